From an optimization exercise on the open Yosys and OpenROAD flow, aimed at small area; shortcuts taken in it are not production practice.
Where RTL was checked, it was by simulation tests only, not by an equivalence proof against the original.
Runs are listed by start time; runs that overlapped did not see each other's results, and the first one shown may already differ from the original design.
The series may have gaps, and a smaller design here may also do less where the tests do not look.
No functional check of the RTL was part of runs 1 to 8.

<file path="flow/config.mk">
export PLATFORM = sky130hd
export DESIGN_NAME = dmr_framer
export DESIGN_NICKNAME = dmr_framer
export VERILOG_FILES = /design/flow/design.v
export SDC_FILE = /design/flow/constraint.sdc
export NUM_CORES = 4
export LEC_CHECK = 0
export CAP_MARGIN = 20
export CORE_MARGIN = 2
export CORE_UTILIZATION = 40
export SLEW_MARGIN = 20
</file>
<file path="flow/constraint.sdc">
create_clock -name core_clock -period 12.0 [get_ports {clk}]
set_input_delay 2.4000 -clock core_clock [delete_from_list [all_inputs] [get_ports {clk}]]
set_output_delay 2.4000 -clock core_clock [all_outputs]
set_load 0.01 [all_outputs]
</file>
<file path="flow/design.v">
module dmr_framer (
    input  wire         clk,
    input  wire         rst,            
    input  wire         in_valid,
    input  wire [1:0]   in_dibit,
    input  wire [4:0]   search_thr,     
    input  wire [4:0]   sync_thr,       
    output reg          pll_valid,
    output reg  [15:0]  pll_offset,     
    output reg          loss_valid,
    output reg  [13:0]  loss_bits,
    output reg          burst_valid,
    output reg  [287:0] burst_bits,
    output reg  [4:0]   burst_sync,
    output reg  [1:0]   burst_lock,
    output reg  [7:0]   burst_errors
);
    localparam [1:0] L_NORMAL = 2'd0, L_PLUS90 = 2'd1, L_MINUS90 = 2'd2, L_INVERTED = 2'd3;
    localparam [4:0] P_BS_VOICE = 5'd1, P_MS_VOICE = 5'd3, P_DIRECT_V0 = 5'd6, P_DIRECT_V1 = 5'd7,
                     P_VOICE_B_BS = 5'd10, P_VOICE_F_BS = 5'd14,
                     P_VOICE_B_MS = 5'd15, P_VOICE_F_MS = 5'd19, P_UNKNOWN = 5'd20;
    function [47:0] canonical(input integer id);
        case (id)
            0: canonical = 48'hDFF57D75DF5D;
            1: canonical = 48'h755FD7DF75F7;
            2: canonical = 48'hD5D7F77FD757;
            3: canonical = 48'h7F7D5DD57DFD;
            4: canonical = 48'hF7FDD5DDFD55;
            5: canonical = 48'hD7557F5FF7F5;
            6: canonical = 48'h5D577F7757FF;
            7: canonical = 48'h7DFFD5F55D5F;
            8: canonical = 48'h77D55F7DFD77;
            default: canonical = 48'hDD7FF5D757DD;
        endcase
    endfunction
    function [1:0] rot_plus90(input [1:0] d);
        case (d)
            2'd0: rot_plus90 = 2'd1;
            2'd1: rot_plus90 = 2'd3;
            2'd2: rot_plus90 = 2'd0;
            default: rot_plus90 = 2'd2;
        endcase
    endfunction
    function [1:0] rot_minus90(input [1:0] d);
        case (d)
            2'd0: rot_minus90 = 2'd2;
            2'd1: rot_minus90 = 2'd0;
            2'd2: rot_minus90 = 2'd3;
            default: rot_minus90 = 2'd1;
        endcase
    endfunction
    function [47:0] word_plus90(input [47:0] w);
        integer k;
        for (k = 0; k < 24; k = k + 1)
            word_plus90[2*k +: 2] = rot_plus90(w[2*k +: 2]);
    endfunction
    function [47:0] word_minus90(input [47:0] w);
        integer k;
        for (k = 0; k < 24; k = k + 1)
            word_minus90[2*k +: 2] = rot_minus90(w[2*k +: 2]);
    endfunction
    function [5:0] popcount48(input [47:0] v);
        integer k;
        begin
            popcount48 = 6'd0;
            for (k = 0; k < 48; k = k + 1)
                popcount48 = popcount48 + {5'd0, v[k]};
        end
    endfunction
    function [4:0] next_voice(input [4:0] p);
        if (p == P_BS_VOICE)
            next_voice = P_VOICE_B_BS;
        else if (p >= P_VOICE_B_BS && p < P_VOICE_F_BS)
            next_voice = p + 5'd1;
        else if (p == P_MS_VOICE || p == P_DIRECT_V0 || p == P_DIRECT_V1)
            next_voice = P_VOICE_B_MS;
        else if (p >= P_VOICE_B_MS && p < P_VOICE_F_MS)
            next_voice = p + 5'd1;
        else
            next_voice = P_UNKNOWN;
    endfunction
    reg [287:0] mb;         
    reg [107:0] db;         
    reg [47:0]  sreg;       
    reg [12:0]  cnt;        
    reg         synced;     
    reg [4:0]   trk_pat [0:1];
    reg [7:0]   trk_err [0:1];
    reg         cur;
    wire [287:0] mb_put  = {mb[285:0], in_dibit};
    wire [1:0]   delayed = db[107:106];
    wire [47:0]  reg_fed = {sreg[45:0], delayed};
    wire [47:0]  field   = mb_put[155:108];
    wire [12:0]  cnt1    = cnt + 13'd1;
    reg         s_hit;
    reg [4:0]   s_id;
    reg [1:0]   s_lock;
    reg [5:0]   s_err;
    reg [5:0]   s_dist;
    reg [47:0]  s_pat;
    integer     i;
    always @* begin
        s_hit  = 1'b0;
        s_id   = 5'd0;
        s_lock = L_NORMAL;
        s_err  = 6'd0;
        for (i = 9; i >= 0; i = i - 1) begin
            s_pat  = canonical(i);
            s_dist = popcount48(reg_fed ^ s_pat);
            if (s_dist <= {1'b0, search_thr}) begin
                s_hit = 1'b1; s_id = i[4:0]; s_lock = L_NORMAL; s_err = s_dist;
            end else if (reg_fed == word_plus90(s_pat)) begin
                s_hit = 1'b1; s_id = i[4:0]; s_lock = L_PLUS90; s_err = 6'd0;
            end else if (reg_fed == word_minus90(s_pat)) begin
                s_hit = 1'b1; s_id = i[4:0]; s_lock = L_MINUS90; s_err = 6'd0;
            end else if (reg_fed == ~s_pat) begin
                s_hit = 1'b1; s_id = i[4:0]; s_lock = L_INVERTED; s_err = 6'd0;
            end
        end
    end
    reg         t_hit;
    reg [4:0]   t_id;
    reg [5:0]   t_err;
    reg         t_exact;
    reg [4:0]   t_exact_id;
    reg         t_soft;
    reg [4:0]   t_soft_id;
    reg [5:0]   t_soft_err;
    reg [5:0]   t_dist;
    integer     j;
    always @* begin
        t_exact = 1'b0; t_exact_id = 5'd0;
        t_soft  = 1'b0; t_soft_id  = 5'd0; t_soft_err = 6'd0;
        for (j = 9; j >= 0; j = j - 1) begin
            t_dist = popcount48(field ^ canonical(j));
            if (t_dist == 6'd0) begin
                t_exact = 1'b1; t_exact_id = j[4:0];
            end
            if (t_dist <= {1'b0, sync_thr}) begin
                t_soft = 1'b1; t_soft_id = j[4:0]; t_soft_err = t_dist;
            end
        end
        t_hit = t_exact | t_soft;
        t_id  = t_exact ? t_exact_id : t_soft_id;
        t_err = t_exact ? 6'd0 : t_soft_err;
    end
    reg [287:0] mb_fix;
    integer     k;
    always @* begin
        for (k = 0; k < 144; k = k + 1) begin
            case (s_lock)
                L_PLUS90:   mb_fix[2*k +: 2] = rot_minus90(mb_put[2*k +: 2]);
                L_MINUS90:  mb_fix[2*k +: 2] = rot_plus90(mb_put[2*k +: 2]);
                L_INVERTED: mb_fix[2*k +: 2] = ~mb_put[2*k +: 2];
                default:    mb_fix[2*k +: 2] = mb_put[2*k +: 2];
            endcase
        end
    end
    wire [4:0] cur_pat   = trk_pat[cur];
    wire [4:0] cur_next  = next_voice(cur_pat);
    wire       other_ok  = trk_pat[~cur] != P_UNKNOWN;
    always @(posedge clk) begin
        if (rst) begin
            mb          <= 288'd0;
            db          <= 108'd0;
            sreg        <= 48'd0;
            cnt         <= 13'd0;
            synced      <= 1'b0;
            trk_pat[0]  <= P_UNKNOWN;
            trk_pat[1]  <= P_UNKNOWN;
            trk_err[0]  <= 8'd0;
            trk_err[1]  <= 8'd0;
            cur         <= 1'b0;
            pll_valid   <= 1'b0;
            pll_offset  <= 16'd0;
            loss_valid  <= 1'b0;
            loss_bits   <= 14'd0;
            burst_valid <= 1'b0;
            burst_bits  <= 288'd0;
            burst_sync  <= 5'd0;
            burst_lock  <= 2'd0;
            burst_errors <= 8'd0;
        end else begin
            pll_valid   <= 1'b0;
            loss_valid  <= 1'b0;
            burst_valid <= 1'b0;
            if (in_valid) begin
                mb  <= mb_put;
                db  <= {db[105:0], in_dibit};
                cnt <= cnt1;
                if (synced) begin
                    if (cnt1 == 13'd144) begin
                        cur <= ~cur;
                        if (t_hit) begin
                            trk_pat[cur] <= t_id;
                            trk_err[cur] <= {2'b00, t_err};
                            burst_valid  <= 1'b1;
                            burst_bits   <= mb_put;
                            burst_sync   <= t_id;
                            burst_lock   <= L_NORMAL;
                            burst_errors <= {2'b00, t_err};
                            cnt          <= 13'd0;
                        end else if (cur_next != P_UNKNOWN) begin
                            trk_pat[cur] <= cur_next;
                            trk_err[cur] <= 8'd0;
                            burst_valid  <= 1'b1;
                            burst_bits   <= mb_put;
                            burst_sync   <= cur_next;
                            burst_lock   <= L_NORMAL;
                            burst_errors <= 8'd0;
                            cnt          <= 13'd0;
                        end else begin
                            trk_pat[cur] <= P_UNKNOWN;
                            trk_err[cur] <= 8'd0;
                            if (other_ok) begin
                                burst_valid  <= 1'b1;
                                burst_bits   <= mb_put;
                                burst_sync   <= P_UNKNOWN;
                                burst_lock   <= L_NORMAL;
                                burst_errors <= 8'd0;
                                cnt          <= 13'd0;
                            end else begin
                                synced <= 1'b0;
                                sreg   <= field;
                            end
                        end
                    end
                end else begin
                    sreg <= reg_fed;
                    if (s_hit) begin
                        trk_pat[cur] <= s_id;
                        trk_err[cur] <= {2'b00, s_err};
                        if (s_lock != L_NORMAL) begin
                            pll_valid  <= 1'b1;
                            pll_offset <= (s_lock == L_PLUS90)  ? -16'sd1200 :
                                          (s_lock == L_MINUS90) ?  16'sd1200 : 16'sd2400;
                            mb         <= mb_fix;
                        end
                        if (cnt1 > 13'd144) begin
                            loss_valid <= 1'b1;
                            loss_bits  <= {cnt1 - 13'd144, 1'b0};
                        end
                        burst_valid  <= 1'b1;
                        burst_bits   <= mb_fix;
                        burst_sync   <= s_id;
                        burst_lock   <= s_lock;
                        burst_errors <= {2'b00, s_err};
                        cnt          <= 13'd0;
                        synced       <= 1'b1;
                    end else if (cnt1 > 13'd4944) begin
                        loss_valid <= 1'b1;
                        loss_bits  <= 14'd9600;
                        cnt        <= cnt1 - 13'd4800;
                    end
                end
            end
        end
    end
endmodule
</file>
<file path="flow/run.sh">
#!/bin/bash
# synth_recipe.tcl (not shown) runs the flow's synth.tcl, then flattens the netlist and writes it again
# the make line also repeats each setting of config.mk as NAME=value (left out here)
make -C /OpenROAD-flow-scripts/flow DESIGN_CONFIG=/design/flow/config.mk WORK_HOME=/design/flow/orfs CLKGATE_MAP_FILE= SYNTH_SCRIPT=/design/flow/synth_recipe.tcl finish
</file>
==> flow_summary.yaml, run 1 <==
run_status:
  outcome: "no timing/DRC/antenna violations"
clock_network:
  cts_setup_buffers: 0
  cts_buffer_depth: 3
  cts_tree: "built"
  clk_latency_ps: 760
  clk_pin_slew_ps: 60
  cts.sinks: 788
  htreeDepth: 3
  cts_resized: 0
  cts-root-buf: "clkbuf_16"
  ctsHoldBuffers: 0
  cts_made_buffers: 88
floorplanning:
  io_pins: 351
  dieArea_sq_mm: 0.174
  die_height_microns: 417
  core_sq_mm: 0.169
  start_util: 0.403
  dieWidth_microns: 417
  fp-row-count: 151
run:
  max_cap_violations: 0
placed_design:
  dp_hpwl_microns: 190000
  io_buffer_count: 343
  place_congestion: 1.03
grt:
  antenna_found_initial: 5
  overflow: 0
  grt-busiest-layer: "met2"
  grtUsageMet1: 0.419
  grt_max_degree: 204
  met3_usage: 0.0571
  grt_pass1_vias: 59900
  grt_pass1_wl_microns: 401000
  grt.total_usage: 0.304
  grt_util_met2: 0.460
final_layout:
  syn_to_final_growth_pct: 13.4
  n_fill_cell: 16300
  final_net_count: 8888
  drive_gt1_frac: 0.0746
  ff_latch_area_sq_mm: 0.0159
  mostFrequentLayoutCell: "inv_1"
  multi_input_area_sq_mm: 0.0463
  layout_common_cells: "inv_1 (938), nand2_1 (884), dfxtp_1 (772)"
worst_setup_path:
  cp.arrival_ps: 11410
  cp_max_fo: 51
  slowest_delay_ps: 1050
  cp-end-kind: "register"
  worst_path_max_delay_cell: "dfxtp_1"
  critical_path_class: "register to register"
  start_kind: "register"
  crit_required_ps: 12670
drt:
  routedWlPerCell_microns: 26.8
  drt_iter0_drc: 6850
  drc: 0
  drt_pass1_iterations: 9
  ant_nets: 0
  routed_via_density: 6.08
  wl_microns: 270000
  vias: 61400
timing:
  timing.fmax_mhz: 93.1
  fin_tns_setup_ps: 0
  tightest_slew_ps: 1160
  rsz0062_at_grt: "no"
  fin_crit_sh: 0.895
  hold_viol: 0
  finClkSkew_ps: 80.6
  period_needed_ps: 10740
  slew_viol_final: 0
  setup_violations: 0
  max-slew-margin-rel: 0.226
yosys:
  synthDistinctLibCells: 100
  ys_ff_latch: 788
  seq_area_frac_synth: 0.232
  syn_area_per_cell_sq_um: 8.85
  synth_flop_cell: "dfxtp_1"
  yosysWarnings: 1
  synthesis.area_sq_mm: 0.0683
  ys_async_sr_fraction: 0
  postSynthCellCount: 7717
  synth_edf_count: 10
hold_path:
  min_path_type: "register to register"
## Yosys cell counts (115+ instances only)
| cell type | count | area (sq um) |
|---|---|---|
| inv_1 | 941 | 3530 |
| nand2_1 | 884 | 3320 |
| dfxtp_1 | 778 | 15600 |
| fa_1 | 754 | 15100 |
| a21oi_1 | 733 | 3670 |
| clkbuf_1 | 404 | 1520 |
| nor2_1 | 391 | 1470 |
| o221ai_1 | 381 | 3340 |
| ha_1 | 315 | 3940 |
| mux2i_1 | 293 | 2930 |
| o211ai_1 | 138 | 1040 |
| buf_2 | 121 | 606 |
| o22ai_1 | 115 | 719 |
## critical path: cells and delay by family (launching register included)
kind | cells | cell delay (ps)
adders and majority gates | 9 | 4060
AOI/OAI and AO/OA | 9 | 2130
buffers and inverters | 8 | 1840
and+or+nand+nor | 2 | 1180
DFF | 1 | 1050
xor gates and xnor gates | 1 | 400
## through the flow
| stage | cell area, sq um | hold WS (ps) | setup WS (ps) | instances | utilization |
|---|---|---|---|---|---|
| finish | 77500 | 439 | 1260 | 10100 | 0.457 |
| global route | 77500 | 470 | 901 | 10100 | 0.457 |
| CTS | 77500 | 422 | 1290 | 10100 | 0.457 |
| detailed placement | 74300 | 444 | 1380 | 9932 | 0.438 |
| global placement | 74300 | 439 | 1450 | 9932 | 0.438 |
| floorplan | 68300 | 454 | 1720 | 7723 | - |
## path summary, 6_finish.rpt
| check | slack, ps | cells after the start | to | from |
|---|---|---|---|---|
| min | 440 | 2 | db[66]$_SDFFE_PP0P_ | db[64]$_SDFFE_PP0P_ |
| min reg2reg | 440 | 2 | db[66]$_SDFFE_PP0P_ | db[64]$_SDFFE_PP0P_ |
| max | 1260 | 29 | burst_bits[285]$_SDFFE_PP0P_ | mb[137]$_SDFFE_PP0P_ |
| max reg2reg | 1260 | 29 | burst_bits[285]$_SDFFE_PP0P_ | mb[137]$_SDFFE_PP0P_ |
## flip-flops by register name (all words and copies together) (netlist names), 2 cells and up, named ones only
signal,cells
cnt,13
mb,286
loss_bits,13
db,108
burst_bits,288
burst_lock,2
pll_offset,5
burst_sync,5
burst_errors,6
sreg,46
trk_pat,10
## cell families (layout without fill, tap and decap cells)
kind of cell    after synthesis  after routing  share of synthesized area
fa+ha+maj                  1069           1069                      0.279
mux                         297            297                     0.0436
xor+xnor                     78             78                     0.0100
simple gates               1867           1867                      0.127
compound gates             2061           2061                      0.216
flops                       788            788                      0.232
other cells                   1              9                  0.0000549
buf+inv                    1556           1713                     0.0921
## area by class of cell
class | instances | share of cell area
Multi-Input combinational cell | 5379 | 0.597
Sequential cell | 788 | 0.205
Timing Repair Buffer | 605 | 0.0753
Inverter | 942 | 0.0459
Tap cell | 2218 | 0.0358
Clock buffer | 120 | 0.0323
Clock inverter | 46 | 0.00833
Antenna cell | 2 | 0.0000646
## metal layers
layer	vias to the layer above	routed length, microns
li1	27300	-
met1	30500	114000
met2	3028	119000
met3	549	24100
met4	2	13100
met5	-	12
Power of run 1 is not shown: default switching activity piles up to over one toggle a cycle in this logic, so the estimate is an artifact.
==> run 2, diff against run 1 <==
==> flow/design.v (replaced) <==
module dmr_framer (
    input  wire         clk,
    input  wire         rst,            
    input  wire         in_valid,
    input  wire [1:0]   in_dibit,
    input  wire [4:0]   search_thr,     
    input  wire [4:0]   sync_thr,       
    output wire         pll_valid,
    output wire [15:0]  pll_offset,     
    output reg          loss_valid,
    output wire [13:0]  loss_bits,
    output reg          burst_valid,
    output wire [287:0] burst_bits,
    output wire [4:0]   burst_sync,
    output reg  [1:0]   burst_lock,
    output wire [7:0]   burst_errors
);
    localparam [4:0] P_UNKNOWN = 5'd20;
    function [23:0] phi(input integer id);
        case (id)
            0: phi = 24'hbc64b2;
            1: phi = 24'h439b4d;
            2: phi = 24'h89d791;
            3: phi = 24'h76286e;
            4: phi = 24'hde8ae0;
            5: phi = 24'h9073dc;
            6: phi = 24'h21751f;
            7: phi = 24'h6f8c23;
            8: phi = 24'h5836e5;
            default: phi = 24'ha7c91a;
        endcase
    endfunction
    function integer rep(input integer k);
        case (k) 0: rep = 0; 1: rep = 2; 2: rep = 4; 3: rep = 5; default: rep = 8; endcase
    endfunction
    function integer mate(input integer k);
        case (k) 0: mate = 1; 1: mate = 3; 2: mate = 6; 3: mate = 7; default: mate = 9; endcase
    endfunction
    function [4:0] pc24(input [23:0] v);
        integer k;
        begin
            pc24 = 5'd0;
            for (k = 0; k < 24; k = k + 1) pc24 = pc24 + {4'd0, v[k]};
        end
    endfunction
    function [3:0] pc12sel(input [23:0] v, input [23:0] m);
        integer k;
        begin
            pc12sel = 4'd0;
            for (k = 0; k < 24; k = k + 1)
                if (m[k]) pc12sel = pc12sel + {3'd0, v[k]};
        end
    endfunction
    function [4:0] next_voice(input [4:0] p);
        if (p == 5'd1)
            next_voice = 5'd10;
        else if (p >= 5'd10 && p < 5'd14)
            next_voice = p + 5'd1;
        else if (p == 5'd3 || p == 5'd6 || p == 5'd7)
            next_voice = 5'd15;
        else if (p >= 5'd15 && p < 5'd19)
            next_voice = p + 5'd1;
        else
            next_voice = P_UNKNOWN;
    endfunction
    reg [287:0] mb;         
    reg [12:0]  q;          
    reg         z;          
    reg         synced;
    reg [4:0]   trc;        
    reg [4:0]   tro;        
    reg         fb;         
    reg [4:0]   err;
    wire [47:0] W = mb[153:106];
    reg  [23:0] h, l;
    integer k;
    always @* begin
        for (k = 0; k < 24; k = k + 1) begin
            h[k] = W[2*k+1];
            l[k] = W[2*k];
        end
    end
    wire [4:0] pc_l = pc24(l);
    wire [4:0] pc_h = pc24(h);
    wire signed [7:0] G  = 8'sd36 - $signed({3'd0, pc_l}) + $signed({3'd0, pc_h});
    wire signed [7:0] G2 = 8'sd36 - $signed({3'd0, pc_l}) - $signed({3'd0, pc_h});
    wire [4:0] thr = synced ? sync_thr : search_thr;
    wire signed [7:0] U  = G - $signed({3'd0, thr});     
    wire signed [7:0] Vv = $signed({3'd0, thr}) - G2;    
    reg  [3:0] A [0:4];
    reg  [9:0] n;           
    integer p;
    always @* begin
        for (p = 0; p < 5; p = p + 1) begin
            A[p] = pc12sel(h, phi(rep(p)));
            n[rep(p)]  = $signed({3'd0, A[p], 1'b0}) >= U;
            n[mate(p)] = $signed({3'd0, A[p], 1'b0}) <= Vv;
        end
    end
    wire h1 = &h, h0 = ~|h, l1 = &l, l0 = ~|l;
    wire [23:0] V = (h1 | h0) ? l : h;
    reg  [9:0] eq;
    integer e;
    always @* for (e = 0; e < 10; e = e + 1) eq[e] = (V == phi(e));
    reg  [9:0] rm;          
    reg  [9:0] x;           
    always @* begin
        for (p = 0; p < 5; p = p + 1) begin
            rm[rep(p)]  = ((h1 | l0) & eq[mate(p)]) | (h0 & eq[rep(p)]);
            rm[mate(p)] = ((h1 | l0) & eq[rep(p)])  | (h0 & eq[mate(p)]);
        end
        x = l1 ? eq : 10'd0;
    end
    wire [1:0] rl = h1 ? 2'd1 : h0 ? 2'd2 : 2'd3;
    wire [9:0] hits = n | (synced ? 10'd0 : rm);
    reg  [9:0] first;
    reg        seen;
    always @* begin
        seen = 1'b0;
        for (e = 0; e < 10; e = e + 1) begin
            first[e] = hits[e] & ~seen;
            seen = seen | hits[e];
        end
    end
    wire       xany = synced & (|x);
    wire [9:0] win  = xany ? x : first;
    wire       hit  = |hits;
    reg  [4:0] wid;
    reg  [3:0] wA;
    reg        wrep;
    always @* begin
        wid = 5'd0; wA = 4'd0; wrep = 1'b0;
        for (p = 0; p < 5; p = p + 1) begin
            if (win[rep(p)])  begin wid = wid | rep(p);  wA = wA | A[p]; wrep = 1'b1; end
            if (win[mate(p)]) begin wid = wid | mate(p); wA = wA | A[p]; end
        end
    end
    wire       wn   = |(win & n);
    wire [4:0] wdist = wrep ? (G[4:0] - {wA, 1'b0}) : (G2[4:0] + {wA, 1'b0});
    wire [1:0] wlock = wn ? 2'd0 : rl;
    wire [12:0] qe   = z ? 13'h1F70 : q;      
    wire [12:0] q1   = qe + 13'd1;
    wire        bnd  = synced & (q1 == 13'd0);
    wire        fire = ~synced & hit;
    wire [4:0]  nv   = next_voice(trc);
    wire        bnd_burst = hit | (nv != P_UNKNOWN) | (tro != P_UNKNOWN);
    wire [4:0]  bnd_val = hit ? wid : nv;
    wire        burst_now = fire | (bnd & bnd_burst);
    wire        fire_loss = fire & (q1 != 13'd0) & ~(&q1[12:8]);
    wire        thr_loss  = ~synced & ~hit & (q1 == 13'd4801);
    wire        rot  = in_valid & fire & (wlock != 2'd0);
    wire        swp  = rot & (wlock[0] ^ wlock[1]);
    wire        ih   = rot & wlock[0];
    wire        il   = rot & wlock[1];
    wire        gh1  = ~rst & ~ih, gh0 = ~rst & ih;
    wire        gl1  = ~rst & ~il, gl0 = ~rst & il;
    wire [287:0] put = {mb[285:0], in_dibit};
    reg  [287:0] mb_d;
    integer j;
    always @* begin
        for (j = 0; j < 144; j = j + 1) begin
            mb_d[2*j+1] = (swp ? put[2*j]   : put[2*j+1]) ? gh1 : gh0;
            mb_d[2*j]   = (swp ? put[2*j+1] : put[2*j])   ? gl1 : gl0;
        end
    end
    always @(posedge clk) begin
        if (rst | in_valid) mb <= mb_d;
    end
    always @(posedge clk) begin
        err <= wn ? wdist : 5'd0;
        burst_lock <= fire ? wlock : 2'd0;
        if (rst) begin
            z           <= 1'b1;
            synced      <= 1'b0;
            trc         <= P_UNKNOWN;
            tro         <= P_UNKNOWN;
            burst_valid <= 1'b0;
            loss_valid  <= 1'b0;
        end else begin
            burst_valid <= in_valid & burst_now;
            loss_valid  <= in_valid & (fire_loss | thr_loss);
            if (in_valid) begin
                q <= thr_loss ? 13'd1 : q1;
                z <= burst_now;
                fb <= fire;
                if (fire) begin
                    trc    <= wid;
                    synced <= 1'b1;
                end else if (bnd) begin
                    trc <= tro;
                    tro <= bnd_val;
                    if (!bnd_burst) synced <= 1'b0;
                end
            end
        end
    end
    assign burst_bits   = mb;
    assign burst_sync   = fb ? trc : tro;
    assign burst_errors = {3'd0, err};
    assign pll_valid    = burst_valid & (burst_lock != 2'd0);
    assign pll_offset   = (burst_lock == 2'd1) ? 16'hFB50 :
                          (burst_lock == 2'd2) ? 16'h04B0 : 16'h0960;
    assign loss_bits    = {burst_valid ? q : 13'd4800, 1'b0};
endmodule
==> run 2 against run 1 <==
Effect of this change: final cell count is 67% lower; design area is 61% lower; critical path depth is 11 higher; sequential share of layout area is 11 points higher; via count is 69% lower; global-route usage is 6.9 points lower; synthesized area is 63% lower; register-to-register slack worse by 410 ps; clock skew is 38 ps lower.
==> flow_summary.yaml, run 2 <==
grt:
  grt.total_usage: 0.235
  antenna_found_initial: 1
  grt_pass1_vias: 18900
  overflow: 0
  grt_max_degree: 161
  grt_pass1_wl_microns: 118000
worst_setup_path:
  cp-end-kind: "register"
  cp_max_fo: 49
  slowest_delay_ps: 530
  cp.arrival_ps: 11440
  crit_required_ps: 12290
  r2r_cells: 40
  worst_path_max_delay_cell: "edfxtp_1"
  start_kind: "register"
  critical_path_class: "register to register"
clock_network:
  ctsHoldBuffers: 0
  cts_made_buffers: 40
  htreeDepth: 2
  clk_latency_ps: 580
  clk_pin_slew_ps: 60
  cts_tree: "built"
  cts-root-buf: "clkbuf_16"
  cts_resized: 0
  cts.sinks: 323
  cts_setup_buffers: 0
  cts_buffer_depth: 3
floorplanning:
  dieWidth_microns: 255
  fp-row-count: 92
  die_height_microns: 255
  core_sq_mm: 0.0627
  dieArea_sq_mm: 0.0651
  io_pins: 351
  start_util: 0.402
drt:
  vias: 19000
  drc: 0
  routedWlPerCell_microns: 23.3
  drt_iter0_drc: 1577
  drt_pass1_iterations: 5
  ant_nets: 0
  routed_via_density: 5.62
  wl_microns: 78600
hold_path:
  min_path_type: "register to register"
  worstHoldPathCells: 2
final_layout:
  drive_gt1_frac: 0.0585
  final_net_count: 2722
  utilization: 0.484
  mostFrequentLayoutCell: "mux2i_1"
  fin_cells: 3374
  top_register: "mb"
  num_antenna_cells: 0
  reg_top3: "mb: 288 flops, q: 13 flops"
  n_fill_cell: 5675
  layout_common_cells: "mux2i_1 (585), clkdlybuf4s50_1 (342), edfxtp_1 (302)"
  largest_reg_flops: 288
  syn_to_final_growth_pct: 20.3
yosys:
  postSynthCellCount: 2226
  seq_area_frac_synth: 0.376
  synth_flop_cell: "edfxtp_1"
  yosysTopAreaCellShare: 0.359
  ys_ff_latch: 323
  synthDistinctLibCells: 99
  synth_most_common_cell: "mux2i_1"
  synth_edf_count: 302
  synth_top_cells_by_area: "edfxtp_1 (36%), mux2i_1 (23%), ha_1 (6.6%), fa_1 (6.0%), inv_1 (2.6%)"
  syn_area_per_cell_sq_um: 11.3
  ys_async_sr_fraction: 0
  yosysWarnings: 2
  synthesis.area_sq_mm: 0.0252
  yosys.area.top_type: "edfxtp_1"
  synth.top_cells.by_count: "mux2i_1 (585), edfxtp_1 (302), inv_1 (176)"
timing:
  finClkSkew_ps: 42.5
  setup_violations: 0
  period_needed_ps: 11150
  fin_crit_sh: 0.929
  rsz0062_at_grt: "no"
  max-slew-margin-rel: 0.252
  tightest_slew_ps: 1120
  fin_tns_setup_ps: 0
  slew_viol_final: 0
  fin_ws_ps: 847
  hold_viol: 0
  timing.fmax_mhz: 89.7
placed_design:
  place_congestion: 0.994
  io_buffer_count: 342
  dp.cells: 3302
  place_ws_ps: 775
  dp_hpwl_microns: 57100
run:
  max_cap_violations: 0
run_status:
  outcome: "no timing/DRC/antenna violations"
## run 2: layout make-up
cell class,instances,area (sq um),share of cell area
Inverter,178,668,0.0220
Clock inverter,24,220,0.00725
Multi-Input combinational cell,1570,14000,0.460
Timing Repair Buffer,385,3930,0.129
Clock buffer,48,1030,0.0339
Tap cell,846,1060,0.0349
Sequential cell,323,9490,0.312
## run 2: metrics by stage
step / cell area (sq um) / hold WS, ps
4_1_cts: 30400 / 496
3_5_place_dp: 29100 / 487
3_3_place_gp: 29100 / 489
6_report: 30400 / 491
5_1_grt: 30400 / 526
2_1_floorplan: 25300 / 448
## run 2: kinds of logic after synthesis
| kind of cell | after synthesis | synth area share |
|---|---|---|
| adder cells (fa/ha/maj) | 209 | 0.126 |
| AND/OR/NAND/NOR | 442 | 0.0968 |
| multiplexers | 592 | 0.235 |
| XOR/XNOR | 29 | 0.0101 |
| AO/OA/AOI/OAI | 290 | 0.0827 |
| other | 1 | 0.000149 |
| buffers and inverters | 340 | 0.0730 |
| flip-flops | 323 | 0.376 |
## run 2: routing by layer
layer / GRT usage / up-vias / part of all wire
li1: - / 8771 / -
met1: 0.297 / 9393 / 0.41
met2: 0.382 / 628 / 0.47
met3: 0.0644 / 170 / 0.073
met4: 0.0892 / 2 / 0.038
met5: 0 / - / 0.00018
## run 2: worst max-delay path: cells and delay by family (launching register included)
family	cells	cell delay, ps
compound gates	9	1410
mux	2	370
buf+inv	9	1410
xor+xnor	1	320
fa+ha+maj	13	4880
simple gates	6	1850
flops	1	530
## run 2: worst paths after layout
check                        endpoint  slack (ps)           startpoint
setup reg to reg     mb[34]$_DFFE_PP_         850    mb[116]$_DFFE_PP_
hold reg to reg   tro[3]$_SDFFE_PP0P_         490  tro[3]$_SDFFE_PP0P_
hold / removal    tro[3]$_SDFFE_PP0P_         490  tro[3]$_SDFFE_PP0P_
setup / recovery     mb[34]$_DFFE_PP_         850    mb[116]$_DFFE_PP_
Power of run 2 is left out for the same reason.
==> run 3, diff against run 2 <==
--- a/flow/config.mk
+++ b/flow/config.mk
@@ -9,3 +9,4 @@
 export CORE_MARGIN = 2
 export CORE_UTILIZATION = 40
+export CTS_BUF_LIST = sky130_fd_sc_hd__clkbuf_4
 export SLEW_MARGIN = 20
==> run 3 against run 2 <==
Effect of this change: still clean; register-to-register slack got worse by 40 ps; via count rose by 2.0%; clock-buffer cell count rose by 79; worst setup slack got worse by 39 ps; first-iteration DRC count rose by 4.9%; critical path type unchanged.
==> flow_summary.yaml, run 3 <==
timing:
  finClkSkew_ps: 88.1
  max-slew-margin-rel: 0.251
  rsz0062_at_grt: "no"
  timing.fmax_mhz: 89.4
  fin_tns_setup_ps: 0
  period_needed_ps: 11190
  slew_viol_final: 0
  fin_crit_sh: 0.933
  hold_viol: 0
  tightest_slew_ps: 1110
  setup_violations: 0
clock_network:
  ctsHoldBuffers: 0
  cts_tree: "built"
  cts_resized: 0
  cts_buffer_depth: 3
  cts_made_buffers: 89
  cts-root-buf: "clkbuf_4"
  clk_pin_slew_ps: 60
  cts_setup_buffers: 0
  htreeDepth: 3
  clk_latency_ps: 870
  cts.sinks: 323
floorplanning:
  start_util: 0.402
  fp-row-count: 92
  dieArea_sq_mm: 0.0651
  dieWidth_microns: 255
  die_height_microns: 255
  core_sq_mm: 0.0627
  io_pins: 351
placed_design:
  dp_hpwl_microns: 57100
  dp.cells: 3302
  io_buffer_count: 342
  place_congestion: 0.994
worst_setup_path:
  critical_path_class: "register to register"
  start_kind: "register"
  cp.arrival_ps: 11700
  crit_required_ps: 12510
  worst_path_max_delay_cell: "nor3_1"
  cp-end-kind: "register"
  cp_max_fo: 49
  slowest_delay_ps: 570
  r2r_cells: 40
final_layout:
  reg_top3: "mb: 288 flops, q: 13 flops"
  drive_gt1_frac: 0.0878
  syn_to_final_growth_pct: 19.7
  layout_common_cells: "mux2i_1 (585), clkdlybuf4s50_1 (342), edfxtp_1 (302)"
  mostFrequentLayoutCell: "mux2i_1"
  n_fill_cell: 5716
  final_net_count: 2771
  top_register: "mb"
  largest_reg_flops: 288
  fin_cells: 3457
yosys:
  synth.top_cells.by_count: "mux2i_1 (585), edfxtp_1 (302), inv_1 (176)"
  muxShareOfSynthArea: 0.235
  postSynthCellCount: 2226
  synthesis.area_sq_mm: 0.0252
  yosys.area.top_type: "edfxtp_1"
  synth_fa_ha_area_frac: 0.126
  yosysTopAreaCellShare: 0.359
  synth_comb_area_leader: "multiplexers"
  synth-compound-area-share: 0.0827
  seq_area_frac_synth: 0.376
  yosysWarnings: 2
  ys_ff_latch: 323
  syn_area_per_cell_sq_um: 11.3
  synth_xor_area_frac: 0.0101
  synth_edf_count: 302
  ys_async_sr_fraction: 0
  synth_flop_cell: "edfxtp_1"
  synthSimpleGateAreaFrac: 0.0968
  synthDistinctLibCells: 99
  synth_most_common_cell: "mux2i_1"
  synth_top_cells_by_area: "edfxtp_1 (36%), mux2i_1 (23%), ha_1 (6.6%), fa_1 (6.0%), inv_1 (2.6%)"
drt:
  routed_via_density: 5.60
  routedWlPerCell_microns: 22.9
  wl_microns: 79300
  drt_iter0_drc: 1654
  ant_nets: 0
  drc: 0
  vias: 19300
  drt_pass1_iterations: 6
hold_path:
  worstHoldPathCells: 2
  min_path_type: "register to register"
grt:
  overflow: 0
  grt_max_degree: 161
  antenna_found_initial: 3
  grt_pass1_wl_microns: 119000
  grt_pass1_vias: 19400
  grt.total_usage: 0.238
run_status:
  outcome: "no timing/DRC/antenna violations"
run:
  max_cap_violations: 0
==> run 3: cell types whose count changed in the layout (fill, tap and decap cells not counted), sizes merged <==
cell      previous run  this run
bufinv               2         0
inv                179       182
clkinvlp             2         1
diode                0         2
clkinv              19        21
clkbuf              48       127
==> run 3: metrics by stage <==
| stage | hold slack [ps] | worst slack, ps | utilization | cell area, sq um |
|---|---|---|---|---|
| after floorplan | 448 | 2330 | - | 25300 |
| after global placement | 489 | 832 | 0.464 | 29100 |
| after detailed placement | 487 | 775 | 0.464 | 29100 |
| after CTS | 497 | 700 | 0.481 | 30200 |
| after global routing | 527 | 60.7 | 0.482 | 30200 |
| final | 495 | 808 | 0.482 | 30200 |
==> run 3: cells by family (layout without fill, tap and decap cells) <==
| family | Yosys count | in the layout |
|---|---|---|
| fa+ha+maj | 209 | 209 |
| mux | 592 | 592 |
| compound gates | 290 | 290 |
| buf+inv | 340 | 716 |
| flops | 323 | 323 |
| other cells | 1 | 10 |
| xor+xnor | 29 | 29 |
| simple gates | 442 | 442 |
==> run 3: cell type report <==
| class | count | area, sq um | area share |
|---|---|---|---|
| antenna | 2 | 5.00 | 0.000166 |
| clock buffer | 127 | 953 | 0.0316 |
| clock inverter | 26 | 135 | 0.00447 |
| inverter | 178 | 668 | 0.0221 |
| multi-input combinational | 1570 | 14000 | 0.463 |
| sequential | 323 | 9490 | 0.314 |
| tap | 846 | 1060 | 0.0350 |
| timing repair buffer | 385 | 3930 | 0.130 |
==> run 3: per-layer routing <==
layer | up-vias | global-route usage | routed length, microns | part of all wire
met5 | - | 0 | 14 | 0.00018
met4 | 2 | 0.103 | 3100 | 0.039
met3 | 188 | 0.0734 | 6390 | 0.081
met2 | 703 | 0.382 | 37100 | 0.47
met1 | 9527 | 0.296 | 32700 | 0.41
li1 | 8923 | - | - | -
==> run 3: path summary, 6_finish.rpt <==
kind | start | endpoint | slack, ps
worst max-delay path | mb[116]$_DFFE_PP_ | mb[52]$_DFFE_PP_ | 810
worst min-delay path | tro[0]$_SDFFE_PP0P_ | tro[0]$_SDFFE_PP0P_ | 490
worst max register to register | mb[116]$_DFFE_PP_ | mb[52]$_DFFE_PP_ | 810
worst min register to register | tro[0]$_SDFFE_PP0P_ | tro[0]$_SDFFE_PP0P_ | 490
==> run 3: critical path, delay by kind of cell (launching register included) <==
family | cells | cell delay [ps]
adders and majority gates | 13 | 4880
DFF | 1 | 530
xor gates and xnor gates | 1 | 320
AOI/OAI and AO/OA | 9 | 1400
and+or+nand+nor | 6 | 1870
buffers and inverters | 9 | 1420
muxes | 2 | 370
Power of run 3 is left out for the same reason.
==> run 4, diff against run 3 <==
==> flow/flow/run.sh (new file) <==
#!/bin/bash
# The standard layout, with the port buffers made from the smallest buffer cell.
set -euo pipefail
bash standard.sh BUFFER_PORTS_ARGS="-buffer_cell sky130_fd_sc_hd__buf_1" finish > make_finish.log 2>&1
==> flow/standard.sh (new file) <==
#!/bin/bash
# synth_recipe.tcl (not shown) runs the flow's synth.tcl, then flattens the netlist and writes it again
# the make line also repeats each setting of config.mk as NAME=value (left out here)
make -C /OpenROAD-flow-scripts/flow DESIGN_CONFIG=/design/flow/config.mk WORK_HOME=/design/flow/orfs CLKGATE_MAP_FILE= SYNTH_SCRIPT=/design/flow/synth_recipe.tcl "${@:-finish}"
removed: flow/run.sh
==> run 4 against run 3 <==
Effect of this change: flip-flop and latch count unchanged; critical endpoint is now err[4]$_SDFF_PN0_; global-route usage shrank 0.96 points; critical path type unchanged; still clean on timing, DRC and antenna; maximum frequency down 0.17%.
==> flow_summary.yaml, run 4 <==
worst_setup_path:
  crit_required_ps: 12750
  critical_path_class: "register to register"
  start_kind: "register"
  cp.arrival_ps: 11960
  cp_max_fo: 10
  worst_path_max_delay_cell: "nor4_1"
  cpLargestDelayFamily: "adder cells"
  cp-end-kind: "register"
  path_buf_inv: 7
  slowest_delay_ps: 870
final_layout:
  reg_top3: "mb: 288 flops, q: 13 flops"
  syn_to_final_growth_pct: 11.6
  largest_reg_flops: 288
  ff_latch_area_sq_mm: 0.00949
  fin_cells: 3468
  n_fill_cell: 6023
  final_net_count: 2781
  drive_gt1_frac: 0.0916
  layout_common_cells: "mux2i_1 (585), buf_1 (342), edfxtp_1 (302)"
  mostFrequentLayoutCell: "mux2i_1"
  multi_input_area_sq_mm: 0.0140
  top_register: "mb"
floorplanning:
  io_pins: 351
  dieWidth_microns: 255
  core_sq_mm: 0.0627
  die_height_microns: 255
  start_util: 0.402
  dieArea_sq_mm: 0.0651
  fp-row-count: 92
drt:
  drt_pass1_iterations: 7
  routedWlPerCell_microns: 22.1
  drt_iter0_drc: 1424
  drc: 0
  ant_nets: 0
  routed_via_density: 5.59
  wl_microns: 76600
  vias: 19400
yosys:
  synth_xor_area_frac: 0.0101
  yosysTopAreaCellShare: 0.359
  synthesis.area_sq_mm: 0.0252
  synth_most_common_cell: "mux2i_1"
  synth_flop_cell: "edfxtp_1"
  synth.top_cells.by_count: "mux2i_1 (585), edfxtp_1 (302), inv_1 (176)"
  synthDistinctLibCells: 99
  synthSimpleGateAreaFrac: 0.0968
  synth-compound-area-share: 0.0827
  ys_async_sr_fraction: 0
  yosysWarnings: 2
  postSynthCellCount: 2226
  synth_fa_ha_area_frac: 0.126
  synth_edf_count: 302
  seq_area_frac_synth: 0.376
  syn_area_per_cell_sq_um: 11.3
  yosys.area.top_type: "edfxtp_1"
  ys_ff_latch: 323
  muxShareOfSynthArea: 0.235
  synth_comb_area_leader: "multiplexers"
  synth_top_cells_by_area: "edfxtp_1 (36%), mux2i_1 (23%), ha_1 (6.6%), fa_1 (6.0%), inv_1 (2.6%)"
timing:
  fin_tns_setup_ps: 0
  tightest_slew_ps: 1010
  max-slew-margin-rel: 0.321
  period_needed_ps: 11210
  rsz0062_at_grt: "no"
  setup_violations: 0
  finClkSkew_ps: 105
  hold_viol: 0
  fin_crit_sh: 0.934
  slew_viol_final: 0
  timing.fmax_mhz: 89.2
grt:
  grt_pass1_vias: 19400
  grtUsageMet1: 0.290
  grt_util_met2: 0.365
  grt-busiest-layer: "met2"
  met3_usage: 0.0641
  grt_max_degree: 162
  grt.total_usage: 0.228
  antenna_found_initial: 2
  overflow: 0
  grt_pass1_wl_microns: 115000
hold_path:
  min_path_type: "register to register"
clock_network:
  cts_buffer_depth: 3
  cts_tree: "built"
  cts_made_buffers: 95
  ctsHoldBuffers: 0
  cts-root-buf: "clkbuf_4"
  htreeDepth: 3
  cts_resized: 0
  cts_setup_buffers: 0
  clk_pin_slew_ps: 60
  clk_latency_ps: 890
  cts.sinks: 323
placed_design:
  dp.cells: 3305
  place_congestion: 0.958
  io_buffer_count: 342
  dp_hpwl_microns: 55200
run:
  max_cap_violations: 0
run_status:
  outcome: "no timing/DRC/antenna violations"
-- run 4: logic make-up (layout without fill, tap and decap cells) --
family	count (synthesis)	count (layout)
mux	592	592
simple gates	442	442
buf+inv	340	726
flops	323	323
compound gates	290	290
fa+ha+maj	209	209
xor+xnor	29	29
other cells	1	11
-- run 4: through the flow --
stage               setup WS [ps]  hold slack (ps)  area, sq um   util
floorplan                    2330              448        25300      -
global placement             1190              475        27000  0.430
detailed placement            875              485        27000  0.430
CTS                           811              493        28100  0.448
global route                  137              527        28200  0.449
finish                        790              491        28200  0.449
-- run 4: worst paths after layout --
| path | startpoint | to | slack [ps] | cells past startpoint |
|---|---|---|---|---|
| worst min-delay path | tro[1]$_SDFFE_PP0P_ | tro[1]$_SDFFE_PP0P_ | 490 | 2 |
| worst max register to register | mb[116]$_DFFE_PP_ | err[4]$_SDFF_PN0_ | 790 | 41 |
| worst max-delay path | mb[116]$_DFFE_PP_ | err[4]$_SDFF_PN0_ | 790 | 41 |
| worst min register to register | tro[1]$_SDFFE_PP0P_ | tro[1]$_SDFFE_PP0P_ | 490 | 2 |
-- run 4: layout make-up --
cell class              instances  area share
well taps                     846      0.0376
inverters                     178      0.0237
repair buffers                389      0.0637
multi-input cells            1570       0.497
diodes                          3    0.000267
clock inverters                24     0.00520
flip-flops and latches        323       0.337
clock buffers                 135      0.0360
-- run 4: per-layer routing --
layer  part of all wire  routed length (microns)
met5                  0                        0
met4              0.033                     2560
met1               0.42                    32100
met3              0.077                     5900
met2               0.47                    36000
-- run 4: worst reg2reg max path, delay by kind of cell (launching register included) --
kind / cells / cell delay (ps)
compound gates: 7 / 1320
flops: 1 / 590
simple gates: 12 / 3010
buf+inv: 7 / 840
fa+ha+maj: 13 / 4930
xor+xnor: 2 / 450
Power of run 4 is left out for the same reason.
==> run 5, diff against run 4 <==
==> flow/design.v (replaced) <==
module dmr_framer (
    input  wire         clk,
    input  wire         rst,            
    input  wire         in_valid,
    input  wire [1:0]   in_dibit,
    input  wire [4:0]   search_thr,     
    input  wire [4:0]   sync_thr,       
    output wire         pll_valid,
    output wire [15:0]  pll_offset,     
    output reg          loss_valid,
    output wire [13:0]  loss_bits,
    output reg          burst_valid,
    output wire [287:0] burst_bits,
    output wire [4:0]   burst_sync,
    output reg  [1:0]   burst_lock,
    output wire [7:0]   burst_errors
);
    localparam [4:0] P_UNKNOWN = 5'd20;
    function ge4(input [3:0] x, input [3:0] y);
        integer i;
        reg c;
        begin
            c = 1'b1;
            for (i = 0; i < 4; i = i + 1) c = (x[i] & ~y[i]) | ((x[i] | ~y[i]) & c);
            ge4 = c;
        end
    endfunction
    function [4:0] next_voice(input [4:0] p);
        if (p == 5'd1)
            next_voice = 5'd10;
        else if (p >= 5'd10 && p < 5'd14)
            next_voice = p + 5'd1;
        else if (p == 5'd3 || p == 5'd6 || p == 5'd7)
            next_voice = 5'd15;
        else if (p >= 5'd15 && p < 5'd19)
            next_voice = p + 5'd1;
        else
            next_voice = P_UNKNOWN;
    endfunction
    reg [287:0] mb;         
    reg [12:0]  q;          
    reg         z;          
    reg         synced;
    reg [4:0]   trc;        
    reg [4:0]   tro;        
    reg         fb;         
    reg [4:0]   err;
    reg         r_hit;      
    reg [4:0]   r_wid;
    reg [1:0]   r_lock;
    reg [4:0]   r_err;
    wire [47:0] W = mb[151:104];
    reg  [23:0] h, l;
    integer k;
    always @* begin
        for (k = 0; k < 24; k = k + 1) begin
            h[k] = W[2*k+1];
            l[k] = W[2*k];
        end
    end
    wire t0_s = h[2] ^ h[3] ^ h[13];
    wire t0_c = (h[2] & h[3]) | (h[13] & (h[2] ^ h[3]));
    wire t1_s = h[11] ^ h[15] ^ h[17];
    wire t1_c = (h[11] & h[15]) | (h[17] & (h[11] ^ h[15]));
    wire t2_s = h[4] ^ h[14] ^ h[23];
    wire t2_c = (h[4] & h[14]) | (h[23] & (h[4] ^ h[14]));
    wire t3_s = h[0] ^ h[10] ^ h[16];
    wire t3_c = (h[0] & h[10]) | (h[16] & (h[0] ^ h[10]));
    wire t4_s = h[5] ^ h[19] ^ h[20];
    wire t4_c = (h[5] & h[19]) | (h[20] & (h[5] ^ h[19]));
    wire t5_s = h[7] ^ h[8] ^ h[12];
    wire t5_c = (h[7] & h[8]) | (h[12] & (h[7] ^ h[8]));
    wire t6_s = h[1] ^ h[18] ^ h[21];
    wire t6_c = (h[1] & h[18]) | (h[21] & (h[1] ^ h[18]));
    wire t7_s = h[6] ^ h[9] ^ h[22];
    wire t7_c = (h[6] & h[9]) | (h[22] & (h[6] ^ h[9]));
    wire pc_h_1 = t0_s ^ t1_s ^ t2_s;
    wire pc_h_2 = (t0_s & t1_s) | (t2_s & (t0_s ^ t1_s));
    wire pc_h_3 = t3_s ^ t4_s ^ t5_s;
    wire pc_h_4 = (t3_s & t4_s) | (t5_s & (t3_s ^ t4_s));
    wire pc_h_5 = t6_s ^ t7_s ^ pc_h_1;
    wire pc_h_6 = (t6_s & t7_s) | (pc_h_1 & (t6_s ^ t7_s));
    wire pc_h_7 = pc_h_3 ^ pc_h_5;
    wire pc_h_8 = pc_h_3 & pc_h_5;
    wire pc_h_9 = t0_c ^ t1_c ^ t2_c;
    wire pc_h_10 = (t0_c & t1_c) | (t2_c & (t0_c ^ t1_c));
    wire pc_h_11 = t3_c ^ t4_c ^ t5_c;
    wire pc_h_12 = (t3_c & t4_c) | (t5_c & (t3_c ^ t4_c));
    wire pc_h_13 = t6_c ^ t7_c ^ pc_h_2;
    wire pc_h_14 = (t6_c & t7_c) | (pc_h_2 & (t6_c ^ t7_c));
    wire pc_h_15 = pc_h_4 ^ pc_h_6 ^ pc_h_8;
    wire pc_h_16 = (pc_h_4 & pc_h_6) | (pc_h_8 & (pc_h_4 ^ pc_h_6));
    wire pc_h_17 = pc_h_9 ^ pc_h_11 ^ pc_h_13;
    wire pc_h_18 = (pc_h_9 & pc_h_11) | (pc_h_13 & (pc_h_9 ^ pc_h_11));
    wire pc_h_19 = pc_h_15 ^ pc_h_17;
    wire pc_h_20 = pc_h_15 & pc_h_17;
    wire pc_h_21 = pc_h_10 ^ pc_h_12 ^ pc_h_14;
    wire pc_h_22 = (pc_h_10 & pc_h_12) | (pc_h_14 & (pc_h_10 ^ pc_h_12));
    wire pc_h_23 = pc_h_16 ^ pc_h_18 ^ pc_h_20;
    wire pc_h_24 = (pc_h_16 & pc_h_18) | (pc_h_20 & (pc_h_16 ^ pc_h_18));
    wire pc_h_25 = pc_h_21 ^ pc_h_23;
    wire pc_h_26 = pc_h_21 & pc_h_23;
    wire pc_h_27 = pc_h_22 ^ pc_h_24 ^ pc_h_26;
    wire pc_h_28 = (pc_h_22 & pc_h_24) | (pc_h_26 & (pc_h_22 ^ pc_h_24));
    wire [4:0] pc_h = {pc_h_28, pc_h_27, pc_h_25, pc_h_19, pc_h_7};
    wire pc_l_1 = l[0] ^ l[1] ^ l[2];
    wire pc_l_2 = (l[0] & l[1]) | (l[2] & (l[0] ^ l[1]));
    wire pc_l_3 = l[3] ^ l[4] ^ l[5];
    wire pc_l_4 = (l[3] & l[4]) | (l[5] & (l[3] ^ l[4]));
    wire pc_l_5 = l[6] ^ l[7] ^ l[8];
    wire pc_l_6 = (l[6] & l[7]) | (l[8] & (l[6] ^ l[7]));
    wire pc_l_7 = l[9] ^ l[10] ^ l[11];
    wire pc_l_8 = (l[9] & l[10]) | (l[11] & (l[9] ^ l[10]));
    wire pc_l_9 = l[12] ^ l[13] ^ l[14];
    wire pc_l_10 = (l[12] & l[13]) | (l[14] & (l[12] ^ l[13]));
    wire pc_l_11 = l[15] ^ l[16] ^ l[17];
    wire pc_l_12 = (l[15] & l[16]) | (l[17] & (l[15] ^ l[16]));
    wire pc_l_13 = l[18] ^ l[19] ^ l[20];
    wire pc_l_14 = (l[18] & l[19]) | (l[20] & (l[18] ^ l[19]));
    wire pc_l_15 = l[21] ^ l[22] ^ l[23];
    wire pc_l_16 = (l[21] & l[22]) | (l[23] & (l[21] ^ l[22]));
    wire pc_l_17 = pc_l_1 ^ pc_l_3 ^ pc_l_5;
    wire pc_l_18 = (pc_l_1 & pc_l_3) | (pc_l_5 & (pc_l_1 ^ pc_l_3));
    wire pc_l_19 = pc_l_7 ^ pc_l_9 ^ pc_l_11;
    wire pc_l_20 = (pc_l_7 & pc_l_9) | (pc_l_11 & (pc_l_7 ^ pc_l_9));
    wire pc_l_21 = pc_l_13 ^ pc_l_15 ^ pc_l_17;
    wire pc_l_22 = (pc_l_13 & pc_l_15) | (pc_l_17 & (pc_l_13 ^ pc_l_15));
    wire pc_l_23 = pc_l_19 ^ pc_l_21;
    wire pc_l_24 = pc_l_19 & pc_l_21;
    wire pc_l_25 = pc_l_2 ^ pc_l_4 ^ pc_l_6;
    wire pc_l_26 = (pc_l_2 & pc_l_4) | (pc_l_6 & (pc_l_2 ^ pc_l_4));
    wire pc_l_27 = pc_l_8 ^ pc_l_10 ^ pc_l_12;
    wire pc_l_28 = (pc_l_8 & pc_l_10) | (pc_l_12 & (pc_l_8 ^ pc_l_10));
    wire pc_l_29 = pc_l_14 ^ pc_l_16 ^ pc_l_18;
    wire pc_l_30 = (pc_l_14 & pc_l_16) | (pc_l_18 & (pc_l_14 ^ pc_l_16));
    wire pc_l_31 = pc_l_20 ^ pc_l_22 ^ pc_l_24;
    wire pc_l_32 = (pc_l_20 & pc_l_22) | (pc_l_24 & (pc_l_20 ^ pc_l_22));
    wire pc_l_33 = pc_l_25 ^ pc_l_27 ^ pc_l_29;
    wire pc_l_34 = (pc_l_25 & pc_l_27) | (pc_l_29 & (pc_l_25 ^ pc_l_27));
    wire pc_l_35 = pc_l_31 ^ pc_l_33;
    wire pc_l_36 = pc_l_31 & pc_l_33;
    wire pc_l_37 = pc_l_26 ^ pc_l_28 ^ pc_l_30;
    wire pc_l_38 = (pc_l_26 & pc_l_28) | (pc_l_30 & (pc_l_26 ^ pc_l_28));
    wire pc_l_39 = pc_l_32 ^ pc_l_34 ^ pc_l_36;
    wire pc_l_40 = (pc_l_32 & pc_l_34) | (pc_l_36 & (pc_l_32 ^ pc_l_34));
    wire pc_l_41 = pc_l_37 ^ pc_l_39;
    wire pc_l_42 = pc_l_37 & pc_l_39;
    wire pc_l_43 = pc_l_38 ^ pc_l_40 ^ pc_l_42;
    wire pc_l_44 = (pc_l_38 & pc_l_40) | (pc_l_42 & (pc_l_38 ^ pc_l_40));
    wire [4:0] pc_l = {pc_l_44, pc_l_43, pc_l_41, pc_l_35, pc_l_23};
    wire A0_1 = t2_s ^ t4_s ^ t6_s;
    wire A0_2 = (t2_s & t4_s) | (t6_s & (t2_s ^ t4_s));
    wire A0_3 = h[7] ^ h[10] ^ h[13];
    wire A0_4 = (h[7] & h[10]) | (h[13] & (h[7] ^ h[10]));
    wire A0_5 = A0_1 ^ A0_3;
    wire A0_6 = A0_1 & A0_3;
    wire A0_7 = t2_c ^ t4_c ^ t6_c;
    wire A0_8 = (t2_c & t4_c) | (t6_c & (t2_c ^ t4_c));
    wire A0_9 = A0_2 ^ A0_4 ^ A0_6;
    wire A0_10 = (A0_2 & A0_4) | (A0_6 & (A0_2 ^ A0_4));
    wire A0_11 = A0_7 ^ A0_9;
    wire A0_12 = A0_7 & A0_9;
    wire A0_13 = A0_8 ^ A0_10 ^ A0_12;
    wire A0_14 = (A0_8 & A0_10) | (A0_12 & (A0_8 ^ A0_10));
    wire [3:0] A0 = {A0_14, A0_13, A0_11, A0_5};
    wire A1_1 = t2_s ^ t3_s ^ t5_s;
    wire A1_2 = (t2_s & t3_s) | (t5_s & (t2_s ^ t3_s));
    wire A1_3 = h[9] ^ h[15] ^ h[19];
    wire A1_4 = (h[9] & h[15]) | (h[19] & (h[9] ^ h[15]));
    wire A1_5 = A1_1 ^ A1_3;
    wire A1_6 = A1_1 & A1_3;
    wire A1_7 = t2_c ^ t3_c ^ t5_c;
    wire A1_8 = (t2_c & t3_c) | (t5_c & (t2_c ^ t3_c));
    wire A1_9 = A1_2 ^ A1_4 ^ A1_6;
    wire A1_10 = (A1_2 & A1_4) | (A1_6 & (A1_2 ^ A1_4));
    wire A1_11 = A1_7 ^ A1_9;
    wire A1_12 = A1_7 & A1_9;
    wire A1_13 = A1_8 ^ A1_10 ^ A1_12;
    wire A1_14 = (A1_8 & A1_10) | (A1_12 & (A1_8 ^ A1_10));
    wire [3:0] A1 = {A1_14, A1_13, A1_11, A1_5};
    wire A2_1 = t1_s ^ t4_s ^ t7_s;
    wire A2_2 = (t1_s & t4_s) | (t7_s & (t1_s ^ t4_s));
    wire A2_3 = h[7] ^ h[18] ^ h[23];
    wire A2_4 = (h[7] & h[18]) | (h[23] & (h[7] ^ h[18]));
    wire A2_5 = A2_1 ^ A2_3;
    wire A2_6 = A2_1 & A2_3;
    wire A2_7 = t1_c ^ t4_c ^ t7_c;
    wire A2_8 = (t1_c & t4_c) | (t7_c & (t1_c ^ t4_c));
    wire A2_9 = A2_2 ^ A2_4 ^ A2_6;
    wire A2_10 = (A2_2 & A2_4) | (A2_6 & (A2_2 ^ A2_4));
    wire A2_11 = A2_7 ^ A2_9;
    wire A2_12 = A2_7 & A2_9;
    wire A2_13 = A2_8 ^ A2_10 ^ A2_12;
    wire A2_14 = (A2_8 & A2_10) | (A2_12 & (A2_8 ^ A2_10));
    wire [3:0] A2 = {A2_14, A2_13, A2_11, A2_5};
    wire A3_1 = t0_s ^ t2_s ^ t5_s;
    wire A3_2 = (t0_s & t2_s) | (t5_s & (t0_s ^ t2_s));
    wire A3_3 = h[6] ^ h[9] ^ h[20];
    wire A3_4 = (h[6] & h[9]) | (h[20] & (h[6] ^ h[9]));
    wire A3_5 = A3_1 ^ A3_3;
    wire A3_6 = A3_1 & A3_3;
    wire A3_7 = t0_c ^ t2_c ^ t5_c;
    wire A3_8 = (t0_c & t2_c) | (t5_c & (t0_c ^ t2_c));
    wire A3_9 = A3_2 ^ A3_4 ^ A3_6;
    wire A3_10 = (A3_2 & A3_4) | (A3_6 & (A3_2 ^ A3_4));
    wire A3_11 = A3_7 ^ A3_9;
    wire A3_12 = A3_7 & A3_9;
    wire A3_13 = A3_8 ^ A3_10 ^ A3_12;
    wire A3_14 = (A3_8 & A3_10) | (A3_12 & (A3_8 ^ A3_10));
    wire [3:0] A3 = {A3_14, A3_13, A3_11, A3_5};
    wire A4_1 = t1_s ^ t2_s ^ t6_s;
    wire A4_2 = (t1_s & t2_s) | (t6_s & (t1_s ^ t2_s));
    wire A4_3 = h[3] ^ h[8] ^ h[16];
    wire A4_4 = (h[3] & h[8]) | (h[16] & (h[3] ^ h[8]));
    wire A4_5 = A4_1 ^ A4_3;
    wire A4_6 = A4_1 & A4_3;
    wire A4_7 = t1_c ^ t2_c ^ t6_c;
    wire A4_8 = (t1_c & t2_c) | (t6_c & (t1_c ^ t2_c));
    wire A4_9 = A4_2 ^ A4_4 ^ A4_6;
    wire A4_10 = (A4_2 & A4_4) | (A4_6 & (A4_2 ^ A4_4));
    wire A4_11 = A4_7 ^ A4_9;
    wire A4_12 = A4_7 & A4_9;
    wire A4_13 = A4_8 ^ A4_10 ^ A4_12;
    wire A4_14 = (A4_8 & A4_10) | (A4_12 & (A4_8 ^ A4_10));
    wire [3:0] A4 = {A4_14, A4_13, A4_11, A4_5};
    wire h1 = pc_h == 5'd24, h0 = pc_h == 5'd0;
    wire l1 = pc_l == 5'd24, l0 = pc_l == 5'd0;
    wire pc_h12 = pc_h == 5'd12;
    wire [9:0] leq;         
    assign leq[0] = (l == 24'hbc64b2);
    assign leq[1] = (l == 24'h439b4d);
    assign leq[2] = (l == 24'h89d791);
    assign leq[3] = (l == 24'h76286e);
    assign leq[4] = (l == 24'hde8ae0);
    assign leq[5] = (l == 24'h9073dc);
    assign leq[6] = (l == 24'h21751f);
    assign leq[7] = (l == 24'h6f8c23);
    assign leq[8] = (l == 24'h5836e5);
    assign leq[9] = (l == 24'ha7c91a);
    wire [4:0] thr = synced_n ? sync_thr : search_thr;
    wire signed [7:0] T1 = $signed({3'd0, pc_h}) - $signed({3'd0, pc_l}) - $signed({3'd0, thr}) + 8'sd37;
    wire signed [7:0] T2 = $signed({3'd0, pc_h}) + $signed({3'd0, pc_l}) + $signed({3'd0, thr}) - 8'sd36;
    wire [7:0] uc = T1 >>> 1;           
    wire [7:0] vc = T2 >>> 1;           
    wire uc_neg = uc[7];
    wire uc_small = uc[7:4] == 4'd0;
    wire vc_neg = vc[7];
    wire vc_big = ~vc[7] & (vc[6:4] != 3'd0);
    wire [9:0] n;           
    wire [9:0] x;           
    wire [9:0] rm;          
    wire hb0 = pc_h12 & (A0 == 4'd12);      
    wire ho0 = pc_h12 & (A0 == 4'd0);       
    assign n[0]  = uc_neg | (uc_small & ge4(A0, uc[3:0]));
    assign n[1]  = ~vc_neg & (vc_big | ge4(vc[3:0], A0));
    assign x[0]  = l1 & hb0;
    assign x[1]  = l1 & ho0;
    assign rm[0] = (h1 & leq[1]) | (h0 & leq[0]) | (l0 & ho0);
    assign rm[1] = (h1 & leq[0]) | (h0 & leq[1]) | (l0 & hb0);
    wire hb1 = pc_h12 & (A1 == 4'd12);      
    wire ho1 = pc_h12 & (A1 == 4'd0);       
    assign n[2]  = uc_neg | (uc_small & ge4(A1, uc[3:0]));
    assign n[3]  = ~vc_neg & (vc_big | ge4(vc[3:0], A1));
    assign x[2]  = l1 & hb1;
    assign x[3]  = l1 & ho1;
    assign rm[2] = (h1 & leq[3]) | (h0 & leq[2]) | (l0 & ho1);
    assign rm[3] = (h1 & leq[2]) | (h0 & leq[3]) | (l0 & hb1);
    wire hb2 = pc_h12 & (A2 == 4'd12);      
    wire ho2 = pc_h12 & (A2 == 4'd0);       
    assign n[4]  = uc_neg | (uc_small & ge4(A2, uc[3:0]));
    assign n[6]  = ~vc_neg & (vc_big | ge4(vc[3:0], A2));
    assign x[4]  = l1 & hb2;
    assign x[6]  = l1 & ho2;
    assign rm[4] = (h1 & leq[6]) | (h0 & leq[4]) | (l0 & ho2);
    assign rm[6] = (h1 & leq[4]) | (h0 & leq[6]) | (l0 & hb2);
    wire hb3 = pc_h12 & (A3 == 4'd12);      
    wire ho3 = pc_h12 & (A3 == 4'd0);       
    assign n[5]  = uc_neg | (uc_small & ge4(A3, uc[3:0]));
    assign n[7]  = ~vc_neg & (vc_big | ge4(vc[3:0], A3));
    assign x[5]  = l1 & hb3;
    assign x[7]  = l1 & ho3;
    assign rm[5] = (h1 & leq[7]) | (h0 & leq[5]) | (l0 & ho3);
    assign rm[7] = (h1 & leq[5]) | (h0 & leq[7]) | (l0 & hb3);
    wire hb4 = pc_h12 & (A4 == 4'd12);      
    wire ho4 = pc_h12 & (A4 == 4'd0);       
    assign n[9]  = uc_neg | (uc_small & ge4(A4, uc[3:0]));
    assign n[8]  = ~vc_neg & (vc_big | ge4(vc[3:0], A4));
    assign x[9]  = l1 & hb4;
    assign x[8]  = l1 & ho4;
    assign rm[9] = (h1 & leq[8]) | (h0 & leq[9]) | (l0 & ho4);
    assign rm[8] = (h1 & leq[9]) | (h0 & leq[8]) | (l0 & hb4);
    wire [1:0] rl = h1 ? 2'd1 : h0 ? 2'd2 : 2'd3;
    wire       xany = synced_n & (|x);
    wire [9:0] hits = xany ? x : (n | (synced_n ? 10'd0 : rm));
    reg  [9:0] win;
    reg        seen;
    integer e;
    always @* begin
        seen = 1'b0;
        for (e = 0; e < 10; e = e + 1) begin
            win[e] = hits[e] & ~seen;
            seen = seen | hits[e];
        end
    end
    wire       m_hit = |hits;
    wire [4:0] wid   = {1'b0, win[8] | win[9], win[4] | win[5] | win[6] | win[7], win[2] | win[3] | win[6] | win[7], win[1] | win[3] | win[5] | win[7] | win[9]};
    wire [3:0] wA    = ({4{win[0] | win[1]}} & A0) |
                      ({4{win[2] | win[3]}} & A1) |
                      ({4{win[4] | win[6]}} & A2) |
                      ({4{win[5] | win[7]}} & A3) |
                      ({4{win[9] | win[8]}} & A4);
    wire       wbase = win[0] | win[2] | win[4] | win[5] | win[9];
    wire       wn    = |(win & n);
    wire [4:0] ebase = 5'd4 - pc_l;                  
    wire [4:0] eh    = pc_h - {wA, 1'b0};
    wire [4:0] wdist = wbase ? ebase + eh : ebase - eh;
    wire [1:0] wlock = wn ? 2'd0 : rl;
    wire        hit  = r_hit;
    wire [12:0] qe   = z ? 13'h1F70 : q;      
    wire [12:0] q1   = qe + 13'd1;
    wire        bnd  = synced & (q1 == 13'd0);
    wire        fire = ~synced & hit;
    wire [4:0]  nv   = next_voice(trc);
    wire        bnd_burst = hit | (nv != P_UNKNOWN) | (tro != P_UNKNOWN);
    wire [4:0]  bnd_val = hit ? r_wid : nv;
    wire        burst_now = fire | (bnd & bnd_burst);
    wire        fire_loss = fire & (q1 != 13'd0) & ~(&q1[12:8]);
    wire        thr_loss  = ~synced & ~hit & (q1 == 13'd4801);
    wire        synced_n  = fire | (synced & ~(bnd & ~bnd_burst));
    wire        rot  = in_valid & fire;
    wire        swp  = rot & (r_lock[0] ^ r_lock[1]);
    wire        ih   = rot & r_lock[0];
    wire        il   = rot & r_lock[1];
    wire        gh1  = ~rst & ~ih, gh0 = ~rst & ih;
    wire        gl1  = ~rst & ~il, gl0 = ~rst & il;
    wire [287:0] put = {mb[285:0], in_dibit};
    reg  [287:0] mb_d;
    integer j;
    always @* begin
        for (j = 0; j < 144; j = j + 1) begin
            mb_d[2*j+1] = (swp ? put[2*j]   : put[2*j+1]) ? gh1 : gh0;
            mb_d[2*j]   = (swp ? put[2*j+1] : put[2*j])   ? gl1 : gl0;
        end
    end
    always @(posedge clk) begin
        if (rst | in_valid) mb <= mb_d;
    end
    always @(posedge clk) begin
        err <= r_err;
        burst_lock <= fire ? r_lock : 2'd0;
        if (rst) begin
            r_hit       <= 1'b0;
            z           <= 1'b1;
            synced      <= 1'b0;
            trc         <= P_UNKNOWN;
            tro         <= P_UNKNOWN;
            burst_valid <= 1'b0;
            loss_valid  <= 1'b0;
        end else begin
            burst_valid <= in_valid & burst_now;
            loss_valid  <= in_valid & (fire_loss | thr_loss);
            if (in_valid) begin
                r_hit  <= m_hit;
                r_wid  <= wid;
                r_lock <= wlock;
                r_err  <= wn ? wdist : 5'd0;
                q <= thr_loss ? 13'd1 : q1;
                z <= burst_now;
                fb <= fire;
                if (fire) begin
                    trc    <= r_wid;
                    synced <= 1'b1;
                end else if (bnd) begin
                    trc <= tro;
                    tro <= bnd_val;
                    if (!bnd_burst) synced <= 1'b0;
                end
            end
        end
    end
    assign burst_bits   = mb;
    assign burst_sync   = fb ? trc : tro;
    assign burst_errors = {3'd0, err};
    assign pll_valid    = burst_valid & (burst_lock != 2'd0);
    assign pll_offset   = (burst_lock == 2'd1) ? 16'hFB50 :
                          (burst_lock == 2'd2) ? 16'h04B0 : 16'h0960;
    assign loss_bits    = {burst_valid ? q : 13'd4800, 1'b0};
endmodule
--- a/flow/config.mk
+++ b/flow/config.mk
@@ -9,4 +9,6 @@
 export CORE_MARGIN = 2
 export CORE_UTILIZATION = 40
-export CTS_BUF_LIST = sky130_fd_sc_hd__clkbuf_4
+export CTS_BUF_LIST = sky130_fd_sc_hd__clkbuf_8
+export CTS_CLUSTER_DIAMETER = 50
+export CTS_CLUSTER_SIZE = 16
 export SLEW_MARGIN = 20
==> run 5 against run 4 <==
Effect of this change: flip-flop and latch count increased by 12; synthesized cell count decreased by 14%; final cell count decreased by 13%; critical endpoint is now r_err[4]$_SDFFCE_PN0P_; wire length decreased by 11%; first-iteration DRC count decreased by 14%; clock skew decreased by 54 ps; worst hold slack got worse by 140 ps; design area decreased by 7.0%; maximum frequency decreased by 1.9%.
==> flow_summary.yaml, run 5 <==
final_layout:
  syn_to_final_growth_pct: 14.2
  mostFrequentLayoutCell: "mux2i_1"
  utilization: 0.464
  largest_reg_flops: 288
  final_net_count: 2391
  layout_common_cells: "mux2i_1 (591), buf_1 (342), edfxtp_1 (313)"
  fin_cells: 3022
  drive_gt1_frac: 0.0777
  reg_top3: "mb: 288 flops, q: 13 flops"
  top_register: "mb"
yosys:
  syn_area_per_cell_sq_um: 12.0
  synthDistinctLibCells: 89
  synth.top_cells.by_count: "mux2i_1 (591), edfxtp_1 (313), inv_1 (150)"
  postSynthCellCount: 1918
  seq_area_frac_synth: 0.429
  synth_top_cells_by_area: "edfxtp_1 (41%), mux2i_1 (26%), fa_1 (6.2%), ha_1 (4.3%), inv_1 (2.5%)"
  yosysTopAreaCellShare: 0.410
  ys_async_sr_fraction: 0
  yosysWarnings: 1
  synth_edf_count: 313
  synthesis.area_sq_mm: 0.0229
  ys_ff_latch: 335
  yosys.area.top_type: "edfxtp_1"
  synth_most_common_cell: "mux2i_1"
  synth_flop_cell: "edfxtp_1"
worst_setup_path:
  r2r_cells: 44
  cp_max_fo: 6
  crit_required_ps: 12480
  cp.arrival_ps: 11910
  crit_top_cell: "inv_1"
  slowest_delay_ps: 660
  cp-end-kind: "register"
  start_kind: "register"
  worst_path_max_delay_cell: "fa_2"
  critical_path_class: "register to register"
placed_design:
  io_buffer_count: 342
  dp_hpwl_microns: 47400
  dp.cells: 2930
  place_congestion: 0.915
run:
  max_cap_violations: 0
drt:
  drt_iter0_drc: 1221
  wl_microns: 67900
  ant_nets: 0
  drt_pass1_iterations: 5
  drc: 0
  routed_via_density: 5.50
  vias: 16600
  routedWlPerCell_microns: 22.5
grt:
  overflow: 0
  grt_pass1_vias: 16800
  grt.total_usage: 0.223
  grt_pass1_wl_microns: 103000
  antenna_found_initial: 1
  grt_max_degree: 156
timing:
  rsz0062_at_grt: "no"
  max-slew-margin-rel: 0.326
  fin_crit_sh: 0.952
  hold_viol: 0
  tightest_slew_ps: 1000
  fin_tns_setup_ps: 0
  slew_viol_final: 0
  period_needed_ps: 11430
  setup_violations: 0
  holdWs_ps: 346
  timing.fmax_mhz: 87.5
  finClkSkew_ps: 50.9
clock_network:
  cts_tree: "built"
  htreeDepth: 2
  cts-root-buf: "clkbuf_8"
  clk_latency_ps: 660
  cts_buffer_depth: 3
  cts.sinks: 335
  clk_pin_slew_ps: 80
  cts_made_buffers: 45
floorplanning:
  io_pins: 351
  fp-row-count: 87
  die_height_microns: 243
  start_util: 0.406
  dieArea_sq_mm: 0.0593
  dieWidth_microns: 243
  core_sq_mm: 0.0565
run_status:
  outcome: "no timing/DRC/antenna violations"
hold_path:
  min_path_type: "register to register"
  worstHoldPathCells: 0
[run 5: changes by cell type after synthesis, sizes merged, moves of 11 or more]
cell,before,now
clkbuf,52,81
nor2,92,69
nand2,84,58
buf,110,46
edfxtp,302,313
ha,133,78
a21oi,62,31
o21ai,47,27
nand4,36,13
or4,19,4
inv,178,151
a21o,32,10
nand3,49,26
maj3,0,19
[run 5: worst max-delay path, delay by kind of cell (launching register included)]
kind                     cells  cell delay, ps
adder cells (fa/ha/maj)     15            5590
AO/OA/AOI/OAI                8            2040
AND/OR/NAND/NOR              8            1750
buffers and inverters       10             850
flip-flops                   1             480
XOR/XNOR                     2             320
multiplexers                 1             210
[run 5: layout make-up]
type / count / area (sq um)
Antenna cell: 2 / 5.00
Clock buffer: 45 / 619
Clock inverter: 39 / 402
Fill cell: 5296 / 30300
Inverter: 151 / 567
Multi-Input combinational cell: 1312 / 12200
Sequential cell: 335 / 9840
Tap cell: 756 / 946
Timing Repair Buffer: 382 / 1650
[run 5: per-stage QoR]
| step | cell area (sq um) | setup WS, ps |
|---|---|---|
| 2_1_floorplan | 23000 | 1190 |
| 3_3_place_gp | 25000 | 371 |
| 3_5_place_dp | 25000 | 181 |
| 4_1_cts | 26000 | 141 |
| 5_1_grt | 26200 | 3.22 |
| 6_report | 26200 | 574 |
[run 5: timing repair]
item	in CTS	in global routing
hold buffers	0	0
setup endpoints to repair	0	1
setup buffers	0	4
gates resized for setup	0	22
[run 5: worst paths after layout]
kind | startpoint | end | slack, ps
setup reg to reg | mb[118]$_DFFE_PP_ | r_err[4]$_SDFFCE_PN0P_ | 570
setup / recovery | mb[118]$_DFFE_PP_ | r_err[4]$_SDFFCE_PN0P_ | 570
hold reg to reg | r_err[0]$_SDFFCE_PN0P_ | err[0]$_DFF_P_ | 350
hold / removal | r_err[0]$_SDFFCE_PN0P_ | err[0]$_DFF_P_ | 350
[run 5: layer usage]
layer | global-route usage | part of all wire
met5 | 0 | 0
met4 | 0.0864 | 0.039
met1 | 0.299 | 0.44
met2 | 0.349 | 0.45
met3 | 0.0547 | 0.068
[run 5: kinds of logic after synthesis]
logic type | count (synthesis) | synth area share
fa+ha+maj | 168 | 0.113
xor+xnor | 30 | 0.0115
other cells | 1 | 0.000163
buf+inv | 278 | 0.0483
flops | 335 | 0.429
mux | 602 | 0.263
compound gates | 181 | 0.0588
simple gates | 323 | 0.0761
Power of run 5 is left out for the same reason.
==> run 6, diff against run 5 <==
--- a/flow/config.mk
+++ b/flow/config.mk
@@ -9,6 +9,6 @@
 export CORE_MARGIN = 2
 export CORE_UTILIZATION = 40
-export CTS_BUF_LIST = sky130_fd_sc_hd__clkbuf_8
-export CTS_CLUSTER_DIAMETER = 50
-export CTS_CLUSTER_SIZE = 16
+export CTS_BUF_LIST = sky130_fd_sc_hd__clkbuf_16
+export CTS_CLUSTER_DIAMETER = 60
+export CTS_CLUSTER_SIZE = 20
 export SLEW_MARGIN = 20
==> run 6 against run 5 <==
Effect of this change: highest routed layer unchanged; sequential share of layout area fell by 0.28 points; critical path depth up 2; synthesized cell count stayed put; via count down 0.69%; first-iteration DRC count grew 0.74%; clock skew fell by 8.2 ps.
==> flow_summary.yaml, run 6 <==
run_status:
  outcome: "no timing/DRC/antenna violations"
yosys:
  postSynthCellCount: 1918
  seq_area_frac_synth: 0.429
  synthesis.area_sq_mm: 0.0229
  ys_ff_latch: 335
  syn_area_per_cell_sq_um: 12.0
  synth.top_cells.by_count: "mux2i_1 (591), edfxtp_1 (313), inv_1 (150)"
  yosysTopAreaCellShare: 0.410
  synth_most_common_cell: "mux2i_1"
  synthDistinctLibCells: 89
  yosys.area.top_type: "edfxtp_1"
  ys_async_sr_fraction: 0
  synth_flop_cell: "edfxtp_1"
  yosysWarnings: 1
  synth_edf_count: 313
  synth_top_cells_by_area: "edfxtp_1 (41%), mux2i_1 (26%), fa_1 (6.2%), ha_1 (4.3%), inv_1 (2.5%)"
final_layout:
  largest_reg_flops: 288
  syn_to_final_growth_pct: 15.1
  num_antenna_cells: 0
  n_fill_cell: 5268
  top_register: "mb"
  reg_top3: "mb: 288 flops, q: 13 flops"
  final_net_count: 2383
  mostFrequentLayoutCell: "mux2i_1"
  drive_gt1_frac: 0.0690
  layout_common_cells: "mux2i_1 (591), buf_1 (342), edfxtp_1 (313)"
  utilization: 0.467
grt:
  antenna_found_initial: 0
  grt_pass1_wl_microns: 102000
  grt.total_usage: 0.221
  grt_max_degree: 156
  grt_pass1_vias: 16600
  overflow: 0
clock_network:
  cts-root-buf: "clkbuf_16"
  cts_buffer_depth: 3
  clk_pin_slew_ps: 70
  cts_made_buffers: 37
  ctsHoldBuffers: 0
  cts.sinks: 335
  clk_latency_ps: 570
  htreeDepth: 2
  cts_tree: "built"
drt:
  drt_pass1_iterations: 5
  drc: 0
  vias: 16500
  routedWlPerCell_microns: 22.5
  ant_nets: 0
  drt_iter0_drc: 1230
  wl_microns: 67400
  routed_via_density: 5.50
floorplanning:
  start_util: 0.406
  fp-row-count: 87
  core_sq_mm: 0.0565
  die_height_microns: 243
  dieWidth_microns: 243
  dieArea_sq_mm: 0.0593
  io_pins: 351
timing:
  finClkSkew_ps: 42.8
  setup_violations: 0
  period_needed_ps: 11430
  fin_crit_sh: 0.953
  max-slew-margin-rel: 0.334
  timing.fmax_mhz: 87.5
  tightest_slew_ps: 989
  hold_viol: 0
  slew_viol_final: 0
worst_setup_path:
  crit_required_ps: 12390
  cp.arrival_ps: 11820
  crit_top_cell: "ha_1"
  start_kind: "register"
  slowest_delay_ps: 660
  cp-end-kind: "register"
  critical_path_class: "register to register"
  timing.rr.start: "mb[118]$_DFFE_PP_"
  worst_path_max_delay_cell: "fa_2"
  cp_max_fo: 6
  crit_start: "mb[118]$_DFFE_PP_"
placed_design:
  dp_hpwl_microns: 47400
  io_buffer_count: 342
  place_congestion: 0.915
hold_path:
  min_path_type: "register to register"
  min_from: "r_err[0]$_SDFFCE_PN0P_"
run:
  max_cap_violations: 0
[run 6: cells by family after synthesis]
group,count (synthesis),synth area share
mux,602,0.263
fa+ha+maj,168,0.113
other cells,1,0.000163
buf+inv,278,0.0483
xor+xnor,30,0.0115
simple gates,323,0.0761
compound gates,181,0.0588
flops,335,0.429
[run 6: final cells by class]
type / count / area [sq um] / area share
clock buffer: 38 / 951 / 0.0360
clock inverter: 29 / 272 / 0.0103
inverter: 151 / 567 / 0.0215
multi-input combinational: 1312 / 12200 / 0.461
timing repair buffer: 382 / 1650 / 0.0626
tap: 756 / 946 / 0.0358
sequential: 335 / 9840 / 0.373
[run 6: path summary, 6_finish.rpt]
check | endpoint | slack (ps) | cells after the start
max | r_err[4]$_SDFFCE_PN0P_ | 570 | 46
min | err[0]$_DFF_P_ | 340 | 0
max reg2reg | r_err[4]$_SDFFCE_PN0P_ | 570 | 46
min reg2reg | err[0]$_DFF_P_ | 340 | 0
[run 6: critical path, delay by kind of cell, from the launching register on]
kind / cells / cell delay (ps)
flops: 1 / 470
compound gates: 9 / 1980
fa+ha+maj: 15 / 5420
mux: 1 / 210
simple gates: 9 / 1860
xor+xnor: 3 / 440
buf+inv: 9 / 830
[run 6: what timing repair did]
item / CTS / global route
setup buffers: 0 / 4
endpoints found under the setup margin: 0 / 1
resized for setup: 0 / 22
[run 6: metrics by stage]
stage | hold WS [ps] | TNS (ps) | cells | worst slack [ps] | cell area, sq um
floorplan | 323 | 0 | 1925 | 1190 | 23000
global placement | 330 | 0 | 2930 | 371 | 25000
detailed placement | 329 | 0 | 2930 | 181 | 25000
CTS | 346 | 0 | 2997 | 130 | 26200
global route | 354 | -1.41 | 3003 | -1.41 | 26400
finish | 343 | 0 | 3003 | 566 | 26400
[run 6: metal layers]
metal	up-vias	global-route usage	routed length [microns]	part of all wire
met1	8236	0.300	29600	0.44
met3	115	0.0518	4810	0.071
met2	523	0.345	30500	0.45
met4	0	0.0816	2470	0.037
li1	7646	-	-	-
met5	-	0	0	0
Power of run 6 is left out for the same reason.
==> run 7, diff against run 6 <==
--- a/flow/design.v
+++ b/flow/design.v
@@ -59,168 +59,168 @@
         end
     end
-    wire t0_s = h[2] ^ h[3] ^ h[13];
-    wire t0_c = (h[2] & h[3]) | (h[13] & (h[2] ^ h[3]));
-    wire t1_s = h[11] ^ h[15] ^ h[17];
-    wire t1_c = (h[11] & h[15]) | (h[17] & (h[11] ^ h[15]));
-    wire t2_s = h[4] ^ h[14] ^ h[23];
-    wire t2_c = (h[4] & h[14]) | (h[23] & (h[4] ^ h[14]));
-    wire t3_s = h[0] ^ h[10] ^ h[16];
-    wire t3_c = (h[0] & h[10]) | (h[16] & (h[0] ^ h[10]));
-    wire t4_s = h[5] ^ h[19] ^ h[20];
-    wire t4_c = (h[5] & h[19]) | (h[20] & (h[5] ^ h[19]));
-    wire t5_s = h[7] ^ h[8] ^ h[12];
-    wire t5_c = (h[7] & h[8]) | (h[12] & (h[7] ^ h[8]));
-    wire t6_s = h[1] ^ h[18] ^ h[21];
-    wire t6_c = (h[1] & h[18]) | (h[21] & (h[1] ^ h[18]));
-    wire t7_s = h[6] ^ h[9] ^ h[22];
-    wire t7_c = (h[6] & h[9]) | (h[22] & (h[6] ^ h[9]));
-    wire pc_h_1 = t0_s ^ t1_s ^ t2_s;
-    wire pc_h_2 = (t0_s & t1_s) | (t2_s & (t0_s ^ t1_s));
-    wire pc_h_3 = t3_s ^ t4_s ^ t5_s;
-    wire pc_h_4 = (t3_s & t4_s) | (t5_s & (t3_s ^ t4_s));
-    wire pc_h_5 = t6_s ^ t7_s ^ pc_h_1;
-    wire pc_h_6 = (t6_s & t7_s) | (pc_h_1 & (t6_s ^ t7_s));
-    wire pc_h_7 = pc_h_3 ^ pc_h_5;
-    wire pc_h_8 = pc_h_3 & pc_h_5;
-    wire pc_h_9 = t0_c ^ t1_c ^ t2_c;
-    wire pc_h_10 = (t0_c & t1_c) | (t2_c & (t0_c ^ t1_c));
-    wire pc_h_11 = t3_c ^ t4_c ^ t5_c;
-    wire pc_h_12 = (t3_c & t4_c) | (t5_c & (t3_c ^ t4_c));
-    wire pc_h_13 = t6_c ^ t7_c ^ pc_h_2;
-    wire pc_h_14 = (t6_c & t7_c) | (pc_h_2 & (t6_c ^ t7_c));
-    wire pc_h_15 = pc_h_4 ^ pc_h_6 ^ pc_h_8;
-    wire pc_h_16 = (pc_h_4 & pc_h_6) | (pc_h_8 & (pc_h_4 ^ pc_h_6));
-    wire pc_h_17 = pc_h_9 ^ pc_h_11 ^ pc_h_13;
-    wire pc_h_18 = (pc_h_9 & pc_h_11) | (pc_h_13 & (pc_h_9 ^ pc_h_11));
-    wire pc_h_19 = pc_h_15 ^ pc_h_17;
-    wire pc_h_20 = pc_h_15 & pc_h_17;
-    wire pc_h_21 = pc_h_10 ^ pc_h_12 ^ pc_h_14;
-    wire pc_h_22 = (pc_h_10 & pc_h_12) | (pc_h_14 & (pc_h_10 ^ pc_h_12));
-    wire pc_h_23 = pc_h_16 ^ pc_h_18 ^ pc_h_20;
-    wire pc_h_24 = (pc_h_16 & pc_h_18) | (pc_h_20 & (pc_h_16 ^ pc_h_18));
-    wire pc_h_25 = pc_h_21 ^ pc_h_23;
-    wire pc_h_26 = pc_h_21 & pc_h_23;
-    wire pc_h_27 = pc_h_22 ^ pc_h_24 ^ pc_h_26;
-    wire pc_h_28 = (pc_h_22 & pc_h_24) | (pc_h_26 & (pc_h_22 ^ pc_h_24));
+    wire t0_s, t0_c;
+    dmr_fa u_t0 (.a(h[2]), .b(h[3]), .c(h[13]), .s(t0_s), .co(t0_c));
+    wire t1_s, t1_c;
+    dmr_fa u_t1 (.a(h[11]), .b(h[15]), .c(h[17]), .s(t1_s), .co(t1_c));
+    wire t2_s, t2_c;
+    dmr_fa u_t2 (.a(h[4]), .b(h[14]), .c(h[23]), .s(t2_s), .co(t2_c));
+    wire t3_s, t3_c;
+    dmr_fa u_t3 (.a(h[0]), .b(h[10]), .c(h[16]), .s(t3_s), .co(t3_c));
+    wire t4_s, t4_c;
+    dmr_fa u_t4 (.a(h[5]), .b(h[19]), .c(h[20]), .s(t4_s), .co(t4_c));
+    wire t5_s, t5_c;
+    dmr_fa u_t5 (.a(h[7]), .b(h[8]), .c(h[12]), .s(t5_s), .co(t5_c));
+    wire t6_s, t6_c;
+    dmr_fa u_t6 (.a(h[1]), .b(h[18]), .c(h[21]), .s(t6_s), .co(t6_c));
+    wire t7_s, t7_c;
+    dmr_fa u_t7 (.a(h[6]), .b(h[9]), .c(h[22]), .s(t7_s), .co(t7_c));
+    wire pc_h_1, pc_h_2;
+    dmr_fa u_pc_h_1 (.a(t0_s), .b(t1_s), .c(t2_s), .s(pc_h_1), .co(pc_h_2));
+    wire pc_h_3, pc_h_4;
+    dmr_fa u_pc_h_3 (.a(t3_s), .b(t4_s), .c(t5_s), .s(pc_h_3), .co(pc_h_4));
+    wire pc_h_5, pc_h_6;
+    dmr_fa u_pc_h_5 (.a(t6_s), .b(t7_s), .c(pc_h_1), .s(pc_h_5), .co(pc_h_6));
+    wire pc_h_7, pc_h_8;
+    dmr_ha u_pc_h_7 (.a(pc_h_3), .b(pc_h_5), .s(pc_h_7), .co(pc_h_8));
+    wire pc_h_9, pc_h_10;
+    dmr_fa u_pc_h_9 (.a(t0_c), .b(t1_c), .c(t2_c), .s(pc_h_9), .co(pc_h_10));
+    wire pc_h_11, pc_h_12;
+    dmr_fa u_pc_h_11 (.a(t3_c), .b(t4_c), .c(t5_c), .s(pc_h_11), .co(pc_h_12));
+    wire pc_h_13, pc_h_14;
+    dmr_fa u_pc_h_13 (.a(t6_c), .b(t7_c), .c(pc_h_2), .s(pc_h_13), .co(pc_h_14));
+    wire pc_h_15, pc_h_16;
+    dmr_fa u_pc_h_15 (.a(pc_h_4), .b(pc_h_6), .c(pc_h_8), .s(pc_h_15), .co(pc_h_16));
+    wire pc_h_17, pc_h_18;
+    dmr_fa u_pc_h_17 (.a(pc_h_9), .b(pc_h_11), .c(pc_h_13), .s(pc_h_17), .co(pc_h_18));
+    wire pc_h_19, pc_h_20;
+    dmr_ha u_pc_h_19 (.a(pc_h_15), .b(pc_h_17), .s(pc_h_19), .co(pc_h_20));
+    wire pc_h_21, pc_h_22;
+    dmr_fa u_pc_h_21 (.a(pc_h_10), .b(pc_h_12), .c(pc_h_14), .s(pc_h_21), .co(pc_h_22));
+    wire pc_h_23, pc_h_24;
+    dmr_fa u_pc_h_23 (.a(pc_h_16), .b(pc_h_18), .c(pc_h_20), .s(pc_h_23), .co(pc_h_24));
+    wire pc_h_25, pc_h_26;
+    dmr_ha u_pc_h_25 (.a(pc_h_21), .b(pc_h_23), .s(pc_h_25), .co(pc_h_26));
+    wire pc_h_27, pc_h_28;
+    dmr_fa u_pc_h_27 (.a(pc_h_22), .b(pc_h_24), .c(pc_h_26), .s(pc_h_27), .co(pc_h_28));
     wire [4:0] pc_h = {pc_h_28, pc_h_27, pc_h_25, pc_h_19, pc_h_7};
-    wire pc_l_1 = l[0] ^ l[1] ^ l[2];
-    wire pc_l_2 = (l[0] & l[1]) | (l[2] & (l[0] ^ l[1]));
-    wire pc_l_3 = l[3] ^ l[4] ^ l[5];
-    wire pc_l_4 = (l[3] & l[4]) | (l[5] & (l[3] ^ l[4]));
-    wire pc_l_5 = l[6] ^ l[7] ^ l[8];
-    wire pc_l_6 = (l[6] & l[7]) | (l[8] & (l[6] ^ l[7]));
-    wire pc_l_7 = l[9] ^ l[10] ^ l[11];
-    wire pc_l_8 = (l[9] & l[10]) | (l[11] & (l[9] ^ l[10]));
-    wire pc_l_9 = l[12] ^ l[13] ^ l[14];
-    wire pc_l_10 = (l[12] & l[13]) | (l[14] & (l[12] ^ l[13]));
-    wire pc_l_11 = l[15] ^ l[16] ^ l[17];
-    wire pc_l_12 = (l[15] & l[16]) | (l[17] & (l[15] ^ l[16]));
-    wire pc_l_13 = l[18] ^ l[19] ^ l[20];
-    wire pc_l_14 = (l[18] & l[19]) | (l[20] & (l[18] ^ l[19]));
-    wire pc_l_15 = l[21] ^ l[22] ^ l[23];
-    wire pc_l_16 = (l[21] & l[22]) | (l[23] & (l[21] ^ l[22]));
-    wire pc_l_17 = pc_l_1 ^ pc_l_3 ^ pc_l_5;
-    wire pc_l_18 = (pc_l_1 & pc_l_3) | (pc_l_5 & (pc_l_1 ^ pc_l_3));
-    wire pc_l_19 = pc_l_7 ^ pc_l_9 ^ pc_l_11;
-    wire pc_l_20 = (pc_l_7 & pc_l_9) | (pc_l_11 & (pc_l_7 ^ pc_l_9));
-    wire pc_l_21 = pc_l_13 ^ pc_l_15 ^ pc_l_17;
-    wire pc_l_22 = (pc_l_13 & pc_l_15) | (pc_l_17 & (pc_l_13 ^ pc_l_15));
-    wire pc_l_23 = pc_l_19 ^ pc_l_21;
-    wire pc_l_24 = pc_l_19 & pc_l_21;
-    wire pc_l_25 = pc_l_2 ^ pc_l_4 ^ pc_l_6;
-    wire pc_l_26 = (pc_l_2 & pc_l_4) | (pc_l_6 & (pc_l_2 ^ pc_l_4));
-    wire pc_l_27 = pc_l_8 ^ pc_l_10 ^ pc_l_12;
-    wire pc_l_28 = (pc_l_8 & pc_l_10) | (pc_l_12 & (pc_l_8 ^ pc_l_10));
-    wire pc_l_29 = pc_l_14 ^ pc_l_16 ^ pc_l_18;
-    wire pc_l_30 = (pc_l_14 & pc_l_16) | (pc_l_18 & (pc_l_14 ^ pc_l_16));
-    wire pc_l_31 = pc_l_20 ^ pc_l_22 ^ pc_l_24;
-    wire pc_l_32 = (pc_l_20 & pc_l_22) | (pc_l_24 & (pc_l_20 ^ pc_l_22));
-    wire pc_l_33 = pc_l_25 ^ pc_l_27 ^ pc_l_29;
-    wire pc_l_34 = (pc_l_25 & pc_l_27) | (pc_l_29 & (pc_l_25 ^ pc_l_27));
-    wire pc_l_35 = pc_l_31 ^ pc_l_33;
-    wire pc_l_36 = pc_l_31 & pc_l_33;
-    wire pc_l_37 = pc_l_26 ^ pc_l_28 ^ pc_l_30;
-    wire pc_l_38 = (pc_l_26 & pc_l_28) | (pc_l_30 & (pc_l_26 ^ pc_l_28));
-    wire pc_l_39 = pc_l_32 ^ pc_l_34 ^ pc_l_36;
-    wire pc_l_40 = (pc_l_32 & pc_l_34) | (pc_l_36 & (pc_l_32 ^ pc_l_34));
-    wire pc_l_41 = pc_l_37 ^ pc_l_39;
-    wire pc_l_42 = pc_l_37 & pc_l_39;
-    wire pc_l_43 = pc_l_38 ^ pc_l_40 ^ pc_l_42;
-    wire pc_l_44 = (pc_l_38 & pc_l_40) | (pc_l_42 & (pc_l_38 ^ pc_l_40));
+    wire pc_l_1, pc_l_2;
+    dmr_fa u_pc_l_1 (.a(l[0]), .b(l[1]), .c(l[2]), .s(pc_l_1), .co(pc_l_2));
+    wire pc_l_3, pc_l_4;
+    dmr_fa u_pc_l_3 (.a(l[3]), .b(l[4]), .c(l[5]), .s(pc_l_3), .co(pc_l_4));
+    wire pc_l_5, pc_l_6;
+    dmr_fa u_pc_l_5 (.a(l[6]), .b(l[7]), .c(l[8]), .s(pc_l_5), .co(pc_l_6));
+    wire pc_l_7, pc_l_8;
+    dmr_fa u_pc_l_7 (.a(l[9]), .b(l[10]), .c(l[11]), .s(pc_l_7), .co(pc_l_8));
+    wire pc_l_9, pc_l_10;
+    dmr_fa u_pc_l_9 (.a(l[12]), .b(l[13]), .c(l[14]), .s(pc_l_9), .co(pc_l_10));
+    wire pc_l_11, pc_l_12;
+    dmr_fa u_pc_l_11 (.a(l[15]), .b(l[16]), .c(l[17]), .s(pc_l_11), .co(pc_l_12));
+    wire pc_l_13, pc_l_14;
+    dmr_fa u_pc_l_13 (.a(l[18]), .b(l[19]), .c(l[20]), .s(pc_l_13), .co(pc_l_14));
+    wire pc_l_15, pc_l_16;
+    dmr_fa u_pc_l_15 (.a(l[21]), .b(l[22]), .c(l[23]), .s(pc_l_15), .co(pc_l_16));
+    wire pc_l_17, pc_l_18;
+    dmr_fa u_pc_l_17 (.a(pc_l_1), .b(pc_l_3), .c(pc_l_5), .s(pc_l_17), .co(pc_l_18));
+    wire pc_l_19, pc_l_20;
+    dmr_fa u_pc_l_19 (.a(pc_l_7), .b(pc_l_9), .c(pc_l_11), .s(pc_l_19), .co(pc_l_20));
+    wire pc_l_21, pc_l_22;
+    dmr_fa u_pc_l_21 (.a(pc_l_13), .b(pc_l_15), .c(pc_l_17), .s(pc_l_21), .co(pc_l_22));
+    wire pc_l_23, pc_l_24;
+    dmr_ha u_pc_l_23 (.a(pc_l_19), .b(pc_l_21), .s(pc_l_23), .co(pc_l_24));
+    wire pc_l_25, pc_l_26;
+    dmr_fa u_pc_l_25 (.a(pc_l_2), .b(pc_l_4), .c(pc_l_6), .s(pc_l_25), .co(pc_l_26));
+    wire pc_l_27, pc_l_28;
+    dmr_fa u_pc_l_27 (.a(pc_l_8), .b(pc_l_10), .c(pc_l_12), .s(pc_l_27), .co(pc_l_28));
+    wire pc_l_29, pc_l_30;
+    dmr_fa u_pc_l_29 (.a(pc_l_14), .b(pc_l_16), .c(pc_l_18), .s(pc_l_29), .co(pc_l_30));
+    wire pc_l_31, pc_l_32;
+    dmr_fa u_pc_l_31 (.a(pc_l_20), .b(pc_l_22), .c(pc_l_24), .s(pc_l_31), .co(pc_l_32));
+    wire pc_l_33, pc_l_34;
+    dmr_fa u_pc_l_33 (.a(pc_l_25), .b(pc_l_27), .c(pc_l_29), .s(pc_l_33), .co(pc_l_34));
+    wire pc_l_35, pc_l_36;
+    dmr_ha u_pc_l_35 (.a(pc_l_31), .b(pc_l_33), .s(pc_l_35), .co(pc_l_36));
+    wire pc_l_37, pc_l_38;
+    dmr_fa u_pc_l_37 (.a(pc_l_26), .b(pc_l_28), .c(pc_l_30), .s(pc_l_37), .co(pc_l_38));
+    wire pc_l_39, pc_l_40;
+    dmr_fa u_pc_l_39 (.a(pc_l_32), .b(pc_l_34), .c(pc_l_36), .s(pc_l_39), .co(pc_l_40));
+    wire pc_l_41, pc_l_42;
+    dmr_ha u_pc_l_41 (.a(pc_l_37), .b(pc_l_39), .s(pc_l_41), .co(pc_l_42));
+    wire pc_l_43, pc_l_44;
+    dmr_fa u_pc_l_43 (.a(pc_l_38), .b(pc_l_40), .c(pc_l_42), .s(pc_l_43), .co(pc_l_44));
     wire [4:0] pc_l = {pc_l_44, pc_l_43, pc_l_41, pc_l_35, pc_l_23};
-    wire A0_1 = t2_s ^ t4_s ^ t6_s;
-    wire A0_2 = (t2_s & t4_s) | (t6_s & (t2_s ^ t4_s));
-    wire A0_3 = h[7] ^ h[10] ^ h[13];
-    wire A0_4 = (h[7] & h[10]) | (h[13] & (h[7] ^ h[10]));
-    wire A0_5 = A0_1 ^ A0_3;
-    wire A0_6 = A0_1 & A0_3;
-    wire A0_7 = t2_c ^ t4_c ^ t6_c;
-    wire A0_8 = (t2_c & t4_c) | (t6_c & (t2_c ^ t4_c));
-    wire A0_9 = A0_2 ^ A0_4 ^ A0_6;
-    wire A0_10 = (A0_2 & A0_4) | (A0_6 & (A0_2 ^ A0_4));
-    wire A0_11 = A0_7 ^ A0_9;
-    wire A0_12 = A0_7 & A0_9;
-    wire A0_13 = A0_8 ^ A0_10 ^ A0_12;
-    wire A0_14 = (A0_8 & A0_10) | (A0_12 & (A0_8 ^ A0_10));
+    wire A0_1, A0_2;
+    dmr_fa u_A0_1 (.a(t2_s), .b(t4_s), .c(t6_s), .s(A0_1), .co(A0_2));
+    wire A0_3, A0_4;
+    dmr_fa u_A0_3 (.a(h[7]), .b(h[10]), .c(h[13]), .s(A0_3), .co(A0_4));
+    wire A0_5, A0_6;
+    dmr_ha u_A0_5 (.a(A0_1), .b(A0_3), .s(A0_5), .co(A0_6));
+    wire A0_7, A0_8;
+    dmr_fa u_A0_7 (.a(t2_c), .b(t4_c), .c(t6_c), .s(A0_7), .co(A0_8));
+    wire A0_9, A0_10;
+    dmr_fa u_A0_9 (.a(A0_2), .b(A0_4), .c(A0_6), .s(A0_9), .co(A0_10));
+    wire A0_11, A0_12;
+    dmr_ha u_A0_11 (.a(A0_7), .b(A0_9), .s(A0_11), .co(A0_12));
+    wire A0_13, A0_14;
+    dmr_fa u_A0_13 (.a(A0_8), .b(A0_10), .c(A0_12), .s(A0_13), .co(A0_14));
     wire [3:0] A0 = {A0_14, A0_13, A0_11, A0_5};
-    wire A1_1 = t2_s ^ t3_s ^ t5_s;
-    wire A1_2 = (t2_s & t3_s) | (t5_s & (t2_s ^ t3_s));
-    wire A1_3 = h[9] ^ h[15] ^ h[19];
-    wire A1_4 = (h[9] & h[15]) | (h[19] & (h[9] ^ h[15]));
-    wire A1_5 = A1_1 ^ A1_3;
-    wire A1_6 = A1_1 & A1_3;
-    wire A1_7 = t2_c ^ t3_c ^ t5_c;
-    wire A1_8 = (t2_c & t3_c) | (t5_c & (t2_c ^ t3_c));
-    wire A1_9 = A1_2 ^ A1_4 ^ A1_6;
-    wire A1_10 = (A1_2 & A1_4) | (A1_6 & (A1_2 ^ A1_4));
-    wire A1_11 = A1_7 ^ A1_9;
-    wire A1_12 = A1_7 & A1_9;
-    wire A1_13 = A1_8 ^ A1_10 ^ A1_12;
-    wire A1_14 = (A1_8 & A1_10) | (A1_12 & (A1_8 ^ A1_10));
+    wire A1_1, A1_2;
+    dmr_fa u_A1_1 (.a(t2_s), .b(t3_s), .c(t5_s), .s(A1_1), .co(A1_2));
+    wire A1_3, A1_4;
+    dmr_fa u_A1_3 (.a(h[9]), .b(h[15]), .c(h[19]), .s(A1_3), .co(A1_4));
+    wire A1_5, A1_6;
+    dmr_ha u_A1_5 (.a(A1_1), .b(A1_3), .s(A1_5), .co(A1_6));
+    wire A1_7, A1_8;
+    dmr_fa u_A1_7 (.a(t2_c), .b(t3_c), .c(t5_c), .s(A1_7), .co(A1_8));
+    wire A1_9, A1_10;
+    dmr_fa u_A1_9 (.a(A1_2), .b(A1_4), .c(A1_6), .s(A1_9), .co(A1_10));
+    wire A1_11, A1_12;
+    dmr_ha u_A1_11 (.a(A1_7), .b(A1_9), .s(A1_11), .co(A1_12));
+    wire A1_13, A1_14;
+    dmr_fa u_A1_13 (.a(A1_8), .b(A1_10), .c(A1_12), .s(A1_13), .co(A1_14));
     wire [3:0] A1 = {A1_14, A1_13, A1_11, A1_5};
-    wire A2_1 = t1_s ^ t4_s ^ t7_s;
-    wire A2_2 = (t1_s & t4_s) | (t7_s & (t1_s ^ t4_s));
-    wire A2_3 = h[7] ^ h[18] ^ h[23];
-    wire A2_4 = (h[7] & h[18]) | (h[23] & (h[7] ^ h[18]));
-    wire A2_5 = A2_1 ^ A2_3;
-    wire A2_6 = A2_1 & A2_3;
-    wire A2_7 = t1_c ^ t4_c ^ t7_c;
-    wire A2_8 = (t1_c & t4_c) | (t7_c & (t1_c ^ t4_c));
-    wire A2_9 = A2_2 ^ A2_4 ^ A2_6;
-    wire A2_10 = (A2_2 & A2_4) | (A2_6 & (A2_2 ^ A2_4));
-    wire A2_11 = A2_7 ^ A2_9;
-    wire A2_12 = A2_7 & A2_9;
-    wire A2_13 = A2_8 ^ A2_10 ^ A2_12;
-    wire A2_14 = (A2_8 & A2_10) | (A2_12 & (A2_8 ^ A2_10));
+    wire A2_1, A2_2;
+    dmr_fa u_A2_1 (.a(t1_s), .b(t4_s), .c(t7_s), .s(A2_1), .co(A2_2));
+    wire A2_3, A2_4;
+    dmr_fa u_A2_3 (.a(h[7]), .b(h[18]), .c(h[23]), .s(A2_3), .co(A2_4));
+    wire A2_5, A2_6;
+    dmr_ha u_A2_5 (.a(A2_1), .b(A2_3), .s(A2_5), .co(A2_6));
+    wire A2_7, A2_8;
+    dmr_fa u_A2_7 (.a(t1_c), .b(t4_c), .c(t7_c), .s(A2_7), .co(A2_8));
+    wire A2_9, A2_10;
+    dmr_fa u_A2_9 (.a(A2_2), .b(A2_4), .c(A2_6), .s(A2_9), .co(A2_10));
+    wire A2_11, A2_12;
+    dmr_ha u_A2_11 (.a(A2_7), .b(A2_9), .s(A2_11), .co(A2_12));
+    wire A2_13, A2_14;
+    dmr_fa u_A2_13 (.a(A2_8), .b(A2_10), .c(A2_12), .s(A2_13), .co(A2_14));
     wire [3:0] A2 = {A2_14, A2_13, A2_11, A2_5};
-    wire A3_1 = t0_s ^ t2_s ^ t5_s;
-    wire A3_2 = (t0_s & t2_s) | (t5_s & (t0_s ^ t2_s));
-    wire A3_3 = h[6] ^ h[9] ^ h[20];
-    wire A3_4 = (h[6] & h[9]) | (h[20] & (h[6] ^ h[9]));
-    wire A3_5 = A3_1 ^ A3_3;
-    wire A3_6 = A3_1 & A3_3;
-    wire A3_7 = t0_c ^ t2_c ^ t5_c;
-    wire A3_8 = (t0_c & t2_c) | (t5_c & (t0_c ^ t2_c));
-    wire A3_9 = A3_2 ^ A3_4 ^ A3_6;
-    wire A3_10 = (A3_2 & A3_4) | (A3_6 & (A3_2 ^ A3_4));
-    wire A3_11 = A3_7 ^ A3_9;
-    wire A3_12 = A3_7 & A3_9;
-    wire A3_13 = A3_8 ^ A3_10 ^ A3_12;
-    wire A3_14 = (A3_8 & A3_10) | (A3_12 & (A3_8 ^ A3_10));
+    wire A3_1, A3_2;
+    dmr_fa u_A3_1 (.a(t0_s), .b(t2_s), .c(t5_s), .s(A3_1), .co(A3_2));
+    wire A3_3, A3_4;
+    dmr_fa u_A3_3 (.a(h[6]), .b(h[9]), .c(h[20]), .s(A3_3), .co(A3_4));
+    wire A3_5, A3_6;
+    dmr_ha u_A3_5 (.a(A3_1), .b(A3_3), .s(A3_5), .co(A3_6));
+    wire A3_7, A3_8;
+    dmr_fa u_A3_7 (.a(t0_c), .b(t2_c), .c(t5_c), .s(A3_7), .co(A3_8));
+    wire A3_9, A3_10;
+    dmr_fa u_A3_9 (.a(A3_2), .b(A3_4), .c(A3_6), .s(A3_9), .co(A3_10));
+    wire A3_11, A3_12;
+    dmr_ha u_A3_11 (.a(A3_7), .b(A3_9), .s(A3_11), .co(A3_12));
+    wire A3_13, A3_14;
+    dmr_fa u_A3_13 (.a(A3_8), .b(A3_10), .c(A3_12), .s(A3_13), .co(A3_14));
     wire [3:0] A3 = {A3_14, A3_13, A3_11, A3_5};
-    wire A4_1 = t1_s ^ t2_s ^ t6_s;
-    wire A4_2 = (t1_s & t2_s) | (t6_s & (t1_s ^ t2_s));
-    wire A4_3 = h[3] ^ h[8] ^ h[16];
-    wire A4_4 = (h[3] & h[8]) | (h[16] & (h[3] ^ h[8]));
-    wire A4_5 = A4_1 ^ A4_3;
-    wire A4_6 = A4_1 & A4_3;
-    wire A4_7 = t1_c ^ t2_c ^ t6_c;
-    wire A4_8 = (t1_c & t2_c) | (t6_c & (t1_c ^ t2_c));
-    wire A4_9 = A4_2 ^ A4_4 ^ A4_6;
-    wire A4_10 = (A4_2 & A4_4) | (A4_6 & (A4_2 ^ A4_4));
-    wire A4_11 = A4_7 ^ A4_9;
-    wire A4_12 = A4_7 & A4_9;
-    wire A4_13 = A4_8 ^ A4_10 ^ A4_12;
-    wire A4_14 = (A4_8 & A4_10) | (A4_12 & (A4_8 ^ A4_10));
+    wire A4_1, A4_2;
+    dmr_fa u_A4_1 (.a(t1_s), .b(t2_s), .c(t6_s), .s(A4_1), .co(A4_2));
+    wire A4_3, A4_4;
+    dmr_fa u_A4_3 (.a(h[3]), .b(h[8]), .c(h[16]), .s(A4_3), .co(A4_4));
+    wire A4_5, A4_6;
+    dmr_ha u_A4_5 (.a(A4_1), .b(A4_3), .s(A4_5), .co(A4_6));
+    wire A4_7, A4_8;
+    dmr_fa u_A4_7 (.a(t1_c), .b(t2_c), .c(t6_c), .s(A4_7), .co(A4_8));
+    wire A4_9, A4_10;
+    dmr_fa u_A4_9 (.a(A4_2), .b(A4_4), .c(A4_6), .s(A4_9), .co(A4_10));
+    wire A4_11, A4_12;
+    dmr_ha u_A4_11 (.a(A4_7), .b(A4_9), .s(A4_11), .co(A4_12));
+    wire A4_13, A4_14;
+    dmr_fa u_A4_13 (.a(A4_8), .b(A4_10), .c(A4_12), .s(A4_13), .co(A4_14));
     wire [3:0] A4 = {A4_14, A4_13, A4_11, A4_5};
     wire h1 = pc_h == 5'd24, h0 = pc_h == 5'd0;
@@ -387,2 +387,10 @@
     assign loss_bits    = {burst_valid ? q : 13'd4800, 1'b0};
 endmodule
+module dmr_fa (input wire a, input wire b, input wire c, output wire s, output wire co);
+    assign s  = a ^ b ^ c;
+    assign co = (a & b) | (c & (a ^ b));
+endmodule
+module dmr_ha (input wire a, input wire b, output wire s, output wire co);
+    assign s  = a ^ b;
+    assign co = a & b;
+endmodule
--- a/flow/config.mk
+++ b/flow/config.mk
@@ -8,7 +8,9 @@
 export CAP_MARGIN = 20
 export CORE_MARGIN = 2
-export CORE_UTILIZATION = 40
-export CTS_BUF_LIST = sky130_fd_sc_hd__clkbuf_16
-export CTS_CLUSTER_DIAMETER = 60
-export CTS_CLUSTER_SIZE = 20
+export CORE_UTILIZATION = 65
+export CTS_BUF_LIST = sky130_fd_sc_hd__clkbuf_8
+export CTS_CLUSTER_DIAMETER = 50
+export CTS_CLUSTER_SIZE = 16
 export SLEW_MARGIN = 20
+export SYNTH_HIERARCHICAL = 1
+export SYNTH_MINIMUM_KEEP_SIZE = 0
==> run 7 against run 6 <==
Effect of this change: still clean; flip-flop and latch count did not move; worst setup slack gained 400 ps; die area fell by 39%; non-clock buffer count down 24; wire length down 12%; maximum frequency grew 3.6%; largest cell class unchanged.
==> flow_summary.yaml, run 7 <==
final_layout:
  drive_gt1_frac: 0.0555
  fin_cells: 2580
  syn_to_final_growth_pct: 10.7
  n_fill_cell: 2394
  utilization: 0.727
  largest_reg_flops: 288
  mostFrequentLayoutCell: "mux2i_1"
  num_antenna_cells: 0
  reg_top3: "mb: 288 flops, q: 13 flops"
  layout_common_cells: "mux2i_1 (583), buf_1 (342), edfxtp_1 (313)"
  fin_area_sq_mm: 0.0249
  top_register: "mb"
  final_net_count: 2246
timing:
  fin_crit_sh: 0.920
  rsz0062_at_grt: "no"
  timing.fmax_mhz: 90.6
  hold_viol: 0
  setup_violations: 0
  tightest_slew_ps: 1120
  fin_tns_setup_ps: 0
  finClkSkew_ps: 26.2
  period_needed_ps: 11030
  max-slew-margin-rel: 0.256
  slew_viol_final: 0
placed_design:
  io_buffer_count: 342
  dp_hpwl_microns: 40600
  dp.cells: 2514
  place_congestion: 0.995
  place_area_sq_mm: 0.0240
grt:
  grt_pass1_vias: 15600
  grt_max_degree: 173
  antenna_found_initial: 0
  overflow: 0
  grt.total_usage: 0.321
  grt_pass1_wl_microns: 89900
floorplanning:
  fp-row-count: 68
  dieWidth_microns: 190
  io_pins: 351
  core_sq_mm: 0.0343
  dieArea_sq_mm: 0.0361
  start_util: 0.656
  die_height_microns: 190
drt:
  drt_pass1_iterations: 6
  drc: 0
  ant_nets: 0
  vias: 16300
  drt_iter0_drc: 1490
  wl_microns: 59500
  routedWlPerCell_microns: 23.1
  routed_via_density: 6.32
worst_setup_path:
  critical_path_class: "register to register"
  start_kind: "register"
  slowest_delay_ps: 810
  cp.arrival_ps: 11470
  crit_required_ps: 12430
  cp_max_fo: 8
  cp-end-kind: "register"
  cpLargestDelayFamily: "adder cells"
  path_buf_inv: 4
  worst_path_max_delay_cell: "a21boi_0"
clock_network:
  cts_tree: "built"
  cts.sinks: 335
  cts_made_buffers: 37
  clk_pin_slew_ps: 90
  cts-root-buf: "clkbuf_8"
  ctsHoldBuffers: 0
  cts_setup_buffers: 0
  clk_latency_ps: 600
  htreeDepth: 2
  cts_resized: 0
  cts_buffer_depth: 3
yosys:
  synth_most_common_cell: "mux2i_1"
  ys_ff_latch: 335
  seq_area_frac_synth: 0.437
  yosysWarnings: 7
  ys_async_sr_fraction: 0
  yosysTopAreaCellShare: 0.418
  synth_edf_count: 313
  yosys.area.top_type: "edfxtp_1"
  synth.top_cells.by_count: "mux2i_1 (583), edfxtp_1 (313), clkbuf_1 (81)"
  postSynthCellCount: 1822
  synth_flop_cell: "edfxtp_1"
  synth_top_cells_by_area: "edfxtp_1 (42%), mux2i_1 (26%), fa_1 (6.3%), ha_1 (3.4%), dfxtp_1 (2.0%)"
  synthesis.area_sq_mm: 0.0225
  syn_area_per_cell_sq_um: 12.3
  synthDistinctLibCells: 92
run_status:
  outcome: "no timing/DRC/antenna violations"
hold_path:
  min_path_type: "register to register"
run:
  max_cap_violations: 0
==> run 7: routing by layer <==
metal | GRT usage | vias to the layer above | part of all wire | wire length, microns
met2 | 0.512 | 700 | 0.47 | 28000
li1 | - | 7406 | - | -
met5 | 0 | - | 0 | 0
met4 | 0.119 | 0 | 0.036 | 2130
met3 | 0.0849 | 136 | 0.087 | 5160
met1 | 0.425 | 8074 | 0.41 | 24200
==> run 7: cells by family after synthesis <==
group                    share of synthesized area
buffers and inverters                       0.0360
flip-flops                                   0.437
multiplexers                                 0.264
AO/OA/AOI/OAI                               0.0694
adder cells (fa/ha/maj)                     0.0998
XOR/XNOR                                    0.0109
AND/OR/NAND/NOR                             0.0821
other                                     0.000167
==> run 7: final cells by class <==
class                           instances  area, sq um  area share
Clock buffer                           37          509      0.0204
Clock inverter                         28          378      0.0152
Inverter                               64          240     0.00964
Multi-Input combinational cell       1303        11900       0.479
Sequential cell                       335         9840       0.395
Tap cell                              455          569      0.0229
Timing Repair Buffer                  358         1440      0.0579
==> run 7: Yosys stat by module (local to each module, per instance) <==
module      times used  cell area (sq um)
dmr_fa              63               20.0
dmr_ha              16               12.5
dmr_framer           1              21000
==> run 7: final timing paths <==
path                           from                      to  slack (ps)  depth (start not counted)
max               mb[113]$_DFFE_PP_  r_err[4]$_SDFFCE_PN0P_         970                         36
min          r_err[2]$_SDFFCE_PN0P_          err[2]$_DFF_P_         340                          0
max reg2reg       mb[113]$_DFFE_PP_  r_err[4]$_SDFFCE_PN0P_         970                         36
min reg2reg  r_err[2]$_SDFFCE_PN0P_          err[2]$_DFF_P_         340                          0
==> run 7: through the flow <==
stage / hold WS (ps) / worst slack, ps
finish: 343 / 965
global route: 351 / 364
CTS: 344 / 1060
detailed placement: 328 / 1100
global placement: 324 / 1420
floorplan: 323 / 2140
==> run 7: worst register-to-register path: cells and delay by family (launching register included) <==
family | cells | cell delay (ps)
buf+inv | 4 | 390
compound gates | 9 | 2780
fa+ha+maj | 14 | 5730
simple gates | 4 | 680
flops | 1 | 470
mux | 1 | 210
xor+xnor | 4 | 620
Power of run 7 is left out for the same reason.
==> run 8, diff against run 7 <==
--- a/flow/config.mk
+++ b/flow/config.mk
@@ -8,5 +8,5 @@
 export CAP_MARGIN = 20
 export CORE_MARGIN = 2
-export CORE_UTILIZATION = 65
+export CORE_UTILIZATION = 40
 export CTS_BUF_LIST = sky130_fd_sc_hd__clkbuf_8
 export CTS_CLUSTER_DIAMETER = 50
==> run 8 against run 7 <==
Effect of this change: sequential share of layout area fell by 0.72 points; clock-buffer cell count up 9; flip-flop and latch count did not move; critical path depth down 1; worst hold slack worse by 1.1 ps; maximum frequency is 1.1% higher; via count is 2.1% lower; non-clock buffer count rose by 1.
==> flow_summary.yaml, run 8 <==
run_status:
  outcome: "no timing/DRC/antenna violations"
worst_setup_path:
  cp-end-kind: "register"
  cp.arrival_ps: 11300
  reg2reg_slack_ps: 1080
  cp_max_fo: 9
  cpLargestDelayFamily: "adder cells"
  critical_path_class: "register to register"
  slowest_delay_ps: 790
  r2r_end: "r_err[4]$_SDFFCE_PN0P_"
  crit_required_ps: 12380
  crit_top_cell: "fa_1"
  path_buf_inv: 4
  worst_path_max_delay_cell: "fa_1"
  timing.rr.start: "mb[113]$_DFFE_PP_"
  r2r_cells: 35
  start_kind: "register"
yosys:
  synth_top_cells_by_area: "edfxtp_1 (42%), mux2i_1 (26%), fa_1 (6.3%), ha_1 (3.4%), dfxtp_1 (2.0%)"
  synthesis.area_sq_mm: 0.0225
  yosys.area.top_type: "edfxtp_1"
  seq_area_frac_synth: 0.437
  syn_area_per_cell_sq_um: 12.3
  synth_comb_area_leader: "multiplexers"
  postSynthCellCount: 1822
  yosysWarnings: 7
  synth_xor_area_frac: 0.0109
  synthDistinctLibCells: 92
  synthSimpleGateAreaFrac: 0.0821
  synth_edf_count: 313
  synth_most_common_cell: "mux2i_1"
  yosysTopAreaCellShare: 0.418
  synth-compound-area-share: 0.0694
  synth_fa_ha_area_frac: 0.0998
  ys_async_sr_fraction: 0
  muxShareOfSynthArea: 0.264
  synth_flop_cell: "edfxtp_1"
  synth.top_cells.by_count: "mux2i_1 (583), edfxtp_1 (313), clkbuf_1 (81)"
  ys_ff_latch: 335
placed_design:
  io_buffer_count: 342
  dp_hpwl_microns: 44800
  dp.cells: 2809
  place_area_sq_mm: 0.0244
  place_congestion: 0.917
timing:
  rsz0062_at_grt: "no"
  tightest_slew_ps: 1200
  setup_violations: 0
  slew_viol_final: 0
  fin_crit_sh: 0.910
  finClkSkew_ps: 33.5
  period_needed_ps: 10920
  max-slew-margin-rel: 0.197
  fin_tns_setup_ps: 0
  hold_viol: 0
  timing.fmax_mhz: 91.6
hold_path:
  min_path_type: "register to register"
  min_delay_worst_endpoint: "err[4]$_DFF_P_"
  min_from: "r_err[4]$_SDFFCE_PN0P_"
  worstHoldPathCells: 0
grt:
  antenna_found_initial: 1
  grt_pass1_vias: 16000
  grt_max_degree: 157
  grt_pass1_wl_microns: 97300
  grt.total_usage: 0.216
  grtUsageMet1: 0.278
  overflow: 0
  grt-busiest-layer: "met2"
  grt_util_met2: 0.357
  met3_usage: 0.0530
final_layout:
  layout_common_cells: "mux2i_1 (583), buf_1 (342), edfxtp_1 (313)"
  top_register: "mb"
  syn_to_final_growth_pct: 12.8
  drive_gt1_frac: 0.0587
  n_fill_cell: 5222
  final_net_count: 2255
  largest_reg_flops: 288
  reg_top3: "mb: 288 flops, q: 13 flops"
  utilization: 0.459
  fin_cells: 2894
  mostFrequentLayoutCell: "mux2i_1"
  fin_area_sq_mm: 0.0254
floorplanning:
  start_util: 0.407
  fp-row-count: 86
  dieWidth_microns: 241
  io_pins: 351
  dieArea_sq_mm: 0.0582
  die_height_microns: 241
  core_sq_mm: 0.0553
drt:
  drc: 0
  drt_iter0_drc: 1074
  routed_via_density: 5.52
  vias: 16000
  drt_pass1_iterations: 6
  ant_nets: 0
  wl_microns: 64700
  routedWlPerCell_microns: 22.4
clock_network:
  clk_pin_slew_ps: 80
  cts_tree: "built"
  cts.sinks: 335
  clk_latency_ps: 650
  cts-root-buf: "clkbuf_8"
  htreeDepth: 2
  ctsHoldBuffers: 0
  cts_buffer_depth: 3
  cts_resized: 0
  cts_setup_buffers: 0
  cts_made_buffers: 45
run:
  max_cap_violations: 0
## run 8: changes by cell type in the layout (fill, tap and decap cells not counted), moves of 3 or more
cell,before,now
clkinvlp_4,2,10
clkbuf_8,37,46
clkinv_8,0,3
inv_1,64,74
inv_6,8,0
## run 8: final cells by class
type | count | area (sq um) | share of cell area
Inverter | 64 | 240 | 0.00947
Antenna cell | 1 | 2.50 | 0.0000986
Tap cell | 748 | 936 | 0.0369
Multi-Input combinational cell | 1303 | 11900 | 0.470
Clock buffer | 46 | 633 | 0.0249
Sequential cell | 335 | 9840 | 0.388
Clock inverter | 38 | 374 | 0.0147
Timing Repair Buffer | 359 | 1430 | 0.0563
## run 8: metrics by stage
step                      hold slack (ps)  worst slack (ps)
after global placement                328              1240
after global routing                  360               364
final                                 341              1080
after detailed placement              331              1090
after floorplan                       323              2140
after CTS                             345              1060
## run 8: how the worst max path moves through the flow
stage                           start                     end  slack (ps)  cells past startpoint
floorplan           mb[113]$_DFFE_PP_  r_err[4]$_SDFFCE_PN0P_        2140                     35
global placement    mb[113]$_DFFE_PP_  r_err[4]$_SDFFCE_PN0P_        1240                     33
detailed placement  mb[113]$_DFFE_PP_  r_err[4]$_SDFFCE_PN0P_        1090                     35
CTS                 mb[113]$_DFFE_PP_  r_err[4]$_SDFFCE_PN0P_        1060                     35
global route        mb[113]$_DFFE_PP_  r_err[4]$_SDFFCE_PN0P_         360                     35
finish              mb[113]$_DFFE_PP_  r_err[4]$_SDFFCE_PN0P_        1080                     35
## run 8: cell families after synthesis
group,count (synthesis)
xor+xnor,28
fa+ha+maj,138
mux,593
buf+inv,191
compound gates,201
flops,335
other cells,1
simple gates,335
## run 8: layer usage
layer,part of all wire,routed length [microns]
met5,0,0
met4,0.030,1970
met3,0.067,4360
met2,0.48,31200
met1,0.42,27200
## run 8: modules after synthesis, one instance, submodules excluded
module / cells inside / copies in the design / cell area [sq um]
dmr_framer: 1743 / 1 / 21000
dmr_fa: 1 / 63 / 20.0
dmr_ha: 1 / 16 / 12.5
## run 8: worst reg2reg max path: cells and delay by family (launching register included)
family	cells	cell delay (ps)
simple gates	4	800
flops	1	460
fa+ha+maj	16	6260
mux	1	90
xor+xnor	4	1120
buf+inv	4	360
compound gates	6	1560
Power of run 8 is left out for the same reason.
==> run 9, diff against run 8 <==
--- a/flow/design.v
+++ b/flow/design.v
@@ -13,5 +13,5 @@
     output wire [287:0] burst_bits,
     output wire [4:0]   burst_sync,
-    output reg  [1:0]   burst_lock,
+    output wire [1:0]   burst_lock,
     output wire [7:0]   burst_errors
 );
@@ -45,5 +45,4 @@
     reg [4:0]   tro;        
     reg         fb;         
-    reg [4:0]   err;
     reg         r_hit;      
     reg [4:0]   r_wid;
@@ -59,4 +58,5 @@
         end
     end
+    wire [4:0] thr = synced_n ? sync_thr : search_thr;
     wire t0_s, t0_c;
     dmr_fa u_t0 (.a(h[2]), .b(h[3]), .c(h[13]), .s(t0_s), .co(t0_c));
@@ -224,4 +224,69 @@
     dmr_fa u_A4_13 (.a(A4_8), .b(A4_10), .c(A4_12), .s(A4_13), .co(A4_14));
     wire [3:0] A4 = {A4_14, A4_13, A4_11, A4_5};
+    wire T1_1 = ~(pc_h[0] ^ ~pc_l[0]);
+    wire T1_2 = pc_h[0] | ~pc_l[0];
+    wire T1_3, T1_4;
+    dmr_ha u_T1_3 (.a(~thr[0]), .b(T1_1), .s(T1_3), .co(T1_4));
+    wire T1_5 = ~(pc_h[1] ^ ~pc_l[1]);
+    wire T1_6 = pc_h[1] | ~pc_l[1];
+    wire T1_7, T1_8;
+    dmr_fa u_T1_7 (.a(~thr[1]), .b(T1_2), .c(T1_4), .s(T1_7), .co(T1_8));
+    wire T1_9, T1_10;
+    dmr_ha u_T1_9 (.a(T1_5), .b(T1_7), .s(T1_9), .co(T1_10));
+    wire T1_11 = ~(pc_h[2] ^ ~pc_l[2]);
+    wire T1_12 = pc_h[2] | ~pc_l[2];
+    wire T1_13, T1_14;
+    dmr_fa u_T1_13 (.a(~thr[2]), .b(T1_6), .c(T1_8), .s(T1_13), .co(T1_14));
+    wire T1_15, T1_16;
+    dmr_fa u_T1_15 (.a(T1_10), .b(T1_11), .c(T1_13), .s(T1_15), .co(T1_16));
+    wire T1_17, T1_18;
+    dmr_fa u_T1_17 (.a(pc_h[3]), .b(~pc_l[3]), .c(~thr[3]), .s(T1_17), .co(T1_18));
+    wire T1_19, T1_20;
+    dmr_fa u_T1_19 (.a(T1_12), .b(T1_14), .c(T1_16), .s(T1_19), .co(T1_20));
+    wire T1_21, T1_22;
+    dmr_ha u_T1_21 (.a(T1_17), .b(T1_19), .s(T1_21), .co(T1_22));
+    wire T1_23, T1_24;
+    dmr_fa u_T1_23 (.a(pc_h[4]), .b(~pc_l[4]), .c(~thr[4]), .s(T1_23), .co(T1_24));
+    wire T1_25, T1_26;
+    dmr_fa u_T1_25 (.a(T1_18), .b(T1_20), .c(T1_22), .s(T1_25), .co(T1_26));
+    wire T1_27, T1_28;
+    dmr_ha u_T1_27 (.a(T1_23), .b(T1_25), .s(T1_27), .co(T1_28));
+    wire T1_29 = ~(T1_24 ^ T1_26);
+    wire T1_30 = T1_24 | T1_26;
+    wire T1_31, T1_32;
+    dmr_ha u_T1_31 (.a(T1_28), .b(T1_29), .s(T1_31), .co(T1_32));
+    wire T1_33 = ~(T1_30 ^ T1_32);
+    wire T1_34 = T1_30 | T1_32;
+    wire T1_35 = ~T1_34;
+    wire [7:0] T1 = {T1_35, T1_33, T1_31, T1_27, T1_21, T1_15, T1_9, T1_3};
+    wire T2_1, T2_2;
+    dmr_fa u_T2_1 (.a(pc_h[0]), .b(pc_l[0]), .c(thr[0]), .s(T2_1), .co(T2_2));
+    wire T2_3, T2_4;
+    dmr_fa u_T2_3 (.a(pc_h[1]), .b(pc_l[1]), .c(thr[1]), .s(T2_3), .co(T2_4));
+    wire T2_5, T2_6;
+    dmr_ha u_T2_5 (.a(T2_2), .b(T2_3), .s(T2_5), .co(T2_6));
+    wire T2_7 = ~(pc_h[2] ^ pc_l[2]);
+    wire T2_8 = pc_h[2] | pc_l[2];
+    wire T2_9, T2_10;
+    dmr_fa u_T2_9 (.a(thr[2]), .b(T2_4), .c(T2_6), .s(T2_9), .co(T2_10));
+    wire T2_11, T2_12;
+    dmr_ha u_T2_11 (.a(T2_7), .b(T2_9), .s(T2_11), .co(T2_12));
+    wire T2_13 = ~(pc_h[3] ^ pc_l[3]);
+    wire T2_14 = pc_h[3] | pc_l[3];
+    wire T2_15, T2_16;
+    dmr_fa u_T2_15 (.a(thr[3]), .b(T2_8), .c(T2_10), .s(T2_15), .co(T2_16));
+    wire T2_17, T2_18;
+    dmr_fa u_T2_17 (.a(T2_12), .b(T2_13), .c(T2_15), .s(T2_17), .co(T2_18));
+    wire T2_19 = ~(pc_h[4] ^ pc_l[4]);
+    wire T2_20 = pc_h[4] | pc_l[4];
+    wire T2_21, T2_22;
+    dmr_fa u_T2_21 (.a(thr[4]), .b(T2_14), .c(T2_16), .s(T2_21), .co(T2_22));
+    wire T2_23, T2_24;
+    dmr_fa u_T2_23 (.a(T2_18), .b(T2_19), .c(T2_21), .s(T2_23), .co(T2_24));
+    wire T2_25, T2_26;
+    dmr_fa u_T2_25 (.a(T2_20), .b(T2_22), .c(T2_24), .s(T2_25), .co(T2_26));
+    wire T2_27 = ~T2_26;
+    wire T2_28 = ~T2_26;
+    wire [7:0] T2 = {T2_28, T2_27, T2_25, T2_23, T2_17, T2_11, T2_5, T2_1};
     wire h1 = pc_h == 5'd24, h0 = pc_h == 5'd0;
     wire l1 = pc_l == 5'd24, l0 = pc_l == 5'd0;
@@ -238,13 +303,10 @@
     assign leq[8] = (l == 24'h5836e5);
     assign leq[9] = (l == 24'ha7c91a);
-    wire [4:0] thr = synced_n ? sync_thr : search_thr;
-    wire signed [7:0] T1 = $signed({3'd0, pc_h}) - $signed({3'd0, pc_l}) - $signed({3'd0, thr}) + 8'sd37;
-    wire signed [7:0] T2 = $signed({3'd0, pc_h}) + $signed({3'd0, pc_l}) + $signed({3'd0, thr}) - 8'sd36;
-    wire [7:0] uc = T1 >>> 1;           
-    wire [7:0] vc = T2 >>> 1;           
-    wire uc_neg = uc[7];
-    wire uc_small = uc[7:4] == 4'd0;
-    wire vc_neg = vc[7];
-    wire vc_big = ~vc[7] & (vc[6:4] != 3'd0);
+    wire [3:0] uc = T1[4:1];
+    wire [3:0] vc = T2[4:1];
+    wire uc_neg = T1[7];
+    wire uc_small = T1[7:5] == 3'd0;
+    wire vc_neg = T2[7];
+    wire vc_big = ~T2[7] & (T2[6:5] != 2'd0);
     wire [9:0] n;           
     wire [9:0] x;           
@@ -312,11 +374,60 @@
     wire       wbase = win[0] | win[2] | win[4] | win[5] | win[9];
     wire       wn    = |(win & n);
-    wire [4:0] ebase = 5'd4 - pc_l;                  
-    wire [4:0] eh    = pc_h - {wA, 1'b0};
-    wire [4:0] wdist = wbase ? ebase + eh : ebase - eh;
+    wire Y_1 = ~pc_h[0];
+    wire Y_2, Y_3;
+    dmr_fa u_Y_2 (.a(pc_h[1]), .b(~wA[0]), .c(pc_h[0]), .s(Y_2), .co(Y_3));
+    wire Y_4, Y_5;
+    dmr_fa u_Y_4 (.a(pc_h[2]), .b(~wA[1]), .c(Y_3), .s(Y_4), .co(Y_5));
+    wire Y_6, Y_7;
+    dmr_fa u_Y_6 (.a(pc_h[3]), .b(~wA[2]), .c(Y_5), .s(Y_6), .co(Y_7));
+    wire Y_8 = pc_h[4] ^ ~wA[3] ^ Y_7;
+    wire [4:0] Y = {Y_8, Y_6, Y_4, Y_2, Y_1};
+    wire wdist_1 = ~(~pc_l[0] ^ Y[0] ^ ~wbase);
+    wire wdist_2 = ~pc_l[0] | Y[0] ^ ~wbase;
+    wire wdist_3, wdist_4;
+    dmr_ha u_wdist_3 (.a(wbase), .b(wdist_1), .s(wdist_3), .co(wdist_4));
+    wire wdist_5, wdist_6;
+    dmr_fa u_wdist_5 (.a(~pc_l[1]), .b(Y[1] ^ ~wbase), .c(wdist_2), .s(wdist_5), .co(wdist_6));
+    wire wdist_7, wdist_8;
+    dmr_ha u_wdist_7 (.a(wdist_4), .b(wdist_5), .s(wdist_7), .co(wdist_8));
+    wire wdist_9 = ~(~pc_l[2] ^ Y[2] ^ ~wbase);
+    wire wdist_10 = ~pc_l[2] | Y[2] ^ ~wbase;
+    wire wdist_11, wdist_12;
+    dmr_fa u_wdist_11 (.a(wdist_6), .b(wdist_8), .c(wdist_9), .s(wdist_11), .co(wdist_12));
+    wire wdist_13, wdist_14;
+    dmr_fa u_wdist_13 (.a(~pc_l[3]), .b(Y[3] ^ ~wbase), .c(wdist_10), .s(wdist_13), .co(wdist_14));
+    wire wdist_15, wdist_16;
+    dmr_ha u_wdist_15 (.a(wdist_12), .b(wdist_13), .s(wdist_15), .co(wdist_16));
+    wire wdist_17 = ~pc_l[4] ^ Y[4] ^ ~wbase ^ wdist_14;
+    wire wdist_18 = wdist_16 ^ wdist_17;
+    wire [4:0] wdist = {wdist_18, wdist_15, wdist_11, wdist_7, wdist_3};
     wire [1:0] wlock = wn ? 2'd0 : rl;
     wire        hit  = r_hit;
     wire [12:0] qe   = z ? 13'h1F70 : q;      
-    wire [12:0] q1   = qe + 13'd1;
+    wire q1_1 = ~qe[0];
+    wire q1_2, q1_3;
+    dmr_ha u_q1_2 (.a(qe[1]), .b(qe[0]), .s(q1_2), .co(q1_3));
+    wire q1_4, q1_5;
+    dmr_ha u_q1_4 (.a(qe[2]), .b(q1_3), .s(q1_4), .co(q1_5));
+    wire q1_6, q1_7;
+    dmr_ha u_q1_6 (.a(qe[3]), .b(q1_5), .s(q1_6), .co(q1_7));
+    wire q1_8, q1_9;
+    dmr_ha u_q1_8 (.a(qe[4]), .b(q1_7), .s(q1_8), .co(q1_9));
+    wire q1_10, q1_11;
+    dmr_ha u_q1_10 (.a(qe[5]), .b(q1_9), .s(q1_10), .co(q1_11));
+    wire q1_12, q1_13;
+    dmr_ha u_q1_12 (.a(qe[6]), .b(q1_11), .s(q1_12), .co(q1_13));
+    wire q1_14, q1_15;
+    dmr_ha u_q1_14 (.a(qe[7]), .b(q1_13), .s(q1_14), .co(q1_15));
+    wire q1_16, q1_17;
+    dmr_ha u_q1_16 (.a(qe[8]), .b(q1_15), .s(q1_16), .co(q1_17));
+    wire q1_18, q1_19;
+    dmr_ha u_q1_18 (.a(qe[9]), .b(q1_17), .s(q1_18), .co(q1_19));
+    wire q1_20, q1_21;
+    dmr_ha u_q1_20 (.a(qe[10]), .b(q1_19), .s(q1_20), .co(q1_21));
+    wire q1_22, q1_23;
+    dmr_ha u_q1_22 (.a(qe[11]), .b(q1_21), .s(q1_22), .co(q1_23));
+    wire q1_24 = qe[12] ^ q1_23;
+    wire [12:0] q1 = {q1_24, q1_22, q1_20, q1_18, q1_16, q1_14, q1_12, q1_10, q1_8, q1_6, q1_4, q1_2, q1_1};
     wire        bnd  = synced & (q1 == 13'd0);
     wire        fire = ~synced & hit;
@@ -347,6 +458,4 @@
     end
     always @(posedge clk) begin
-        err <= r_err;
-        burst_lock <= fire ? r_lock : 2'd0;
         if (rst) begin
             r_hit       <= 1'b0;
@@ -360,9 +469,11 @@
             burst_valid <= in_valid & burst_now;
             loss_valid  <= in_valid & (fire_loss | thr_loss);
-            if (in_valid) begin
+            if (in_valid & ~burst_now) begin
                 r_hit  <= m_hit;
                 r_wid  <= wid;
                 r_lock <= wlock;
                 r_err  <= wn ? wdist : 5'd0;
+            end
+            if (in_valid) begin
                 q <= thr_loss ? 13'd1 : q1;
                 z <= burst_now;
@@ -381,5 +492,6 @@
     assign burst_bits   = mb;
     assign burst_sync   = fb ? trc : tro;
-    assign burst_errors = {3'd0, err};
+    assign burst_lock   = fb ? r_lock : 2'd0;
+    assign burst_errors = {3'd0, r_err};
     assign pll_valid    = burst_valid & (burst_lock != 2'd0);
     assign pll_offset   = (burst_lock == 2'd1) ? 16'hFB50 :
--- a/flow/config.mk
+++ b/flow/config.mk
@@ -8,5 +8,5 @@
 export CAP_MARGIN = 20
 export CORE_MARGIN = 2
-export CORE_UTILIZATION = 40
+export CORE_UTILIZATION = 65
 export CTS_BUF_LIST = sky130_fd_sc_hd__clkbuf_8
 export CTS_CLUSTER_DIAMETER = 50
==> run 9 against run 8 <==
Effect of this change: non-clock buffer count increased by 86; synthesized cell count decreased by 6.3%; utilization increased by 30 points; maximum frequency decreased by 7.5%; sequential share of layout area decreased by 0.19 points; wire length decreased by 5.9%; critical endpoint unchanged.
==> flow_summary.yaml, run 9 <==
run_status:
  outcome: "no timing/DRC/antenna violations"
clock_network:
  cts_tree: "built"
  clk_pin_slew_ps: 100
  clk_latency_ps: 580
  cts.sinks: 328
  cts-root-buf: "clkbuf_8"
  htreeDepth: 2
  cts_buffer_depth: 3
  ctsHoldBuffers: 0
  cts_made_buffers: 35
grt:
  antenna_found_initial: 1
  grt_max_degree: 152
  overflow: 0
  grt_pass1_vias: 15600
  grt.total_usage: 0.338
  grt_pass1_wl_microns: 92100
yosys:
  synthSimpleGateAreaFrac: 0.0769
  synth_most_common_cell: "mux2i_1"
  yosys.area.top_type: "edfxtp_1"
  postSynthCellCount: 1708
  yosysWarnings: 7
  synth_flop_cell: "edfxtp_1"
  ys_async_sr_fraction: 0
  seq_area_frac_synth: 0.445
  muxShareOfSynthArea: 0.271
  synthesis.area_sq_mm: 0.0218
  synth.top_cells.by_count: "mux2i_1 (585), edfxtp_1 (313), clkbuf_1 (89)"
  synth_fa_ha_area_frac: 0.114
  synth_edf_count: 313
  synthDistinctLibCells: 91
  syn_area_per_cell_sq_um: 12.8
  synth_top_cells_by_area: "edfxtp_1 (43%), mux2i_1 (27%), fa_1 (7.7%), ha_1 (3.0%), clkbuf_1 (1.5%)"
  synth-compound-area-share: 0.0486
  yosysTopAreaCellShare: 0.432
  ys_ff_latch: 328
  synth_comb_area_leader: "multiplexers"
  synth_xor_area_frac: 0.00787
drt:
  wl_microns: 60900
  routedWlPerCell_microns: 24.0
  ant_nets: 0
  drt_pass1_iterations: 5
  drc: 0
  vias: 15800
  routed_via_density: 6.23
  drt_iter0_drc: 1344
run:
  max_cap_violations: 0
placed_design:
  io_buffer_count: 342
  dp_hpwl_microns: 42300
  place_ws_ps: -566
  dp.cells: 2467
  place_congestion: 0.981
timing:
  max-slew-margin-rel: 0.210
  fin_ws_ps: 198
  hold_viol: 0
  slew_viol_final: 0
  timing.fmax_mhz: 84.7
  fin_crit_sh: 0.983
  holdWs_ps: 507
  tightest_slew_ps: 1180
  finClkSkew_ps: 30.5
  period_needed_ps: 11800
  setup_violations: 0
  rsz0062_at_grt: "yes"
worst_setup_path:
  crit_top_cell: "ha_4"
  crit_required_ps: 12340
  critical_path_class: "register to register"
  start_kind: "register"
  crit_end: "r_err[4]$_SDFFCE_PN0P_"
  slowest_delay_ps: 540
  timing.rr.start: "q[0]$_SDFFCE_PP1P_"
  crit_start: "q[0]$_SDFFCE_PP1P_"
  cp.arrival_ps: 12140
  r2r_cells: 51
  cp_max_fo: 5
  reg2reg_slack_ps: 200
  r2r_end: "r_err[4]$_SDFFCE_PN0P_"
  cp-end-kind: "register"
  worst_path_max_delay_cell: "fa_2"
final_layout:
  syn_to_final_growth_pct: 15.4
  top_register: "mb"
  drive_gt1_frac: 0.128
  multi_input_area_sq_mm: 0.0118
  utilization: 0.755
  ff_latch_area_sq_mm: 0.00970
  n_fill_cell: 2254
  fin_cells: 2537
  largest_reg_flops: 288
  final_net_count: 2216
  layout_common_cells: "mux2i_1 (583), buf_1 (342), edfxtp_1 (313)"
  num_antenna_cells: 0
  reg_top3: "mb: 288 flops, q: 13 flops"
  mostFrequentLayoutCell: "mux2i_1"
floorplanning:
  start_util: 0.654
  fp-row-count: 67
  dieArea_sq_mm: 0.0350
  dieWidth_microns: 187
  die_height_microns: 187
  io_pins: 351
  core_sq_mm: 0.0333
hold_path:
  min_path_type: "register to register"
==> run 9: cell count changes after synthesis, sizes merged, moves of 9 or more <==
cell	change
fa	+13
or2	+11
and2	-12
nor2	-26
a21oi	-9
nand2	-11
==> run 9: metal layers <==
| layer | GRT usage | wire length (microns) | vias up |
|---|---|---|---|
| met5 | 0 | 10 | - |
| met2 | 0.553 | 29300 | 691 |
| li1 | - | - | 7100 |
| met3 | 0.0901 | 5290 | 162 |
| met4 | 0.134 | 2790 | 2 |
| met1 | 0.431 | 23500 | 7846 |
==> run 9: modules after synthesis (local to each module, per instance) <==
module      times used  cells  flip-flops and latches  cell area (sq um)
dmr_fa              84      1                       0               20.0
dmr_framer           1   1587                     328              19600
dmr_ha              37      1                       0               12.5
==> run 9: final cells by class <==
cell class | instances | share of cell area
Timing Repair Buffer | 445 | 0.0828
Inverter | 59 | 0.00881
Tap cell | 448 | 0.0223
Sequential cell | 328 | 0.386
Clock buffer | 37 | 0.0203
Clock inverter | 25 | 0.0124
Multi-Input combinational cell | 1195 | 0.468
==> run 9: critical path, delay by kind of cell (launching register included) <==
family | cells | cell delay [ps]
adders and majority gates | 26 | 6850
and+or+nand+nor | 11 | 1920
AOI/OAI and AO/OA | 6 | 1110
xor gates and xnor gates | 5 | 870
DFF | 1 | 390
muxes | 1 | 300
buffers and inverters | 2 | 100
==> run 9: worst min-delay path by stage <==
stage	start	to	slack, ps	cells after the start
after floorplan	tro[4]$_SDFFE_PP1P_	tro[4]$_SDFFE_PP1P_	470	1
final	z$_SDFFE_PP1P_	z$_SDFFE_PP1P_	510	2
after global routing	z$_SDFFE_PP1P_	z$_SDFFE_PP1P_	570	2
after CTS	z$_SDFFE_PP1P_	z$_SDFFE_PP1P_	510	2
after global placement	z$_SDFFE_PP1P_	z$_SDFFE_PP1P_	480	2
after detailed placement	z$_SDFFE_PP1P_	z$_SDFFE_PP1P_	500	2
==> run 9: cell families after synthesis <==
| family | after synthesis |
|---|---|
| xor+xnor | 18 |
| other cells | 1 |
| flops | 328 |
| mux | 590 |
| simple gates | 292 |
| fa+ha+maj | 149 |
| buf+inv | 192 |
| compound gates | 138 |
==> run 9: repair_timing <==
| item | 4_1_cts | 5_1_grt |
|---|---|---|
| setup endpoints to repair | 1 | 2 |
| setup buffers | 6 | 3 |
| gates cloned | 0 | 0 |
| pin swaps | 13 | 31 |
| resized for setup | 17 | 57 |
==> run 9: metrics by stage <==
step	cell area, sq um	TNS (ps)
finish	25100	0
global route	25100	-218
CTS	24800	-209
detailed placement	23900	-566
global placement	23900	-191
floorplan	21800	0
Power of run 9 is left out for the same reason.
==> run 10, diff against run 9 <==
--- a/flow/config.mk
+++ b/flow/config.mk
@@ -6,5 +6,5 @@
 export NUM_CORES = 4
 export LEC_CHECK = 0
-export CAP_MARGIN = 20
+export CAP_MARGIN = 5
 export CORE_MARGIN = 2
 export CORE_UTILIZATION = 65
@@ -12,5 +12,5 @@
 export CTS_CLUSTER_DIAMETER = 50
 export CTS_CLUSTER_SIZE = 16
-export SLEW_MARGIN = 20
+export SLEW_MARGIN = 5
 export SYNTH_HIERARCHICAL = 1
 export SYNTH_MINIMUM_KEEP_SIZE = 0
==> run 10 against run 9 <==
Effect of this change: design area is the same; critical path depth is the same; synthesized area is the same; utilization is the same; non-clock buffer count is the same; still clean on timing, DRC and antenna; flip-flop and latch count is the same.
==> flow_summary.yaml, run 10 <==
worst_setup_path:
  r2r_cells: 51
  slowest_delay_ps: 540
  crit_top_cell: "ha_4"
  worst_path_max_delay_cell: "fa_2"
  timing.rr.start: "q[0]$_SDFFCE_PP1P_"
  crit_required_ps: 12340
  start_kind: "register"
  critical_path_class: "register to register"
  r2r_end: "r_err[4]$_SDFFCE_PN0P_"
  cp.arrival_ps: 12140
  cp-end-kind: "register"
  reg2reg_slack_ps: 200
  cp_max_fo: 5
yosys:
  yosysTopAreaCellShare: 0.432
  synth_top_cells_by_area: "edfxtp_1 (43%), mux2i_1 (27%), fa_1 (7.7%), ha_1 (3.0%), clkbuf_1 (1.5%)"
  synthesis.area_sq_mm: 0.0218
  muxShareOfSynthArea: 0.271
  synth_fa_ha_area_frac: 0.114
  syn_area_per_cell_sq_um: 12.8
  synth-compound-area-share: 0.0486
  synth_comb_area_leader: "multiplexers"
  synthSimpleGateAreaFrac: 0.0769
  synth_xor_area_frac: 0.00787
  seq_area_frac_synth: 0.445
  ys_ff_latch: 328
  yosys.area.top_type: "edfxtp_1"
  ys_async_sr_fraction: 0
  synth_flop_cell: "edfxtp_1"
  postSynthCellCount: 1708
  yosysWarnings: 7
  synth_most_common_cell: "mux2i_1"
  synthDistinctLibCells: 91
  synth.top_cells.by_count: "mux2i_1 (585), edfxtp_1 (313), clkbuf_1 (89)"
  synth_edf_count: 313
grt:
  grt_pass1_wl_microns: 92100
  grt.total_usage: 0.338
  antenna_found_initial: 1
  grt_max_degree: 152
  grt_pass1_vias: 15600
  overflow: 0
final_layout:
  syn_to_final_growth_pct: 15.4
  mostFrequentLayoutCell: "mux2i_1"
  reg_top3: "mb: 288 flops, q: 13 flops"
  drive_gt1_frac: 0.128
  num_antenna_cells: 0
  top_register: "mb"
  final_net_count: 2216
  largest_reg_flops: 288
  fin_area_sq_mm: 0.0251
  layout_common_cells: "mux2i_1 (583), buf_1 (342), edfxtp_1 (313)"
drt:
  drt_pass1_iterations: 5
  wl_microns: 60900
  vias: 15800
  ant_nets: 0
  drc: 0
  routed_via_density: 6.23
  drt_iter0_drc: 1344
  routedWlPerCell_microns: 24.0
floorplanning:
  start_util: 0.654
  io_pins: 351
  die_height_microns: 187
  fp-row-count: 67
  dieWidth_microns: 187
  dieArea_sq_mm: 0.0350
  core_sq_mm: 0.0333
timing:
  max-slew-margin-rel: 0.210
  fin_ws_ps: 198
  timing.fmax_mhz: 84.7
  tightest_slew_ps: 1180
  setup_violations: 0
  period_needed_ps: 11800
  finClkSkew_ps: 30.5
  fin_crit_sh: 0.983
  hold_viol: 0
  rsz0062_at_grt: "yes"
  slew_viol_final: 0
placed_design:
  place_area_sq_mm: 0.0239
  dp_hpwl_microns: 42300
  place_congestion: 0.981
  io_buffer_count: 342
  place_ws_ps: -566
clock_network:
  cts_tree: "built"
  clk_latency_ps: 580
  cts-root-buf: "clkbuf_8"
  cts.sinks: 328
  clk_pin_slew_ps: 100
  cts_buffer_depth: 3
  ctsHoldBuffers: 0
  cts_made_buffers: 35
  htreeDepth: 2
hold_path:
  min_delay_worst_endpoint: "z$_SDFFE_PP1P_"
  min_path_type: "register to register"
  worstHoldPathCells: 2
  min_from: "z$_SDFFE_PP1P_"
run_status:
  outcome: "no timing/DRC/antenna violations"
run:
  max_cap_violations: 0
## run 10: per-module statistics from Yosys (local to each module, per instance)
module	cells inside	flip-flops and latches
dmr_framer	1587	328
dmr_ha	1	0
dmr_fa	1	0
## run 10: kinds of logic after synthesis
logic type / after synthesis
flops: 328
buf+inv: 192
other cells: 1
fa+ha+maj: 149
xor+xnor: 18
mux: 590
compound gates: 138
simple gates: 292
## run 10: timing repair
action                                  CTS  global route
gates resized for setup                  17            57
pin swaps                                13            31
setup buffers                             6             3
endpoints found under the setup margin    1             2
## run 10: critical path: cells and delay by family, from the launching register on
family                     cells  cell delay (ps)
adders and majority gates     26             6850
and+or+nand+nor               11             1920
AOI/OAI and AO/OA              6             1110
xor gates and xnor gates       5              870
DFF                            1              390
muxes                          1              300
buffers and inverters          2              100
## run 10: metal layers
metal,global-route usage,up-vias,part of all wire
li1,-,7100,-
met1,0.431,7846,0.39
met2,0.553,691,0.48
met3,0.0901,162,0.087
met4,0.134,2,0.046
met5,0,-,0.00016
## run 10: stage by stage
step                setup TNS (ps)  std cells  hold slack [ps]   util
CTS                           -209       2535              512  0.746
global route                  -218       2537              570  0.755
detailed placement            -566       2467              499  0.717
global placement              -191       2467              476  0.717
finish                           0       2537              507  0.755
floorplan                        0       1715              469      -
## run 10: how the worst max path moves through the flow
| stage | from | depth (start not counted) | end |
|---|---|---|---|
| floorplan | z$_SDFFE_PP1P_ | 54 | r_err[4]$_SDFFCE_PN0P_ |
| global placement | q[0]$_SDFFCE_PP1P_ | 54 | r_err[4]$_SDFFCE_PN0P_ |
| detailed placement | q[1]$_SDFFCE_PP0P_ | 53 | r_err[4]$_SDFFCE_PN0P_ |
| CTS | q[0]$_SDFFCE_PP1P_ | 54 | r_err[4]$_SDFFCE_PN0P_ |
| global route | q[0]$_SDFFCE_PP1P_ | 51 | r_err[4]$_SDFFCE_PN0P_ |
| finish | q[0]$_SDFFCE_PP1P_ | 51 | r_err[4]$_SDFFCE_PN0P_ |
## run 10: area by class of cell
type,instances,area (sq um)
clock buffer,37,509
clock inverter,25,312
fill,2254,8140
inverter,59,221
multi-input combinational,1195,11800
sequential,328,9700
tap,448,561
timing repair buffer,445,2080
Power of run 10 is left out for the same reason.
==> run 11, diff against run 10 <==
--- a/flow/design.v
+++ b/flow/design.v
@@ -49,4 +49,6 @@
     reg [1:0]   r_lock;
     reg [4:0]   r_err;
+    wire        bnd    = synced & ~z & (q == 13'h1FFF);
+    wire        s_mode = synced & ~bnd;
     wire [47:0] W = mb[151:104];
     reg  [23:0] h, l;
@@ -58,5 +60,5 @@
         end
     end
-    wire [4:0] thr = synced_n ? sync_thr : search_thr;
+    wire [4:0] thr = s_mode ? sync_thr : search_thr;
     wire t0_s, t0_c;
     dmr_fa u_t0 (.a(h[2]), .b(h[3]), .c(h[13]), .s(t0_s), .co(t0_c));
@@ -292,15 +294,16 @@
     wire l1 = pc_l == 5'd24, l0 = pc_l == 5'd0;
     wire pc_h12 = pc_h == 5'd12;
+    wire pc_l12 = pc_l == 5'd12;
     wire [9:0] leq;         
-    assign leq[0] = (l == 24'hbc64b2);
-    assign leq[1] = (l == 24'h439b4d);
-    assign leq[2] = (l == 24'h89d791);
-    assign leq[3] = (l == 24'h76286e);
-    assign leq[4] = (l == 24'hde8ae0);
-    assign leq[5] = (l == 24'h9073dc);
-    assign leq[6] = (l == 24'h21751f);
-    assign leq[7] = (l == 24'h6f8c23);
-    assign leq[8] = (l == 24'h5836e5);
-    assign leq[9] = (l == 24'ha7c91a);
+    assign leq[0] = pc_l12 & ((l & 24'hbc64b2) == 24'hbc64b2);
+    assign leq[1] = pc_l12 & ((l & 24'h439b4d) == 24'h439b4d);
+    assign leq[2] = pc_l12 & ((l & 24'h89d791) == 24'h89d791);
+    assign leq[3] = pc_l12 & ((l & 24'h76286e) == 24'h76286e);
+    assign leq[4] = pc_l12 & ((l & 24'hde8ae0) == 24'hde8ae0);
+    assign leq[5] = pc_l12 & ((l & 24'h9073dc) == 24'h9073dc);
+    assign leq[6] = pc_l12 & ((l & 24'h21751f) == 24'h21751f);
+    assign leq[7] = pc_l12 & ((l & 24'h6f8c23) == 24'h6f8c23);
+    assign leq[8] = pc_l12 & ((l & 24'h5836e5) == 24'h5836e5);
+    assign leq[9] = pc_l12 & ((l & 24'ha7c91a) == 24'ha7c91a);
     wire [3:0] uc = T1[4:1];
     wire [3:0] vc = T2[4:1];
@@ -353,6 +356,6 @@
     assign rm[8] = (h1 & leq[9]) | (h0 & leq[8]) | (l0 & hb4);
     wire [1:0] rl = h1 ? 2'd1 : h0 ? 2'd2 : 2'd3;
-    wire       xany = synced_n & (|x);
-    wire [9:0] hits = xany ? x : (n | (synced_n ? 10'd0 : rm));
+    wire       xany = s_mode & (|x);
+    wire [9:0] hits = xany ? x : (n | (s_mode ? 10'd0 : rm));
     reg  [9:0] win;
     reg        seen;
@@ -430,5 +433,4 @@
     wire q1_24 = qe[12] ^ q1_23;
     wire [12:0] q1 = {q1_24, q1_22, q1_20, q1_18, q1_16, q1_14, q1_12, q1_10, q1_8, q1_6, q1_4, q1_2, q1_1};
-    wire        bnd  = synced & (q1 == 13'd0);
     wire        fire = ~synced & hit;
     wire [4:0]  nv   = next_voice(trc);
@@ -436,25 +438,26 @@
     wire [4:0]  bnd_val = hit ? r_wid : nv;
     wire        burst_now = fire | (bnd & bnd_burst);
-    wire        fire_loss = fire & (q1 != 13'd0) & ~(&q1[12:8]);
-    wire        thr_loss  = ~synced & ~hit & (q1 == 13'd4801);
-    wire        synced_n  = fire | (synced & ~(bnd & ~bnd_burst));
-    wire        rot  = in_valid & fire;
-    wire        swp  = rot & (r_lock[0] ^ r_lock[1]);
-    wire        ih   = rot & r_lock[0];
-    wire        il   = rot & r_lock[1];
-    wire        gh1  = ~rst & ~ih, gh0 = ~rst & ih;
-    wire        gl1  = ~rst & ~il, gl0 = ~rst & il;
+    wire        fire_loss = fire & ~z & ~(&q[12:8]);    
+    wire        thr_loss  = ~synced & ~hit & ~z & (q == 13'd4800);    
+    wire        rot = fire & (r_lock != 2'd0);
+    wire        ch  = ~rst & ~in_valid;
+    wire        c0  = ~rst & in_valid & ~rot;
+    wire        c1  = ~rst & in_valid & rot & (r_lock == 2'd1);
+    wire        c2  = ~rst & in_valid & rot & (r_lock == 2'd2);
+    wire        c3  = ~rst & in_valid & rot & (r_lock == 2'd3);
     wire [287:0] put = {mb[285:0], in_dibit};
-    reg  [287:0] mb_d;
-    integer j;
-    always @* begin
-        for (j = 0; j < 144; j = j + 1) begin
-            mb_d[2*j+1] = (swp ? put[2*j]   : put[2*j+1]) ? gh1 : gh0;
-            mb_d[2*j]   = (swp ? put[2*j+1] : put[2*j])   ? gl1 : gl0;
+    wire [287:0] mb_d;
+    genvar g;
+    generate
+        for (g = 0; g < 144; g = g + 1) begin : slice
+            dmr_sel u_hi (.ch(ch), .c0(c0), .c1(c1), .c2(c2), .c3(c3), .own(mb[2*g+1]),
+                          .x0(put[2*g+1]), .x1(~put[2*g]), .x2(put[2*g]), .x3(~put[2*g+1]),
+                          .d(mb_d[2*g+1]));
+            dmr_sel u_lo (.ch(ch), .c0(c0), .c1(c1), .c2(c2), .c3(c3), .own(mb[2*g]),
+                          .x0(put[2*g]), .x1(put[2*g+1]), .x2(~put[2*g+1]), .x3(~put[2*g]),
+                          .d(mb_d[2*g]));
         end
-    end
-    always @(posedge clk) begin
-        if (rst | in_valid) mb <= mb_d;
-    end
+    endgenerate
+    always @(posedge clk) mb <= mb_d;
     always @(posedge clk) begin
         if (rst) begin
@@ -507,2 +510,9 @@
     assign co = a & b;
 endmodule
+module dmr_sel (
+    input  wire ch, c0, c1, c2, c3,
+    input  wire own, x0, x1, x2, x3,
+    output wire d
+);
+    assign d = (ch & own) | (c0 & x0) | (c1 & x1) | (c2 & x2) | (c3 & x3);
+endmodule
--- a/flow/config.mk
+++ b/flow/config.mk
@@ -6,11 +6,11 @@
 export NUM_CORES = 4
 export LEC_CHECK = 0
-export CAP_MARGIN = 5
+export CAP_MARGIN = 20
 export CORE_MARGIN = 2
-export CORE_UTILIZATION = 65
+export CORE_UTILIZATION = 45
 export CTS_BUF_LIST = sky130_fd_sc_hd__clkbuf_8
 export CTS_CLUSTER_DIAMETER = 50
 export CTS_CLUSTER_SIZE = 16
-export SLEW_MARGIN = 5
+export SLEW_MARGIN = 20
 export SYNTH_HIERARCHICAL = 1
 export SYNTH_MINIMUM_KEEP_SIZE = 0
==> run 11 against run 10 <==
Effect of this change: synthesized area decreased by 9.1%; highest routed layer is now met4; global-route usage decreased by 6.4 points; flip-flop and latch count unchanged; largest cell class unchanged; still clean on timing, DRC and antenna.
==> flow_summary.yaml, run 11 <==
timing:
  finClkSkew_ps: 60.8
  fin_ws_ps: 500
  fin_crit_sh: 0.958
  rsz0062_at_grt: "no"
  fin_tns_setup_ps: 0
  holdWs_ps: 506
  timing.fmax_mhz: 87.0
  hold_viol: 0
  slew_viol_final: 0
  max-slew-margin-rel: 0.198
  period_needed_ps: 11500
  setup_violations: 0
  tightest_slew_ps: 1200
clock_network:
  cts_buffer_depth: 3
  cts_resized: 0
  ctsHoldBuffers: 0
  cts_setup_buffers: 0
  cts-root-buf: "clkbuf_8"
  clk_pin_slew_ps: 90
  cts.sinks: 328
  cts_made_buffers: 41
  cts_tree: "built"
  htreeDepth: 2
  clk_latency_ps: 630
final_layout:
  syn_to_final_growth_pct: 15.8
  top_register: "mb"
  reg_top3: "mb: 288 flops, q: 13 flops"
  num_antenna_cells: 0
  largest_reg_flops: 288
  fin_area_sq_mm: 0.0229
  final_net_count: 2708
  drive_gt1_frac: 0.0611
  mostFrequentLayoutCell: "inv_1"
  layout_common_cells: "inv_1 (346), nand2_1 (345), buf_1 (342)"
worst_setup_path:
  timing.rr.start: "mb[127]$_DFF_P_"
  slowest_delay_ps: 660
  critical_path_class: "register to register"
  r2r_cells: 40
  reg2reg_slack_ps: 500
  worst_path_max_delay_cell: "fa_2"
  cp_max_fo: 6
  start_kind: "register"
  crit_top_cell: "fa_1"
  cp.arrival_ps: 11940
  r2r_end: "r_err[4]$_SDFFCE_PN0P_"
  crit_required_ps: 12440
  cp-end-kind: "register"
yosys:
  synthDistinctLibCells: 83
  yosysWarnings: 7
  synthesis.area_sq_mm: 0.0198
  yosysTopAreaCellShare: 0.306
  ys_async_sr_fraction: 0
  postSynthCellCount: 2168
  seq_area_frac_synth: 0.344
  synth_top_cells_by_area: "dfxtp_1 (31%), a222oi_1 (15%), a22oi_1 (11%), fa_1 (8.5%), nand2_1 (6.5%)"
  synth.top_cells.by_count: "nand2_1 (345), inv_1 (342), dfxtp_1 (303)"
  syn_area_per_cell_sq_um: 9.13
  synth_flop_cell: "dfxtp_1"
  yosys.area.top_type: "dfxtp_1"
  ys_ff_latch: 328
  synth_edf_count: 25
  synth_most_common_cell: "nand2_1"
grt:
  antenna_found_initial: 0
  grt.total_usage: 0.274
  grt_pass1_vias: 18300
  grt_max_degree: 237
  grt_pass1_wl_microns: 101000
  overflow: 0
placed_design:
  place_congestion: 0.954
  place_ws_ps: 227
  dp_hpwl_microns: 44400
  io_buffer_count: 342
  place_area_sq_mm: 0.0219
floorplanning:
  core_sq_mm: 0.0433
  fp-row-count: 76
  io_pins: 351
  dieWidth_microns: 214
  start_util: 0.457
  dieArea_sq_mm: 0.0457
  die_height_microns: 214
drt:
  routed_via_density: 6.29
  drc: 0
  drt_pass1_iterations: 8
  ant_nets: 0
  wl_microns: 65700
  vias: 20000
  routedWlPerCell_microns: 20.7
  drt_iter0_drc: 3307
run_status:
  outcome: "no timing/DRC/antenna violations"
hold_path:
  min_delay_worst_endpoint: "mb[287]$_DFF_P_"
  worstHoldPathCells: 2
  min_path_type: "register to register"
  min_from: "mb[287]$_DFF_P_"
run:
  max_cap_violations: 0
## run 11: cell types whose count changed after synthesis, moves of 8 or more
cell and delta:
edfxtp_1 -288, nand2_1 +295, nor3_1 -8, a222oi_1 +291, a22oi_1 +294, buf_1 -24
inv_1 +283, clkbuf_1 -76, nor2_1 -10, nor4_1 +8, mux2i_1 -575, maj3_2 -8
dfxtp_1 +288
## run 11: cell families after synthesis
kind of cell | Yosys count | share of synthesized area
AOI/OAI and AO/OA | 717 | 0.309
and+or+nand+nor | 564 | 0.133
buffers and inverters | 384 | 0.0772
DFF | 328 | 0.344
adders and majority gates | 144 | 0.122
muxes | 16 | 0.00847
xor gates and xnor gates | 14 | 0.00620
other | 1 | 0.000189
## run 11: worst max path at each step
| stage | startpoint | cells past startpoint | slack, ps | endpoint |
|---|---|---|---|---|
| after floorplan | mb[113]$_DFF_P_ | 40 | 910 | r_err[4]$_SDFFCE_PN0P_ |
| after global placement | mb[135]$_DFF_P_ | 39 | 480 | r_err[4]$_SDFFCE_PN0P_ |
| after detailed placement | mb[135]$_DFF_P_ | 39 | 230 | r_err[4]$_SDFFCE_PN0P_ |
| after CTS | mb[135]$_DFF_P_ | 39 | 170 | r_err[4]$_SDFFCE_PN0P_ |
| after global routing | mb[116]$_DFF_P_ | 40 | 6 | r_err[4]$_SDFFCE_PN0P_ |
| final | mb[127]$_DFF_P_ | 40 | 500 | r_err[4]$_SDFFCE_PN0P_ |
## run 11: per-layer routing
metal | vias up | wire, microns | GRT usage
met5 | - | 0 | 0
met3 | 137 | 5280 | 0.0596
met1 | 9747 | 27400 | 0.363
li1 | 9220 | - | -
met4 | 0 | 2140 | 0.0967
met2 | 869 | 30900 | 0.442
## run 11: per-stage QoR
step,utilization,instances
3_3_place_gp,0.507,3098
3_5_place_dp,0.507,3098
5_1_grt,0.530,3173
2_1_floorplan,-,2175
6_report,0.530,3173
4_1_cts,0.528,3173
## run 11: Yosys stat by module (local to each module, per instance)
module      cells inside  copies in the design
dmr_fa                 1                    84
dmr_sel                3                   288
dmr_ha                 1                    37
dmr_framer          1183                     1
## run 11: layout make-up
class / instances / area [sq um]
fill: 4126 / 20300
multi-input combinational: 1463 / 11600
sequential: 328 / 6830
timing repair buffer: 378 / 1600
inverter: 344 / 1290
tap: 585 / 732
clock buffer: 44 / 606
clock inverter: 31 / 317
## run 11: critical path, delay by kind of cell (launching register included)
family                   cells  cell delay (ps)
XOR/XNOR                     4              630
adder cells (fa/ha/maj)     21             7490
buffers and inverters        4              220
AO/OA/AOI/OAI                5             1080
AND/OR/NAND/NOR              6             1500
flip-flops                   1              370
Power of run 11 is left out for the same reason.
==> run 12, diff against run 11 <==
--- a/flow/design.v
+++ b/flow/design.v
@@ -377,32 +377,45 @@
     wire       wbase = win[0] | win[2] | win[4] | win[5] | win[9];
     wire       wn    = |(win & n);
-    wire Y_1 = ~pc_h[0];
-    wire Y_2, Y_3;
-    dmr_fa u_Y_2 (.a(pc_h[1]), .b(~wA[0]), .c(pc_h[0]), .s(Y_2), .co(Y_3));
-    wire Y_4, Y_5;
-    dmr_fa u_Y_4 (.a(pc_h[2]), .b(~wA[1]), .c(Y_3), .s(Y_4), .co(Y_5));
-    wire Y_6, Y_7;
-    dmr_fa u_Y_6 (.a(pc_h[3]), .b(~wA[2]), .c(Y_5), .s(Y_6), .co(Y_7));
-    wire Y_8 = pc_h[4] ^ ~wA[3] ^ Y_7;
-    wire [4:0] Y = {Y_8, Y_6, Y_4, Y_2, Y_1};
-    wire wdist_1 = ~(~pc_l[0] ^ Y[0] ^ ~wbase);
-    wire wdist_2 = ~pc_l[0] | Y[0] ^ ~wbase;
+    wire Pb_1 = ~(~pc_l[0] ^ pc_h[0]);
+    wire Pb_2 = ~pc_l[0] | pc_h[0];
+    wire Pb_3, Pb_4;
+    dmr_fa u_Pb_3 (.a(~pc_l[1]), .b(pc_h[1]), .c(Pb_2), .s(Pb_3), .co(Pb_4));
+    wire Pb_5 = ~(~pc_l[2] ^ pc_h[2]);
+    wire Pb_6 = ~pc_l[2] | pc_h[2];
+    wire Pb_7, Pb_8;
+    dmr_ha u_Pb_7 (.a(Pb_4), .b(Pb_5), .s(Pb_7), .co(Pb_8));
+    wire Pb_9, Pb_10;
+    dmr_fa u_Pb_9 (.a(~pc_l[3]), .b(pc_h[3]), .c(Pb_6), .s(Pb_9), .co(Pb_10));
+    wire Pb_11, Pb_12;
+    dmr_ha u_Pb_11 (.a(Pb_8), .b(Pb_9), .s(Pb_11), .co(Pb_12));
+    wire Pb_13 = ~pc_l[4] ^ pc_h[4] ^ Pb_10;
+    wire Pb_14 = Pb_12 ^ Pb_13;
+    wire [4:0] Pb = {Pb_14, Pb_11, Pb_7, Pb_3, Pb_1};
+    wire Po_1, Po_2;
+    dmr_ha u_Po_1 (.a(~pc_l[0]), .b(~pc_h[0]), .s(Po_1), .co(Po_2));
+    wire Po_3 = ~(~pc_l[1] ^ ~pc_h[1]);
+    wire Po_4 = ~pc_l[1] | ~pc_h[1];
+    wire Po_5, Po_6;
+    dmr_ha u_Po_5 (.a(Po_2), .b(Po_3), .s(Po_5), .co(Po_6));
+    wire Po_7 = ~(~pc_l[2] ^ ~pc_h[2]);
+    wire Po_8 = ~pc_l[2] | ~pc_h[2];
+    wire Po_9, Po_10;
+    dmr_fa u_Po_9 (.a(Po_4), .b(Po_6), .c(Po_7), .s(Po_9), .co(Po_10));
+    wire Po_11, Po_12;
+    dmr_fa u_Po_11 (.a(~pc_l[3]), .b(~pc_h[3]), .c(Po_8), .s(Po_11), .co(Po_12));
+    wire Po_13, Po_14;
+    dmr_ha u_Po_13 (.a(Po_10), .b(Po_11), .s(Po_13), .co(Po_14));
+    wire Po_15 = ~pc_l[4] ^ ~pc_h[4] ^ Po_12;
+    wire Po_16 = Po_14 ^ Po_15;
+    wire [4:0] Po = {Po_16, Po_13, Po_9, Po_5, Po_1};
+    wire [4:0] Gs = wbase ? Pb : Po;
+    wire wdist_1, wdist_2;
+    dmr_fa u_wdist_1 (.a(Gs[1]), .b(wA[0] ^ wbase), .c(wbase), .s(wdist_1), .co(wdist_2));
     wire wdist_3, wdist_4;
-    dmr_ha u_wdist_3 (.a(wbase), .b(wdist_1), .s(wdist_3), .co(wdist_4));
+    dmr_fa u_wdist_3 (.a(Gs[2]), .b(wA[1] ^ wbase), .c(wdist_2), .s(wdist_3), .co(wdist_4));
     wire wdist_5, wdist_6;
-    dmr_fa u_wdist_5 (.a(~pc_l[1]), .b(Y[1] ^ ~wbase), .c(wdist_2), .s(wdist_5), .co(wdist_6));
-    wire wdist_7, wdist_8;
-    dmr_ha u_wdist_7 (.a(wdist_4), .b(wdist_5), .s(wdist_7), .co(wdist_8));
-    wire wdist_9 = ~(~pc_l[2] ^ Y[2] ^ ~wbase);
-    wire wdist_10 = ~pc_l[2] | Y[2] ^ ~wbase;
-    wire wdist_11, wdist_12;
-    dmr_fa u_wdist_11 (.a(wdist_6), .b(wdist_8), .c(wdist_9), .s(wdist_11), .co(wdist_12));
-    wire wdist_13, wdist_14;
-    dmr_fa u_wdist_13 (.a(~pc_l[3]), .b(Y[3] ^ ~wbase), .c(wdist_10), .s(wdist_13), .co(wdist_14));
-    wire wdist_15, wdist_16;
-    dmr_ha u_wdist_15 (.a(wdist_12), .b(wdist_13), .s(wdist_15), .co(wdist_16));
-    wire wdist_17 = ~pc_l[4] ^ Y[4] ^ ~wbase ^ wdist_14;
-    wire wdist_18 = wdist_16 ^ wdist_17;
-    wire [4:0] wdist = {wdist_18, wdist_15, wdist_11, wdist_7, wdist_3};
+    dmr_fa u_wdist_5 (.a(Gs[3]), .b(wA[2] ^ wbase), .c(wdist_4), .s(wdist_5), .co(wdist_6));
+    wire wdist_7 = Gs[4] ^ wA[3] ^ wbase ^ wdist_6;
+    wire [4:0] wdist = {wdist_7, wdist_5, wdist_3, wdist_1, Gs[0]};
     wire [1:0] wlock = wn ? 2'd0 : rl;
     wire        hit  = r_hit;
==> flow/flow/run.sh (replaced) <==
#!/bin/bash
# The standard layout (standard.sh, standard synthesis included) with
# two changes: the port buffers are made from the smallest buffer cell, and
# clock tree synthesis adds no dummy loads. make's output goes to
# make_finish.log here; ORFS writes each step's log under orfs/logs/.
set -euo pipefail
bash standard.sh \
  BUFFER_PORTS_ARGS="-buffer_cell sky130_fd_sc_hd__buf_1" \
  CTS_ARGS="-sink_clustering_enable -repair_clock_nets -buf_list sky130_fd_sc_hd__clkbuf_8 -sink_clustering_size 16 -sink_clustering_max_diameter 50 -dont_use_dummy_load" \
  finish > make_finish.log 2>&1
==> run 12 against run 11 <==
Effect of this change: critical path type unchanged; wire length up 0.30%; synthesized area about the same; largest cell class unchanged; final cell count fell by 1.2%; utilization down 1.2 points; register-to-register slack improved by 430 ps; flip-flop and latch count is the same.
==> flow_summary.yaml, run 12 <==
run_status:
  outcome: "no timing/DRC/antenna violations"
clock_network:
  clk_pin_slew_ps: 70
  cts_made_buffers: 42
  cts_buffer_depth: 3
  htreeDepth: 2
  clk_latency_ps: 650
  cts_resized: 0
  cts.sinks: 328
  cts-root-buf: "clkbuf_8"
  cts_setup_buffers: 0
  cts_tree: "built"
  ctsHoldBuffers: 0
final_layout:
  multi_input_area_sq_mm: 0.0115
  largest_reg_flops: 288
  drive_gt1_frac: 0.0416
  ff_latch_area_sq_mm: 0.00682
  num_antenna_cells: 0
  n_fill_cell: 4107
  top_register: "mb"
  reg_top3: "mb: 288 flops, q: 13 flops"
  layout_common_cells: "inv_1 (352), nand2_1 (346), buf_1 (342)"
  final_net_count: 2710
  syn_to_final_growth_pct: 13.3
  mostFrequentLayoutCell: "inv_1"
worst_setup_path:
  r2r_end: "r_err[4]$_SDFFCE_PN0P_"
  cp-end-kind: "register"
  slowest_delay_ps: 590
  crit_required_ps: 12290
  start_kind: "register"
  worst_path_max_delay_cell: "fa_1"
  cp_max_fo: 10
  reg2reg_slack_ps: 930
  timing.rr.start: "mb[135]$_DFF_P_"
  crit_top_cell: "fa_1"
  cp.arrival_ps: 11360
  r2r_cells: 37
  critical_path_class: "register to register"
run:
  max_cap_violations: 0
yosys:
  yosysTopAreaCellShare: 0.307
  ys_ff_latch: 328
  synthesis.area_sq_mm: 0.0198
  synth_most_common_cell: "inv_1"
  synth.top_cells.by_count: "inv_1 (352), nand2_1 (346), dfxtp_1 (303)"
  synthDistinctLibCells: 80
  yosys.area.top_type: "dfxtp_1"
  postSynthCellCount: 2175
  synth_flop_cell: "dfxtp_1"
  seq_area_frac_synth: 0.345
  synth_top_cells_by_area: "dfxtp_1 (31%), a222oi_1 (15%), a22oi_1 (11%), fa_1 (8.6%), inv_1 (6.7%)"
  ys_async_sr_fraction: 0
  synth_edf_count: 25
  syn_area_per_cell_sq_um: 9.10
  yosysWarnings: 7
drt:
  drc: 0
  drt_pass1_iterations: 8
  routedWlPerCell_microns: 21.0
  wl_microns: 65900
  vias: 20100
  drt_iter0_drc: 3247
  routed_via_density: 6.40
  ant_nets: 0
timing:
  fin_tns_setup_ps: 0
  fin_ws_ps: 934
  fin_crit_sh: 0.922
  slew_viol_final: 0
  timing.fmax_mhz: 90.4
  hold_viol: 0
  finClkSkew_ps: 105
  setup_violations: 0
  tightest_slew_ps: 1140
  period_needed_ps: 11070
  holdWs_ps: 488
  rsz0062_at_grt: "no"
  max-slew-margin-rel: 0.242
hold_path:
  min_delay_worst_endpoint: "mb[286]$_DFF_P_"
  min_path_type: "register to register"
  worstHoldPathCells: 2
  min_from: "mb[286]$_DFF_P_"
floorplanning:
  io_pins: 351
  dieArea_sq_mm: 0.0457
  die_height_microns: 214
  start_util: 0.457
  dieWidth_microns: 214
  core_sq_mm: 0.0433
  fp-row-count: 76
grt:
  antenna_found_initial: 0
  grt_pass1_vias: 18000
  overflow: 0
  grt.total_usage: 0.277
  grt_pass1_wl_microns: 102000
  grt_max_degree: 107
placed_design:
  place_congestion: 0.975
  io_buffer_count: 342
  place_ws_ps: 978
  dp_hpwl_microns: 45000
[run 12: changes by cell type after synthesis, sizes merged, moves of 6 or more]
cell,delta
xnor2,-7
and3,-6
a211oi,+14
inv,+8
nand2b,-6
[run 12: cells by family after synthesis]
logic type,synth area share
AO/OA/AOI/OAI,0.312
XOR/XNOR,0.00443
adder cells (fa/ha/maj),0.124
buffers and inverters,0.0781
flip-flops,0.345
multiplexers,0.00923
other,0.000190
AND/OR/NAND/NOR,0.128
[run 12: metal layers]
layer  global-route usage  vias to the layer above  share of wire
li1                     -                     9178              -
met1                0.381                     9844           0.42
met2                0.420                      924           0.46
met3               0.0750                      114          0.092
met4               0.0972                        0          0.032
met5                    0                        -              0
[run 12: critical path, delay by kind of cell (launching register included)]
family / cells / cell delay, ps
xor gates and xnor gates: 2 / 330
and+or+nand+nor: 6 / 1480
AOI/OAI and AO/OA: 6 / 1290
buffers and inverters: 4 / 250
adders and majority gates: 19 / 6910
DFF: 1 / 520
[run 12: stage by stage]
step                      cell area [sq um]  cells  utilization
after floorplan                       19800   2182            -
after global routing                  22400   3136        0.518
after CTS                             22400   3134        0.517
after global placement                21800   3092        0.504
final                                 22400   3136        0.518
after detailed placement              21800   3092        0.504
[run 12: worst max path at each step]
stage	start	to	slack [ps]
2_1_floorplan	mb[113]$_DFF_P_	r_err[4]$_SDFFCE_PN0P_	1810
3_3_place_gp	mb[113]$_DFF_P_	r_err[4]$_SDFFCE_PN0P_	1210
3_5_place_dp	mb[135]$_DFF_P_	r_err[4]$_SDFFCE_PN0P_	980
4_1_cts	mb[135]$_DFF_P_	r_err[4]$_SDFFCE_PN0P_	950
5_1_grt	mb[111]$_DFF_P_	r_err[4]$_SDFFCE_PN0P_	410
6_report	mb[135]$_DFF_P_	r_err[4]$_SDFFCE_PN0P_	930
[run 12: Yosys stat by module (local to each module, per instance)]
module / cells inside / flops+latches
dmr_ha: 1 / 0
dmr_sel: 3 / 0
dmr_fa: 1 / 0
dmr_framer: 1187 / 328
[run 12: layout make-up]
type	count	share of cell area
Clock buffer	42	0.0258
Inverter	354	0.0593
Multi-Input combinational cell	1463	0.512
Sequential cell	328	0.304
Tap cell	585	0.0326
Timing Repair Buffer	364	0.0662
Power of run 12 is left out for the same reason.
==> run 13, diff against run 12 <==
--- a/flow/flow/run.sh
+++ b/flow/flow/run.sh
@@ -7,4 +7,4 @@
 bash standard.sh \
   BUFFER_PORTS_ARGS="-buffer_cell sky130_fd_sc_hd__buf_1" \
-  CTS_ARGS="-sink_clustering_enable -repair_clock_nets -buf_list sky130_fd_sc_hd__clkbuf_8 -sink_clustering_size 16 -sink_clustering_max_diameter 50 -dont_use_dummy_load" \
+  CTS_ARGS="-sink_clustering_enable -repair_clock_nets -buf_list sky130_fd_sc_hd__clkbuf_8 -sink_clustering_size 22 -sink_clustering_max_diameter 60 -dont_use_dummy_load" \
   finish > make_finish.log 2>&1
--- a/flow/config.mk
+++ b/flow/config.mk
@@ -10,6 +10,6 @@
 export CORE_UTILIZATION = 45
 export CTS_BUF_LIST = sky130_fd_sc_hd__clkbuf_8
-export CTS_CLUSTER_DIAMETER = 50
-export CTS_CLUSTER_SIZE = 16
+export CTS_CLUSTER_DIAMETER = 60
+export CTS_CLUSTER_SIZE = 22
 export SLEW_MARGIN = 20
 export SYNTH_HIERARCHICAL = 1
==> run 13 against run 12 <==
Effect of this change: via count shrank 0.20%; sequential share of layout area grew 0.15 points; critical endpoint unchanged; critical path type unchanged; clock-buffer cell count shrank 8; synthesized cell count unchanged; utilization fell by 0.25 points; largest cell class unchanged; non-clock buffer count stayed put; still clean on timing, DRC and antenna; register-to-register slack about the same.
==> flow_summary.yaml, run 13 <==
yosys:
  synth_comb_area_leader: "compound AO/OA/AOI/OAI gates"
  synth_edf_count: 25
  synth_xor_area_frac: 0.00443
  postSynthCellCount: 2175
  syn_area_per_cell_sq_um: 9.10
  yosysTopAreaCellShare: 0.307
  synthesis.area_sq_mm: 0.0198
  ys_ff_latch: 328
  yosysWarnings: 7
  synth_top_cells_by_area: "dfxtp_1 (31%), a222oi_1 (15%), a22oi_1 (11%), fa_1 (8.6%), inv_1 (6.7%)"
  muxShareOfSynthArea: 0.00923
  synth-compound-area-share: 0.312
  synthDistinctLibCells: 80
  ys_async_sr_fraction: 0
  seq_area_frac_synth: 0.345
  synth.top_cells.by_count: "inv_1 (352), nand2_1 (346), dfxtp_1 (303)"
  yosys.area.top_type: "dfxtp_1"
  synth_fa_ha_area_frac: 0.124
  synthSimpleGateAreaFrac: 0.128
  synth_most_common_cell: "inv_1"
  synth_flop_cell: "dfxtp_1"
worst_setup_path:
  cp.arrival_ps: 11350
  r2r_cells: 37
  slowest_delay_ps: 600
  timing.rr.start: "mb[135]$_DFF_P_"
  worst_path_max_delay_cell: "fa_1"
  critical_path_class: "register to register"
  r2r_end: "r_err[4]$_SDFFCE_PN0P_"
  start_kind: "register"
  reg2reg_slack_ps: 920
  cp_max_fo: 10
  cp-end-kind: "register"
  crit_top_cell: "fa_1"
  crit_required_ps: 12280
hold_path:
  min_path_type: "register to register"
  min_from: "mb[286]$_DFF_P_"
  worstHoldPathCells: 2
  min_delay_worst_endpoint: "mb[286]$_DFF_P_"
floorplanning:
  core_sq_mm: 0.0433
  start_util: 0.457
  die_height_microns: 214
  fp-row-count: 76
  dieArea_sq_mm: 0.0457
  dieWidth_microns: 214
  io_pins: 351
grt:
  grt_pass1_wl_microns: 101000
  grt_pass1_vias: 17900
  grt.total_usage: 0.275
  overflow: 0
  grt_max_degree: 107
  antenna_found_initial: 0
final_layout:
  layout_common_cells: "inv_1 (352), nand2_1 (346), buf_1 (342)"
  multi_input_area_sq_mm: 0.0115
  mostFrequentLayoutCell: "inv_1"
  largest_reg_flops: 288
  drive_gt1_frac: 0.0385
  top_register: "mb"
  num_antenna_cells: 0
  reg_top3: "mb: 288 flops, q: 13 flops"
  final_net_count: 2702
  n_fill_cell: 4111
  utilization: 0.516
  syn_to_final_growth_pct: 12.8
  ff_latch_area_sq_mm: 0.00682
clock_network:
  clk_pin_slew_ps: 100
  htreeDepth: 2
  cts_made_buffers: 34
  cts_resized: 0
  cts_tree: "built"
  clk_latency_ps: 620
  cts_setup_buffers: 0
  cts.sinks: 328
  cts_buffer_depth: 3
  ctsHoldBuffers: 0
  cts-root-buf: "clkbuf_8"
timing:
  setup_violations: 0
  timing.fmax_mhz: 90.3
  period_needed_ps: 11080
  fin_tns_setup_ps: 0
  tightest_slew_ps: 1130
  max-slew-margin-rel: 0.244
  hold_viol: 0
  fin_ws_ps: 925
  rsz0062_at_grt: "no"
  fin_crit_sh: 0.923
  slew_viol_final: 0
  finClkSkew_ps: 93.3
run_status:
  outcome: "no timing/DRC/antenna violations"
drt:
  drc: 0
  vias: 20000
  wl_microns: 65200
  drt_pass1_iterations: 10
  drt_iter0_drc: 3324
  routedWlPerCell_microns: 20.8
  routed_via_density: 6.40
  ant_nets: 0
placed_design:
  place_ws_ps: 978
  dp_hpwl_microns: 45000
  place_congestion: 0.975
  io_buffer_count: 342
run:
  max_cap_violations: 0
run 13: worst max-delay path: cells and delay by family (launching register included):
kind / cells / cell delay [ps]
adders and majority gates: 19 / 6920
and+or+nand+nor: 6 / 1470
AOI/OAI and AO/OA: 6 / 1280
DFF: 1 / 520
xor gates and xnor gates: 2 / 330
buffers and inverters: 4 / 250
run 13: worst max-delay path by stage:
stage | from | end | slack, ps | cells after the start
global route | mb[135]$_DFF_P_ | r_err[4]$_SDFFCE_PN0P_ | 380 | 37
global placement | mb[113]$_DFF_P_ | r_err[4]$_SDFFCE_PN0P_ | 1210 | 37
finish | mb[135]$_DFF_P_ | r_err[4]$_SDFFCE_PN0P_ | 920 | 37
detailed placement | mb[135]$_DFF_P_ | r_err[4]$_SDFFCE_PN0P_ | 980 | 37
CTS | mb[135]$_DFF_P_ | r_err[4]$_SDFFCE_PN0P_ | 930 | 37
floorplan | mb[113]$_DFF_P_ | r_err[4]$_SDFFCE_PN0P_ | 1810 | 36
run 13: metal layers:
| layer | GRT usage | share of wire | vias to the layer above |
|---|---|---|---|
| li1 | - | - | 9161 |
| met3 | 0.0716 | 0.098 | 130 |
| met4 | 0.111 | 0.039 | 0 |
| met5 | 0 | 0 | - |
| met1 | 0.377 | 0.41 | 9797 |
| met2 | 0.414 | 0.45 | 931 |
run 13: per-module statistics from Yosys, one instance, submodules excluded:
module | times used | cell area (sq um) | cells | flip-flops and latches
dmr_framer | 1 | 11500 | 1187 | 328
dmr_ha | 39 | 12.5 | 1 | 0
dmr_sel | 288 | 21.3 | 3 | 0
dmr_fa | 85 | 20.0 | 1 | 0
run 13: kinds of logic after synthesis:
kind of cell / after synthesis
flops: 328
other cells: 1
fa+ha+maj: 145
compound gates: 730
mux: 17
simple gates: 553
xor+xnor: 10
buf+inv: 391
run 13: area by class of cell:
class                           instances  area share
Tap cell                              585      0.0328
Sequential cell                       328       0.305
Timing Repair Buffer                  364      0.0666
Inverter                              354      0.0595
Clock buffer                           34      0.0210
Multi-Input combinational cell       1463       0.515
run 13: stage by stage:
step	cells	instance area (sq um)	hold WS, ps
after CTS	3126	22300	498
after global placement	3092	21800	481
after detailed placement	3092	21800	480
final	3128	22300	499
after floorplan	2182	19800	451
after global routing	3128	22300	530
Power of run 13 is left out for the same reason.
==> run 14, diff against run 13 <==
--- a/flow/config.mk
+++ b/flow/config.mk
@@ -8,5 +8,5 @@
 export CAP_MARGIN = 20
 export CORE_MARGIN = 2
-export CORE_UTILIZATION = 45
+export CORE_UTILIZATION = 55
 export CTS_BUF_LIST = sky130_fd_sc_hd__clkbuf_8
 export CTS_CLUSTER_DIAMETER = 60
==> run 14 against run 13 <==
Effect of this change: flip-flop and latch count unchanged; first-iteration DRC count decreased by 3.9%; highest routed layer unchanged; critical path depth unchanged; sequential share of layout area increased by 0.38 points; register-to-register slack improved by 110 ps; global-route usage increased by 3.0 points; clock-buffer cell count decreased by 5; maximum frequency increased by 0.99%; still clean.
==> flow_summary.yaml, run 14 <==
placed_design:
  place_congestion: 1.03
  dp_hpwl_microns: 40700
  io_buffer_count: 342
clock_network:
  clk_pin_slew_ps: 100
  cts_made_buffers: 29
  cts_tree: "built"
  cts_resized: 0
  cts_buffer_depth: 3
  cts-root-buf: "clkbuf_8"
  cts.sinks: 328
  clk_latency_ps: 630
  cts_setup_buffers: 0
  htreeDepth: 1
  ctsHoldBuffers: 0
drt:
  vias: 19700
  drc: 0
  drt_pass1_iterations: 12
  routedWlPerCell_microns: 20.3
  drt_iter0_drc: 3196
  wl_microns: 60600
  routed_via_density: 6.59
  ant_nets: 0
worst_setup_path:
  worst_path_max_delay_cell: "fa_1"
  crit_required_ps: 12420
  cpLargestDelayFamily: "adder cells"
  timing.rr.start: "mb[151]$_DFF_P_"
  slowest_delay_ps: 620
  crit_end: "r_err[4]$_SDFFCE_PN0P_"
  cp_max_fo: 10
  cp-end-kind: "register"
  start_kind: "register"
  path_buf_inv: 4
  r2r_cells: 37
  r2r_end: "r_err[4]$_SDFFCE_PN0P_"
  cp.depth: 37
  cp.arrival_ps: 11390
  crit_top_cell: "fa_1"
  reg2reg_slack_ps: 1030
  crit_start: "mb[151]$_DFF_P_"
  critical_path_class: "register to register"
final_layout:
  num_antenna_cells: 0
  top_register: "mb"
  final_net_count: 2687
  drive_gt1_frac: 0.0328
  mostFrequentLayoutCell: "inv_1"
  largest_reg_flops: 288
  syn_to_final_growth_pct: 11.4
  reg_top3: "mb: 288 flops, q: 13 flops"
  layout_common_cells: "inv_1 (352), nand2_1 (346), buf_1 (342)"
hold_path:
  min_path_type: "register to register"
floorplanning:
  io_pins: 351
  fp-row-count: 69
  dieArea_sq_mm: 0.0375
  dieWidth_microns: 194
  die_height_microns: 194
  core_sq_mm: 0.0355
  start_util: 0.558
yosys:
  synthDistinctLibCells: 80
  yosys.area.top_type: "dfxtp_1"
  postSynthCellCount: 2175
  ys_async_sr_fraction: 0
  synth.top_cells.by_count: "inv_1 (352), nand2_1 (346), dfxtp_1 (303)"
  ys_ff_latch: 328
  synth_edf_count: 25
  synth_most_common_cell: "inv_1"
  synth_top_cells_by_area: "dfxtp_1 (31%), a222oi_1 (15%), a22oi_1 (11%), fa_1 (8.6%), inv_1 (6.7%)"
  syn_area_per_cell_sq_um: 9.10
  synth_flop_cell: "dfxtp_1"
  yosysTopAreaCellShare: 0.307
  seq_area_frac_synth: 0.345
  yosysWarnings: 7
  synthesis.area_sq_mm: 0.0198
run:
  max_cap_violations: 0
timing:
  period_needed_ps: 10970
  tightest_slew_ps: 1150
  fin_crit_sh: 0.914
  finClkSkew_ps: 60.9
  timing.fmax_mhz: 91.2
  hold_viol: 0
  max-slew-margin-rel: 0.233
  rsz0062_at_grt: "no"
  fin_tns_setup_ps: 0
  holdWs_ps: 504
  setup_violations: 0
  slew_viol_final: 0
grt:
  grt_pass1_vias: 17900
  grt.total_usage: 0.305
  grt_pass1_wl_microns: 96200
  antenna_found_initial: 0
  grt_max_degree: 238
  overflow: 0
run_status:
  outcome: "no timing/DRC/antenna violations"
-- run 14: cell counts after synthesis --
No cell type changed its count.
-- run 14: through the flow --
step | worst slack (ps) | util | area, sq um | std cells
global placement | 1390 | 0.610 | 21600 | 2960
global route | 327 | 0.621 | 22000 | 2989
detailed placement | 1130 | 0.610 | 21600 | 2960
CTS | 1080 | 0.621 | 22000 | 2989
floorplan | 1810 | - | 19800 | 2182
finish | 1030 | 0.621 | 22000 | 2989
-- run 14: area by class of cell --
cell class | instances | area [sq um]
Fill cell | 3116 | 13400
Inverter | 354 | 1330
Sequential cell | 328 | 6820
Multi-Input combinational cell | 1463 | 11500
Tap cell | 461 | 577
Clock buffer | 29 | 399
Timing Repair Buffer | 354 | 1440
-- run 14: how the worst min path moves through the flow --
| stage | start | end | slack, ps | cells past startpoint |
|---|---|---|---|---|
| after CTS | mb[287]$_DFF_P_ | mb[287]$_DFF_P_ | 500 | 2 |
| after global placement | mb[287]$_DFF_P_ | mb[287]$_DFF_P_ | 470 | 2 |
| after detailed placement | mb[287]$_DFF_P_ | mb[287]$_DFF_P_ | 480 | 2 |
| after floorplan | tro[1]$_SDFFE_PP0P_ | tro[1]$_SDFFE_PP0P_ | 450 | 2 |
| final | mb[287]$_DFF_P_ | mb[287]$_DFF_P_ | 500 | 2 |
| after global routing | mb[287]$_DFF_P_ | mb[287]$_DFF_P_ | 510 | 2 |
-- run 14: per-layer routing --
| metal | up-vias | share of wire | global-route usage | routed length (microns) |
|---|---|---|---|---|
| met5 | - | 0 | 0 | 0 |
| met4 | 0 | 0.038 | 0.108 | 2330 |
| met3 | 122 | 0.099 | 0.0689 | 5990 |
| met2 | 971 | 0.45 | 0.471 | 27200 |
| met1 | 9466 | 0.41 | 0.422 | 25100 |
| li1 | 9133 | - | - | - |
-- run 14: logic make-up after synthesis --
group | share of synthesized area
and+or+nand+nor | 0.128
adders and majority gates | 0.124
DFF | 0.345
xor gates and xnor gates | 0.00443
AOI/OAI and AO/OA | 0.312
other | 0.000190
buffers and inverters | 0.0781
muxes | 0.00923
-- run 14: Yosys stat by module (local to each module, per instance) --
module	flip-flops and latches	cell area [sq um]	cells inside
dmr_fa	0	20.0	1
dmr_framer	328	11500	1187
dmr_ha	0	12.5	1
dmr_sel	0	21.3	3
-- run 14: worst min-delay path, delay by kind of cell, from the launching register on --
| kind | cells | cell delay [ps] |
|---|---|---|
| AO/OA/AOI/OAI | 1 | 90 |
| flip-flops | 1 | 340 |
| AND/OR/NAND/NOR | 1 | 60 |
Power of run 14 is left out for the same reason.

## re-timing with driven ports
The flow's constraints put no driver on any port. The routed layouts listed below were extracted and timed again, unchanged, in two steps. Step 1 sets driving cells, clkbuf_16 on the clock port and buf_2 on the other inputs (assumed; they add their load-dependent delay and slew). Step 2 moves the port delays by t, midway between the first and last clock arrival at a register: inputs arrive t later, outputs are due t later. That takes back most of the time a late clock gives input paths. Slacks: ideal ports / drivers / drivers and shift; pairs: ideal ports / drivers.
run | t, ns | setup slack, ns | worst setup path at the end | clock arrival spread, ns | worst data-port slew with drivers (ns)
run 1 | 0.799 | 1.257 / 1.257 / 1.257 | register to register | 0.081 / 0.081 | 0.15
run 2 | 0.619 | 0.847 / 0.847 / 0.847 | register to register | 0.042 / 0.042 | 0.07
run 3 | 0.883 | 0.808 / 0.808 / 0.808 | register to register | 0.088 / 0.088 | 0.07
run 4 | 0.894 | 0.790 / 0.790 / 0.790 | register to register | 0.105 / 0.105 | 0.06
run 5 | 0.693 | 0.574 / 0.574 / 0.574 | register to register | 0.058 / 0.058 | 0.03
run 6 | 0.610 | 0.566 / 0.566 / 0.566 | register to register | 0.050 / 0.050 | 0.03
run 7 | 0.641 | 0.965 / 0.965 / 0.965 | register to register | 0.027 / 0.027 | 0.03
run 8 | 0.689 | 1.082 / 1.082 / 1.082 | register to register | 0.037 / 0.037 | 0.06
run 9 | 0.621 | 0.198 / 0.198 / 0.198 | register to register | 0.031 / 0.030 | 0.04
run 10 | 0.621 | 0.198 / 0.198 / 0.198 | register to register | 0.031 / 0.030 | 0.04
run 11 | 0.657 | 0.500 / 0.500 / 0.500 | register to register | 0.061 / 0.060 | 0.03
run 12 | 0.652 | 0.934 / 0.934 / 0.934 | register to register | 0.104 / 0.104 | 0.04
run 13 | 0.631 | 0.925 / 0.925 / 0.925 | register to register | 0.094 / 0.094 | 0.04
run 14 | 0.650 | 1.033 / 1.033 / 1.033 | register to register | 0.069 / 0.070 | 0.03
After both steps setup and hold are still met in every run listed.
